This design comes from an exercise in tuning for a short achievable clock period and few clock cycles on the open sky130 flow, not from production work. At most, simulation tests tie the RTL to the original design; equivalence was not proved. The runs stand in the order in which they began. Some may have run side by side, so a run need not build on the results above it, and the first need not be the original design. Not every run is shown, and edits may drop behaviour that the tests do not exercise. The RTL of runs 2 and 3 was laid out without a check of its function. No activity file was given, so power comes from the tool's default toggle rates.

<file path="flow/design.v">
module pxc_decoder (
    input             clk,
    input             rst,
    input             start,
    input      [3:0]  op,
    input      [4:0]  fmt,
    input      [10:0] width,
    input      [10:0] height,
    input      [23:0] in_len,
    output            busy,
    output reg        done,
    output reg [2:0]  sel_codec,
    output reg        sel_ov,
    output reg        sel_lr,
    output reg [1:0]  err,
    output reg [10:0] err_info,
    output reg        w_rsvd,
    output reg        w_dim,
    output reg        w_fmt,
    output reg        w_trunc,
    output reg        w_fallback,
    output reg [31:0] hdr,
    output            in_re,
    output     [21:0] in_addr,
    input      [31:0] in_rdata,
    output            pal_re,
    output     [7:0]  pal_raddr,
    input      [31:0] pal_rdata,
    output reg        pal_we,
    output reg [7:0]  pal_waddr,
    output reg [31:0] pal_wdata,
    output reg        out_we,
    output reg [21:0] out_addr,
    output reg [31:0] out_data
);
    localparam ERR_NONE    = 2'd0;
    localparam ERR_TRUNC   = 2'd1;
    localparam ERR_ILLEGAL = 2'd2;
    localparam C_NONE = 3'd0, C_I1 = 3'd1, C_I2 = 3'd2, C_I4 = 3'd3, C_I8 = 3'd4,
               C_565  = 3'd5, C_888 = 3'd6, C_8888 = 3'd7;
    localparam S_IDLE  = 4'd0;
    localparam S_START = 4'd1;    
    localparam S_HDR   = 4'd2;    
    localparam S_DIM   = 4'd3;    
    localparam S_RES   = 4'd4;    
    localparam S_PRD   = 4'd5;    
    localparam S_PWR   = 4'd6;    
    localparam S_RD0   = 4'd7;    
    localparam S_RD1   = 4'd8;    
    localparam S_RD2   = 4'd9;    
    localparam S_PIX   = 4'd10;   
    localparam S_PAL   = 4'd11;   
    localparam S_FIN   = 4'd12;   
    reg [3:0]  state;
    reg [3:0]  op_r;
    reg [4:0]  fmt_r;
    reg [10:0] w_r, h_r;
    reg [23:0] len_r;
    reg [31:0] hdr_new;
    reg [21:0] n_r;         
    reg [23:0] pl_r;        
    reg [23:0] base_r;      
    reg [23:0] dlen_r;      
    reg [8:0]  pj;          
    reg [21:0] pix;         
    reg [26:0] bitpos;      
    reg [31:0] w0, w1;
    assign busy = (state != S_IDLE);
    wire        indexed = (sel_codec >= C_I1) && (sel_codec <= C_I8);
    reg  [5:0]  bpp;
    reg  [2:0]  bytes_pp;
    reg  [8:0]  entries;
    always @(*) begin
        case (sel_codec)
            C_I1:    begin bpp = 6'd1;  bytes_pp = 3'd0; entries = 9'd2;   end
            C_I2:    begin bpp = 6'd2;  bytes_pp = 3'd0; entries = 9'd4;   end
            C_I4:    begin bpp = 6'd4;  bytes_pp = 3'd0; entries = 9'd16;  end
            C_I8:    begin bpp = 6'd8;  bytes_pp = 3'd1; entries = 9'd256; end
            C_565:   begin bpp = 6'd16; bytes_pp = 3'd2; entries = 9'd0;   end
            C_888:   begin bpp = 6'd24; bytes_pp = 3'd3; entries = 9'd0;   end
            default: begin bpp = 6'd32; bytes_pp = 3'd4; entries = 9'd0;   end
        endcase
    end
    wire [10:0] pal_bytes = {entries, 2'b00};
    wire [24:0] n2 = {2'b00, n_r, 1'b0};
    wire [24:0] n3 = {2'b00, n_r, 1'b0} + {3'b000, n_r};
    wire [24:0] n4 = {1'b0, n_r, 2'b00};
    wire [24:0] pl = {1'b0, pl_r};
    wire        fmt_indexed = (fmt_r >= 5'd7) && (fmt_r <= 5'd10);
    reg  [2:0]  r_codec;
    reg         r_ov, r_lr, r_fb;
    always @(*) begin
        r_codec = C_565;
        r_ov    = 1'b0;
        r_lr    = 1'b0;
        r_fb    = 1'b0;
        if (op_r == 4'd0) begin
            if (pl == n2)      r_codec = C_565;
            else if (pl == n3) r_codec = C_888;
            else begin         r_codec = C_565; r_fb = 1'b1; end
        end else if (op_r <= 4'd7) begin
            r_codec = op_r[2:0];
        end else if (pl == n2) begin
            r_codec = C_565;
            r_ov    = (fmt_r != 5'd4);
        end else if (pl == n4) begin
            r_codec = C_8888;
            r_ov    = (fmt_r != 5'd5);
        end else if (fmt_indexed) begin
            r_codec = fmt_r[2:0] - 3'd6;           
        end else if (fmt_r == 5'd4) begin
            if (pl == n3) r_codec = C_888;
            else begin    r_codec = C_565; r_fb = 1'b1; end
        end else if (fmt_r == 5'd5) begin
            r_codec = C_8888;
        end else begin
            r_codec = C_565;
            r_lr    = 1'b1;
            r_fb    = 1'b1;
        end
    end
    wire [23:0] byte_pos = bitpos[26:3];
    wire [24:0] byte_end = {1'b0, byte_pos} + {22'd0, bytes_pp};
    wire        present  = indexed ? (byte_pos < dlen_r)
                                   : (byte_end <= {1'b0, dlen_r});
    wire        straddle = (sel_codec == C_888) && byte_pos[1];
    wire [63:0] both_words = {w1, w0};
    wire [63:0] win_full   = both_words >> {byte_pos[1:0], 3'b000};
    wire [7:0]  b0 = win_full[7:0];
    wire [7:0]  b1 = win_full[15:8];
    wire [7:0]  b2 = win_full[23:16];
    wire [7:0]  b3 = win_full[31:24];
    wire [3:0] shift = 4'd8 - bpp[3:0] - {1'b0, bitpos[2:0]};
    wire [7:0] idx_raw = b0 >> shift;
    reg  [7:0] idx;
    always @(*) begin
        case (sel_codec)
            C_I1:    idx = {7'd0, idx_raw[0]};
            C_I2:    idx = {6'd0, idx_raw[1:0]};
            C_I4:    idx = {4'd0, idx_raw[3:0]};
            default: idx = idx_raw;
        endcase
    end
    wire [15:0] p565 = {b1, b0};
    wire [4:0]  r5 = p565[15:11];
    wire [5:0]  g6 = p565[10:5];
    wire [4:0]  c5 = p565[4:0];
    reg  [31:0] tc_pix;
    always @(*) begin
        case (sel_codec)
            C_565:   tc_pix = {8'hFF, c5, c5[4:2], g6, g6[5:4], r5, r5[4:2]};
            C_888:   tc_pix = {8'hFF, b2, b1, b0};
            default: tc_pix = {b3, b2, b1, b0};
        endcase
    end
    wire        px_live  = (state == S_RD0) && (pix != n_r);
    wire        rd_hdr   = (state == S_START) && (op_r == 4'd10) && (len_r >= 24'd4);
    wire        rd_pal   = (state == S_PRD);
    wire        rd_first = px_live && present;
    wire        rd_second = (state == S_RD1) && straddle;
    wire [21:0] pix_word = base_r[23:2] + byte_pos[23:2] + {21'd0, rd_second};
    assign in_re   = rd_hdr || rd_pal || rd_first || rd_second;
    assign in_addr = rd_hdr ? 22'd0 :
                     rd_pal ? base_r[23:2] + {13'd0, pj} :
                              pix_word;
    assign pal_re    = indexed && ((px_live && !present) || (state == S_PIX));
    assign pal_raddr = (state == S_PIX) ? idx : 8'd0;
    always @(posedge clk) begin
        if (rst) begin
            state      <= S_IDLE;
            done       <= 1'b0;
            sel_codec  <= C_NONE;
            sel_ov     <= 1'b0;
            sel_lr     <= 1'b0;
            err        <= ERR_NONE;
            err_info   <= 11'd0;
            w_rsvd     <= 1'b0;
            w_dim      <= 1'b0;
            w_fmt      <= 1'b0;
            w_trunc    <= 1'b0;
            w_fallback <= 1'b0;
            hdr        <= 32'd0;
            pal_we     <= 1'b0;
            pal_waddr  <= 8'd0;
            pal_wdata  <= 32'd0;
            out_we     <= 1'b0;
            out_addr   <= 22'd0;
            out_data   <= 32'd0;
            op_r       <= 4'd0;
            fmt_r      <= 5'd0;
            w_r        <= 11'd0;
            h_r        <= 11'd0;
            len_r      <= 24'd0;
            hdr_new    <= 32'd0;
            n_r        <= 22'd0;
            pl_r       <= 24'd0;
            base_r     <= 24'd0;
            dlen_r     <= 24'd0;
            pj         <= 9'd0;
            pix        <= 22'd0;
            bitpos     <= 27'd0;
            w0         <= 32'd0;
            w1         <= 32'd0;
        end else begin
            done   <= 1'b0;
            pal_we <= 1'b0;
            out_we <= 1'b0;
            case (state)
                S_IDLE: begin
                    if (start) begin
                        op_r       <= op;
                        fmt_r      <= fmt;
                        w_r        <= width;
                        h_r        <= height;
                        len_r      <= in_len;
                        sel_codec  <= C_NONE;
                        sel_ov     <= 1'b0;
                        sel_lr     <= 1'b0;
                        err        <= ERR_NONE;
                        err_info   <= 11'd0;
                        w_rsvd     <= 1'b0;
                        w_dim      <= 1'b0;
                        w_fmt      <= 1'b0;
                        w_trunc    <= 1'b0;
                        w_fallback <= 1'b0;
                        state      <= S_START;
                    end
                end
                S_START: begin
                    if (op_r > 4'd10) begin
                        err      <= ERR_ILLEGAL;
                        err_info <= {7'd0, op_r};
                        state    <= S_FIN;
                    end else if (op_r == 4'd10) begin
                        if (len_r < 24'd4) begin
                            err      <= ERR_TRUNC;
                            err_info <= 11'd4;
                            state    <= S_FIN;
                        end else begin
                            state <= S_HDR;
                        end
                    end else begin
                        state <= S_DIM;
                    end
                end
                S_HDR: begin
                    hdr_new <= in_rdata;
                    fmt_r   <= in_rdata[4:0];
                    w_r     <= in_rdata[20:10];
                    h_r     <= in_rdata[31:21];
                    w_rsvd  <= (in_rdata[7:5] != 3'd0);
                    w_dim   <= (in_rdata[20:10] == 11'd0) || (in_rdata[31:21] == 11'd0);
                    w_fmt   <= (in_rdata[4:0] >= 5'd11);
                    state   <= S_DIM;
                end
                S_DIM: begin
                    n_r    <= w_r * h_r;
                    pl_r   <= (op_r == 4'd10) ? len_r - 24'd4 : len_r;
                    base_r <= (op_r == 4'd10) ? 24'd4 : 24'd0;
                    state  <= S_RES;
                end
                S_RES: begin
                    sel_codec  <= r_codec;
                    sel_ov     <= r_ov;
                    sel_lr     <= r_lr;
                    w_fallback <= r_fb;
                    pix        <= 22'd0;
                    bitpos     <= 27'd0;
                    pj         <= 9'd0;
                    dlen_r     <= pl_r;
                    if (op_r == 4'd8) begin
                        state <= S_FIN;
                    end else if (op_r >= 4'd9 && r_codec >= C_I1 && r_codec <= C_I8) begin
                        state <= S_PRD;
                    end else begin
                        state <= S_RD0;
                    end
                end
                S_PRD: begin
                    if (pl_r < {13'd0, pal_bytes}) begin
                        err       <= ERR_TRUNC;
                        err_info  <= pal_bytes;
                        sel_codec <= C_NONE;
                        state     <= S_FIN;
                    end else begin
                        state <= S_PWR;
                    end
                end
                S_PWR: begin
                    pal_we    <= 1'b1;
                    pal_waddr <= pj[7:0];
                    pal_wdata <= {in_rdata[31:24], in_rdata[7:0], in_rdata[15:8], in_rdata[23:16]};
                    pj        <= pj + 9'd1;
                    if (pj + 9'd1 == entries) begin
                        base_r <= base_r + {13'd0, pal_bytes};
                        dlen_r <= pl_r - {13'd0, pal_bytes};
                        state  <= S_RD0;
                    end else begin
                        state <= S_PRD;
                    end
                end
                S_RD0: begin
                    if (pix == n_r) begin
                        state <= S_FIN;
                    end else if (present) begin
                        state <= S_RD1;
                    end else begin
                        w_trunc <= 1'b1;
                        if (indexed) begin
                            state <= S_PAL;
                        end else begin
                            out_we   <= 1'b1;
                            out_addr <= pix;
                            out_data <= 32'd0;
                            pix      <= pix + 22'd1;
                            bitpos   <= bitpos + {21'd0, bpp};
                        end
                    end
                end
                S_RD1: begin
                    w0    <= in_rdata;
                    state <= straddle ? S_RD2 : S_PIX;
                end
                S_RD2: begin
                    w1    <= in_rdata;
                    state <= S_PIX;
                end
                S_PIX: begin
                    if (indexed) begin
                        state <= S_PAL;
                    end else begin
                        out_we   <= 1'b1;
                        out_addr <= pix;
                        out_data <= tc_pix;
                        pix      <= pix + 22'd1;
                        bitpos   <= bitpos + {21'd0, bpp};
                        state    <= S_RD0;
                    end
                end
                S_PAL: begin
                    out_we   <= 1'b1;
                    out_addr <= pix;
                    out_data <= pal_rdata;
                    pix      <= pix + 22'd1;
                    bitpos   <= bitpos + {21'd0, bpp};
                    state    <= S_RD0;
                end
                S_FIN: begin
                    if (op_r == 4'd10 && err == ERR_NONE) hdr <= hdr_new;
                    done  <= 1'b1;
                    state <= S_IDLE;
                end
                default: state <= S_IDLE;
            endcase
        end
    end
endmodule
</file>
<file path="flow/run.sh">
#!/bin/bash
# synth_recipe.tcl (not shown) runs the flow's synth.tcl, then flattens the netlist and writes it again
# the make line also repeats each setting of config.mk as NAME=value (left out here)
make -C /OpenROAD-flow-scripts/flow DESIGN_CONFIG=/design/flow/config.mk WORK_HOME=/design/flow/orfs CLKGATE_MAP_FILE= SYNTH_SCRIPT=/design/flow/synth_recipe.tcl finish
</file>
<file path="flow/config.mk">
export PLATFORM = sky130hd
export DESIGN_NAME = pxc_decoder
export DESIGN_NICKNAME = pxc_decoder
export VERILOG_FILES = /design/flow/design.v
export SDC_FILE = /design/flow/constraint.sdc
export NUM_CORES = 4
export LEC_CHECK = 0
export CAP_MARGIN = 20
export CORE_MARGIN = 2
export CORE_UTILIZATION = 40
export SLEW_MARGIN = 20
</file>
<file path="flow/constraint.sdc">
create_clock -name core_clock -period 6.5 [get_ports {clk}]
set_input_delay 1.3000 -clock core_clock [delete_from_list [all_inputs] [get_ports {clk}]]
set_output_delay 1.3000 -clock core_clock [all_outputs]
set_load 0.01 [all_outputs]
</file>
==> results of run 1 <==
==> layout make-up <==
class / count / area, um^2 / share of cell area [%]
Clock buffer: 69 / 1500 / 4.25
Sequential cell: 445 / 8910 / 25.3
Inverter: 175 / 657 / 1.87
Multi-Input combinational cell: 2931 / 19100 / 54.2
Timing Repair Buffer: 365 / 3500 / 9.94
Tap cell: 959 / 1200 / 3.41
Clock inverter: 28 / 350 / 0.996
==> routing by layer <==
layer	up-vias	share of wire, %	GRT usage [%]
li1	13346	-	-
met1	12727	44	33.3
met2	706	46	41.1
met3	165	6.2	4.81
met4	12	2.9	7.17
met5	-	0.083	0
==> state kept, by name (all words and copies together), names as in the netlist, 24 cells and up <==
name       flops
bitpos        27
dlen_r        24
hdr           32
hdr_new       32
len_r         24
out_data      32
pal_wdata     32
pl_r          24
w0            32
w1            24
==> path summary, 6_finish.rpt <==
path                                     to                       from  cells past startpoint  slack [ns]
hold / removal    pal_wdata[9]$_SDFFE_PP0P_  pal_wdata[9]$_SDFFE_PP0P_                      2        0.45
setup reg to reg       n_r[21]$_SDFFE_PP0P_        w_r[5]$_SDFFE_PP0P_                     20        0.70
setup / recovery                      in_re  sel_codec[1]$_SDFFE_PP0P_                     21        0.30
hold reg to reg   pal_wdata[9]$_SDFFE_PP0P_  pal_wdata[9]$_SDFFE_PP0P_                      2        0.45
==> through the flow <==
step	hold WS (ns)	power, uW	std cells	cell area (um^2)
6_report	0.452	9020	4972	35200
3_5_place_dp	0.444	5930	4871	33200
3_3_place_gp	0.439	5910	4871	33200
2_1_floorplan	0.433	4990	3793	29400
5_1_grt	0.468	9510	4972	35200
4_1_cts	0.453	9070	4971	35100
==> power groups by stage <==
stage | registers [uW] | logic [uW] | clock network [uW]
6_report | 3280 | 2620 | 3120
2_1_floorplan | 3100 | 1880 | 0
4_1_cts | 3270 | 2620 | 3190
3_3_place_gp | 3320 | 2590 | 0
5_1_grt | 3310 | 2910 | 3290
3_5_place_dp | 3330 | 2600 | 0
==> critical path, stage by stage (launching register included) <==
cell and delay [ns]:
dfxtp_1 0.35, buf_4 0.18, or3_1 0.40, nand2_1 0.11, ha_1 0.27, a21o_1 0.21
nand2b_1 0.12, nand2b_4 0.15, nor2_1 0.05, xor2_1 0.14, ha_1 0.31, a21o_1 0.16
a21o_1 0.17, a21o_1 0.17, a21oi_1 0.14, nor2b_1 0.07, o31ai_2 0.25, nand3_2 0.14
or2_2 0.34, o21ai_1 0.13, buf_4 0.14, dlygate4sd2_1 0.26
==> kinds of logic (layout without fill, tap and decap cells) <==
logic type	count (synthesis)	after routing	share of synthesized area, %
flip-flops	445	445	30.3
other	1	4	0.0128
buffers and inverters	417	637	5.44
AO/OA/AOI/OAI	856	856	17.8
multiplexers	79	79	2.81
adder cells (fa/ha/maj)	273	273	13.9
XOR/XNOR	244	244	7.27
AND/OR/NAND/NOR	1475	1475	22.5
==> what timing repair did <==
action                     in CTS  in global routing
gates resized for setup        13                 12
pin swaps                       2                  2
setup endpoints to repair       3                  6
setup buffers                   3                  1
==> cells in the mapped netlist (56+ instances only) <==
master    number  area share, %
nand2_1      711            9.1
dfxtp_1      445             30
a21oi_1      384            6.5
nor2_1       329            4.2
clkbuf_1     211            2.7
ha_1         184            7.8
inv_1        173            2.2
xnor2_1      155            4.6
o21ai_0      120            2.0
fa_1          89            6.1
xor2_1        89            2.7
a211oi_1      85            2.2
nor3_1        70            1.2
and2_1        63            1.3
mux2i_1       60            2.0
nand3_1       56           0.95
==> key figures, run 1 <==
Floorplan
  – Row Count: 99
  – Initial Util: 40.4%
  – Die Area: 75700 um^2
  – Io pins: 307
  – Die width: 275 um
  – Die Ht: 275 um
  – Std-Cell Core Area: 72800 um^2

Synth
  – Area of the mapped netlist: 29400 um^2
  – Top FF cell, synth: dfxtp_1
  – EDFF count, synth: 0
  – Mapped Cells: 3790
  – Yosys reg bits: 445
  – YS warnings: 1
  – Yosys cell types: 84
  – Post-synthesis sequential area ratio: 30.3%
  – Asr flop ratio synth: 0%
  – Average cell area after synthesis: 7.76 um^2

STA
  – Slew headroom: 28.5%
  – Final period util: 95.4%
  – Setup Skew: 0.0455 ns
  – Max Slew Vio Count: 0
  – Final Hold Fails: 0
  – Worst Tran Pin Value: 1.07 ns
  – Setup TNS Final: 0 ns
  – # setup viols final: 0
  – Fmax: 161 MHz
  – RSZ-0062 raised after global routing: no
  – Worst setup margin: 0.302 ns
  – Fin crit period: 6.20 ns

Setup path
  – Worst Path Max Fanout: 9
  – Crit. End Element: output port
  – Startpoint Class: flop
  – CP arrival: 4.90 ns
  – Req. time, crit path: 5.20 ns
  – Crit path kind: flop to output port

Placement
  – Number of port buffers: 302
  – Dpl ws: 0.229 ns
  – Routability cong.: 0.945
  – Final HPWL DP: 72700 um

Power
  – Switching power: 3250 uW
  – Pwr dens: 256 nW/um^2
  – Combinational Power Share: 29.0%
  – Switching share of power: 36.1%
  – Pleak: 0.0135 uW
  – Sequential Power Share: 36.4%
  – Internal Power: 5760 uW
  – Max IR drop VDD: 0.203 mV
  – Clk pwr share: 34.6%

Clocking
  – CTS Root Cell: clkbuf_16
  – Number of clock sinks: 445
  – Htree depth: 2
  – Clock transition at the registers of the reported paths: 0.06 ns
  – Clock Path Buffers: 3
  – CTS tree: built
  – Num CTS Buffers: 52
  – Worst-Skew Late Latency: 0.64 ns
  – Hold-fix buffers, CTS: 0

Global route
  – GR Overflow Total: 0
  – Largest net degree at the start of global routing: 127
  – Vias in the first global route: 25661
  – GRT Overall Usage: 25.0%
  – First-pass GRT wire length: 150000 um
  – Antenna violations before repair: 7

Routing
  – TritonRoute pass-1 iters: 8
  – Antenna Violating Nets Remaining: 0
  – Initial DRC count: 1770
  – Via count: 26956
  – Residual DRC: 0
  – Final WL: 96500 um
  – Routed WL per cell: 19.4 um
  – Post-DR vias/cell: 5.42

Final layout
  – Leading cell types in the layout, fill and taps excluded: nand2_1 (709), dfxtp_1 (441), a21oi_1 (382), nor2_1 (326), clkdlybuf4s50_1 (298)
  – Share of layout cells above drive strength 1: 6.06%
  – NumNets Final: 4365
  – Filler instances: 7294
  – Most common cell after layout, fill and taps aside: nand2_1
  – Final design utilization: 48.3%
  – Area Overhead vs Synth: 19.7%
  – Antenna diode count: 0

Worst hold path
  – HP Class: flop to flop

Run
  – Max cap viols: 0

Run status
  – Status: no timing/DRC/antenna violations
==> run 2, diff against run 1 <==
==> flow/design.v (replaced) <==
module pxc_decoder (
    input             clk,
    input             rst,
    input             start,
    input      [3:0]  op,
    input      [4:0]  fmt,
    input      [10:0] width,
    input      [10:0] height,
    input      [23:0] in_len,
    output            busy,
    output reg        done,
    output reg [2:0]  sel_codec,
    output reg        sel_ov,
    output reg        sel_lr,
    output reg [1:0]  err,
    output reg [10:0] err_info,
    output reg        w_rsvd,
    output reg        w_dim,
    output reg        w_fmt,
    output reg        w_trunc,
    output reg        w_fallback,
    output reg [31:0] hdr,
    output            in_re,
    output     [21:0] in_addr,
    input      [31:0] in_rdata,
    output            pal_re,
    output     [7:0]  pal_raddr,
    input      [31:0] pal_rdata,
    output reg        pal_we,
    output reg [7:0]  pal_waddr,
    output reg [31:0] pal_wdata,
    output reg        out_we,
    output reg [21:0] out_addr,
    output reg [31:0] out_data
);
    localparam ERR_NONE    = 2'd0;
    localparam ERR_TRUNC   = 2'd1;
    localparam ERR_ILLEGAL = 2'd2;
    localparam C_NONE = 3'd0, C_I1 = 3'd1, C_I2 = 3'd2, C_I4 = 3'd3, C_I8 = 3'd4,
               C_565  = 3'd5, C_888 = 3'd6, C_8888 = 3'd7;
    localparam S_IDLE = 3'd0;    
    localparam S_DEC  = 3'd1;    
    localparam S_HDR  = 3'd2;    
    localparam S_WAIT = 3'd3;    
    localparam S_RES  = 3'd4;    
    localparam S_INIT = 3'd5;    
    localparam S_PAL  = 3'd6;    
    localparam S_PIX  = 3'd7;    
    reg [2:0]  state;
    reg        busy_r;
    reg [2:0]  wcnt;
    reg [3:0]  op_r;
    reg [4:0]  fmt_r;
    reg [10:0] w_r, h_r;
    reg [23:0] len_r;
    reg [31:0] hdr_new;
    assign busy = busy_r;
    reg [13:0] mp0, mp1, mp2;
    reg [12:0] mp3;
    reg [16:0] ms0;
    reg [15:0] ms1;
    reg [21:0] n_r;
    always @(posedge clk) begin
        mp0 <= ({3'd0, w_r} & {14{h_r[0]}}) + ({2'd0, w_r, 1'b0} & {14{h_r[1]}}) +
               ({1'b0, w_r, 2'b0} & {14{h_r[2]}});
        mp1 <= ({3'd0, w_r} & {14{h_r[3]}}) + ({2'd0, w_r, 1'b0} & {14{h_r[4]}}) +
               ({1'b0, w_r, 2'b0} & {14{h_r[5]}});
        mp2 <= ({3'd0, w_r} & {14{h_r[6]}}) + ({2'd0, w_r, 1'b0} & {14{h_r[7]}}) +
               ({1'b0, w_r, 2'b0} & {14{h_r[8]}});
        mp3 <= ({2'd0, w_r} & {13{h_r[9]}}) + ({1'b0, w_r, 1'b0} & {13{h_r[10]}});
        ms0 <= {3'd0, mp0} + {mp1, 3'd0};
        ms1 <= {3'd0, mp2} + {mp3, 3'd0};
        n_r <= {5'd0, ms0} + {ms1, 6'd0};
    end
    reg  [23:0] pl_r;
    always @(posedge clk)
        pl_r <= (op_r == 4'd10) ? len_r - 24'd4 : len_r;
    function automatic sum_eq;
        input [24:0] a, b, k;
        reg   [24:0] c;
        begin
            c = {(a[23:0] & b[23:0]) | ((a[23:0] ^ b[23:0]) & ~k[23:0]), 1'b0};
            sum_eq = ((a ^ b ^ k) == c);
        end
    endfunction
    reg        eq2, eq3, eq4, n_zero, n_one;
    reg [21:0] nm1;
    always @(posedge clk) begin
        eq2    <= ({1'b0, pl_r} == {2'b00, n_r, 1'b0});
        eq4    <= ({1'b0, pl_r} == {1'b0, n_r, 2'b00});
        eq3    <= sum_eq({3'd0, n_r}, {2'd0, n_r, 1'b0}, {1'b0, pl_r});
        n_zero <= (n_r == 22'd0);
        n_one  <= (n_r == 22'd1);
        nm1    <= n_r - 22'd1;
    end
    reg [24:0] d_ix0, d_ix2, d_ix4, d_ix16, d_ix256, d_565, d_888, d_8888;
    reg        lt_2, lt_4, lt_16, lt_256;
    always @(posedge clk) begin
        d_ix0   <= {1'b0, pl_r} - 25'd1;
        d_ix2   <= {1'b0, pl_r} - 25'd9;
        d_ix4   <= {1'b0, pl_r} - 25'd17;
        d_ix16  <= {1'b0, pl_r} - 25'd65;
        d_ix256 <= {1'b0, pl_r} - 25'd1025;
        d_565   <= {1'b0, pl_r} - 25'd2;
        d_888   <= {1'b0, pl_r} - 25'd3;
        d_8888  <= {1'b0, pl_r} - 25'd4;
        lt_2    <= (pl_r < 24'd8);
        lt_4    <= (pl_r < 24'd16);
        lt_16   <= (pl_r < 24'd64);
        lt_256  <= (pl_r < 24'd1024);
    end
    wire       fmt_indexed = (fmt_r >= 5'd7) && (fmt_r <= 5'd10);
    reg  [2:0] r_codec;
    reg        r_ov, r_lr, r_fb;
    always @(*) begin
        r_codec = C_565;
        r_ov    = 1'b0;
        r_lr    = 1'b0;
        r_fb    = 1'b0;
        if (op_r == 4'd0) begin
            if (eq2)      r_codec = C_565;
            else if (eq3) r_codec = C_888;
            else begin    r_codec = C_565; r_fb = 1'b1; end
        end else if (op_r <= 4'd7) begin
            r_codec = op_r[2:0];
        end else if (eq2) begin
            r_codec = C_565;
            r_ov    = (fmt_r != 5'd4);
        end else if (eq4) begin
            r_codec = C_8888;
            r_ov    = (fmt_r != 5'd5);
        end else if (fmt_indexed) begin
            r_codec = fmt_r[2:0] - 3'd6;           
        end else if (fmt_r == 5'd4) begin
            if (eq3) r_codec = C_888;
            else begin r_codec = C_565; r_fb = 1'b1; end
        end else if (fmt_r == 5'd5) begin
            r_codec = C_8888;
        end else begin
            r_codec = C_565;
            r_lr    = 1'b1;
            r_fb    = 1'b1;
        end
    end
    reg [2:0]  cod;
    reg        c_ov, c_lr, c_fb;
    wire       cod_ix   = (cod != C_565) && (cod != C_888) && (cod != C_8888);
    wire       pal_need = (op_r[3] && (op_r[1] || op_r[0])) && cod_ix;    
    reg  [5:0]  st_bpp;
    reg  [10:0] st_pbytes;     
    reg         st_lt;         
    reg  [24:0] st_d;          
    reg  [2:0]  st_dlo;
    reg  [10:0] st_pbase;      
    reg  [7:0]  st_kmax;
    always @(*) begin
        case (cod)
            C_I1:    begin st_bpp = 6'd1;  st_pbytes = 11'd8;    st_lt = lt_2;   st_kmax = 8'd1;   end
            C_I2:    begin st_bpp = 6'd2;  st_pbytes = 11'd16;   st_lt = lt_4;   st_kmax = 8'd3;   end
            C_I4:    begin st_bpp = 6'd4;  st_pbytes = 11'd64;   st_lt = lt_16;  st_kmax = 8'd15;  end
            C_I8:    begin st_bpp = 6'd8;  st_pbytes = 11'd1024; st_lt = lt_256; st_kmax = 8'd255; end
            C_565:   begin st_bpp = 6'd16; st_pbytes = 11'd0;    st_lt = 1'b0;   st_kmax = 8'd0;   end
            C_888:   begin st_bpp = 6'd24; st_pbytes = 11'd0;    st_lt = 1'b0;   st_kmax = 8'd0;   end
            default: begin st_bpp = 6'd32; st_pbytes = 11'd0;    st_lt = 1'b0;   st_kmax = 8'd0;   end
        endcase
        st_dlo = 3'b111;
        if (!cod_ix) begin
            st_dlo = 3'b000;
            case (cod)
                C_565:   st_d = d_565;
                C_888:   st_d = d_888;
                default: st_d = d_8888;
            endcase
        end else if (!pal_need) begin
            st_d = d_ix0;
        end else begin
            case (cod)
                C_I1:    st_d = d_ix2;
                C_I2:    st_d = d_ix4;
                C_I4:    st_d = d_ix16;
                default: st_d = d_ix256;
            endcase
        end
        st_pbase = {10'd0, op_r == 4'd10} << 2;
        if (pal_need)     st_pbase = st_pbase + st_pbytes;
        else if (!cod_ix) st_pbase = st_pbase + {8'd0, st_bpp[5:3]} - 11'd1;
    end
    reg [26:0] g_p;         
    reg [29:0] g_rem;       
    reg [21:0] g_left;      
    reg        g_last;      
    reg [5:0]  g_step;
    reg [7:0]  g_j;         
    reg [7:0]  g_kmax;
    reg [8:0]  g_pa;        
    reg        g_nz;        
    reg        g_ix;        
    reg        g_565, g_888;
    reg        in_re_r;
    reg [21:0] in_addr_r;
    reg        a_v, a_pal, a_last, a_pres;
    reg [4:0]  a_off;
    reg [7:0]  a_j;
    reg        b_v, b_pal, b_last, b_pres;
    reg [4:0]  b_off;
    reg [7:0]  b_j;
    reg        c_v, c_pal, c_last, c_pres;
    reg [4:0]  c_off;
    reg [31:0] cur, prev;
    reg        d_v, d_pal, d_last, d_pres;
    reg [31:0] d_win;
    reg        pal_re_r;
    reg [7:0]  pal_raddr_r;
    reg        e_v, e_pal, e_last;
    reg [31:0] e_pix;
    reg [21:0] ocnt;
    assign in_re     = in_re_r;
    assign in_addr   = in_addr_r;
    assign pal_re    = pal_re_r;
    assign pal_raddr = pal_raddr_r;
    wire g_pres = ~g_rem[29];
    always @(posedge clk) begin
        if (rst) begin
            state      <= S_IDLE;
            busy_r     <= 1'b0;
            done       <= 1'b0;
            sel_codec  <= C_NONE;
            sel_ov     <= 1'b0;
            sel_lr     <= 1'b0;
            err        <= ERR_NONE;
            err_info   <= 11'd0;
            w_rsvd     <= 1'b0;
            w_dim      <= 1'b0;
            w_fmt      <= 1'b0;
            w_trunc    <= 1'b0;
            w_fallback <= 1'b0;
            hdr        <= 32'd0;
            in_re_r    <= 1'b0;
            a_v        <= 1'b0;
            b_v        <= 1'b0;
            c_v        <= 1'b0;
            d_v        <= 1'b0;
            e_v        <= 1'b0;
            pal_re_r   <= 1'b0;
            pal_we     <= 1'b0;
            out_we     <= 1'b0;
        end else begin
            done    <= 1'b0;
            in_re_r <= 1'b0;
            a_v     <= 1'b0;
            case (state)
                S_IDLE: begin
                    if (!busy_r && start) begin
                        busy_r  <= 1'b1;
                        state   <= S_DEC;
                        in_re_r <= (op == 4'd10);      
                    end
                end
                S_DEC: begin
                    sel_codec  <= C_NONE;
                    sel_ov     <= 1'b0;
                    sel_lr     <= 1'b0;
                    err        <= ERR_NONE;
                    err_info   <= 11'd0;
                    w_rsvd     <= 1'b0;
                    w_dim      <= 1'b0;
                    w_fmt      <= 1'b0;
                    w_trunc    <= 1'b0;
                    w_fallback <= 1'b0;
                    wcnt       <= 3'd2;
                    if (op_r > 4'd10) begin
                        err      <= ERR_ILLEGAL;
                        err_info <= {7'd0, op_r};
                        done     <= 1'b1;
                        busy_r   <= 1'b0;
                        state    <= S_IDLE;
                    end else if (op_r == 4'd10) begin
                        if (len_r < 24'd4) begin
                            err      <= ERR_TRUNC;
                            err_info <= 11'd4;
                            done     <= 1'b1;
                            busy_r   <= 1'b0;
                            state    <= S_IDLE;
                        end else begin
                            state <= S_HDR;
                        end
                    end else begin
                        state <= S_WAIT;
                    end
                end
                S_HDR: begin
                    w_rsvd <= (in_rdata[7:5] != 3'd0);
                    w_dim  <= (in_rdata[20:10] == 11'd0) || (in_rdata[31:21] == 11'd0);
                    w_fmt  <= (in_rdata[4:0] >= 5'd11);
                    wcnt   <= 3'd3;
                    state  <= S_WAIT;
                end
                S_WAIT: begin
                    wcnt <= wcnt - 3'd1;
                    if (wcnt == 3'd0) state <= S_RES;
                end
                S_RES: begin
                    cod   <= r_codec;
                    c_ov  <= r_ov;
                    c_lr  <= r_lr;
                    c_fb  <= r_fb;
                    state <= S_INIT;
                end
                S_INIT: begin
                    sel_codec  <= cod;
                    sel_ov     <= c_ov;
                    sel_lr     <= c_lr;
                    w_fallback <= c_fb;
                    g_p      <= {13'd0, st_pbase, 3'b000};
                    g_rem    <= {{2{st_d[24]}}, st_d, st_dlo};
                    g_left   <= nm1;
                    g_last   <= n_one;
                    g_step   <= st_bpp;
                    g_j      <= 8'd0;
                    g_kmax   <= st_kmax;
                    g_pa     <= {8'd0, op_r == 4'd10};
                    g_nz     <= !n_zero;
                    g_ix     <= cod_ix;
                    g_565    <= (cod == C_565);
                    g_888    <= (cod == C_888);
                    ocnt     <= 22'd0;
                    if (op_r == 4'd8) begin
                        done   <= 1'b1;
                        busy_r <= 1'b0;
                        state  <= S_IDLE;
                    end else if (pal_need && st_lt) begin
                        err       <= ERR_TRUNC;
                        err_info  <= st_pbytes;
                        sel_codec <= C_NONE;
                        done      <= 1'b1;
                        busy_r    <= 1'b0;
                        state     <= S_IDLE;
                    end else begin
                        if (op_r == 4'd10) hdr <= hdr_new;
                        if (pal_need) begin
                            state <= S_PAL;
                        end else if (!n_zero) begin
                            state <= S_PIX;
                        end else begin
                            done   <= 1'b1;
                            busy_r <= 1'b0;
                            state  <= S_IDLE;
                        end
                    end
                end
                S_PAL: begin
                    in_re_r <= 1'b1;
                    a_v     <= 1'b1;
                    a_pal   <= 1'b1;
                    a_last  <= (g_j == g_kmax) && !g_nz;
                    a_j     <= g_j;
                    g_j     <= g_j + 8'd1;
                    g_pa    <= g_pa + 9'd1;
                    if (g_j == g_kmax) state <= g_nz ? S_PIX : S_IDLE;
                end
                S_PIX: begin
                    in_re_r <= g_pres;
                    a_v     <= 1'b1;
                    a_pal   <= 1'b0;
                    a_last  <= g_last;
                    a_pres  <= g_pres;
                    a_off   <= g_p[4:0];
                    if (!g_pres) w_trunc <= 1'b1;
                    g_p     <= g_p + {21'd0, g_step};
                    g_rem   <= g_rem - {24'd0, g_step};
                    g_left  <= g_left - 22'd1;
                    g_last  <= (g_left == 22'd1);
                    if (g_last) state <= S_IDLE;
                end
                default: state <= S_IDLE;
            endcase
            b_v      <= a_v;
            c_v      <= b_v;
            pal_we   <= b_v && b_pal;
            d_v      <= c_v;
            pal_re_r <= c_v && !c_pal && g_ix;
            e_v      <= d_v;
            out_we <= e_v && !e_pal;
            if (e_v && !e_pal) ocnt <= ocnt + 22'd1;
            if (e_v && e_last) begin
                done   <= 1'b1;
                busy_r <= 1'b0;
            end
        end
        if (!busy_r) begin
            op_r  <= op;
            fmt_r <= fmt;
            w_r   <= width;
            h_r   <= height;
            len_r <= in_len;
        end else if (state == S_HDR) begin
            hdr_new <= in_rdata;
            fmt_r   <= in_rdata[4:0];
            w_r     <= in_rdata[20:10];
            h_r     <= in_rdata[31:21];
        end
        if (state == S_PAL)      in_addr_r <= {13'd0, g_pa};
        else if (!busy_r)        in_addr_r <= 22'd0;
        else                     in_addr_r <= g_p[26:5];
        b_pal     <= a_pal;
        b_last    <= a_last;
        b_pres    <= a_pres;
        b_off     <= a_off;
        b_j       <= a_j;
        c_pal     <= b_pal;
        c_last    <= b_last;
        c_pres    <= b_pres;
        c_off     <= b_off;
        cur       <= in_rdata;
        prev      <= cur;
        pal_waddr <= b_j;
        pal_wdata <= {in_rdata[31:24], in_rdata[7:0], in_rdata[15:8], in_rdata[23:16]};
        d_pal       <= c_pal;
        d_last      <= c_last;
        d_pres      <= c_pres;
        pal_raddr_r <= c_pres ? idx : 8'd0;
        d_win       <= win;
        e_pal  <= d_pal;
        e_last <= d_last;
        if (!d_pres)    e_pix <= 32'd0;
        else if (g_565) e_pix <= {8'hFF, d_win[4:0], d_win[4:2], d_win[10:5], d_win[10:9],
                                  d_win[15:11], d_win[15:13]};
        else if (g_888) e_pix <= {8'hFF, d_win[23:0]};
        else            e_pix <= d_win;
        out_addr <= ocnt;
        out_data <= g_ix ? pal_rdata : e_pix;
    end
    reg [7:0] ibyte;
    reg [7:0] idx;
    always @(*) begin
        case (c_off[4:3])
            2'd0:    ibyte = cur[7:0];
            2'd1:    ibyte = cur[15:8];
            2'd2:    ibyte = cur[23:16];
            default: ibyte = cur[31:24];
        endcase
        case (g_step[3:0])
            4'd1:    idx = {7'd0, ibyte[3'd7 - c_off[2:0]]};
            4'd2:    case (c_off[2:1])
                         2'd0:    idx = {6'd0, ibyte[7:6]};
                         2'd1:    idx = {6'd0, ibyte[5:4]};
                         2'd2:    idx = {6'd0, ibyte[3:2]};
                         default: idx = {6'd0, ibyte[1:0]};
                     endcase
            4'd4:    idx = c_off[2] ? {4'd0, ibyte[3:0]} : {4'd0, ibyte[7:4]};
            default: idx = ibyte;
        endcase
    end
    reg [31:0] win;
    always @(*) begin
        if (g_565)
            win = c_off[4] ? {16'd0, cur[31:16]} : {16'd0, cur[15:0]};
        else if (g_888)
            case (c_off[4:3])
                2'd0:    win = {8'd0, cur[7:0], prev[31:16]};
                2'd1:    win = {8'd0, cur[15:0], prev[31:24]};
                2'd2:    win = {8'd0, cur[23:0]};
                default: win = {8'd0, cur[31:8]};
            endcase
        else
            win = cur;
    end
endmodule
==> run 2 against run 1 <==
Compared with the run above: die area is 33% higher; count of clock-buffer cells in the layout is 58 higher; worst setup slack better by 2.8 ns; final cell count is 8.1% higher; largest power group unchanged.
==> key figures, run 2 <==
Run status
  – Status: no timing/DRC/antenna violations

Final layout
  – Area Overhead vs Synth: 19.1%
  – Share of layout cells above drive strength 1: 8.94% (+2.9 points)
  – NumNets Final: 4322 (-0.99%)
  – Leading cell types in the layout, fill and taps excluded: dfxtp_1 (636), nand2_1 (333), xnor2_1 (314), clkdlybuf4s50_1 (301), nor2_1 (264)
  – Final std cells w/o fill: 5374 (+8.1%)
  – Filler instances: 9022 (+24%)
  – Most common cell after layout, fill and taps aside: dfxtp_1
  – Fin area: 46900 um^2 (+33%)

STA
  – Final Hold Fails: 0 (unchanged)
  – Worst setup margin: 3.06 ns (+2.76 ns)
  – Slew headroom: 32.6% (+4.0 points)
  – Final period util: 52.9% (-42 points)
  – Worst Tran Pin Value: 1.01 ns (-0.0604 ns)
  – # setup viols final: 0 (unchanged)
  – Setup TNS Final: 0 ns (unchanged)
  – Max Slew Vio Count: 0 (unchanged)
  – Fin crit period: 3.44 ns (-2.76 ns)
  – Fmax: 291 MHz (+80%)
  – WHS: 0.310 ns (-0.142 ns)
  – Setup Skew: 0.0383 ns (-0.00717 ns)
  – RSZ-0062 raised after global routing: no

Synth
  – Area fraction of the dominant cell type after synthesis: 32.4% (+2.1 points)
  – Synth top area cells: dfxtp_1 (32%), edfxtp_1 (19%), xnor2_1 (7.0%), ha_1 (4.4%), nand2_1 (3.2%)
  – Asr flop ratio synth: 0% (unchanged)
  – Average cell area after synthesis: 10.5 um^2 (+36%)
  – Top FF cell, synth: dfxtp_1
  – Yosys cell types: 87 (+3.6%)
  – Area of the mapped netlist: 39400 um^2 (+34%)
  – Post-synthesis sequential area ratio: 51.1% (+21 points)
  – EDFF count, synth: 245 (+245)
  – Cell taking the most area after synthesis: dfxtp_1
  – Mapped Cells: 3736 (-1.4%)
  – Top post-synthesis cells by count: dfxtp_1 (638), nand2_1 (333), xnor2_1 (314), nor2_1 (265), edfxtp_1 (245)
  – Yosys reg bits: 883 (+98%)
  – YS warnings: 1 (unchanged)
  – Top-count cell post-synth: dfxtp_1

Power
  – Internal Power: 13000 uW (+130%)
  – Combinational Power Share: 32.9% (+3.9 points)
  – Clk pwr share: 27.3% (-7.3 points)
  – Switching share of power: 35.1% (-0.99 points)
  – Max IR drop VDD: 0.396 mV (+95%)
  – Sequential Power Share: 39.8% (+3.4 points)
  – Pleak: 0.0179 uW (+33%)
  – Pwr dens: 428 nW/um^2 (+67%)
  – Switching power: 7050 uW (+120%)

Floorplan
  – Io pins: 307 (unchanged)
  – Row Count: 115 (+16%)
  – Die width: 318 um (+16%)
  – Initial Util: 40.2% (-0.17 points)
  – Die Ht: 318 um (+16%)
  – Die Area: 101000 um^2 (+33%)
  – Std-Cell Core Area: 98000 um^2 (+35%)

Routing
  – TritonRoute pass-1 iters: 6 (-2)
  – Initial DRC count: 2266 (+28%)
  – Final WL: 107000 um (+11%)
  – Routed WL per cell: 19.9 um (+2.5%)
  – Post-DR vias/cell: 5.21 (-4.0%)
  – Residual DRC: 0 (unchanged)
  – Antenna Violating Nets Remaining: 0 (unchanged)
  – Via count: 27979 (+3.8%)

Setup path
  – Most used cell, CP: o21ai_0
  – Slowest-stage cell, CP: inv_2
  – Delay-heaviest family, CP: adder cells
  – FF-to-FF End: g_p[6]$_DFFE_PP_
  – CP Capture Point: g_p[6]$_DFFE_PP_
  – Reg-to-reg slack, setup: 3.06 ns (+2.36 ns)
  – Worst-path cell chain: inv_2 > nor2_1 > o21ai_0 > inv_1 > or2_2 > ha_1 > fa_1 > xor2_1 > o21ai_0 > nand2_1 > o21ai_0
  – FF-to-FF path depth: 11 (-45%)
  – Worst Path Max Fanout: 37 (+28)
  – Worst path bufs/invs: 2 (-1)
  – Crit path from: cod[0]$_DFFE_PP_
  – WP depth: 11 (-48%)
  – Crit path kind: flop to flop
  – Slowest stage delay, CP: 0.58 ns (+0.18 ns)
  – Startpoint Class: flop
  – Req. time, crit path: 6.91 ns (+1.71 ns)
  – R2R Path Start: cod[0]$_DFFE_PP_
  – Crit. End Element: flop
  – CP arrival: 3.85 ns (-1.05 ns)

Worst hold path
  – Hold_sp: ms0[0]$_DFF_P_
  – HP Class: flop to flop

Clocking
  – Num CTS Buffers: 94 (+81%)
  – Number of clock sinks: 883 (+98%)
  – CTS Root Cell: clkbuf_16
  – Setup Fix Bufs, Post-CTS: 0 (-3)
  – CTS tree: built
  – Clock Path Buffers: 3 (unchanged)
  – Htree depth: 3 (+1)
  – Worst-Skew Late Latency: 0.69 ns (+0.05 ns)
  – Hold-fix buffers, CTS: 0 (unchanged)
  – Clock transition at the registers of the reported paths: 0.06 ns (about the same)
  – PostCTS Resize Cnt: 0 (-13)

Placement
  – Dpl ws: 2.60 ns (+2.37 ns)
  – Routability cong.: 0.882 (-6.7%)
  – Placed Area: 43700 um^2 (+31%)
  – Final HPWL DP: 78200 um (+7.7%)
  – Dpl cells: 5193 (+6.6%)
  – Number of port buffers: 302 (unchanged)

Global route
  – Antenna violations before repair: 8 (+1)
  – Vias in the first global route: 27388 (+6.7%)
  – GRT Overall Usage: 20.9% (-4.1 points)
  – Largest net degree at the start of global routing: 70 (-45%)
  – GR Overflow Total: 0 (unchanged)
  – First-pass GRT wire length: 165000 um (+10%)

Run
  – Max cap viols: 0 (unchanged)
run 2: cell count changes after synthesis, moves of 36 or more:
cell,change
nor2_1,-64
ha_1,-44
nand3_1,+36
a211oi_1,-57
o22ai_1,+49
xnor2_1,+159
a21oi_1,-266
nand2_1,-378
edfxtp_1,+245
clkbuf_1,-89
dfxtp_1,+193
mux2_2,+84
run 2: worst min path at each step:
stage,to,slack (ns),depth (start not counted)
final,n_r[0]$_DFF_P_,0.31,0
after global routing,n_r[0]$_DFF_P_,0.32,0
after CTS,n_r[0]$_DFF_P_,0.31,0
after detailed placement,c_off[2]$_DFF_P_,0.31,0
after global placement,ms1[0]$_DFF_P_,0.31,0
after floorplan,c_last$_DFF_P_,0.31,0
run 2: cell type report:
| cell class | count | area, um^2 | area share [%] |
|---|---|---|---|
| antenna | 3 | 7.51 | 0.0160 |
| clock buffer | 127 | 2700 | 5.75 |
| clock inverter | 51 | 526 | 1.12 |
| inverter | 174 | 653 | 1.39 |
| multi-input combinational | 2507 | 18000 | 38.3 |
| sequential | 883 | 20100 | 42.9 |
| tap | 1287 | 1610 | 3.43 |
| timing repair buffer | 342 | 3320 | 7.07 |
run 2: cell families after synthesis:
logic type / synth area share, %
xor gates and xnor gates: 9.30
muxes: 5.61
buffers and inverters: 3.46
AOI/OAI and AO/OA: 8.93
other: 0.00952
DFF: 51.1
adders and majority gates: 7.40
and+or+nand+nor: 14.2
run 2: per-layer routing:
layer	up-vias	GRT usage (%)	routed length, um
li1	13465	-	-
met1	13536	29.4	49000
met2	795	32.7	48000
met3	179	3.59	6690
met4	4	6.71	3180
met5	-	0	33
run 2: metrics by stage:
step           utilization [%]  total power [uW]
2_1_floorplan                -             12600
3_3_place_gp              44.6             14600
3_5_place_dp              44.6             14700
4_1_cts                   47.8             20300
5_1_grt                   47.9             21400
6_report                  47.9             20100
run 2: power by group through the flow:
stage	logic [uW]	registers, uW	clock network, uW
2_1_floorplan	5050	7520	0
3_3_place_gp	6540	8100	0
3_5_place_dp	6610	8100	0
4_1_cts	6660	8000	5610
5_1_grt	7450	8120	5830
6_report	6600	8000	5490
==> run 3, diff against run 2 <==
--- a/flow/design.v
+++ b/flow/design.v
@@ -46,4 +46,4 @@
     localparam S_INIT = 3'd5;    
-    localparam S_PAL  = 3'd6;    
-    localparam S_PIX  = 3'd7;    
+    localparam S_TC   = 3'd6;    
+    localparam S_IX   = 3'd7;    
     reg [2:0]  state;
@@ -87,2 +87,3 @@
     reg [21:0] nm1;
+    reg [19:0] wn1, wn2, wn4, wn8;      
     always @(posedge clk) begin
@@ -94,2 +95,6 @@
         nm1    <= n_r - 22'd1;
+        wn1    <= {3'd0, n_r[21:5]} + {19'd0, n_r[4:0] != 5'd0};
+        wn2    <= {2'd0, n_r[21:4]} + {19'd0, n_r[3:0] != 4'd0};
+        wn4    <= {1'd0, n_r[21:3]} + {19'd0, n_r[2:0] != 3'd0};
+        wn8    <= n_r[21:2] + {19'd0, n_r[1:0] != 2'd0};
     end
@@ -155,11 +160,12 @@
     reg  [7:0]  st_kmax;
+    reg  [19:0] st_words;      
     always @(*) begin
         case (cod)
-            C_I1:    begin st_bpp = 6'd1;  st_pbytes = 11'd8;    st_lt = lt_2;   st_kmax = 8'd1;   end
-            C_I2:    begin st_bpp = 6'd2;  st_pbytes = 11'd16;   st_lt = lt_4;   st_kmax = 8'd3;   end
-            C_I4:    begin st_bpp = 6'd4;  st_pbytes = 11'd64;   st_lt = lt_16;  st_kmax = 8'd15;  end
-            C_I8:    begin st_bpp = 6'd8;  st_pbytes = 11'd1024; st_lt = lt_256; st_kmax = 8'd255; end
-            C_565:   begin st_bpp = 6'd16; st_pbytes = 11'd0;    st_lt = 1'b0;   st_kmax = 8'd0;   end
-            C_888:   begin st_bpp = 6'd24; st_pbytes = 11'd0;    st_lt = 1'b0;   st_kmax = 8'd0;   end
-            default: begin st_bpp = 6'd32; st_pbytes = 11'd0;    st_lt = 1'b0;   st_kmax = 8'd0;   end
+            C_I1:    begin st_bpp = 6'd1;  st_pbytes = 11'd8;    st_lt = lt_2;   st_kmax = 8'd1;   st_words = wn1; end
+            C_I2:    begin st_bpp = 6'd2;  st_pbytes = 11'd16;   st_lt = lt_4;   st_kmax = 8'd3;   st_words = wn2; end
+            C_I4:    begin st_bpp = 6'd4;  st_pbytes = 11'd64;   st_lt = lt_16;  st_kmax = 8'd15;  st_words = wn4; end
+            C_I8:    begin st_bpp = 6'd8;  st_pbytes = 11'd1024; st_lt = lt_256; st_kmax = 8'd255; st_words = wn8; end
+            C_565:   begin st_bpp = 6'd16; st_pbytes = 11'd0;    st_lt = 1'b0;   st_kmax = 8'd0;   st_words = 20'd0; end
+            C_888:   begin st_bpp = 6'd24; st_pbytes = 11'd0;    st_lt = 1'b0;   st_kmax = 8'd0;   st_words = 20'd0; end
+            default: begin st_bpp = 6'd32; st_pbytes = 11'd0;    st_lt = 1'b0;   st_kmax = 8'd0;   st_words = 20'd0; end
         endcase
@@ -183,5 +189,12 @@
         end
-        st_pbase = {10'd0, op_r == 4'd10} << 2;
-        if (pal_need)     st_pbase = st_pbase + st_pbytes;
-        else if (!cod_ix) st_pbase = st_pbase + {8'd0, st_bpp[5:3]} - 11'd1;
+        case (cod)
+            C_I1:    st_pbase = pal_need ? 11'd8    : 11'd0;
+            C_I2:    st_pbase = pal_need ? 11'd16   : 11'd0;
+            C_I4:    st_pbase = pal_need ? 11'd64   : 11'd0;
+            C_I8:    st_pbase = pal_need ? 11'd1024 : 11'd0;
+            C_565:   st_pbase = 11'd1;
+            C_888:   st_pbase = 11'd2;
+            default: st_pbase = 11'd3;
+        endcase
+        if (op_r == 4'd10) st_pbase[2] = 1'b1;
     end
@@ -191,26 +204,35 @@
     reg        g_last;      
+    reg        g_any;       
     reg [5:0]  g_step;
-    reg [7:0]  g_j;         
-    reg [7:0]  g_kmax;
-    reg [8:0]  g_pa;        
-    reg        g_nz;        
     reg        g_ix;        
     reg        g_565, g_888;
+    reg        g_ld;        
+    reg [8:0]  g_b0;        
+    reg [255:0] vld;        
+    reg [7:0]   f_j;        
+    reg [8:0]   f_pa;       
+    reg [7:0]   f_kmax;
+    reg         f_done;
+    reg         px_done;    
+    reg [21:0]  fa;         
+    reg [19:0]  f_left;     
+    reg [31:0]  fq0, fq1, fq2, fq3;
+    reg [2:0]   fq_n;
+    reg         x_v, x_last;
+    reg [7:0]   x_idx;
     reg        in_re_r;
     reg [21:0] in_addr_r;
-    reg        a_v, a_pal, a_last, a_pres;
-    reg [4:0]  a_off;
-    reg [7:0]  a_j;
-    reg        b_v, b_pal, b_last, b_pres;
-    reg [4:0]  b_off;
-    reg [7:0]  b_j;
-    reg        c_v, c_pal, c_last, c_pres;
-    reg [4:0]  c_off;
+    reg        a_v, a_px, a_hit, a_pres, a_ld, a_fetch, a_end;
+    reg [1:0]  a_off;
+    reg [7:0]  a_pidx, a_ldi;
+    reg        b_v, b_px, b_hit, b_pres, b_ld, b_fetch, b_end;
+    reg [1:0]  b_off;
+    reg [7:0]  b_pidx, b_ldi;
+    reg        c_v, c_px, c_hit, c_pres, c_end;
+    reg [1:0]  c_off;
     reg [31:0] cur, prev;
-    reg        d_v, d_pal, d_last, d_pres;
-    reg [31:0] d_win;
     reg        pal_re_r;
     reg [7:0]  pal_raddr_r;
-    reg        e_v, e_pal, e_last;
-    reg [31:0] e_pix;
+    reg        d_v, d_px, d_hit, d_pres, d_end;
+    reg [31:0] d_win;
     reg [21:0] ocnt;
@@ -221,2 +243,36 @@
     wire g_pres = ~g_rem[29];
+    wire       x_hit     = !g_ld || vld[x_idx];
+    wire       miss      = x_v && !x_hit;
+    wire [2:0] fq_occ    = fq_n + {2'd0, a_v && a_fetch} + {2'd0, b_v && b_fetch};
+    wire       fetch_ok  = (f_left != 20'd0) && !fq_occ[2];
+    wire       f_is_vld  = vld[f_j];
+    wire       do_fetch  = !miss && fetch_ok;
+    wire       do_fill   = !miss && !fetch_ok && !f_done && !f_is_vld;
+    wire       f_step    = !f_done && (f_is_vld || do_fill);
+    wire       ix_end    = px_done && f_done;
+    reg  [7:0] ibyte;
+    reg  [7:0] xidx;
+    always @(*) begin
+        case (g_p[4:3])
+            2'd0:    ibyte = fq0[7:0];
+            2'd1:    ibyte = fq0[15:8];
+            2'd2:    ibyte = fq0[23:16];
+            default: ibyte = fq0[31:24];
+        endcase
+        case (g_step[3:0])
+            4'd1:    xidx = {7'd0, ibyte[3'd7 - g_p[2:0]]};
+            4'd2:    case (g_p[2:1])
+                         2'd0:    xidx = {6'd0, ibyte[7:6]};
+                         2'd1:    xidx = {6'd0, ibyte[5:4]};
+                         2'd2:    xidx = {6'd0, ibyte[3:2]};
+                         default: xidx = {6'd0, ibyte[1:0]};
+                     endcase
+            4'd4:    xidx = g_p[2] ? {4'd0, ibyte[3:0]} : {4'd0, ibyte[7:4]};
+            default: xidx = ibyte;
+        endcase
+    end
+    wire [5:0] g_p_nx  = {1'b0, g_p[4:0]} + g_step;
+    wire       x_go    = (state == S_IX) && g_any && (!g_pres || fq_n != 3'd0);
+    wire       x_pop   = x_go && g_pres && g_p_nx[5];
+    wire       q_push  = b_v && b_fetch;
     always @(posedge clk) begin
@@ -242,3 +298,4 @@
             d_v        <= 1'b0;
-            e_v        <= 1'b0;
+            x_v        <= 1'b0;
+            g_any      <= 1'b0;
             pal_re_r   <= 1'b0;
@@ -250,2 +307,3 @@
             a_v     <= 1'b0;
+            x_v     <= 1'b0;
             case (state)
@@ -317,7 +375,4 @@
                     g_last   <= n_one;
+                    g_any    <= cod_ix && !n_zero;
                     g_step   <= st_bpp;
-                    g_j      <= 8'd0;
-                    g_kmax   <= st_kmax;
-                    g_pa     <= {8'd0, op_r == 4'd10};
-                    g_nz     <= !n_zero;
                     g_ix     <= cod_ix;
@@ -325,2 +380,12 @@
                     g_888    <= (cod == C_888);
+                    g_ld     <= pal_need;
+                    g_b0     <= {8'd0, op_r == 4'd10};
+                    vld      <= 256'd0;
+                    f_j      <= 8'd0;
+                    f_pa     <= {8'd0, op_r == 4'd10};
+                    f_kmax   <= st_kmax;
+                    f_done   <= !pal_need;
+                    px_done  <= n_zero;
+                    fa       <= {11'd0, st_pbase[10:2]};
+                    f_left   <= st_words;
                     ocnt     <= 22'd0;
@@ -339,6 +404,6 @@
                         if (op_r == 4'd10) hdr <= hdr_new;
-                        if (pal_need) begin
-                            state <= S_PAL;
+                        if (cod_ix) begin
+                            state <= S_IX;
                         end else if (!n_zero) begin
-                            state <= S_PIX;
+                            state <= S_TC;
                         end else begin
@@ -350,19 +415,12 @@
                 end
-                S_PAL: begin
-                    in_re_r <= 1'b1;
-                    a_v     <= 1'b1;
-                    a_pal   <= 1'b1;
-                    a_last  <= (g_j == g_kmax) && !g_nz;
-                    a_j     <= g_j;
-                    g_j     <= g_j + 8'd1;
-                    g_pa    <= g_pa + 9'd1;
-                    if (g_j == g_kmax) state <= g_nz ? S_PIX : S_IDLE;
-                end
-                S_PIX: begin
+                S_TC: begin
                     in_re_r <= g_pres;
                     a_v     <= 1'b1;
-                    a_pal   <= 1'b0;
-                    a_last  <= g_last;
+                    a_px    <= 1'b1;
+                    a_hit   <= 1'b0;
                     a_pres  <= g_pres;
-                    a_off   <= g_p[4:0];
+                    a_ld    <= 1'b0;
+                    a_fetch <= 1'b0;
+                    a_end   <= g_last;
+                    a_off   <= g_p[4:3];
                     if (!g_pres) w_trunc <= 1'b1;
@@ -374,2 +432,36 @@
                 end
+                S_IX: begin
+                    if (x_go) begin
+                        x_v    <= 1'b1;
+                        x_idx  <= g_pres ? xidx : 8'd0;
+                        x_last <= g_last;
+                        if (!g_pres) w_trunc <= 1'b1;
+                        g_p    <= g_p + {21'd0, g_step};
+                        g_rem  <= g_rem - {24'd0, g_step};
+                        g_left <= g_left - 22'd1;
+                        g_last <= (g_left == 22'd1);
+                        if (g_last) g_any <= 1'b0;
+                    end
+                    in_re_r <= miss || do_fetch || do_fill;
+                    a_v     <= 1'b1;
+                    a_px    <= x_v;
+                    a_hit   <= x_hit;
+                    a_pres  <= 1'b1;
+                    a_ld    <= miss || do_fill;
+                    a_fetch <= do_fetch;
+                    a_end   <= ix_end;
+                    if (miss)    vld[x_idx] <= 1'b1;
+                    if (do_fill) vld[f_j]   <= 1'b1;
+                    if (do_fetch) begin
+                        fa     <= fa + 22'd1;
+                        f_left <= f_left - 20'd1;
+                    end
+                    if (f_step) begin
+                        f_j  <= f_j + 8'd1;
+                        f_pa <= f_pa + 9'd1;
+                        if (f_j == f_kmax) f_done <= 1'b1;
+                    end
+                    if (x_v && x_last) px_done <= 1'b1;
+                    if (ix_end) state <= S_IDLE;
+                end
                 default: state <= S_IDLE;
@@ -378,9 +470,8 @@
             c_v      <= b_v;
-            pal_we   <= b_v && b_pal;
+            pal_we   <= b_v && b_ld;
+            pal_re_r <= b_v && b_px && b_hit;
             d_v      <= c_v;
-            pal_re_r <= c_v && !c_pal && g_ix;
-            e_v      <= d_v;
-            out_we <= e_v && !e_pal;
-            if (e_v && !e_pal) ocnt <= ocnt + 22'd1;
-            if (e_v && e_last) begin
+            out_we <= d_v && d_px;
+            if (d_v && d_px) ocnt <= ocnt + 22'd1;
+            if (d_v && d_end) begin
                 done   <= 1'b1;
@@ -388,2 +479,4 @@
             end
+            if (state == S_INIT) fq_n <= 3'd0;
+            else                 fq_n <= fq_n + {2'd0, q_push} - {2'd0, x_pop};
         end
@@ -401,53 +494,52 @@
         end
-        if (state == S_PAL)      in_addr_r <= {13'd0, g_pa};
-        else if (!busy_r)        in_addr_r <= 22'd0;
-        else                     in_addr_r <= g_p[26:5];
-        b_pal     <= a_pal;
-        b_last    <= a_last;
-        b_pres    <= a_pres;
-        b_off     <= a_off;
-        b_j       <= a_j;
-        c_pal     <= b_pal;
-        c_last    <= b_last;
-        c_pres    <= b_pres;
-        c_off     <= b_off;
-        cur       <= in_rdata;
-        prev      <= cur;
-        pal_waddr <= b_j;
-        pal_wdata <= {in_rdata[31:24], in_rdata[7:0], in_rdata[15:8], in_rdata[23:16]};
-        d_pal       <= c_pal;
-        d_last      <= c_last;
-        d_pres      <= c_pres;
-        pal_raddr_r <= c_pres ? idx : 8'd0;
-        d_win       <= win;
-        e_pal  <= d_pal;
-        e_last <= d_last;
-        if (!d_pres)    e_pix <= 32'd0;
-        else if (g_565) e_pix <= {8'hFF, d_win[4:0], d_win[4:2], d_win[10:5], d_win[10:9],
-                                  d_win[15:11], d_win[15:13]};
-        else if (g_888) e_pix <= {8'hFF, d_win[23:0]};
-        else            e_pix <= d_win;
+        if (!busy_r)        in_addr_r <= 22'd0;
+        else if (!g_ix)     in_addr_r <= g_p[26:5];
+        else if (miss)      in_addr_r <= {14'd0, x_idx} + {13'd0, g_b0};
+        else if (fetch_ok)  in_addr_r <= fa;
+        else                in_addr_r <= {13'd0, f_pa};
+        if (miss) a_ldi <= x_idx;
+        else      a_ldi <= f_j;
+        a_pidx <= x_idx;
+        if (x_pop) begin
+            fq0 <= (q_push && fq_n == 3'd1) ? in_rdata : fq1;
+            fq1 <= (q_push && fq_n == 3'd2) ? in_rdata : fq2;
+            fq2 <= (q_push && fq_n == 3'd3) ? in_rdata : fq3;
+            fq3 <= in_rdata;
+        end else if (q_push) begin
+            if (fq_n == 3'd0) fq0 <= in_rdata;
+            if (fq_n == 3'd1) fq1 <= in_rdata;
+            if (fq_n == 3'd2) fq2 <= in_rdata;
+            if (fq_n == 3'd3) fq3 <= in_rdata;
+        end
+        b_px    <= a_px;
+        b_hit   <= a_hit;
+        b_pres  <= a_pres;
+        b_ld    <= a_ld;
+        b_fetch <= a_fetch;
+        b_end   <= a_end;
+        b_off   <= a_off;
+        b_pidx  <= a_pidx;
+        b_ldi   <= a_ldi;
+        c_px        <= b_px;
+        c_hit       <= b_hit;
+        c_pres      <= b_pres;
+        c_end       <= b_end;
+        c_off       <= b_off;
+        cur         <= in_rdata;
+        prev        <= cur;
+        pal_waddr   <= b_ldi;
+        pal_wdata   <= {in_rdata[31:24], in_rdata[7:0], in_rdata[15:8], in_rdata[23:16]};
+        pal_raddr_r <= b_pidx;
+        d_px   <= c_px;
+        d_hit  <= c_hit;
+        d_pres <= c_pres;
+        d_end  <= c_end;
+        d_win  <= win;
         out_addr <= ocnt;
-        out_data <= g_ix ? pal_rdata : e_pix;
-    end
-    reg [7:0] ibyte;
-    reg [7:0] idx;
-    always @(*) begin
-        case (c_off[4:3])
-            2'd0:    ibyte = cur[7:0];
-            2'd1:    ibyte = cur[15:8];
-            2'd2:    ibyte = cur[23:16];
-            default: ibyte = cur[31:24];
-        endcase
-        case (g_step[3:0])
-            4'd1:    idx = {7'd0, ibyte[3'd7 - c_off[2:0]]};
-            4'd2:    case (c_off[2:1])
-                         2'd0:    idx = {6'd0, ibyte[7:6]};
-                         2'd1:    idx = {6'd0, ibyte[5:4]};
-                         2'd2:    idx = {6'd0, ibyte[3:2]};
-                         default: idx = {6'd0, ibyte[1:0]};
-                     endcase
-            4'd4:    idx = c_off[2] ? {4'd0, ibyte[3:0]} : {4'd0, ibyte[7:4]};
-            default: idx = ibyte;
-        endcase
+        if (d_hit)        out_data <= pal_rdata;
+        else if (!d_pres) out_data <= 32'd0;
+        else if (g_565)   out_data <= {8'hFF, d_win[4:0], d_win[4:2], d_win[10:5], d_win[10:9],
+                                       d_win[15:11], d_win[15:13]};
+        else if (g_888)   out_data <= {8'hFF, d_win[23:0]};
+        else              out_data <= d_win;
     end
@@ -455,6 +547,8 @@
     always @(*) begin
-        if (g_565)
-            win = c_off[4] ? {16'd0, cur[31:16]} : {16'd0, cur[15:0]};
+        if (g_ix)
+            win = pal_wdata;
+        else if (g_565)
+            win = c_off[1] ? {16'd0, cur[31:16]} : {16'd0, cur[15:0]};
         else if (g_888)
-            case (c_off[4:3])
+            case (c_off)
                 2'd0:    win = {8'd0, cur[7:0], prev[31:16]};
--- a/flow/config.mk
+++ b/flow/config.mk
@@ -7,2 +7,3 @@
 export LEC_CHECK = 0
+export ABC_CLOCK_PERIOD_IN_PS = 2500
 export CAP_MARGIN = 20
@@ -10,2 +11,3 @@
 export CORE_UTILIZATION = 40
+export SETUP_SLACK_MARGIN = 4.0
 export SLEW_MARGIN = 20
==> run 3 against run 2 <==
Compared with the run above: still clean on timing, DRC and antenna; via count rose by 100%; flip-flop and latch count rose by 500; synthesized cell count rose by 67%; highest routed layer unchanged.
==> key figures, run 3 <==
Clocking
  – Hold-fix buffers, CTS: 0 (unchanged)
  – Clock transition at the registers of the reported paths: 0.06 ns (about the same)
  – Worst-Skew Late Latency: 0.83 ns (+0.14 ns)
  – CTS tree: built
  – CTS Root Cell: clkbuf_16
  – Number of clock sinks: 1383 (+57%)
  – Htree depth: 4 (+1)
  – Num CTS Buffers: 154 (+64%)
  – Clock Path Buffers: 3 (unchanged)

Synth
  – Cell taking the most area after synthesis: edfxtp_1
  – Asr flop ratio synth: 0% (unchanged)
  – Mapped Cells: 6252 (+67%)
  – Top post-synthesis cells by count: nand2_1 (890), dfxtp_1 (705), edfxtp_1 (678), xnor2_1 (380), nor2_1 (367)
  – Largest family of logic cells by synthesized area: simple AND/OR/NAND/NOR gates
  – Top FF cell, synth: dfxtp_1
  – Post-synthesis xor/xnor area fraction: 6.76% (-2.5 points)
  – Synth top area cells: edfxtp_1 (30%), dfxtp_1 (21%), nand2_1 (5.0%), xnor2_1 (4.9%), ha_1 (3.4%)
  – YS warnings: 1 (unchanged)
  – Top-count cell post-synth: nand2_1
  – Area fraction of the dominant cell type after synthesis: 30.2% (-2.2 points)
  – Area share of and/or/nand/nor cells after synthesis: 13.4% (-0.82 points)
  – Multiplexer share of the synthesized area: 8.24% (+2.6 points)
  – Yosys cell types: 92 (+5.7%)
  – Post-synthesis sequential area ratio: 51.1% (about the same)
  – Adder-Cell Fraction of Synth Area: 5.10% (-2.3 points)
  – Area of the mapped netlist: 67400 um^2 (+71%)
  – Average cell area after synthesis: 10.8 um^2 (+2.3%)
  – EDFF count, synth: 678 (+180%)
  – Compound-Gate Fraction of Synth Area: 11.4% (+2.5 points)
  – Yosys reg bits: 1383 (+57%)

Setup path
  – Worst path bufs/invs: 3 (+1)
  – Worst Path Max Fanout: 50 (+35%)
  – Startpoint Class: flop
  – Slowest-stage cell, CP: nor2b_1
  – Crit path kind: flop to flop
  – Delay-heaviest family, CP: simple AND/OR/NAND/NOR gates
  – Slowest stage delay, CP: 0.53 ns (-0.05 ns)
  – Most used cell, CP: buf_12
  – FF-to-FF End: vld[226]$_SDFFCE_PN0P_
  – Worst-path cell chain: buf_12 > nor2b_1 > a22oi_1 > nand4_1 > nand3_1 > o32a_4 > o21ai_4 > and2_4 > buf_12 > buf_12 > nand2_8 > o221ai_1
  – Reg-to-reg slack, setup: 2.89 ns (-0.18 ns)
  – FF-to-FF path depth: 12 (+1)
  – Req. time, crit path: 7.09 ns (+0.18 ns)
  – Crit. End Element: flop
  – CP arrival: 4.21 ns (+0.36 ns)
  – R2R Path Start: x_idx[2]$_SDFFCE_PP0P_

Final layout
  – Share of layout cells above drive strength 1: 32.8% (+24 points)
  – Area Overhead vs Synth: 34.2%
  – Fin area: 90400 um^2 (+93%)
  – Most common cell after layout, fill and taps aside: nand2_1
  – Max FFs per register: 256
  – NumNets Final: 7387 (+71%)
  – Reg with most FFs: vld
  – Leading cell types in the layout, fill and taps excluded: nand2_1 (774), edfxtp_1 (678), dfxtp_1 (525), xnor2_1 (356), buf_6 (336)

Floorplan
  – Std-Cell Core Area: 167000 um^2 (+71%)
  – Io pins: 307 (unchanged)
  – Die Ht: 415 um (+30%)
  – Die width: 415 um (+30%)
  – Die Area: 172000 um^2 (+70%)
  – Initial Util: 40.3% (+0.13 points)
  – Row Count: 150 (+30%)

Global route
  – Largest net degree at the start of global routing: 94 (+34%)
  – Vias in the first global route: 54095 (+98%)
  – GRT Overall Usage: 28.0% (+7.1 points)
  – First-pass GRT wire length: 362000 um (+120%)
  – GR Overflow Total: 0 (unchanged)
  – Antenna violations before repair: 7 (-1)

STA
  – Slew headroom: 21.4% (-11 points)
  – Final Hold Fails: 0 (unchanged)
  – Fin crit period: 3.61 ns (+0.175 ns)
  – Setup Skew: 0.0582 ns (+0.0199 ns)
  – Setup TNS Final: 0 ns (unchanged)
  – Worst Tran Pin Value: 1.18 ns (+0.167 ns)
  – RSZ-0062 raised after global routing: yes
  – Fmax: 277 MHz (-4.8%)
  – Final period util: 55.6% (+2.7 points)
  – Max Slew Vio Count: 0 (unchanged)
  – # setup viols final: 0 (unchanged)
  – Worst setup margin: 2.89 ns (-0.175 ns)
  – WHS: 0.323 ns (+0.0128 ns)

Worst hold path
  – Hold endpoint: pal_waddr[3]$_DFF_P_
  – WHS Path Cells: 0 (unchanged)
  – HP Class: flop to flop
  – Hold_sp: b_ldi[3]$_DFF_P_

Power
  – Switching share of power: 33.6% (-1.5 points)
  – Internal Power: 21400 uW (+64%)
  – Sequential Power Share: 37.3% (-2.5 points)
  – Power consumption: 32300 uW (+61%)
  – Clk pwr share: 28.4% (+1.1 points)
  – Combinational Power Share: 34.4% (+1.5 points)
  – Switching power: 10900 uW (+54%)
  – Max IR drop VDD: 0.824 mV (+110%)
  – Pleak: 0.0335 uW (+87%)
  – Pwr dens: 357 nW/um^2 (-17%)

Routing
  – Initial DRC count: 6878 (+200%)
  – Final WL: 259000 um (+140%)
  – Residual DRC: 0 (unchanged)
  – Antenna Violating Nets Remaining: 0 (unchanged)
  – Routed WL per cell: 27.7 um (+39%)
  – Post-DR vias/cell: 6.01 (+15%)
  – Via count: 56258 (+100%)
  – TritonRoute pass-1 iters: 6 (unchanged)

Placement
  – Dpl ws: 1.41 ns (-1.20 ns)
  – Number of port buffers: 302 (unchanged)
  – Routability cong.: 1.02 (+15%)
  – Final HPWL DP: 160000 um (+100%)
  – Placed Area: 72500 um^2 (+66%)

Run status
  – Status: no timing/DRC/antenna violations

Run
  – Max cap viols: 0 (unchanged)
run 3: how the worst max path moves through the flow:
stage / from / end / slack (ns) / cells after the start
global placement: x_idx[1]$_SDFFCE_PP0P_ / vld[25]$_SDFFCE_PN0P_ / 1.45 / 10
global route: x_idx[0]$_SDFFCE_PP0P_ / vld[168]$_SDFFCE_PN0P_ / 2.84 / 14
finish: x_idx[2]$_SDFFCE_PP0P_ / vld[226]$_SDFFCE_PN0P_ / 2.89 / 12
CTS: f_j[0]$_SDFFCE_PN0P_ / vld[249]$_SDFFCE_PN0P_ / 3.01 / 9
detailed placement: x_idx[1]$_SDFFCE_PP0P_ / vld[57]$_SDFFCE_PN0P_ / 1.41 / 10
floorplan: rst / vld[0]$_SDFFCE_PN0P_ / 0.77 / 3
run 3: repair_timing:
item | 4_1_cts | 5_1_grt
setup buffers | 386 | 111
resized for setup | 2037 | 615
setup endpoints to repair | 1372 | 1091
cloned | 62 | 30
pin swaps | 250 | 271
run 3: power by group through the flow:
stage / clock network [uW] / logic [uW] / registers (uW)
after floorplan: 0 / 5960 / 11500
after global placement: 0 / 7600 / 12300
after detailed placement: 0 / 7760 / 12300
after CTS: 9240 / 9990 / 12000
after global routing: 9590 / 12000 / 12200
final: 9170 / 11100 / 12000
run 3: area by class of cell:
type	instances	area (um^2)
Timing Repair Buffer	961	11000
Inverter	240	966
Fill cell	13811	76800
Clock buffer	220	4480
Sequential cell	1383	34800
Timing Repair inverter	1	5.00
Clock inverter	62	822
Tap cell	2204	2760
Multi-Input combinational cell	4284	35600
Antenna cell	6	15.0
run 3: logic make-up (layout without fill, tap and decap cells):
| kind of cell | after synthesis | in the layout |
|---|---|---|
| AND/OR/NAND/NOR | 1961 | 1990 |
| flip-flops | 1383 | 1383 |
| AO/OA/AOI/OAI | 1109 | 1111 |
| buffers and inverters | 619 | 1484 |
| XOR/XNOR | 520 | 520 |
| multiplexers | 419 | 419 |
| adder cells (fa/ha/maj) | 240 | 240 |
| other | 1 | 10 |
run 3: per-stage QoR:
step                std cells  utilization, %
floorplan                6255               -
global placement         8482            43.3
detailed placement       8484            43.3
CTS                      9214            51.6
global route             9358            54.1
finish                   9361            54.1
run 3: per-layer routing:
layer	part of all wire (%)	global-route usage, %	routed length [um]	vias up
met5	0.040	0.306	103	-
met4	7.8	17.2	20200	6
met3	9.4	5.65	24200	1003
met2	45	44.7	118000	3348
met1	37	35.0	96800	27680
li1	-	-	-	24221
run 3: worst reg2reg max path: stages, from the launching register on:
cell and delay [ns]:
edfxtp_1 0.41, buf_12 0.21, nor2b_1 0.60, a22oi_1 0.21
nand4_1 0.14, nand3_1 0.19, o32a_4 0.48, o21ai_4 0.22
and2_4 0.22, buf_12 0.14, buf_12 0.17, nand2_8 0.14
o221ai_1 0.28
==> run 4, diff against run 3 <==
--- a/flow/design.v
+++ b/flow/design.v
@@ -57,18 +57,21 @@
     assign busy = busy_r;
-    reg [13:0] mp0, mp1, mp2;
-    reg [12:0] mp3;
-    reg [16:0] ms0;
-    reg [15:0] ms1;
+    reg [12:0] mq0, mq1, mq2, mq3, mq4;
+    reg [10:0] mq5;
+    reg [14:0] mr0, mr1;
+    reg [13:0] mr2, mr2d;
+    reg [18:0] ms0;
     reg [21:0] n_r;
     always @(posedge clk) begin
-        mp0 <= ({3'd0, w_r} & {14{h_r[0]}}) + ({2'd0, w_r, 1'b0} & {14{h_r[1]}}) +
-               ({1'b0, w_r, 2'b0} & {14{h_r[2]}});
-        mp1 <= ({3'd0, w_r} & {14{h_r[3]}}) + ({2'd0, w_r, 1'b0} & {14{h_r[4]}}) +
-               ({1'b0, w_r, 2'b0} & {14{h_r[5]}});
-        mp2 <= ({3'd0, w_r} & {14{h_r[6]}}) + ({2'd0, w_r, 1'b0} & {14{h_r[7]}}) +
-               ({1'b0, w_r, 2'b0} & {14{h_r[8]}});
-        mp3 <= ({2'd0, w_r} & {13{h_r[9]}}) + ({1'b0, w_r, 1'b0} & {13{h_r[10]}});
-        ms0 <= {3'd0, mp0} + {mp1, 3'd0};
-        ms1 <= {3'd0, mp2} + {mp3, 3'd0};
-        n_r <= {5'd0, ms0} + {ms1, 6'd0};
+        mq0  <= ({2'd0, w_r} & {13{h_r[0]}}) + ({1'b0, w_r, 1'b0} & {13{h_r[1]}});
+        mq1  <= ({2'd0, w_r} & {13{h_r[2]}}) + ({1'b0, w_r, 1'b0} & {13{h_r[3]}});
+        mq2  <= ({2'd0, w_r} & {13{h_r[4]}}) + ({1'b0, w_r, 1'b0} & {13{h_r[5]}});
+        mq3  <= ({2'd0, w_r} & {13{h_r[6]}}) + ({1'b0, w_r, 1'b0} & {13{h_r[7]}});
+        mq4  <= ({2'd0, w_r} & {13{h_r[8]}}) + ({1'b0, w_r, 1'b0} & {13{h_r[9]}});
+        mq5  <= w_r & {11{h_r[10]}};
+        mr0  <= {2'd0, mq0} + {mq1, 2'd0};
+        mr1  <= {2'd0, mq2} + {mq3, 2'd0};
+        mr2  <= {1'd0, mq4} + {1'b0, mq5, 2'd0};
+        ms0  <= {4'd0, mr0} + {mr1, 4'd0};
+        mr2d <= mr2;
+        n_r  <= {3'd0, ms0} + {mr2d, 8'd0};
     end
@@ -200,4 +203,7 @@
     end
-    reg [26:0] g_p;         
-    reg [29:0] g_rem;       
+    reg [21:0] t_w;
+    reg [1:0]  t_b;
+    reg [4:0]  x_b;
+    reg [23:0] r_hi;
+    reg [5:0]  r_lo;
     reg [21:0] g_left;      
@@ -205,3 +211,4 @@
     reg        g_any;       
-    reg [5:0]  g_step;
+    reg [5:0]  g_step;      
+    reg [4:0]  g_bmask;     
     reg        g_ix;        
@@ -211,5 +218,10 @@
     reg [255:0] vld;        
-    reg [7:0]   f_j;        
-    reg [8:0]   f_pa;       
-    reg [7:0]   f_kmax;
+    reg [3:0]   fg, fg1;    
+    reg [4:0]   fg2;        
+    reg [4:0]   fg_p1;      
+    reg [3:0]   fg_last;
+    reg [31:0]  f_win;      
+    reg         p_v;
+    reg [7:0]   p_ent;
+    reg [8:0]   p_addr;
     reg         f_done;
@@ -218,6 +230,11 @@
     reg [19:0]  f_left;     
+    reg         f_any;      
     reg [31:0]  fq0, fq1, fq2, fq3;
     reg [2:0]   fq_n;
+    reg [2:0]   fq_occ;     
     reg         x_v, x_last;
     reg [7:0]   x_idx;
+    reg         y_v, y_last, y_hr;
+    reg [7:0]   y_idx;
+    reg [8:0]   y_addr;
     reg        in_re_r;
@@ -242,12 +259,61 @@
     assign pal_raddr = pal_raddr_r;
-    wire g_pres = ~g_rem[29];
-    wire       x_hit     = !g_ld || vld[x_idx];
-    wire       miss      = x_v && !x_hit;
-    wire [2:0] fq_occ    = fq_n + {2'd0, a_v && a_fetch} + {2'd0, b_v && b_fetch};
-    wire       fetch_ok  = (f_left != 20'd0) && !fq_occ[2];
-    wire       f_is_vld  = vld[f_j];
+    wire       g_pres = ~r_hi[23];
+    wire [6:0] r_lo_nx = {1'b0, r_lo} - {1'b0, g_step};
+    wire [23:0] r_hi_nx = (r_lo_nx[6] && g_pres) ? r_hi - 24'd1 : r_hi;
+    wire [2:0]  t_b_nx  = {1'b0, t_b} + g_step[5:3];
+    wire [21:0] t_w_nx  = t_b_nx[2] ? t_w + 22'd1 : t_w;
+    wire       miss      = y_v && g_ld && !y_hr;
+    wire       fetch_ok  = f_any && !fq_occ[2];
     wire       do_fetch  = !miss && fetch_ok;
-    wire       do_fill   = !miss && !fetch_ok && !f_done && !f_is_vld;
-    wire       f_step    = !f_done && (f_is_vld || do_fill);
+    wire       do_fill   = !miss && !fetch_ok && !f_done && p_v;
+    wire       f_adv     = !f_done && (&f_win[15:0]);
     wire       ix_end    = px_done && f_done;
+    wire [31:0] f_set = {{16{y_v && y_idx[7:4] == fg1}} & (16'd1 << y_idx[3:0]),
+                         {16{y_v && y_idx[7:4] == fg}}  & (16'd1 << y_idx[3:0])} |
+                        {{16{do_fill && p_ent[7:4] == fg1}} & (16'd1 << p_ent[3:0]),
+                         {16{do_fill && p_ent[7:4] == fg}}  & (16'd1 << p_ent[3:0])};
+    wire [15:0] f_set2 = {16{y_v && {1'b0, y_idx[7:4]} == fg2}} & (16'd1 << y_idx[3:0]);
+    wire        f_beyond2 = (fg2 > {1'b0, fg_last});
+    wire [31:0] f_win_nx = f_adv ? {(f_beyond2 ? 16'hFFFF : vld[{fg2[3:0], 4'd0} +: 16] | f_set2),
+                                    f_win[31:16] | f_set[31:16]}
+                                 : f_win | f_set;
+    function automatic [2:0] first_zero4;     
+        input [3:0] m;
+        begin
+            casez (m)
+                4'b???0: first_zero4 = 3'b100;
+                4'b??01: first_zero4 = 3'b101;
+                4'b?011: first_zero4 = 3'b110;
+                4'b0111: first_zero4 = 3'b111;
+                default: first_zero4 = 3'b000;
+            endcase
+        end
+    endfunction
+    reg  [7:0] pk_ent;
+    reg  [8:0] pk_addr;
+    reg  [8:0] faddr;
+    reg  [2:0] fzb;
+    reg        pk_v;
+    reg  [2:0] fzq;
+    reg  [7:0] fent;
+    integer    qi;
+    always @(*) begin
+        pk_v   = 1'b0;
+        pk_ent = 8'd0;
+        pk_addr = 9'd0;
+        for (qi = 7; qi >= 0; qi = qi - 1) begin
+            fzq  = first_zero4(f_win[4*qi +: 4]);
+            fent = {qi < 4 ? fg : fg1, qi[1:0], fzq[1:0]};
+            fzb  = {1'b0, fzq[1:0]} + {2'd0, g_b0[0]};
+            if (!fzb[2])    faddr = {1'b0, fent[7:2], fzb[1:0]};
+            else if (qi == 3) faddr = {fg_p1, 4'd0};
+            else if (qi == 7) faddr = {fg2, 4'd0};
+            else            faddr = {1'b0, qi < 4 ? fg : fg1, qi[1:0] + 2'd1, 2'd0};
+            if (fzq[2] && !(y_v && y_idx == fent) && !(p_v && p_ent == fent)) begin
+                pk_v   = 1'b1;
+                pk_ent = fent;
+                pk_addr = faddr;
+            end
+        end
+    end
     reg  [7:0] ibyte;
@@ -255,3 +321,3 @@
     always @(*) begin
-        case (g_p[4:3])
+        case (x_b[4:3])
             2'd0:    ibyte = fq0[7:0];
@@ -262,4 +328,4 @@
         case (g_step[3:0])
-            4'd1:    xidx = {7'd0, ibyte[3'd7 - g_p[2:0]]};
-            4'd2:    case (g_p[2:1])
+            4'd1:    xidx = {7'd0, ibyte[3'd7 - x_b[2:0]]};
+            4'd2:    case (x_b[2:1])
                          2'd0:    xidx = {6'd0, ibyte[7:6]};
@@ -269,3 +335,3 @@
                      endcase
-            4'd4:    xidx = g_p[2] ? {4'd0, ibyte[3:0]} : {4'd0, ibyte[7:4]};
+            4'd4:    xidx = x_b[2] ? {4'd0, ibyte[3:0]} : {4'd0, ibyte[7:4]};
             default: xidx = ibyte;
@@ -273,6 +339,7 @@
     end
-    wire [5:0] g_p_nx  = {1'b0, g_p[4:0]} + g_step;
+    wire       x_wend  = &(x_b | g_bmask);             
     wire       x_go    = (state == S_IX) && g_any && (!g_pres || fq_n != 3'd0);
-    wire       x_pop   = x_go && g_pres && g_p_nx[5];
+    wire       x_pop   = x_go && g_pres && x_wend;
     wire       q_push  = b_v && b_fetch;
+    wire [7:0] x_new   = g_pres ? xidx : 8'd0;
     always @(posedge clk) begin
@@ -299,3 +366,6 @@
             x_v        <= 1'b0;
+            y_v        <= 1'b0;
             g_any      <= 1'b0;
+            fq_n       <= 3'd0;
+            fq_occ     <= 3'd0;
             pal_re_r   <= 1'b0;
@@ -308,2 +378,3 @@
             x_v     <= 1'b0;
+            y_v     <= x_v;
             case (state)
@@ -327,3 +398,3 @@
                     w_fallback <= 1'b0;
-                    wcnt       <= 3'd2;
+                    wcnt       <= 3'd3;
                     if (op_r > 4'd10) begin
@@ -352,3 +423,3 @@
                     w_fmt  <= (in_rdata[4:0] >= 5'd11);
-                    wcnt   <= 3'd3;
+                    wcnt   <= 3'd4;
                     state  <= S_WAIT;
@@ -371,4 +442,7 @@
                     w_fallback <= c_fb;
-                    g_p      <= {13'd0, st_pbase, 3'b000};
-                    g_rem    <= {{2{st_d[24]}}, st_d, st_dlo};
+                    t_w      <= {11'd0, st_pbase[10:2]};
+                    t_b      <= st_pbase[1:0];
+                    x_b      <= 5'd0;
+                    r_hi     <= {{2{st_d[24]}}, st_d[24:3]};
+                    r_lo     <= {st_d[2:0], st_dlo};
                     g_left   <= nm1;
@@ -377,2 +451,3 @@
                     g_step   <= st_bpp;
+                    g_bmask  <= st_bpp[4:0] - 5'd1;
                     g_ix     <= cod_ix;
@@ -383,5 +458,12 @@
                     vld      <= 256'd0;
-                    f_j      <= 8'd0;
-                    f_pa     <= {8'd0, op_r == 4'd10};
-                    f_kmax   <= st_kmax;
+                    fg       <= 4'd0;
+                    fg1      <= 4'd1;
+                    fg2      <= 5'd2;
+                    fg_p1    <= 5'd1;
+                    fg_last  <= st_kmax[7:4];
+                    f_win    <= {st_kmax[7] ? 16'h0000 : 16'hFFFF,
+                                 ~(16'hFFFF >> (4'd15 - st_kmax[3:0]))};
+                    p_v      <= 1'b1;
+                    p_ent    <= 8'd0;
+                    p_addr   <= {8'd0, op_r == 4'd10};
                     f_done   <= !pal_need;
@@ -390,2 +472,3 @@
                     f_left   <= st_words;
+                    f_any    <= (st_words != 20'd0);
                     ocnt     <= 22'd0;
@@ -424,6 +507,8 @@
                     a_end   <= g_last;
-                    a_off   <= g_p[4:3];
+                    a_off   <= t_b;
                     if (!g_pres) w_trunc <= 1'b1;
-                    g_p     <= g_p + {21'd0, g_step};
-                    g_rem   <= g_rem - {24'd0, g_step};
+                    t_w     <= t_w_nx;
+                    t_b     <= t_b_nx[1:0];
+                    r_lo    <= r_lo_nx[5:0];
+                    r_hi    <= r_hi_nx;
                     g_left  <= g_left - 22'd1;
@@ -435,7 +520,8 @@
                         x_v    <= 1'b1;
-                        x_idx  <= g_pres ? xidx : 8'd0;
+                        x_idx  <= x_new;
                         x_last <= g_last;
                         if (!g_pres) w_trunc <= 1'b1;
-                        g_p    <= g_p + {21'd0, g_step};
-                        g_rem  <= g_rem - {24'd0, g_step};
+                        x_b    <= x_b + g_step[4:0];
+                        r_lo   <= r_lo_nx[5:0];
+                        r_hi   <= r_hi_nx;
                         g_left <= g_left - 22'd1;
@@ -446,4 +532,4 @@
                     a_v     <= 1'b1;
-                    a_px    <= x_v;
-                    a_hit   <= x_hit;
+                    a_px    <= y_v;
+                    a_hit   <= !miss;
                     a_pres  <= 1'b1;
@@ -452,4 +538,4 @@
                     a_end   <= ix_end;
-                    if (miss)    vld[x_idx] <= 1'b1;
-                    if (do_fill) vld[f_j]   <= 1'b1;
+                    if (y_v)     vld[y_idx] <= 1'b1;
+                    if (do_fill) vld[p_ent] <= 1'b1;
                     if (do_fetch) begin
@@ -457,9 +543,16 @@
                         f_left <= f_left - 20'd1;
+                        f_any  <= (f_left != 20'd1);
                     end
-                    if (f_step) begin
-                        f_j  <= f_j + 8'd1;
-                        f_pa <= f_pa + 9'd1;
-                        if (f_j == f_kmax) f_done <= 1'b1;
+                    if (f_adv) begin
+                        if (fg == fg_last) f_done <= 1'b1;
+                        fg  <= fg1;
+                        fg1 <= fg2[3:0];
+                        fg2 <= fg2 + 5'd1;
+                        fg_p1 <= fg2;
                     end
-                    if (x_v && x_last) px_done <= 1'b1;
+                    f_win  <= f_win_nx;
+                    p_v    <= pk_v;
+                    p_ent  <= pk_ent;
+                    p_addr <= pk_addr;
+                    if (y_v && y_last) px_done <= 1'b1;
                     if (ix_end) state <= S_IDLE;
@@ -479,4 +572,9 @@
             end
-            if (state == S_INIT) fq_n <= 3'd0;
-            else                 fq_n <= fq_n + {2'd0, q_push} - {2'd0, x_pop};
+            if (state == S_INIT) begin
+                fq_n   <= 3'd0;
+                fq_occ <= 3'd0;
+            end else begin
+                fq_n   <= fq_n + {2'd0, q_push} - {2'd0, x_pop};
+                fq_occ <= fq_occ + {2'd0, state == S_IX && do_fetch} - {2'd0, x_pop};
+            end
         end
@@ -495,9 +593,13 @@
         if (!busy_r)        in_addr_r <= 22'd0;
-        else if (!g_ix)     in_addr_r <= g_p[26:5];
-        else if (miss)      in_addr_r <= {14'd0, x_idx} + {13'd0, g_b0};
+        else if (!g_ix)     in_addr_r <= t_w;
+        else if (miss)      in_addr_r <= {13'd0, y_addr};
         else if (fetch_ok)  in_addr_r <= fa;
-        else                in_addr_r <= {13'd0, f_pa};
-        if (miss) a_ldi <= x_idx;
-        else      a_ldi <= f_j;
-        a_pidx <= x_idx;
+        else                in_addr_r <= {13'd0, p_addr};
+        if (miss) a_ldi <= y_idx;
+        else      a_ldi <= p_ent;
+        a_pidx <= y_idx;
+        y_idx  <= x_idx;
+        y_last <= x_last;
+        y_addr <= {1'b0, x_idx} + g_b0;
+        y_hr   <= vld[x_idx] || (y_v && y_idx == x_idx) || (do_fill && p_ent == x_idx);
         if (x_pop) begin
==> run 4 against run 3 <==
Compared with the run above: clock power is 6.3% higher; non-clock buffer count is 159 higher; area after synthesis is 10% higher; fmax is 21% higher; critical path type unchanged.
==> key figures, run 4 <==
STA
  – Fin crit period: 2.99 ns (-0.621 ns)
  – Fmax: 334 MHz (+21%)
  – Worst Tran Pin Value: 1.09 ns (-0.0915 ns)
  – Final period util: 46.0% (-9.6 points)
  – # setup viols final: 0 (unchanged)
  – Setup Skew: 0.0602 ns (+0.00194 ns)
  – RSZ-0062 raised after global routing: yes
  – Slew headroom: 27.4% (+5.9 points)
  – Setup TNS Final: 0 ns (unchanged)
  – Final Hold Fails: 0 (unchanged)
  – Max Slew Vio Count: 0 (unchanged)

Worst hold path
  – HP Class: flop to flop

Synth
  – Yosys reg bits: 1523 (+10%)
  – YS warnings: 1 (unchanged)
  – Average cell area after synthesis: 10.7 um^2 (-0.66%)
  – Top FF cell, synth: dfxtp_1
  – Top-count cell post-synth: dfxtp_1
  – Synth top area cells: edfxtp_1 (29%), dfxtp_1 (21%), mux4_2 (5.2%), xnor2_1 (5.0%), nor2_1 (3.9%)
  – Yosys cell types: 94 (+2.2%)
  – Post-synthesis sequential area ratio: 50.9% (-0.27 points)
  – Asr flop ratio synth: 0% (unchanged)
  – Cell taking the most area after synthesis: edfxtp_1
  – Top post-synthesis cells by count: dfxtp_1 (796), nor2_1 (779), edfxtp_1 (727), nand2_1 (605), xnor2_1 (426)
  – EDFF count, synth: 727 (+7.2%)
  – Area fraction of the dominant cell type after synthesis: 29.4% (-0.80 points)
  – Area of the mapped netlist: 74200 um^2 (+10%)
  – Mapped Cells: 6931 (+11%)

Clocking
  – Htree depth: 4 (unchanged)
  – Clock Path Buffers: 3 (unchanged)
  – Num CTS Buffers: 165 (+7.1%)
  – Worst-Skew Late Latency: 0.86 ns (+0.03 ns)
  – Number of clock sinks: 1523 (+10%)
  – CTS Root Cell: clkbuf_16
  – CTS tree: built
  – Clock transition at the registers of the reported paths: 0.06 ns (about the same)

Final layout
  – NumNets Final: 8232 (+11%)
  – Final std cells w/o fill: 10470 (+12%)
  – Register area: 38100 um^2 (+9.5%)
  – Leading cell types in the layout, fill and taps excluded: edfxtp_1 (727), nor2_1 (631), dfxtp_1 (625), nand2_1 (528), buf_4 (492)
  – Share of layout cells above drive strength 1: 34.5% (+1.7 points)
  – Area Overhead vs Synth: 35.6%
  – Filler instances: 15218 (+10%)
  – Most common cell after layout, fill and taps aside: edfxtp_1
  – Area of the multi-input gates: 40400 um^2 (+14%)
  – Max FFs per register: 256 (unchanged)
  – Reg with most FFs: vld

Floorplan
  – Initial Util: 40.2% (-0.15 points)
  – Die Ht: 435 um (+4.9%)
  – Die Area: 189000 um^2 (+10%)
  – Die width: 435 um (+4.9%)
  – Io pins: 307 (unchanged)
  – Row Count: 158 (+5.3%)
  – Std-Cell Core Area: 185000 um^2 (+11%)

Global route
  – First-pass GRT wire length: 392000 um (+8.4%)
  – Largest net degree at the start of global routing: 134 (+43%)
  – GRT Overall Usage: 27.5% (-0.56 points)
  – Antenna violations before repair: 25 (+18)
  – GR Overflow Total: 0 (unchanged)
  – Vias in the first global route: 59080 (+9.2%)

Power
  – Pleak: 0.0374 uW (+12%)
  – Max IR drop VDD: 0.248 mV (-70%)
  – Pwr dens: 284 nW/um^2 (-20%)
  – Power consumption: 28600 uW (-11%)

Routing
  – TritonRoute pass-1 iters: 7 (+1)
  – Initial DRC count: 8230 (+20%)
  – Residual DRC: 0 (unchanged)
  – Post-DR vias/cell: 6.01 (about the same)
  – Final WL: 287000 um (+11%)
  – Via count: 62886 (+12%)
  – Antenna Violating Nets Remaining: 0 (unchanged)
  – Routed WL per cell: 27.4 um (-0.87%)

Placement
  – Number of port buffers: 302 (unchanged)
  – Routability cong.: 0.976 (-4.0%)
  – Dpl cells: 9426 (+11%)
  – Final HPWL DP: 174000 um (+8.8%)

Run
  – Max cap viols: 0 (unchanged)

Setup path
  – Crit path kind: flop to flop
  – CP arrival: 3.69 ns (-0.52 ns)
  – Req. time, crit path: 7.19 ns (+0.10 ns)
  – Worst Path Max Fanout: 71 (+42%)
  – Startpoint Class: flop
  – Crit. End Element: flop

Run status
  – Status: no timing/DRC/antenna violations
[run 4: cell families after synthesis]
| kind of cell | after synthesis | share of synthesized area, % |
|---|---|---|
| buffers and inverters | 664 | 3.54 |
| other | 1 | 0.00505 |
| adder cells (fa/ha/maj) | 268 | 4.88 |
| XOR/XNOR | 569 | 6.71 |
| AO/OA/AOI/OAI | 1241 | 11.1 |
| AND/OR/NAND/NOR | 2243 | 14.1 |
| flip-flops | 1523 | 50.9 |
| multiplexers | 422 | 8.81 |
[run 4: worst paths after layout]
| check | start | to | slack, ns | depth (start not counted) |
|---|---|---|---|---|
| hold reg to reg | mq4[0]$_DFF_P_ | mr2[0]$_DFF_P_ | 0.31 | 0 |
| hold / removal | mq4[0]$_DFF_P_ | mr2[0]$_DFF_P_ | 0.31 | 0 |
| setup / recovery | x_idx[1]$_SDFFCE_PP0P_ | y_hr$_DFF_P_ | 3.51 | 8 |
| setup reg to reg | x_idx[1]$_SDFFCE_PP0P_ | y_hr$_DFF_P_ | 3.51 | 8 |
[run 4: metrics by stage]
| stage | util [%] | worst slack [ns] | hold slack [ns] | area (um^2) |
|---|---|---|---|---|
| after floorplan | - | 0.601 | 0.310 | 74300 |
| after global placement | 43.2 | 2.24 | 0.310 | 79800 |
| after detailed placement | 43.2 | 2.10 | 0.312 | 79800 |
| after CTS | 50.7 | 3.62 | 0.310 | 93700 |
| after global routing | 54.5 | 3.45 | 0.323 | 101000 |
| final | 54.5 | 3.51 | 0.314 | 101000 |
[run 4: cell type report]
cell class | instances | share of cell area (%)
flip-flops and latches | 1523 | 37.9
inverters | 265 | 1.06
clock inverters | 69 | 0.714
multi-input cells | 4767 | 40.1
repair buffers | 1120 | 12.2
clock buffers | 238 | 4.87
diodes | 8 | 0.0199
well taps | 2480 | 3.08
[run 4: per-layer routing]
layer | GRT usage (%) | part of all wire (%) | up-vias
li1 | - | - | 26856
met1 | 35.5 | 38 | 30717
met2 | 42.8 | 44 | 4111
met3 | 7.30 | 12 | 1178
met4 | 12.9 | 6.2 | 24
met5 | 0.0504 | 0.12 | -
[run 4: what timing repair did]
item / 4_1_cts / 5_1_grt
hold buffers: 0 / 0
setup buffers: 442 / 209
gates resized for setup: 1930 / 899
gates cloned: 47 / 31
pin swaps: 238 / 457
setup endpoints to repair: 1513 / 832
[run 4: worst max-delay path, cell delays in order (launching register included)]
cell,delay [ns]
edfxtp_1,0.38
buf_12,0.28
mux4_2,0.49
mux4_2,0.51
mux2_4,0.30
nand4_1,0.13
o31ai_2,0.11
a311oi_2,0.30
o211ai_1,0.12
[run 4: where the power goes]
part,leakage (uW),internal (uW),switching [uW],total (uW)
clock network,0.00276,5580,4170,9750
registers,0.0135,11300,845,12200
logic,0.0211,3010,3670,6680
Testbench counts for the RTL of run 4, summed over its fixed seeds: cycles 86,196.
==> run 5, diff against run 4 <==
--- a/flow/design.v
+++ b/flow/design.v
@@ -40,11 +40,12 @@
                C_565  = 3'd5, C_888 = 3'd6, C_8888 = 3'd7;
-    localparam S_IDLE = 3'd0;    
-    localparam S_DEC  = 3'd1;    
-    localparam S_HDR  = 3'd2;    
-    localparam S_WAIT = 3'd3;    
-    localparam S_RES  = 3'd4;    
-    localparam S_INIT = 3'd5;    
-    localparam S_TC   = 3'd6;    
-    localparam S_IX   = 3'd7;    
-    reg [2:0]  state;
+    localparam S_IDLE = 4'd0;    
+    localparam S_DEC  = 4'd1;    
+    localparam S_HDR  = 4'd2;    
+    localparam S_WAIT = 4'd3;    
+    localparam S_RES  = 4'd4;    
+    localparam S_PRE  = 4'd8;    
+    localparam S_INIT = 4'd5;    
+    localparam S_TC   = 4'd6;    
+    localparam S_IX   = 4'd7;    
+    reg [3:0]  state;
     reg        busy_r;
@@ -55,2 +56,3 @@
     reg [23:0] len_r;
+    reg        len_lt4;     
     reg [31:0] hdr_new;
@@ -154,4 +156,4 @@
     reg        c_ov, c_lr, c_fb;
-    wire       cod_ix   = (cod != C_565) && (cod != C_888) && (cod != C_8888);
-    wire       pal_need = (op_r[3] && (op_r[1] || op_r[0])) && cod_ix;    
+    wire        r_ix  = (cod != C_565) && (cod != C_888) && (cod != C_8888);
+    wire        r_pal = (op_r[3] && (op_r[1] || op_r[0])) && r_ix;    
     reg  [5:0]  st_bpp;
@@ -175,3 +177,3 @@
         st_dlo = 3'b111;
-        if (!cod_ix) begin
+        if (!r_ix) begin
             st_dlo = 3'b000;
@@ -182,3 +184,3 @@
             endcase
-        end else if (!pal_need) begin
+        end else if (!r_pal) begin
             st_d = d_ix0;
@@ -193,6 +195,6 @@
         case (cod)
-            C_I1:    st_pbase = pal_need ? 11'd8    : 11'd0;
-            C_I2:    st_pbase = pal_need ? 11'd16   : 11'd0;
-            C_I4:    st_pbase = pal_need ? 11'd64   : 11'd0;
-            C_I8:    st_pbase = pal_need ? 11'd1024 : 11'd0;
+            C_I1:    st_pbase = r_pal ? 11'd8    : 11'd0;
+            C_I2:    st_pbase = r_pal ? 11'd16   : 11'd0;
+            C_I4:    st_pbase = r_pal ? 11'd64   : 11'd0;
+            C_I8:    st_pbase = r_pal ? 11'd1024 : 11'd0;
             C_565:   st_pbase = 11'd1;
@@ -203,2 +205,11 @@
     end
+    reg  [5:0]  s_bpp;
+    reg  [10:0] s_pbytes;
+    reg         s_trunc;        
+    reg  [24:0] s_d;
+    reg  [2:0]  s_dlo;
+    reg  [10:0] s_pbase;
+    reg  [7:0]  s_kmax;
+    reg  [19:0] s_words;
+    reg         s_ix, s_pal, s_565, s_888;
     reg [21:0] t_w;
@@ -221,2 +232,3 @@
     reg [4:0]   fg_p1;      
+    reg [15:0]  fg_oh, fg1_oh, fg2_oh;    
     reg [3:0]   fg_last;
@@ -236,2 +248,8 @@
     reg [7:0]   x_idx;
+    reg [15:0]  x_hoh, x_loh;    
+    reg [15:0]  y_hoh, y_loh;
+    reg [31:0]  y_wm;            
+    reg [15:0]  y_w2;            
+    reg [31:0]  p_wm;            
+    reg [15:0]  p_hoh, p_loh;
     reg         y_v, y_last, y_hr;
@@ -270,50 +288,62 @@
     wire       ix_end    = px_done && f_done;
-    wire [31:0] f_set = {{16{y_v && y_idx[7:4] == fg1}} & (16'd1 << y_idx[3:0]),
-                         {16{y_v && y_idx[7:4] == fg}}  & (16'd1 << y_idx[3:0])} |
-                        {{16{do_fill && p_ent[7:4] == fg1}} & (16'd1 << p_ent[3:0]),
-                         {16{do_fill && p_ent[7:4] == fg}}  & (16'd1 << p_ent[3:0])};
-    wire [15:0] f_set2 = {16{y_v && {1'b0, y_idx[7:4]} == fg2}} & (16'd1 << y_idx[3:0]);
+    wire [31:0] f_set  = ({32{y_v}} & y_wm) | ({32{do_fill}} & p_wm);
+    wire [15:0] f_set2 = {16{y_v}} & y_w2;
     wire        f_beyond2 = (fg2 > {1'b0, fg_last});
-    wire [31:0] f_win_nx = f_adv ? {(f_beyond2 ? 16'hFFFF : vld[{fg2[3:0], 4'd0} +: 16] | f_set2),
+    reg  [15:0] f_sl2;       
+    integer     gk;
+    always @(*) begin
+        f_sl2 = 16'd0;
+        for (gk = 0; gk < 16; gk = gk + 1)
+            f_sl2 = f_sl2 | (vld[16*gk +: 16] & {16{fg2_oh[gk]}});
+    end
+    wire [31:0] f_win_nx = f_adv ? {(f_beyond2 ? 16'hFFFF : f_sl2 | f_set2),
                                     f_win[31:16] | f_set[31:16]}
                                  : f_win | f_set;
-    function automatic [2:0] first_zero4;     
-        input [3:0] m;
-        begin
-            casez (m)
-                4'b???0: first_zero4 = 3'b100;
-                4'b??01: first_zero4 = 3'b101;
-                4'b?011: first_zero4 = 3'b110;
-                4'b0111: first_zero4 = 3'b111;
-                default: first_zero4 = 3'b000;
-            endcase
-        end
-    endfunction
-    reg  [7:0] pk_ent;
-    reg  [8:0] pk_addr;
-    reg  [8:0] faddr;
-    reg  [2:0] fzb;
-    reg        pk_v;
-    reg  [2:0] fzq;
-    reg  [7:0] fent;
-    integer    qi;
+    wire [3:0] fga = (state == S_IX && f_adv) ? fg1 : fg;
+    wire [3:0] fgb = (state == S_IX && f_adv) ? fg2[3:0] : fg1;
+    wire [4:0] fgc = (state == S_IX && f_adv) ? fg2 + 5'd1 : fg2;
+    integer    gj;
+    reg        x_vld;
+    integer    gi;
     always @(*) begin
-        pk_v   = 1'b0;
-        pk_ent = 8'd0;
-        pk_addr = 9'd0;
-        for (qi = 7; qi >= 0; qi = qi - 1) begin
-            fzq  = first_zero4(f_win[4*qi +: 4]);
-            fent = {qi < 4 ? fg : fg1, qi[1:0], fzq[1:0]};
-            fzb  = {1'b0, fzq[1:0]} + {2'd0, g_b0[0]};
-            if (!fzb[2])    faddr = {1'b0, fent[7:2], fzb[1:0]};
-            else if (qi == 3) faddr = {fg_p1, 4'd0};
-            else if (qi == 7) faddr = {fg2, 4'd0};
-            else            faddr = {1'b0, qi < 4 ? fg : fg1, qi[1:0] + 2'd1, 2'd0};
-            if (fzq[2] && !(y_v && y_idx == fent) && !(p_v && p_ent == fent)) begin
-                pk_v   = 1'b1;
-                pk_ent = fent;
-                pk_addr = faddr;
-            end
+        x_vld = 1'b0;
+        for (gi = 0; gi < 16; gi = gi + 1)
+            x_vld = x_vld | (x_hoh[gi] && ((vld[16*gi +: 16] & x_loh) != 16'd0));
+    end
+    wire [31:0] f_pkw = f_win | ({32{y_v}} & y_wm) | ({32{p_v}} & p_wm);
+    reg  [31:0] f_lz;        
+    reg  [7:0]  f_qz;        
+    reg  [7:0]  f_qsel;      
+    reg  [31:0] pk_oh;       
+    reg  [3:0]  f_m;
+    integer     qi;
+    always @(*) begin
+        for (qi = 0; qi < 8; qi = qi + 1) begin
+            f_m = f_pkw[4*qi +: 4];
+            f_lz[4*qi +: 4] = {~f_m[3] & f_m[2] & f_m[1] & f_m[0], ~f_m[2] & f_m[1] & f_m[0],
+                               ~f_m[1] & f_m[0], ~f_m[0]};
+            f_qz[qi] = ~&f_m;
         end
+        for (qi = 0; qi < 8; qi = qi + 1)
+            f_qsel[qi] = f_qz[qi] && ((f_qz & ((8'd1 << qi) - 8'd1)) == 8'd0);
+        for (qi = 0; qi < 8; qi = qi + 1)
+            pk_oh[4*qi +: 4] = f_lz[4*qi +: 4] & {4{f_qsel[qi]}};
     end
+    function automatic [3:0] enc16;
+        input [15:0] oh;
+        integer b;
+        begin
+            enc16 = 4'd0;
+            for (b = 0; b < 16; b = b + 1)
+                if (oh[b]) enc16 = enc16 | b[3:0];
+        end
+    endfunction
+    wire        pk_v    = (f_qz != 8'd0);
+    wire        pk_hi   = (f_qz[3:0] == 4'd0);          
+    wire [15:0] pk_loh  = pk_oh[15:0] | pk_oh[31:16];
+    wire [3:0]  pk_e    = enc16(pk_loh);
+    wire [3:0]  pk_e1   = enc16({pk_loh[14:0], 1'b0});   
+    wire [7:0]  pk_ent  = {pk_hi ? fg1 : fg, pk_e};
+    wire [4:0]  pk_g1   = pk_loh[15] ? (pk_hi ? fg2 : fg_p1) : {1'b0, pk_hi ? fg1 : fg};
+    wire [8:0]  pk_addr = g_b0[0] ? {pk_g1, pk_e1} : {1'b0, pk_ent};
     reg  [7:0] ibyte;
@@ -406,3 +436,3 @@
                     end else if (op_r == 4'd10) begin
-                        if (len_r < 24'd4) begin
+                        if (len_lt4) begin
                             err      <= ERR_TRUNC;
@@ -416,2 +446,3 @@
                     end else begin
+                        if (op_r != 4'd0 && op_r[3] == 1'b0) wcnt <= 3'd2;
                         state <= S_WAIT;
@@ -435,3 +466,18 @@
                     c_fb  <= r_fb;
-                    state <= S_INIT;
+                    state <= S_PRE;
+                end
+                S_PRE: begin
+                    s_bpp    <= st_bpp;
+                    s_pbytes <= st_pbytes;
+                    s_trunc  <= r_pal && st_lt;
+                    s_d      <= st_d;
+                    s_dlo    <= st_dlo;
+                    s_pbase  <= st_pbase;
+                    s_kmax   <= st_kmax;
+                    s_words  <= st_words;
+                    s_ix     <= r_ix;
+                    s_pal    <= r_pal;
+                    s_565    <= (cod == C_565);
+                    s_888    <= (cod == C_888);
+                    state    <= S_INIT;
                 end
@@ -442,16 +488,16 @@
                     w_fallback <= c_fb;
-                    t_w      <= {11'd0, st_pbase[10:2]};
-                    t_b      <= st_pbase[1:0];
+                    t_w      <= {11'd0, s_pbase[10:2]};
+                    t_b      <= s_pbase[1:0];
                     x_b      <= 5'd0;
-                    r_hi     <= {{2{st_d[24]}}, st_d[24:3]};
-                    r_lo     <= {st_d[2:0], st_dlo};
+                    r_hi     <= {{2{s_d[24]}}, s_d[24:3]};
+                    r_lo     <= {s_d[2:0], s_dlo};
                     g_left   <= nm1;
                     g_last   <= n_one;
-                    g_any    <= cod_ix && !n_zero;
-                    g_step   <= st_bpp;
-                    g_bmask  <= st_bpp[4:0] - 5'd1;
-                    g_ix     <= cod_ix;
-                    g_565    <= (cod == C_565);
-                    g_888    <= (cod == C_888);
-                    g_ld     <= pal_need;
+                    g_any    <= s_ix && !n_zero;
+                    g_step   <= s_bpp;
+                    g_bmask  <= s_bpp[4:0] - 5'd1;
+                    g_ix     <= s_ix;
+                    g_565    <= s_565;
+                    g_888    <= s_888;
+                    g_ld     <= s_pal;
                     g_b0     <= {8'd0, op_r == 4'd10};
@@ -461,6 +507,9 @@
                     fg2      <= 5'd2;
+                    fg_oh    <= 16'd1;
+                    fg1_oh   <= 16'd2;
+                    fg2_oh   <= 16'd4;
                     fg_p1    <= 5'd1;
-                    fg_last  <= st_kmax[7:4];
-                    f_win    <= {st_kmax[7] ? 16'h0000 : 16'hFFFF,
-                                 ~(16'hFFFF >> (4'd15 - st_kmax[3:0]))};
+                    fg_last  <= s_kmax[7:4];
+                    f_win    <= {s_kmax[7] ? 16'h0000 : 16'hFFFF,
+                                 ~(16'hFFFF >> (4'd15 - s_kmax[3:0]))};
                     p_v      <= 1'b1;
@@ -468,7 +517,10 @@
                     p_addr   <= {8'd0, op_r == 4'd10};
-                    f_done   <= !pal_need;
+                    p_wm     <= 32'd1;
+                    p_hoh    <= 16'd1;
+                    p_loh    <= 16'd1;
+                    f_done   <= !s_pal;
                     px_done  <= n_zero;
-                    fa       <= {11'd0, st_pbase[10:2]};
-                    f_left   <= st_words;
-                    f_any    <= (st_words != 20'd0);
+                    fa       <= {11'd0, s_pbase[10:2]};
+                    f_left   <= s_words;
+                    f_any    <= s_ix && !n_zero;
                     ocnt     <= 22'd0;
@@ -478,5 +530,5 @@
                         state  <= S_IDLE;
-                    end else if (pal_need && st_lt) begin
+                    end else if (s_trunc) begin
                         err       <= ERR_TRUNC;
-                        err_info  <= st_pbytes;
+                        err_info  <= s_pbytes;
                         sel_codec <= C_NONE;
@@ -487,3 +539,3 @@
                         if (op_r == 4'd10) hdr <= hdr_new;
-                        if (cod_ix) begin
+                        if (s_ix) begin
                             state <= S_IX;
@@ -521,2 +573,4 @@
                         x_idx  <= x_new;
+                        x_hoh  <= 16'd1 << x_new[7:4];
+                        x_loh  <= 16'd1 << x_new[3:0];
                         x_last <= g_last;
@@ -538,4 +592,6 @@
                     a_end   <= ix_end;
-                    if (y_v)     vld[y_idx] <= 1'b1;
-                    if (do_fill) vld[p_ent] <= 1'b1;
+                    for (gj = 0; gj < 16; gj = gj + 1)
+                        vld[16*gj +: 16] <= vld[16*gj +: 16] |
+                                            ({16{y_v && y_hoh[gj]}} & y_loh) |
+                                            ({16{do_fill && p_hoh[gj]}} & p_loh);
                     if (do_fetch) begin
@@ -550,2 +606,5 @@
                         fg2 <= fg2 + 5'd1;
+                        fg_oh  <= fg1_oh;
+                        fg1_oh <= fg2_oh;
+                        fg2_oh <= {fg2_oh[14:0], 1'b0};
                         fg_p1 <= fg2;
@@ -555,2 +614,5 @@
                     p_ent  <= pk_ent;
+                    p_wm   <= f_adv ? {16'd0, pk_oh[31:16]} : pk_oh;
+                    p_hoh  <= pk_hi ? fg1_oh : fg_oh;
+                    p_loh  <= pk_loh;
                     p_addr <= pk_addr;
@@ -586,2 +648,3 @@
             len_r <= in_len;
+            len_lt4 <= (in_len[23:2] == 22'd0);
         end else if (state == S_HDR) begin
@@ -601,5 +664,9 @@
         y_idx  <= x_idx;
+        y_hoh  <= x_hoh;
+        y_loh  <= x_loh;
+        y_wm   <= {(x_idx[7:4] == fgb) ? x_loh : 16'd0, (x_idx[7:4] == fga) ? x_loh : 16'd0};
+        y_w2   <= (!fgc[4] && x_idx[7:4] == fgc[3:0]) ? x_loh : 16'd0;
         y_last <= x_last;
         y_addr <= {1'b0, x_idx} + g_b0;
-        y_hr   <= vld[x_idx] || (y_v && y_idx == x_idx) || (do_fill && p_ent == x_idx);
+        y_hr   <= x_vld || (y_v && y_idx == x_idx) || (do_fill && p_ent == x_idx);
         if (x_pop) begin
==> flow/config.mk (replaced) <==
export PLATFORM = sky130hd
export DESIGN_NAME = pxc_decoder
export DESIGN_NICKNAME = pxc_decoder
export VERILOG_FILES = /design/flow/design.v
export SDC_FILE = /design/flow/constraint.sdc
export NUM_CORES = 4
export LEC_CHECK = 0
export ABC_CLOCK_PERIOD_IN_PS = 1800
export CAP_MARGIN = 40
export CORE_MARGIN = 2
export CORE_UTILIZATION = 50
export PLACE_DENSITY = 0.65
export SETUP_SLACK_MARGIN = 3.8
export SLEW_MARGIN = 40
==> run 5 against run 4 <==
Compared with the run above: worst setup slack better by 0.097 ns; first-iteration DRC count is 9.3% higher; area after synthesis is 7.9% higher; critical endpoint unchanged; largest cell class is now registers.
==> key figures, run 5 <==
Run status
  – Status: no timing/DRC/antenna violations

STA
  – WHS: 0.295 ns (-0.0187 ns)
  – Setup TNS Final: 0 ns (unchanged)
  – RSZ-0062 raised after global routing: yes
  – Final period util: 44.5% (-1.5 points)
  – Setup Skew: 0.0493 ns (-0.0109 ns)
  – Slew headroom: 37.4% (+10 points)
  – # setup viols final: 0 (unchanged)
  – Worst Tran Pin Value: 0.938 ns (-0.149 ns)
  – Fin crit period: 2.90 ns (-0.0970 ns)
  – Fmax: 345 MHz (+3.4%)
  – Final Hold Fails: 0 (unchanged)
  – Max Slew Vio Count: 0 (unchanged)

Clocking
  – Clock Path Buffers: 3 (unchanged)
  – CTS Root Cell: clkbuf_16
  – Worst-Skew Late Latency: 0.84 ns (-0.02 ns)
  – CTS tree: built
  – Hold-fix buffers, CTS: 0 (unchanged)
  – Num CTS Buffers: 184 (+12%)
  – Htree depth: 4 (unchanged)
  – Number of clock sinks: 1787 (+17%)
  – Clock transition at the registers of the reported paths: 0.06 ns (about the same)

Global route
  – GR Overflow Total: 0 (unchanged)
  – GRT Overall Usage: 31.9% (+4.5 points)
  – Vias in the first global route: 58962 (-0.20%)
  – First-pass GRT wire length: 390000 um (-0.52%)
  – Antenna violations before repair: 30 (+20%)
  – Largest net degree at the start of global routing: 110 (-18%)

Final layout
  – Area of the multi-input gates: 34000 um^2 (-16%)
  – Filler instances: 13078 (-14%)
  – Most common cell after layout, fill and taps aside: edfxtp_1
  – Share of layout cells above drive strength 1: 16.8% (-18 points)
  – Reg with most FFs: vld
  – Leading cell types in the layout, fill and taps excluded: edfxtp_1 (910), dfxtp_1 (783), nor2_1 (681), nand2_1 (675), xnor2_1 (400)
  – Area Overhead vs Synth: 18.2%
  – Register area: 45100 um^2 (+18%)
  – Max FFs per register: 256 (unchanged)
  – NumNets Final: 8094 (-1.7%)

Synth
  – Average cell area after synthesis: 10.9 um^2 (+1.4%)
  – Top FF cell, synth: edfxtp_1
  – Area of the mapped netlist: 80100 um^2 (+7.9%)
  – Yosys cell types: 86 (-8.5%)
  – Top post-synthesis cells by count: edfxtp_1 (910), dfxtp_1 (877), nor2_1 (704), nand2_1 (682), xnor2_1 (401)
  – Synth top area cells: edfxtp_1 (34%), dfxtp_1 (22%), xnor2_1 (4.4%), a221oi_1 (3.9%), nor2_1 (3.3%)
  – YS warnings: 1 (unchanged)
  – Top-count cell post-synth: edfxtp_1
  – Post-synthesis sequential area ratio: 56.0% (+5.2 points)
  – Area fraction of the dominant cell type after synthesis: 34.1% (+4.7 points)
  – Mapped Cells: 7373 (+6.4%)
  – Asr flop ratio synth: 0% (unchanged)
  – EDFF count, synth: 910 (+25%)
  – Cell taking the most area after synthesis: edfxtp_1
  – Yosys reg bits: 1787 (+17%)

Setup path
  – Req. time, crit path: 7.10 ns (-0.09 ns)
  – FF-to-FF path depth: 8 (unchanged)
  – CP arrival: 3.49 ns (-0.20 ns)
  – R2R Path Start: x_loh[8]$_SDFFCE_PN0P_
  – Startpoint Class: flop
  – Worst Path Max Fanout: 9 (-87%)
  – FF-to-FF End: y_hr$_DFF_P_
  – Reg-to-reg slack, setup: 3.60 ns (+0.10 ns)
  – Crit. End Element: flop
  – Crit path kind: flop to flop

Floorplan
  – Row Count: 146 (-7.6%)
  – Die width: 404 um (-7.0%)
  – Die Area: 163000 um^2 (-14%)
  – Std-Cell Core Area: 159000 um^2 (-14%)
  – Die Ht: 404 um (-7.0%)
  – Io pins: 307 (unchanged)
  – Initial Util: 50.4% (+10 points)

Power
  – Pleak: 0.0351 uW (-6.1%)
  – Max IR drop VDD: 0.299 mV (+21%)
  – Pwr dens: 354 nW/um^2 (+25%)

Placement
  – Number of port buffers: 302 (unchanged)
  – Final HPWL DP: 178000 um (+2.1%)
  – Routability cong.: 1.03 (+5.2%)

Routing
  – Residual DRC: 0 (unchanged)
  – Post-DR vias/cell: 6.30 (+4.9%)
  – Routed WL per cell: 27.1 um (-1.2%)
  – TritonRoute pass-1 iters: 12 (+5)
  – Via count: 62795 (-0.14%)
  – Antenna Violating Nets Remaining: 0 (unchanged)
  – Initial DRC count: 8994 (+9.3%)
  – Final WL: 270000 um (-6.0%)

Worst hold path
  – Hold endpoint: n_r[2]$_DFF_P_
  – Hold_sp: ms0[2]$_DFF_P_
  – HP Class: flop to flop
  – WHS Path Cells: 0 (unchanged)

Run
  – Max cap viols: 0 (unchanged)
-- run 5: cell count changes in the layout (fill, tap and decap cells not counted), moves of 158 or more --
cell / change
buf_6: -229
a221oi_2: -177
edfxtp_1: +183
buf_4: -229
a221oi_1: +307
dfxtp_1: +158
mux4_2: -162
-- run 5: timing repair --
| action | CTS | global route |
|---|---|---|
| gates cloned | 17 | 5 |
| resized for setup | 909 | 210 |
| setup buffers | 131 | 56 |
| setup endpoints to repair | 1481 | 630 |
| pin swaps | 41 | 79 |
-- run 5: layer usage --
| metal | global-route usage (%) | part of all wire [%] | up-vias |
|---|---|---|---|
| met2 | 47.5 | 43 | 3875 |
| met5 | 0.387 | 0.13 | - |
| met3 | 8.77 | 12 | 924 |
| met4 | 13.6 | 5.2 | 22 |
| li1 | - | - | 27440 |
| met1 | 43.7 | 40 | 30534 |
-- run 5: logic make-up after synthesis --
group / Yosys count / share of synthesized area [%]
other cells: 1 / 0.00468
buf+inv: 719 / 3.50
xor+xnor: 555 / 6.07
fa+ha+maj: 244 / 4.15
flops: 1787 / 56.0
compound gates: 1475 / 12.9
simple gates: 2319 / 13.6
mux: 273 / 3.77
-- run 5: area by class of cell --
type                            count  area share [%]
Antenna cell                        9          0.0238
Clock buffer                      255            5.47
Multi-Input combinational cell   4877            35.9
Timing Repair Buffer              653            6.23
Clock inverter                     90            1.01
Inverter                          221           0.923
Sequential cell                  1787            47.7
Timing Repair inverter              4          0.0383
Tap cell                         2072            2.74
-- run 5: worst max-delay path by stage --
stage | startpoint | to | slack, ns | cells after the start
after floorplan | rst | f_win[0]$_SDFFCE_PN0P_ | -0.86 | 2
after global placement | rst | vld[63]$_SDFFCE_PN0P_ | 2.25 | 4
after detailed placement | state[0]$_SDFFE_PP0P_ | y_wm[7]$_SDFF_PP0_ | 2.23 | 8
after CTS | r_hi[23]$_DFFE_PP_ | fq_occ[2]$_SDFF_PP0_ | 3.65 | 12
after global routing | p_v$_SDFFCE_PN1P_ | p_ent[2]$_SDFFCE_PN0P_ | 3.60 | 10
final | x_loh[8]$_SDFFCE_PN0P_ | y_hr$_DFF_P_ | 3.60 | 8
-- run 5: critical path: stages, from the launching register on --
cell and delay (ns):
edfxtp_1 0.43, buf_12 0.18, buf_4 0.23, a221oi_1 0.28, nand3_1 0.12, o21ai_0 0.70, nand3_1 0.24, nor3_2 0.21
nand4_1 0.26
-- run 5: stage by stage --
stage / cell area (um^2) / power [uW] / setup WS (ns) / util (%) / cells
after floorplan: 80300 / 20100 / -0.859 / - / 7376
after global placement: 84900 / 22400 / 2.25 / 53.5 / 9374
after detailed placement: 85400 / 22600 / 2.23 / 53.8 / 9404
after CTS: 93500 / 33400 / 3.65 / 58.9 / 9897
after global routing: 94600 / 35100 / 3.60 / 59.6 / 9961
final: 94600 / 33500 / 3.60 / 59.6 / 9968
-- run 5: report_power, final --
group          switching (uW)  internal (uW)
clock                    4660           6030
sequential               1190          13600
combinational            4640           3430
total                   10500          23000
Testbench counts for the RTL of run 5, summed over its fixed seeds: cycles 86,281.
==> run 6, diff against run 5 <==
--- a/flow/design.v
+++ b/flow/design.v
@@ -244,4 +244,4 @@
     reg [31:0]  fq0, fq1, fq2, fq3;
-    reg [2:0]   fq_n;
-    reg [2:0]   fq_occ;     
+    reg [3:0]   fq_n;       
+    reg [3:0]   fq_occ;     
     reg         x_v, x_last;
@@ -283,3 +283,3 @@
     wire       miss      = y_v && g_ld && !y_hr;
-    wire       fetch_ok  = f_any && !fq_occ[2];
+    wire       fetch_ok  = f_any && !fq_occ[3];
     wire       do_fetch  = !miss && fetch_ok;
@@ -370,3 +370,3 @@
     wire       x_wend  = &(x_b | g_bmask);             
-    wire       x_go    = (state == S_IX) && g_any && (!g_pres || fq_n != 3'd0);
+    wire       x_go    = (state == S_IX) && g_any && (!g_pres || fq_n[0]);
     wire       x_pop   = x_go && g_pres && x_wend;
@@ -398,4 +398,4 @@
             g_any      <= 1'b0;
-            fq_n       <= 3'd0;
-            fq_occ     <= 3'd0;
+            fq_n       <= 4'd0;
+            fq_occ     <= 4'd0;
             pal_re_r   <= 1'b0;
@@ -635,7 +635,9 @@
             if (state == S_INIT) begin
-                fq_n   <= 3'd0;
-                fq_occ <= 3'd0;
+                fq_n   <= 4'd0;
+                fq_occ <= 4'd0;
             end else begin
-                fq_n   <= fq_n + {2'd0, q_push} - {2'd0, x_pop};
-                fq_occ <= fq_occ + {2'd0, state == S_IX && do_fetch} - {2'd0, x_pop};
+                if (q_push && !x_pop)      fq_n <= {fq_n[2:0], 1'b1};
+                else if (!q_push && x_pop) fq_n <= {1'b0, fq_n[3:1]};
+                if (state == S_IX && do_fetch && !x_pop)      fq_occ <= {fq_occ[2:0], 1'b1};
+                else if (!(state == S_IX && do_fetch) && x_pop) fq_occ <= {1'b0, fq_occ[3:1]};
             end
@@ -672,11 +674,11 @@
         if (x_pop) begin
-            fq0 <= (q_push && fq_n == 3'd1) ? in_rdata : fq1;
-            fq1 <= (q_push && fq_n == 3'd2) ? in_rdata : fq2;
-            fq2 <= (q_push && fq_n == 3'd3) ? in_rdata : fq3;
+            fq0 <= (q_push && fq_n[1:0] == 2'b01) ? in_rdata : fq1;
+            fq1 <= (q_push && fq_n[2:1] == 2'b01) ? in_rdata : fq2;
+            fq2 <= (q_push && fq_n[3:2] == 2'b01) ? in_rdata : fq3;
             fq3 <= in_rdata;
         end else if (q_push) begin
-            if (fq_n == 3'd0) fq0 <= in_rdata;
-            if (fq_n == 3'd1) fq1 <= in_rdata;
-            if (fq_n == 3'd2) fq2 <= in_rdata;
-            if (fq_n == 3'd3) fq3 <= in_rdata;
+            if (!fq_n[0])             fq0 <= in_rdata;
+            if (fq_n[1:0] == 2'b01)   fq1 <= in_rdata;
+            if (fq_n[2:1] == 2'b01)   fq2 <= in_rdata;
+            if (fq_n[3:2] == 2'b01)   fq3 <= in_rdata;
         end
==> run 6 against run 5 <==
Compared with the run above: synthesized cell count down 0.73%; worst hold slack better by 0.026 ns; worst setup slack better by 0.046 ns; critical path type unchanged; first-iteration DRC count down 13%; routed wire length down 3.9%; still clean on timing, DRC and antenna.
==> key figures, run 6 <==
Synth
  – Top-count cell post-synth: edfxtp_1
  – EDFF count, synth: 910 (unchanged)
  – Yosys reg bits: 1789 (+0.11%)
  – Top FF cell, synth: edfxtp_1
  – Post-synthesis sequential area ratio: 56.3% (+0.24 points)
  – Mapped Cells: 7319 (-0.73%)
  – Cell taking the most area after synthesis: edfxtp_1
  – Top post-synthesis cells by count: edfxtp_1 (910), dfxtp_1 (879), nor2_1 (740), nand2_1 (638), clkbuf_1 (397)
  – Area of the mapped netlist: 79800 um^2 (-0.33%)
  – YS warnings: 1 (unchanged)
  – Average cell area after synthesis: 10.9 um^2 (+0.40%)
  – Synth top area cells: edfxtp_1 (34%), dfxtp_1 (22%), xnor2_1 (4.3%), a221oi_1 (4.1%), nor2_1 (3.5%)
  – Yosys cell types: 98 (+14%)
  – Asr flop ratio synth: 0% (unchanged)
  – Area fraction of the dominant cell type after synthesis: 34.2% (+0.11 points)

STA
  – Slew headroom: 37.0% (-0.48 points)
  – Worst Tran Pin Value: 0.938 ns (+0.00000811 ns)
  – WHS: 0.321 ns (+0.0259 ns)
  – RSZ-0062 raised after global routing: yes
  – Worst setup margin: 3.65 ns (+0.0460 ns)
  – Final Hold Fails: 0 (unchanged)
  – Max Slew Vio Count: 0 (unchanged)
  – Final period util: 43.8% (-0.71 points)
  – Fin crit period: 2.85 ns (-0.0460 ns)
  – Fmax: 351 MHz (+1.6%)
  – Setup Skew: 0.0588 ns (+0.00949 ns)
  – # setup viols final: 0 (unchanged)
  – Setup TNS Final: 0 ns (unchanged)

Run status
  – Status: no timing/DRC/antenna violations

Routing
  – Antenna Violating Nets Remaining: 0 (unchanged)
  – Routed WL per cell: 26.3 um (-2.9%)
  – Via count: 61204 (-2.5%)
  – Final WL: 260000 um (-3.9%)
  – TritonRoute pass-1 iters: 9 (-3)
  – Residual DRC: 0 (unchanged)
  – Post-DR vias/cell: 6.20 (-1.5%)
  – Initial DRC count: 7794 (-13%)

Floorplan
  – Std-Cell Core Area: 158000 um^2 (-0.23%)
  – Die Ht: 404 um (-0.17%)
  – Io pins: 307 (unchanged)
  – Initial Util: 50.4% (-0.052 points)
  – Die width: 404 um (-0.17%)
  – Row Count: 146 (unchanged)
  – Die Area: 163000 um^2 (-0.33%)

Global route
  – Vias in the first global route: 58717 (-0.42%)
  – GRT Overall Usage: 31.0% (-0.93 points)
  – Largest net degree at the start of global routing: 121 (+10%)
  – Antenna violations before repair: 11 (-63%)
  – GR Overflow Total: 0 (unchanged)
  – First-pass GRT wire length: 381000 um (-2.4%)

Setup path
  – FF-to-FF End: p_addr[0]$_DFFE_PP_
  – R2R Path Start: p_v$_SDFFCE_PN1P_
  – Reg-to-reg slack, setup: 3.65 ns (+0.05 ns)
  – Req. time, crit path: 7.06 ns (-0.04 ns)
  – Startpoint Class: flop
  – Crit. End Element: flop
  – FF-to-FF path depth: 10 (+2)
  – Crit path from: p_v$_SDFFCE_PN1P_
  – CP arrival: 3.41 ns (-0.08 ns)
  – Crit path kind: flop to flop
  – Worst Path Max Fanout: 10 (+1)
  – CP Capture Point: p_addr[0]$_DFFE_PP_

Final layout
  – Final design utilization: 59.1% (-0.50 points)
  – Share of layout cells above drive strength 1: 16.7% (-0.092 points)
  – Area Overhead vs Synth: 17.3%
  – Reg with most FFs: vld
  – Most common cell after layout, fill and taps aside: edfxtp_1
  – Leading cell types in the layout, fill and taps excluded: edfxtp_1 (910), dfxtp_1 (795), nor2_1 (721), nand2_1 (628), xnor2_1 (395)
  – Filler instances: 12997 (-0.62%)
  – NumNets Final: 7983 (-1.4%)
  – Max FFs per register: 256 (unchanged)
  – Fin area: 93600 um^2 (-1.1%)

Power
  – Pleak: 0.0346 uW (-1.5%)
  – Max IR drop VDD: 0.374 mV (+25%)
  – Pwr dens: 353 nW/um^2 (-0.43%)

Clocking
  – Clock Path Buffers: 3 (unchanged)
  – Clock transition at the registers of the reported paths: 0.06 ns (about the same)
  – CTS tree: built
  – Htree depth: 4 (unchanged)
  – Num CTS Buffers: 183 (-0.54%)
  – Worst-Skew Late Latency: 0.85 ns (about the same)
  – CTS Root Cell: clkbuf_16
  – Number of clock sinks: 1789 (+0.11%)

Placement
  – Final HPWL DP: 174000 um (-2.1%)
  – Placed Area: 85000 um^2 (-0.48%)
  – Routability cong.: 0.984 (-4.2%)
  – Dpl ws: 2.52 ns (+0.291 ns)
  – Number of port buffers: 302 (unchanged)

Run
  – Max cap viols: 0 (unchanged)

Worst hold path
  – HP Class: flop to flop
  – WHS Path Cells: 0 (unchanged)
run 6: cell count changes in the layout (fill, tap and decap cells not counted), sizes merged, moves of 10 or more:
| cell | before | now |
|---|---|---|
| o21ai | 335 | 318 |
| nor2 | 706 | 741 |
| nor4 | 77 | 67 |
| nand2 | 683 | 640 |
| nand4 | 77 | 64 |
| mux2 | 138 | 159 |
| nor2b | 63 | 47 |
| a221oi | 359 | 379 |
| mux2i | 126 | 109 |
| clkbuf | 280 | 267 |
| a32oi | 19 | 4 |
run 6: worst min-delay path by stage:
stage / start / end / slack [ns]
floorplan: a_ldi[0]$_DFF_P_ / b_ldi[0]$_DFF_P_ / 0.31
global placement: mr0[1]$_DFF_P_ / ms0[1]$_DFF_P_ / 0.31
detailed placement: c_px$_DFF_P_ / d_px$_DFF_P_ / 0.31
CTS: c_hit$_DFF_P_ / d_hit$_DFF_P_ / 0.32
global route: ms0[3]$_DFF_P_ / n_r[3]$_DFF_P_ / 0.33
finish: mr2[5]$_DFF_P_ / mr2d[5]$_DFF_P_ / 0.32
run 6: cell type report:
type | instances | area [um^2] | area share, %
repair buffers | 617 | 5290 | 5.65
multi-input cells | 4824 | 33600 | 35.9
repair inverters | 2 | 13.8 | 0.0147
diodes | 5 | 12.5 | 0.0134
clock buffers | 259 | 5280 | 5.64
clock inverters | 87 | 892 | 0.953
inverters | 209 | 817 | 0.873
flip-flops and latches | 1789 | 45100 | 48.2
well taps | 2072 | 2590 | 2.77
run 6: kinds of logic after synthesis:
kind of cell             after synthesis  synth area share [%]
AO/OA/AOI/OAI                       1466                  12.9
multiplexers                         277                  3.90
AND/OR/NAND/NOR                     2289                  13.4
XOR/XNOR                             548                  6.01
flip-flops                          1789                  56.3
buffers and inverters                714                  3.53
adder cells (fa/ha/maj)              235                  4.00
other                                  1               0.00470
run 6: power breakdown:
part	switching [uW]	internal [uW]	leakage, uW
Sequential	1090	13500	0.0165
Combinational	4420	3310	0.0150
Clock	4630	6050	0.00302
run 6: what timing repair did:
item | CTS | global route
endpoints found under the setup margin | 1447 | 498
pin swaps | 32 | 49
cloned | 8 | 4
setup buffers | 104 | 62
hold buffers | 0 | 0
gates resized for setup | 982 | 116
run 6: through the flow:
step                power (uW)  cells
finish                   33000   9864
global route             34600   9862
CTS                      33000   9789
detailed placement       22300   9331
global placement         22100   9299
floorplan                19900   7322
run 6: metal layers:
layer  wire length [um]  part of all wire (%)  vias to the layer above  track usage, %
met2             117000                    45                     3508            48.7
met3              25500                   9.8                      891            6.80
li1                   -                     -                    27128               -
met1             102000                    39                    29675            40.8
met4              14700                   5.7                        2            14.6
met5                 42                 0.016                        -               0
run 6: worst max-delay path, cell delays in order, from the launching register on:
cell	delay, ns
edfxtp_1	0.44
buf_4	0.19
buf_16	0.17
a221oi_4	0.30
nor4_2	0.08
buf_4	0.16
a31o_4	0.26
a311oi_4	0.30
nand4_1	0.16
nand4b_1	0.23
o311a_1	0.31
Testbench counts for the RTL of run 6, summed over its fixed seeds: cycles 86,281.
==> run 7, diff against run 6 <==
--- a/flow/config.mk
+++ b/flow/config.mk
@@ -10,5 +10,5 @@
 export CORE_MARGIN = 2
-export CORE_UTILIZATION = 50
-export PLACE_DENSITY = 0.65
-export SETUP_SLACK_MARGIN = 3.8
+export CORE_UTILIZATION = 45
+export PLACE_DENSITY = 0.62
+export SETUP_SLACK_MARGIN = 3.6
 export SLEW_MARGIN = 40
==> run 7 against run 6 <==
Compared with the run above: die area is 11% higher; area after synthesis unchanged; power shrank 0.20%; clock power barely moved; worst setup slack worse by 0.12 ns; core utilization fell by 6.2 points; clock skew fell by 0.035 ns; final cell count rose by 1.8%; critical path type unchanged; critical endpoint unchanged.
==> key figures, run 7 <==
STA
  – Fin crit period: 2.97 ns (+0.122 ns)
  – RSZ-0062 raised after global routing: yes
  – Final period util: 45.7% (+1.9 points)
  – Worst Tran Pin Value: 0.937 ns (-0.00165 ns)
  – Setup Skew: 0.0239 ns (-0.0349 ns)
  – Slew headroom: 37.5% (+0.59 points)
  – Fmax: 336 MHz (-4.1%)
  – # setup viols final: 0 (unchanged)
  – Final Hold Fails: 0 (unchanged)
  – Max Slew Vio Count: 0 (unchanged)

Power
  – Max IR drop VDD: 0.327 mV (-12%)
  – Internal Power: 23000 uW (+0.58%)
  – Pleak: 0.0343 uW (-0.69%)
  – Combinational Power Share: 22.8% (-0.6 points)
  – Sequential Power Share: 44.6% (+0.3 points)
  – Clk pwr share: 32.5% (+0.2 points)
  – Switching share of power: 30.2% (-0.54 points)
  – Switching power: 9950 uW (-2.0%)
  – Pwr dens: 354 nW/um^2 (+0.30%)

Global route
  – Largest net degree at the start of global routing: 142 (+17%)
  – First-pass GRT wire length: 380000 um (-0.28%)
  – Vias in the first global route: 57923 (-1.4%)
  – Antenna violations before repair: 13 (+2)
  – GR Overflow Total: 0 (unchanged)
  – GRT Overall Usage: 27.9% (-3.1 points)

Setup path
  – Crit path from: p_v$_SDFFCE_PN1P_
  – Crit. End Element: flop
  – R2R Path Start: p_v$_SDFFCE_PN1P_
  – Req. time, crit path: 7.07 ns (about the same)
  – Slowest stage delay, CP: 0.39 ns (-0.05 ns)
  – Worst Path Max Fanout: 10 (unchanged)
  – Startpoint Class: flop
  – Slowest-stage cell, CP: edfxtp_1
  – CP arrival: 3.54 ns (+0.13 ns)
  – Reg-to-reg slack, setup: 3.53 ns (-0.12 ns)
  – Most used cell, CP: buf_4
  – Worst-path cell chain: buf_4 > buf_6 > buf_16 > a221oi_4 > nor4_2 > and4_4 > buf_4 > a311oi_4 > nand4_1 > nand4b_1 > o311a_1
  – Crit path kind: flop to flop

Routing
  – Via count: 60948 (-0.42%)
  – Post-DR vias/cell: 6.07 (-2.2%)
  – Routed WL per cell: 25.9 um (-1.5%)
  – Final WL: 261000 um (+0.34%)
  – Residual DRC: 0 (unchanged)
  – Antenna Violating Nets Remaining: 0 (unchanged)
  – Initial DRC count: 7802 (+0.10%)
  – TritonRoute pass-1 iters: 9 (unchanged)

Final layout
  – Area Overhead vs Synth: 16.7%
  – Max FFs per register: 256 (unchanged)
  – Register area: 45000 um^2 (-0.23%)
  – Share of layout cells above drive strength 1: 12.8% (-4.0 points)
  – Final design utilization: 52.9% (-6.2 points)
  – Final std cells w/o fill: 10043 (+1.8%)
  – Reg with most FFs: vld
  – Area of the multi-input gates: 33100 um^2 (-1.4%)
  – Filler instances: 15616 (+20%)
  – NumNets Final: 7899 (-1.1%)
  – Leading cell types in the layout, fill and taps excluded: edfxtp_1 (910), dfxtp_1 (816), nor2_1 (727), nand2_1 (631), xnor2_1 (395)
  – Most common cell after layout, fill and taps aside: edfxtp_1

Synth
  – Synth top area cells: edfxtp_1 (34%), dfxtp_1 (22%), xnor2_1 (4.3%), a221oi_1 (4.1%), nor2_1 (3.5%)
  – Yosys cell types: 98 (unchanged)
  – Yosys reg bits: 1789 (unchanged)
  – Average cell area after synthesis: 10.9 um^2 (unchanged)
  – Area fraction of the dominant cell type after synthesis: 34.2% (unchanged)
  – Top FF cell, synth: edfxtp_1
  – Asr flop ratio synth: 0% (unchanged)
  – EDFF count, synth: 910 (unchanged)
  – Mapped Cells: 7319 (unchanged)
  – Top post-synthesis cells by count: edfxtp_1 (910), dfxtp_1 (879), nor2_1 (740), nand2_1 (638), clkbuf_1 (397)
  – Top-count cell post-synth: edfxtp_1
  – YS warnings: 1 (unchanged)
  – Cell taking the most area after synthesis: edfxtp_1
  – Post-synthesis sequential area ratio: 56.3% (unchanged)
  – Area of the mapped netlist: 79800 um^2 (unchanged)

Floorplan
  – Std-Cell Core Area: 176000 um^2 (+11%)
  – Die width: 425 um (+5.4%)
  – Die Area: 181000 um^2 (+11%)
  – Initial Util: 45.3% (-5.1 points)
  – Io pins: 307 (unchanged)
  – Die Ht: 425 um (+5.4%)
  – Row Count: 154 (+5.5%)

Worst hold path
  – Hold_sp: b_off[0]$_DFF_P_
  – HP Class: flop to flop

Clocking
  – Clock Path Buffers: 3 (unchanged)
  – Num CTS Buffers: 181 (-1.1%)
  – CTS tree: built
  – CTS Root Cell: clkbuf_16
  – Number of clock sinks: 1789 (unchanged)
  – Worst-Skew Late Latency: 0.83 ns (-0.02 ns)
  – Htree depth: 4 (unchanged)
  – Clock transition at the registers of the reported paths: 0.06 ns (about the same)

Placement
  – Number of port buffers: 302 (unchanged)
  – Routability cong.: 0.990 (+0.58%)
  – Dpl cells: 9598 (+2.9%)
  – Final HPWL DP: 174000 um (about the same)

Run
  – Max cap viols: 0 (unchanged)

Run status
  – Status: no timing/DRC/antenna violations
run 7: cell type report:
| type | instances | share of cell area (%) |
|---|---|---|
| clock buffers | 253 | 5.80 |
| clock inverters | 86 | 0.758 |
| repair buffers | 540 | 5.50 |
| multi-input cells | 4820 | 35.6 |
| flip-flops and latches | 1789 | 48.3 |
| diodes | 5 | 0.0134 |
| well taps | 2340 | 3.14 |
| inverters | 209 | 0.885 |
| repair inverters | 1 | 0.00537 |
run 7: cell families (layout without fill, tap and decap cells):
| group | Yosys count | after routing | synth area share (%) |
|---|---|---|---|
| and+or+nand+nor | 2289 | 2290 | 13.4 |
| adders and majority gates | 235 | 235 | 4.00 |
| AOI/OAI and AO/OA | 1466 | 1466 | 12.9 |
| muxes | 277 | 277 | 3.90 |
| DFF | 1789 | 1789 | 56.3 |
| xor gates and xnor gates | 548 | 548 | 6.01 |
| buffers and inverters | 714 | 1089 | 3.53 |
| other | 1 | 9 | 0.00470 |
run 7: critical path: cells and delay by family, from the launching register on:
family                 cells  cell delay, ns
AOI/OAI and AO/OA          3            0.93
buffers and inverters      4            0.62
DFF                        1            0.39
and+or+nand+nor            4            0.78
run 7: worst paths after layout:
path / cells after the start / endpoint
max reg2reg: 11 / p_addr[0]$_DFFE_PP_
max: 11 / p_addr[0]$_DFFE_PP_
min: 0 / c_off[0]$_DFF_P_
min reg2reg: 0 / c_off[0]$_DFF_P_
run 7: metrics by stage:
step | hold slack (ns) | total power (uW) | cell area, um^2 | setup TNS [ns] | setup WS [ns]
after global placement | 0.311 | 22000 | 84800 | 0 | 2.13
final | 0.323 | 33000 | 93200 | 0 | 3.53
after floorplan | 0.310 | 19900 | 79900 | -364.74 | -0.986
after CTS | 0.325 | 32900 | 92500 | 0 | 3.60
after detailed placement | 0.312 | 22200 | 85300 | 0 | 2.07
after global routing | 0.329 | 34500 | 93200 | 0 | 3.45
run 7: repair_timing:
action | CTS | global route
pin swaps | 16 | 16
hold buffers | 0 | 0
gates resized for setup | 373 | 77
setup buffers | 55 | 39
endpoints found under the setup margin | 1138 | 437
cloned | 5 | 2
hold endpoints to repair | 0 | 0
run 7: power groups by stage:
| stage | logic [uW] | clock network, uW | registers, uW |
|---|---|---|---|
| 2_1_floorplan | 5550 | 0 | 14300 |
| 3_3_place_gp | 7070 | 0 | 15000 |
| 3_5_place_dp | 7210 | 0 | 15000 |
| 4_1_cts | 7280 | 10800 | 14800 |
| 5_1_grt | 8400 | 11300 | 14900 |
| 6_report | 7520 | 10700 | 14700 |
run 7: metal layers:
| metal | GRT usage [%] | vias up | wire (um) |
|---|---|---|---|
| met4 | 12.3 | 4 | 13100 |
| li1 | - | 26958 | - |
| met3 | 5.92 | 787 | 25200 |
| met5 | 0 | - | 25 |
| met2 | 43.2 | 3345 | 116000 |
| met1 | 37.6 | 29854 | 106000 |
==> run 8, diff against run 7 <==
--- a/flow/design.v
+++ b/flow/design.v
@@ -301,5 +301,7 @@
                                  : f_win | f_set;
-    wire [3:0] fga = (state == S_IX && f_adv) ? fg1 : fg;
-    wire [3:0] fgb = (state == S_IX && f_adv) ? fg2[3:0] : fg1;
-    wire [4:0] fgc = (state == S_IX && f_adv) ? fg2 + 5'd1 : fg2;
+    wire       f_adv_e = (state == S_IX) && f_adv;
+    wire       x_in0   = (x_hoh & fg_oh)  != 16'd0;     
+    wire       x_in1   = (x_hoh & fg1_oh) != 16'd0;     
+    wire       x_in2   = (x_hoh & fg2_oh) != 16'd0;     
+    wire       x_in3   = (x_hoh & {fg2_oh[14:0], 1'b0}) != 16'd0;    
     integer    gj;
@@ -668,4 +670,4 @@
         y_loh  <= x_loh;
-        y_wm   <= {(x_idx[7:4] == fgb) ? x_loh : 16'd0, (x_idx[7:4] == fga) ? x_loh : 16'd0};
-        y_w2   <= (!fgc[4] && x_idx[7:4] == fgc[3:0]) ? x_loh : 16'd0;
+        y_wm   <= {x_loh & {16{f_adv_e ? x_in2 : x_in1}}, x_loh & {16{f_adv_e ? x_in1 : x_in0}}};
+        y_w2   <= x_loh & {16{f_adv_e ? x_in3 : x_in2}};
         y_last <= x_last;
--- a/flow/config.mk
+++ b/flow/config.mk
@@ -10,5 +10,5 @@
 export CORE_MARGIN = 2
-export CORE_UTILIZATION = 45
-export PLACE_DENSITY = 0.62
-export SETUP_SLACK_MARGIN = 3.6
+export CORE_UTILIZATION = 50
+export PLACE_DENSITY = 0.65
+export SETUP_SLACK_MARGIN = 3.8
 export SLEW_MARGIN = 40
==> run 8 against run 7 <==
Compared with the run above: still clean; final cell count is 2.4% lower; routed wire length is 0.50% lower; die area is 10% lower; worst setup slack better by 0.10 ns; register-to-register slack better by 0.10 ns; critical path depth is 1 higher; count of clock-buffer cells in the layout is 4 lower; worst hold slack worse by 0.0013 ns; fmax is 3.6% higher; clock skew is 0.024 ns higher; sequential share of layout area is 0.33 points lower; critical endpoint unchanged.
==> key figures, run 8 <==
Final layout
  – Register area: 45100 um^2 (+0.27%)
  – Leading cell types in the layout, fill and taps excluded: edfxtp_1 (910), dfxtp_1 (783), nor2_1 (686), nand2_1 (631), xnor2_1 (382)
  – Area of the multi-input gates: 33600 um^2 (+1.6%)
  – Most common cell after layout, fill and taps aside: edfxtp_1
  – Filler instances: 12881 (-18%)
  – Max FFs per register: 256 (unchanged)
  – Final std cells w/o fill: 9804 (-2.4%)
  – Reg with most FFs: vld
  – Area Overhead vs Synth: 18.5%
  – NumNets Final: 7929 (+0.38%)
  – Share of layout cells above drive strength 1: 17.6% (+4.9 points)

Clocking
  – Worst-Skew Late Latency: 0.83 ns (about the same)
  – Clock transition at the registers of the reported paths: 0.06 ns (about the same)
  – Clock Path Buffers: 3 (unchanged)
  – Number of clock sinks: 1789 (unchanged)
  – Hold-fix buffers, CTS: 0 (unchanged)
  – Num CTS Buffers: 185 (+2.2%)
  – CTS Root Cell: clkbuf_16
  – Htree depth: 4 (unchanged)
  – CTS tree: built

STA
  – Final period util: 44.1% (-1.6 points)
  – Setup Skew: 0.0477 ns (+0.0238 ns)
  – RSZ-0062 raised after global routing: yes
  – Fmax: 349 MHz (+3.6%)
  – Setup TNS Final: 0 ns (unchanged)
  – Worst Tran Pin Value: 0.990 ns (+0.0531 ns)
  – Fin crit period: 2.87 ns (-0.104 ns)
  – Max Slew Vio Count: 0 (unchanged)
  – # setup viols final: 0 (unchanged)
  – Worst setup margin: 3.63 ns (+0.104 ns)
  – Slew headroom: 34.0% (-3.5 points)
  – Final Hold Fails: 0 (unchanged)

Setup path
  – Worst Path Max Fanout: 5 (-5)
  – Crit path kind: flop to flop
  – Crit. End Element: flop
  – Startpoint Class: flop
  – Req. time, crit path: 7.03 ns (-0.04 ns)
  – CP arrival: 3.40 ns (-0.14 ns)

Power
  – Pwr dens: 353 nW/um^2 (-0.32%)
  – Max IR drop VDD: 0.307 mV (-6.4%)
  – Pleak: 0.0347 uW (+1.1%)

Global route
  – GRT Overall Usage: 30.7% (+2.9 points)
  – Antenna violations before repair: 11 (-2)
  – First-pass GRT wire length: 377000 um (-0.70%)
  – Largest net degree at the start of global routing: 84 (-41%)
  – GR Overflow Total: 0 (unchanged)
  – Vias in the first global route: 58182 (+0.45%)

Placement
  – Routability cong.: 0.974 (-1.6%)
  – Dpl ws: 2.05 ns (-0.0224 ns)
  – Number of port buffers: 302 (unchanged)
  – Dpl cells: 9254 (-3.6%)
  – Final HPWL DP: 166000 um (-4.7%)

Routing
  – Residual DRC: 0 (unchanged)
  – Post-DR vias/cell: 6.20 (+2.2%)
  – Final WL: 259000 um (-0.50%)
  – Routed WL per cell: 26.4 um (+1.9%)
  – Initial DRC count: 8002 (+2.6%)
  – Via count: 60827 (-0.20%)
  – TritonRoute pass-1 iters: 9 (unchanged)
  – Antenna Violating Nets Remaining: 0 (unchanged)

Floorplan
  – Io pins: 307 (unchanged)
  – Row Count: 146 (-5.2%)
  – Die Area: 162000 um^2 (-10%)
  – Initial Util: 50.2% (+4.9 points)
  – Die Ht: 402 um (-5.4%)
  – Die width: 402 um (-5.4%)
  – Std-Cell Core Area: 158000 um^2 (-10%)

Synth
  – Top post-synthesis cells by count: edfxtp_1 (910), dfxtp_1 (879), nor2_1 (721), nand2_1 (643), clkbuf_1 (396)
  – Synth top area cells: edfxtp_1 (34%), dfxtp_1 (22%), xnor2_1 (4.2%), a221oi_1 (3.8%), nor2_1 (3.4%)
  – Top-count cell post-synth: edfxtp_1
  – Asr flop ratio synth: 0% (unchanged)
  – EDFF count, synth: 910 (unchanged)
  – Average cell area after synthesis: 10.9 um^2 (+0.22%)
  – Top FF cell, synth: edfxtp_1
  – YS warnings: 1 (unchanged)
  – Area of the mapped netlist: 79300 um^2 (-0.59%)
  – Yosys reg bits: 1789 (unchanged)
  – Area fraction of the dominant cell type after synthesis: 34.4% (+0.20 points)
  – Post-synthesis sequential area ratio: 56.6% (+0.34 points)
  – Cell taking the most area after synthesis: edfxtp_1
  – Yosys cell types: 89 (-9.2%)
  – Mapped Cells: 7260 (-0.81%)

Worst hold path
  – HP Class: flop to flop

Run status
  – Status: no timing/DRC/antenna violations

Run
  – Max cap viols: 0 (unchanged)
run 8: cell types whose count changed after synthesis, sizes merged, moves of 10 or more:
| cell | delta |
|---|---|
| a211oi | +19 |
| a221o | -10 |
| a221oi | -24 |
| a22oi | +75 |
| a31oi | -14 |
| buf | -15 |
| mux2i | -15 |
| nor2 | -19 |
| nor3 | -11 |
| o21ai | +14 |
| xnor2 | -12 |
run 8: logic make-up (layout without fill, tap and decap cells):
kind of cell	count (synthesis)	in the layout	synth area share, %
adder cells (fa/ha/maj)	235	235	4.03
AND/OR/NAND/NOR	2251	2255	13.2
multiplexers	265	265	3.74
AO/OA/AOI/OAI	1492	1495	13.2
other	1	6	0.00473
buffers and inverters	694	1154	3.38
XOR/XNOR	533	533	5.88
flip-flops	1789	1789	56.6
run 8: critical path, stage by stage, from the launching register on:
cell	delay, ns
edfxtp_1	0.42
buf_4	0.19
clkbuf_16	0.18
a221oi_4	0.36
nor4_4	0.07
nand3_2	0.14
nor4_4	0.07
buf_4	0.17
buf_8	0.14
a21oi_4	0.24
nand4_1	0.24
o41ai_2	0.32
a21oi_1	0.07
run 8: power by group:
group / switching [uW] / total [uW] / internal, uW
sequential: 1160 / 14700 / 13600
combinational: 4220 / 7570 / 3350
clock: 4630 / 10900 / 6260
run 8: repair_timing:
item	4_1_cts	5_1_grt
gates resized for setup	945	238
setup buffers	108	66
hold endpoints to repair	0	0
endpoints found under the setup margin	1294	641
pin swaps	39	69
cloned	18	10
run 8: worst paths after layout:
path	start	endpoint	slack [ns]	cells past startpoint
setup / recovery	p_v$_SDFFCE_PN1P_	p_addr[0]$_DFFE_PP_	3.63	12
hold / removal	ms0[1]$_DFF_P_	n_r[1]$_DFF_P_	0.32	0
setup reg to reg	p_v$_SDFFCE_PN1P_	p_addr[0]$_DFFE_PP_	3.63	12
hold reg to reg	ms0[1]$_DFF_P_	n_r[1]$_DFF_P_	0.32	0
run 8: routing by layer:
layer	vias up	track usage [%]	share of wire, %
li1	26921	-	-
met1	29580	40.9	39
met2	3509	47.9	45
met3	805	7.05	11
met4	12	14.1	5.3
met5	-	0	0.027
run 8: area by class of cell:
| type | count | share of cell area [%] |
|---|---|---|
| Clock buffer | 249 | 5.60 |
| Sequential cell | 1789 | 48.0 |
| Inverter | 206 | 0.851 |
| Tap cell | 2072 | 2.76 |
| Multi-Input combinational cell | 4787 | 35.8 |
| Timing Repair inverter | 2 | 0.0186 |
| Antenna cell | 2 | 0.00532 |
| Timing Repair Buffer | 601 | 5.89 |
| Clock inverter | 96 | 1.11 |
run 8: through the flow:
stage          hold WS, ns  instance area, um^2  total power [uW]  util (%)
6_report             0.322                94100             33200      59.5
3_5_place_dp         0.312                84400             22000      53.4
3_3_place_gp         0.310                84000             21800      53.1
5_1_grt              0.319                94000             34700      59.5
4_1_cts              0.323                92700             33100      58.7
2_1_floorplan        0.310                79500             19800         -
Testbench counts for the RTL of run 8, summed over its fixed seeds: cycles 86,281.
==> run 9, diff against run 8 <==
--- a/flow/design.v
+++ b/flow/design.v
@@ -345,7 +345,23 @@
     wire [15:0] pk_loh  = pk_oh[15:0] | pk_oh[31:16];
-    wire [3:0]  pk_e    = enc16(pk_loh);
-    wire [3:0]  pk_e1   = enc16({pk_loh[14:0], 1'b0});   
-    wire [7:0]  pk_ent  = {pk_hi ? fg1 : fg, pk_e};
-    wire [4:0]  pk_g1   = pk_loh[15] ? (pk_hi ? fg2 : fg_p1) : {1'b0, pk_hi ? fg1 : fg};
-    wire [8:0]  pk_addr = g_b0[0] ? {pk_g1, pk_e1} : {1'b0, pk_ent};
+    reg  [7:0]  pk_ent;
+    reg  [8:0]  pk_addr;
+    reg  [1:0]  q_z;
+    reg  [7:0]  q_ent;
+    reg  [8:0]  q_addr;
+    integer     qa;
+    always @(*) begin
+        pk_ent  = 8'd0;
+        pk_addr = 9'd0;
+        for (qa = 0; qa < 8; qa = qa + 1) begin
+            q_z   = {f_lz[4*qa + 3] | f_lz[4*qa + 2], f_lz[4*qa + 3] | f_lz[4*qa + 1]};
+            q_ent = {qa < 4 ? fg : fg1, qa[1:0], q_z};
+            if (!g_b0[0])       q_addr = {1'b0, q_ent};
+            else if (q_z != 2'd3) q_addr = {1'b0, q_ent[7:2], q_z + 2'd1};
+            else if (qa == 3)   q_addr = {fg_p1, 4'd0};
+            else if (qa == 7)   q_addr = {fg2, 4'd0};
+            else                q_addr = {1'b0, qa < 4 ? fg : fg1, qa[1:0] + 2'd1, 2'd0};
+            pk_ent  = pk_ent  | (q_ent  & {8{f_qsel[qa]}});
+            pk_addr = pk_addr | (q_addr & {9{f_qsel[qa]}});
+        end
+    end
     reg  [7:0] ibyte;
==> run 9 against run 8 <==
Compared with the run above: fmax down 6.5%; via count up 2.0%; core utilization up 0.12 points; routed wire length down 0.32%; global-route usage about the same; sequential share of layout area down 0.36 points; non-clock buffer count unchanged; final cell count up 1.2%; final area up 0.66%; worst setup slack worse by 0.20 ns; combinational power up 1%; clock power about the same.
==> key figures, run 9 <==
Clocking
  – Hold-fix buffers, CTS: 0 (unchanged)
  – Number of clock sinks: 1789 (unchanged)
  – Clock transition at the registers of the reported paths: 0.06 ns (about the same)
  – Htree depth: 4 (unchanged)
  – Clock Path Buffers: 3 (unchanged)
  – Num CTS Buffers: 185 (unchanged)
  – Worst-Skew Late Latency: 0.82 ns (about the same)
  – CTS tree: built
  – CTS Root Cell: clkbuf_16

Floorplan
  – Std-Cell Core Area: 159000 um^2 (+0.46%)
  – Initial Util: 50.5% (+0.28 points)
  – Die Ht: 404 um (+0.51%)
  – Io pins: 307 (unchanged)
  – Die width: 404 um (+0.51%)
  – Die Area: 164000 um^2 (+1.0%)
  – Row Count: 146 (unchanged)

Power
  – Sequential Power Share: 44.8% (+0.4 points)
  – Switching share of power: 30.3% (+0.10 points)
  – Combinational Power Share: 22.7% (about the same)
  – Internal Power: 23500 uW (+1.3%)
  – Switching power: 10200 uW (+1.8%)
  – Pwr dens: 356 nW/um^2 (+0.79%)
  – Pleak: 0.0348 uW (+0.37%)
  – Clk pwr share: 32.5% (-0.3 points)
  – Max IR drop VDD: 0.316 mV (+2.9%)

Placement
  – Final HPWL DP: 170000 um (+2.7%)
  – Number of port buffers: 302 (unchanged)
  – Routability cong.: 0.978 (+0.36%)
  – Dpl ws: 2.37 ns (+0.320 ns)

Synth
  – Post-synthesis xor/xnor area fraction: 5.85% (-0.038 points)
  – Mapped Cells: 7376 (+1.6%)
  – YS warnings: 1 (unchanged)
  – Cell taking the most area after synthesis: edfxtp_1
  – Post-synthesis sequential area ratio: 56.0% (-0.58 points)
  – Adder-Cell Fraction of Synth Area: 4.11% (+0.084 points)
  – EDFF count, synth: 910 (unchanged)
  – Area fraction of the dominant cell type after synthesis: 34.1% (-0.35 points)
  – Top FF cell, synth: edfxtp_1
  – Yosys reg bits: 1789 (unchanged)
  – Area share of and/or/nand/nor cells after synthesis: 13.3% (+0.056 points)
  – Yosys cell types: 85 (-4.5%)
  – Synth top area cells: edfxtp_1 (34%), dfxtp_1 (22%), xnor2_1 (4.2%), a221oi_1 (3.9%), nor2_1 (3.4%)
  – Multiplexer share of the synthesized area: 3.89% (+0.15 points)
  – Average cell area after synthesis: 10.9 um^2 (-0.56%)
  – Area of the mapped netlist: 80200 um^2 (+1.0%)
  – Asr flop ratio synth: 0% (unchanged)
  – Top post-synthesis cells by count: edfxtp_1 (910), dfxtp_1 (879), nor2_1 (720), nand2_1 (647), clkbuf_1 (394)
  – Largest family of logic cells by synthesized area: compound AO/OA/AOI/OAI gates
  – Compound-Gate Fraction of Synth Area: 13.4% (+0.30 points)
  – Top-count cell post-synth: edfxtp_1

Final layout
  – Reg with most FFs: vld
  – Area Overhead vs Synth: 18.1%
  – Max FFs per register: 256 (unchanged)
  – NumNets Final: 8048 (+1.5%)
  – Final design utilization: 59.6% (+0.12 points)
  – Most common cell after layout, fill and taps aside: edfxtp_1
  – Filler instances: 12933 (+0.40%)
  – Leading cell types in the layout, fill and taps excluded: edfxtp_1 (910), dfxtp_1 (791), nor2_1 (699), nand2_1 (621), xnor2_1 (387)
  – Share of layout cells above drive strength 1: 16.8% (-0.80 points)

STA
  – Fin crit period: 3.07 ns (+0.199 ns)
  – Setup Skew: 0.0310 ns (-0.0167 ns)
  – Max Slew Vio Count: 0 (unchanged)
  – Final period util: 47.2% (+3.1 points)
  – Final Hold Fails: 0 (unchanged)
  – Fmax: 326 MHz (-6.5%)
  – WHS: 0.324 ns (+0.00238 ns)
  – Worst setup margin: 3.43 ns (-0.199 ns)
  – # setup viols final: 0 (unchanged)
  – Slew headroom: 35.0% (+1.0 points)
  – Worst Tran Pin Value: 0.975 ns (-0.0152 ns)
  – RSZ-0062 raised after global routing: yes

Routing
  – Final WL: 258000 um (-0.32%)
  – Antenna Violating Nets Remaining: 0 (unchanged)
  – Via count: 62055 (+2.0%)
  – TritonRoute pass-1 iters: 8 (-1)
  – Routed WL per cell: 26.1 um (-1.5%)
  – Residual DRC: 0 (unchanged)
  – Post-DR vias/cell: 6.26 (+0.86%)
  – Initial DRC count: 8585 (+7.3%)

Setup path
  – Crit path kind: flop to flop
  – CP arrival: 3.74 ns (+0.34 ns)
  – Req. time, crit path: 7.17 ns (+0.14 ns)
  – Reg-to-reg slack, setup: 3.43 ns (-0.20 ns)
  – Crit. End Element: flop
  – Startpoint Class: flop
  – Worst Path Max Fanout: 5 (unchanged)

Run status
  – Status: no timing/DRC/antenna violations

Global route
  – Vias in the first global route: 59219 (+1.8%)
  – First-pass GRT wire length: 381000 um (+0.92%)
  – GR Overflow Total: 0 (unchanged)
  – Largest net degree at the start of global routing: 97 (+15%)
  – Antenna violations before repair: 11 (unchanged)
  – GRT Overall Usage: 30.7% (about the same)

Run
  – Max cap viols: 0 (unchanged)

Worst hold path
  – HP Class: flop to flop
[run 9: path summary, 6_finish.rpt]
| kind | start | endpoint | depth (start not counted) |
|---|---|---|---|
| worst min-delay path | mr2[9]$_DFF_P_ | mr2d[9]$_DFF_P_ | 0 |
| worst max-delay path | p_v$_SDFFCE_PN1P_ | p_wm[7]$_SDFFCE_PN0P_ | 13 |
| worst min register to register | mr2[9]$_DFF_P_ | mr2d[9]$_DFF_P_ | 0 |
| worst max register to register | p_v$_SDFFCE_PN1P_ | p_wm[7]$_SDFFCE_PN0P_ | 13 |
[run 9: worst max-delay path: stages (launching register included)]
cell and delay (ns):
edfxtp_1 0.39, buf_12 0.16, buf_12 0.13, buf_16 0.13
a221oi_4 0.07, buf_4 0.16, or4_4 0.59, nor4_4 0.34
buf_4 0.17, buf_6 0.11, nand2_4 0.04, or3_4 0.36
o21a_1 0.19, nor2_1 0.09
[run 9: power by group through the flow]
stage	Clock, uW	Combinational (uW)	Sequential, uW
after detailed placement	0	7240	15400
after global placement	0	7050	15300
after global routing	11500	8520	15200
final	10900	7650	15100
after CTS	11100	7480	15100
after floorplan	0	5740	14500
[run 9: final cells by class]
cell class | instances | area (um^2) | share of cell area [%]
multi-input combinational | 4890 | 34400 | 36.3
tap | 2072 | 2590 | 2.74
timing repair buffer | 601 | 5430 | 5.74
antenna | 1 | 2.50 | 0.00264
inverter | 216 | 835 | 0.881
sequential | 1789 | 45100 | 47.6
clock buffer | 273 | 5520 | 5.83
clock inverter | 75 | 808 | 0.854
[run 9: what timing repair did]
action                                  in CTS  in global routing
gates cloned                                 9                  8
setup buffers                              107                 58
pin swaps                                   29                 79
endpoints found under the setup margin    1603                581
gates resized for setup                    932                220
[run 9: logic make-up (layout without fill, tap and decap cells)]
| kind of cell | count (synthesis) | count (layout) |
|---|---|---|
| flops | 1789 | 1789 |
| compound gates | 1536 | 1541 |
| fa+ha+maj | 243 | 243 |
| xor+xnor | 535 | 535 |
| other cells | 1 | 5 |
| buf+inv | 707 | 1165 |
| mux | 280 | 280 |
| simple gates | 2285 | 2287 |
[run 9: through the flow]
stage / std cells / TNS, ns / cell area, um^2 / power [uW]
detailed placement: 9382 / 0 / 85300 / 22600
finish: 9917 / 0 / 94700 / 33700
CTS: 9846 / 0 / 93300 / 33600
floorplan: 7379 / -367.41 / 80300 / 20200
global route: 9917 / 0 / 94700 / 35300
global placement: 9356 / 0 / 84800 / 22400
[run 9: routing by layer]
| layer | track usage, % | routed length [um] | up-vias |
|---|---|---|---|
| met3 | 6.79 | 25500 | 784 |
| met4 | 13.9 | 13400 | 2 |
| met5 | 0.119 | 13 | - |
| met2 | 48.5 | 118000 | 3556 |
| li1 | - | - | 27442 |
| met1 | 40.5 | 101000 | 30271 |
Testbench counts for the RTL of run 9, summed over its fixed seeds: cycles 86,281.
==> run 10, diff against run 9 <==
--- a/flow/design.v
+++ b/flow/design.v
@@ -345,23 +345,7 @@
     wire [15:0] pk_loh  = pk_oh[15:0] | pk_oh[31:16];
-    reg  [7:0]  pk_ent;
-    reg  [8:0]  pk_addr;
-    reg  [1:0]  q_z;
-    reg  [7:0]  q_ent;
-    reg  [8:0]  q_addr;
-    integer     qa;
-    always @(*) begin
-        pk_ent  = 8'd0;
-        pk_addr = 9'd0;
-        for (qa = 0; qa < 8; qa = qa + 1) begin
-            q_z   = {f_lz[4*qa + 3] | f_lz[4*qa + 2], f_lz[4*qa + 3] | f_lz[4*qa + 1]};
-            q_ent = {qa < 4 ? fg : fg1, qa[1:0], q_z};
-            if (!g_b0[0])       q_addr = {1'b0, q_ent};
-            else if (q_z != 2'd3) q_addr = {1'b0, q_ent[7:2], q_z + 2'd1};
-            else if (qa == 3)   q_addr = {fg_p1, 4'd0};
-            else if (qa == 7)   q_addr = {fg2, 4'd0};
-            else                q_addr = {1'b0, qa < 4 ? fg : fg1, qa[1:0] + 2'd1, 2'd0};
-            pk_ent  = pk_ent  | (q_ent  & {8{f_qsel[qa]}});
-            pk_addr = pk_addr | (q_addr & {9{f_qsel[qa]}});
-        end
-    end
+    wire [3:0]  pk_e    = enc16(pk_loh);
+    wire [3:0]  pk_e1   = enc16({pk_loh[14:0], 1'b0});   
+    wire [7:0]  pk_ent  = {pk_hi ? fg1 : fg, pk_e};
+    wire [4:0]  pk_g1   = pk_loh[15] ? (pk_hi ? fg2 : fg_p1) : {1'b0, pk_hi ? fg1 : fg};
+    wire [8:0]  pk_addr = g_b0[0] ? {pk_g1, pk_e1} : {1'b0, pk_ent};
     reg  [7:0] ibyte;
--- a/flow/config.mk
+++ b/flow/config.mk
@@ -12,3 +12,3 @@
 export PLACE_DENSITY = 0.65
-export SETUP_SLACK_MARGIN = 3.8
+export SETUP_SLACK_MARGIN = 4.0
 export SLEW_MARGIN = 40
==> run 10 against run 9 <==
Compared with the run above: routed wire length increased by 5.6%; flip-flop and latch count unchanged; count of clock-buffer cells in the layout shrank 4; critical path depth fell by 1; clock power hardly changed; final area is 4.9% higher; fmax rose by 7.6%; worst hold slack lost 0.022 ns; combinational power up 8.8%; die area shrank 1.0%.
==> key figures, run 10 <==
Routing
  – TritonRoute pass-1 iters: 12 (+4)
  – Residual DRC: 0 (unchanged)
  – Final WL: 273000 um (+5.6%)
  – Antenna Violating Nets Remaining: 0 (unchanged)
  – Initial DRC count: 8361 (-2.6%)
  – Post-DR vias/cell: 6.28 (+0.31%)
  – Routed WL per cell: 27.3 um (+4.6%)
  – Via count: 62826 (+1.2%)

Setup path
  – CP arrival: 3.41 ns (-0.33 ns)
  – Crit path from: x_b[3]$_SDFFCE_PN0P_
  – R2R Path Start: x_b[3]$_SDFFCE_PN0P_
  – Crit. End Element: flop
  – Crit path kind: flop to flop
  – Slowest-stage cell, CP: mux4_2
  – Req. time, crit path: 7.06 ns (-0.11 ns)
  – Worst-path cell chain: buf_12 > mux4_2 > mux2i_1 > buf_4 > buf_4 > buf_6 > a211oi_2 > o21a_1 > a211oi_4 > buf_6 > or3b_4 > nor2_2
  – Startpoint Class: flop
  – FF-to-FF path depth: 12 (-1)
  – Slowest stage delay, CP: 0.57 ns (-0.02 ns)
  – Worst Path Max Fanout: 8 (+3)

Floorplan
  – Initial Util: 50.2% (-0.28 points)
  – Std-Cell Core Area: 158000 um^2 (-0.46%)
  – Io pins: 307 (unchanged)
  – Die width: 402 um (-0.51%)
  – Die Ht: 402 um (-0.51%)
  – Row Count: 146 (unchanged)
  – Die Area: 162000 um^2 (-1.0%)

Placement
  – Final HPWL DP: 171000 um (+0.29%)
  – Placed Area: 84600 um^2 (-0.76%)
  – Dpl ws: 2.38 ns (+0.00851 ns)
  – Number of port buffers: 302 (unchanged)
  – Dpl cells: 9275 (-1.1%)
  – Routability cong.: 1.00 (+2.6%)

Power
  – Pleak: 0.0371 uW (+6.5%)
  – Pwr dens: 340 nW/um^2 (-4.3%)
  – Internal Power: 23400 uW (-0.15%)
  – Sequential Power Share: 43.8% (-1.0 points)
  – Switching share of power: 30.7% (+0.44 points)
  – Switching power: 10400 uW (+1.9%)
  – Combinational Power Share: 24.6% (+1.9 points)
  – Max IR drop VDD: 0.371 mV (+18%)
  – Clk pwr share: 31.6% (-0.9 points)

STA
  – Max Slew Vio Count: 0 (unchanged)
  – Fmax: 351 MHz (+7.6%)
  – Final period util: 43.9% (-3.3 points)
  – Worst Tran Pin Value: 1.08 ns (+0.102 ns)
  – Final Hold Fails: 0 (unchanged)
  – Slew headroom: 28.2% (-6.8 points)
  – # setup viols final: 0 (unchanged)
  – Fin crit period: 2.85 ns (-0.216 ns)
  – Setup Skew: 0.0318 ns (+0.000838 ns)
  – WHS: 0.302 ns (-0.0223 ns)
  – Worst setup margin: 3.65 ns (+0.216 ns)
  – RSZ-0062 raised after global routing: yes
  – Setup TNS Final: 0 ns (unchanged)

Clocking
  – Hold-fix buffers, CTS: 0 (unchanged)
  – Worst-Skew Late Latency: 0.82 ns (about the same)
  – Number of clock sinks: 1789 (unchanged)
  – CTS tree: built
  – Htree depth: 4 (unchanged)
  – CTS Root Cell: clkbuf_16
  – Num CTS Buffers: 186 (+0.54%)
  – Clock transition at the registers of the reported paths: 0.06 ns (about the same)
  – Clock Path Buffers: 3 (unchanged)

Synth
  – YS warnings: 1 (unchanged)
  – Cell taking the most area after synthesis: edfxtp_1
  – Top post-synthesis cells by count: edfxtp_1 (910), dfxtp_1 (879), nor2_1 (721), nand2_1 (643), clkbuf_1 (396)
  – Yosys cell types: 89 (+4.7%)
  – Asr flop ratio synth: 0% (unchanged)
  – Post-synthesis sequential area ratio: 56.6% (+0.58 points)
  – EDFF count, synth: 910 (unchanged)
  – Mapped Cells: 7260 (-1.6%)
  – Area fraction of the dominant cell type after synthesis: 34.4% (+0.35 points)
  – Synth top area cells: edfxtp_1 (34%), dfxtp_1 (22%), xnor2_1 (4.2%), a221oi_1 (3.8%), nor2_1 (3.4%)
  – Top-count cell post-synth: edfxtp_1
  – Area of the mapped netlist: 79300 um^2 (-1.0%)
  – Yosys reg bits: 1789 (unchanged)
  – Top FF cell, synth: edfxtp_1
  – Average cell area after synthesis: 10.9 um^2 (+0.56%)

Global route
  – Vias in the first global route: 59569 (+0.59%)
  – GR Overflow Total: 0 (unchanged)
  – Antenna violations before repair: 11 (unchanged)
  – First-pass GRT wire length: 394000 um (+3.5%)
  – GRT Overall Usage: 32.4% (+1.6 points)
  – Largest net degree at the start of global routing: 97 (unchanged)

Run status
  – Status: no timing/DRC/antenna violations

Final layout
  – Reg with most FFs: vld
  – Share of layout cells above drive strength 1: 26.0% (+9.1 points)
  – Final std cells w/o fill: 10009 (+0.93%)
  – Leading cell types in the layout, fill and taps excluded: edfxtp_1 (910), dfxtp_1 (682), nor2_1 (672), nand2_1 (621), xnor2_1 (379)
  – Most common cell after layout, fill and taps aside: edfxtp_1
  – Fin area: 99400 um^2 (+4.9%)
  – Max FFs per register: 256 (unchanged)
  – Area Overhead vs Synth: 25.2%
  – NumNets Final: 8126 (+0.97%)

Worst hold path
  – Hold_sp: ms0[3]$_DFF_P_
  – HP Class: flop to flop
  – WHS Path Cells: 0 (unchanged)

Run
  – Max cap viols: 0 (unchanged)
-- run 10: power groups by stage --
| stage | clock, uW | combinational [uW] | sequential, uW |
|---|---|---|---|
| floorplan | 0 | 5460 | 14300 |
| global route | 11200 | 9160 | 14900 |
| finish | 10700 | 8320 | 14800 |
| CTS | 10800 | 7910 | 14800 |
| global placement | 0 | 7010 | 15000 |
| detailed placement | 0 | 7170 | 15000 |
-- run 10: per-layer routing --
metal,vias up,GRT usage [%],part of all wire (%)
met5,-,1.46,0.14
met4,14,14.9,5.5
met3,1049,8.81,11
met2,3867,48.8,44
met1,30509,43.4,39
li1,27387,-,-
-- run 10: worst max-delay path: cells and delay by family, from the launching register on --
family | cells | cell delay (ns)
AOI/OAI and AO/OA | 3 | 0.44
buffers and inverters | 5 | 0.67
DFF | 1 | 0.40
muxes | 2 | 0.84
and+or+nand+nor | 2 | 0.22
-- run 10: worst paths after layout --
path,to,slack [ns]
max,x_loh[9]$_SDFFCE_PN0P_,3.65
min,n_r[3]$_DFF_P_,0.30
max reg2reg,x_loh[9]$_SDFFCE_PN0P_,3.65
min reg2reg,n_r[3]$_DFF_P_,0.30
-- run 10: final cells by class --
class,count,area (um^2)
inverters,206,813
diodes,6,15.0
repair inverters,2,17.5
clock buffers,269,5440
clock inverters,81,713
repair buffers,783,8390
flip-flops and latches,1789,45300
well taps,2072,2590
multi-input cells,4801,36100
fillers,12276,58700
-- run 10: cells by family (layout without fill, tap and decap cells) --
group | count (synthesis) | in the layout | share of synthesized area (%)
compound gates | 1492 | 1497 | 13.2
xor+xnor | 533 | 533 | 5.88
fa+ha+maj | 235 | 235 | 4.03
buf+inv | 694 | 1341 | 3.38
flops | 1789 | 1789 | 56.6
mux | 265 | 265 | 3.74
other cells | 1 | 10 | 0.00473
simple gates | 2251 | 2267 | 13.2
-- run 10: stage by stage --
stage | power (uW) | util [%]
after floorplan | 19800 | -
after global placement | 22000 | 53.2
after detailed placement | 22200 | 53.6
after CTS | 33400 | 61.1
after global routing | 35300 | 62.9
final | 33800 | 62.9
-- run 10: what timing repair did --
item                                    in CTS  in global routing
endpoints found under the hold margin        0                  0
setup buffers                              240                 87
endpoints found under the setup margin    1441                914
pin swaps                                  302                217
cloned                                      43                  6
resized for setup                         1679                450
Testbench counts for the RTL of run 10, summed over its fixed seeds: cycles 86,281.
==> run 11, diff against run 10 <==
--- a/flow/design.v
+++ b/flow/design.v
@@ -301,7 +301,5 @@
                                  : f_win | f_set;
-    wire       f_adv_e = (state == S_IX) && f_adv;
-    wire       x_in0   = (x_hoh & fg_oh)  != 16'd0;     
-    wire       x_in1   = (x_hoh & fg1_oh) != 16'd0;     
-    wire       x_in2   = (x_hoh & fg2_oh) != 16'd0;     
-    wire       x_in3   = (x_hoh & {fg2_oh[14:0], 1'b0}) != 16'd0;    
+    wire [3:0] fga = (state == S_IX && f_adv) ? fg1 : fg;
+    wire [3:0] fgb = (state == S_IX && f_adv) ? fg2[3:0] : fg1;
+    wire [4:0] fgc = (state == S_IX && f_adv) ? fg2 + 5'd1 : fg2;
     integer    gj;
@@ -670,4 +668,4 @@
         y_loh  <= x_loh;
-        y_wm   <= {x_loh & {16{f_adv_e ? x_in2 : x_in1}}, x_loh & {16{f_adv_e ? x_in1 : x_in0}}};
-        y_w2   <= x_loh & {16{f_adv_e ? x_in3 : x_in2}};
+        y_wm   <= {(x_idx[7:4] == fgb) ? x_loh : 16'd0, (x_idx[7:4] == fga) ? x_loh : 16'd0};
+        y_w2   <= (!fgc[4] && x_idx[7:4] == fgc[3:0]) ? x_loh : 16'd0;
         y_last <= x_last;
--- a/flow/config.mk
+++ b/flow/config.mk
@@ -10,5 +10,5 @@
 export CORE_MARGIN = 2
-export CORE_UTILIZATION = 50
-export PLACE_DENSITY = 0.65
-export SETUP_SLACK_MARGIN = 4.0
+export CORE_UTILIZATION = 55
+export PLACE_DENSITY = 0.7
+export SETUP_SLACK_MARGIN = 3.8
 export SLEW_MARGIN = 40
==> run 11 against run 10 <==
Compared with the run above: via count fell by 1.0%; flip-flop and latch count is the same; count of clock-buffer cells in the layout fell by 11; critical path depth decreased by 2; routed wire length is 5.8% lower; area after synthesis increased by 0.60%; worst setup slack lost 0.082 ns; critical path type unchanged; clock skew is 0.0043 ns lower; final area is 5.8% lower; final cell count fell by 3.2%; still clean; fmax is 2.8% lower.
==> key figures, run 11 <==
Final layout
  – Reg with most FFs: vld
  – NumNets Final: 7979 (-1.8%)
  – Max FFs per register: 256 (unchanged)
  – Register area: 45100 um^2 (-0.33%)
  – Filler instances: 10951 (-11%)
  – Most common cell after layout, fill and taps aside: edfxtp_1
  – Area of the multi-input gates: 33500 um^2 (-7.1%)
  – Leading cell types in the layout, fill and taps excluded: edfxtp_1 (910), dfxtp_1 (792), nor2_1 (711), nand2_1 (629), xnor2_1 (395)
  – Share of layout cells above drive strength 1: 16.7% (-9.3 points)
  – Fin area: 93600 um^2 (-5.8%)
  – Area Overhead vs Synth: 17.2%

Floorplan
  – Die Ht: 385 um (-4.3%)
  – Row Count: 139 (-4.8%)
  – Die Area: 148000 um^2 (-8.5%)
  – Initial Util: 55.5% (+5.3 points)
  – Io pins: 307 (unchanged)
  – Std-Cell Core Area: 144000 um^2 (-9.0%)
  – Die width: 385 um (-4.3%)

STA
  – Worst setup margin: 3.57 ns (-0.0822 ns)
  – Setup Skew: 0.0276 ns (-0.00427 ns)
  – Max Slew Vio Count: 0 (unchanged)
  – # setup viols final: 0 (unchanged)
  – Fmax: 341 MHz (-2.8%)
  – Final Hold Fails: 0 (unchanged)
  – Fin crit period: 2.93 ns (+0.0822 ns)
  – Worst Tran Pin Value: 0.891 ns (-0.186 ns)
  – Slew headroom: 40.6% (+12 points)
  – Final period util: 45.1% (+1.3 points)
  – RSZ-0062 raised after global routing: yes
  – Setup TNS Final: 0 ns (unchanged)
  – WHS: 0.314 ns (+0.0118 ns)

Run status
  – Status: no timing/DRC/antenna violations

Routing
  – Final WL: 257000 um (-5.8%)
  – Antenna Violating Nets Remaining: 0 (unchanged)
  – Initial DRC count: 8237 (-1.5%)
  – Residual DRC: 0 (unchanged)
  – TritonRoute pass-1 iters: 9 (-3)
  – Via count: 62168 (-1.0%)
  – Post-DR vias/cell: 6.41 (+2.2%)
  – Routed WL per cell: 26.5 um (-2.7%)

Synth
  – Mapped Cells: 7319 (+0.81%)
  – Top post-synthesis cells by count: edfxtp_1 (910), dfxtp_1 (879), nor2_1 (740), nand2_1 (638), clkbuf_1 (397)
  – Yosys cell types: 98 (+10%)
  – Average cell area after synthesis: 10.9 um^2 (-0.21%)
  – Asr flop ratio synth: 0% (unchanged)
  – Post-synthesis sequential area ratio: 56.3% (-0.34 points)
  – YS warnings: 1 (unchanged)
  – Area of the mapped netlist: 79800 um^2 (+0.60%)
  – EDFF count, synth: 910 (unchanged)
  – Area fraction of the dominant cell type after synthesis: 34.2% (-0.20 points)
  – Cell taking the most area after synthesis: edfxtp_1
  – Synth top area cells: edfxtp_1 (34%), dfxtp_1 (22%), xnor2_1 (4.3%), a221oi_1 (4.1%), nor2_1 (3.5%)
  – Top-count cell post-synth: edfxtp_1
  – Yosys reg bits: 1789 (unchanged)
  – Top FF cell, synth: edfxtp_1

Clocking
  – CTS tree: built
  – Clock Path Buffers: 3 (unchanged)
  – Number of clock sinks: 1789 (unchanged)
  – Hold-fix buffers, CTS: 0 (unchanged)
  – Num CTS Buffers: 183 (-1.6%)
  – CTS Root Cell: clkbuf_16
  – Htree depth: 4 (unchanged)
  – Clock transition at the registers of the reported paths: 0.07 ns (about the same)
  – Worst-Skew Late Latency: 0.81 ns (about the same)

Power
  – Clk pwr share: 32.3% (+0.7 points)
  – Sequential Power Share: 44.6% (+0.8 points)
  – Combinational Power Share: 23.1% (-1.5 points)
  – Pwr dens: 352 nW/um^2 (+3.3%)
  – Switching power: 9990 uW (-4.0%)
  – Max IR drop VDD: 0.331 mV (-11%)
  – Internal Power: 22900 uW (-2.1%)
  – Pleak: 0.0345 uW (-6.9%)
  – Switching share of power: 30.3% (-0.41 points)

Global route
  – Antenna violations before repair: 15 (+4)
  – Vias in the first global route: 59325 (-0.41%)
  – First-pass GRT wire length: 378000 um (-4.1%)
  – GRT Overall Usage: 33.9% (+1.5 points)
  – GR Overflow Total: 0 (unchanged)
  – Largest net degree at the start of global routing: 147 (+52%)

Placement
  – Number of port buffers: 302 (unchanged)
  – Placed Area: 84800 um^2 (+0.23%)
  – Routability cong.: 1.02 (+1.8%)
  – Dpl ws: 2.40 ns (+0.0157 ns)
  – Final HPWL DP: 170000 um (-0.33%)

Worst hold path
  – Hold_sp: ms0[7]$_DFF_P_
  – WHS Path Cells: 0 (unchanged)
  – Hold endpoint: n_r[7]$_DFF_P_
  – HP Class: flop to flop

Setup path
  – R2R Path Start: p_v$_SDFFCE_PN1P_
  – Reg-to-reg slack, setup: 3.57 ns (-0.08 ns)
  – Crit path kind: flop to flop
  – Crit. End Element: flop
  – Worst Path Max Fanout: 7 (-1)
  – CP arrival: 3.49 ns (+0.08 ns)
  – Startpoint Class: flop
  – FF-to-FF End: p_addr[0]$_DFFE_PP_
  – Crit path from: p_v$_SDFFCE_PN1P_
  – FF-to-FF path depth: 10 (-2)
  – Req. time, crit path: 7.06 ns (about the same)

Run
  – Max cap viols: 0 (unchanged)
run 11: stage by stage:
stage                     total power [uW]  instances  utilization (%)
final                                32900       9693             65.1
after CTS                            32900       9612             64.2
after floorplan                      19900       7322                -
after global placement               21900       9120             58.5
after global routing                 34400       9690             65.1
after detailed placement             22100       9160             59.0
run 11: layout make-up:
cell class	count	area share, %
Multi-Input combinational cell	4823	35.8
Clock inverter	87	0.920
Inverter	209	0.881
Tap cell	1903	2.54
Sequential cell	1789	48.2
Antenna cell	8	0.0214
Timing Repair Buffer	614	5.95
Timing Repair inverter	2	0.0147
Clock buffer	258	5.61
run 11: routing by layer:
layer / track usage [%] / routed length, um
met1: 44.7 / 97700
met2: 52.1 / 113000
met3: 8.89 / 30800
met4: 16.0 / 15300
met5: 0.325 / 128
run 11: logic make-up (layout without fill, tap and decap cells):
| kind of cell | after synthesis | in the layout | share of synthesized area, % |
|---|---|---|---|
| adders and majority gates | 235 | 235 | 4.00 |
| AOI/OAI and AO/OA | 1466 | 1468 | 12.9 |
| xor gates and xnor gates | 548 | 548 | 6.01 |
| buffers and inverters | 714 | 1170 | 3.53 |
| other | 1 | 12 | 0.00470 |
| muxes | 277 | 277 | 3.90 |
| DFF | 1789 | 1789 | 56.3 |
| and+or+nand+nor | 2289 | 2291 | 13.4 |
run 11: power by group through the flow:
| stage | clock [uW] | sequential [uW] | combinational [uW] |
|---|---|---|---|
| detailed placement | 0 | 15000 | 7150 |
| CTS | 10700 | 14700 | 7510 |
| floorplan | 0 | 14300 | 5550 |
| finish | 10600 | 14700 | 7620 |
| global placement | 0 | 14900 | 6970 |
| global route | 11200 | 14800 | 8470 |
run 11: how the worst max path moves through the flow:
stage | end | slack [ns] | cells after the start
3_5_place_dp | vld[35]$_SDFFCE_PN0P_ | 2.40 | 6
2_1_floorplan | f_win[0]$_SDFFCE_PN0P_ | -0.99 | 4
5_1_grt | x_loh[1]$_SDFFCE_PP0P_ | 3.48 | 10
6_report | p_addr[0]$_DFFE_PP_ | 3.57 | 10
3_3_place_gp | y_wm[11]$_SDFF_PP0_ | 2.43 | 8
4_1_cts | p_addr[0]$_DFFE_PP_ | 3.69 | 10
run 11: what timing repair did:
action / CTS / global route
gates resized for setup: 850 / 200
endpoints found under the setup margin: 1491 / 573
setup buffers: 100 / 62
hold endpoints to repair: 0 / 0
cloned: 7 / 6
pin swaps: 27 / 46
run 11: critical path, stage by stage (launching register included):
cell and delay, ns:
edfxtp_1 0.43, buf_6 0.18, clkbuf_16 0.18, a221oi_4 0.34, nor4b_2 0.09, buf_4 0.16, a31o_1 0.21, a311oi_4 0.32
nand4_1 0.18, nand4b_1 0.27, o311a_1 0.33
Testbench counts for the RTL of run 11, summed over its fixed seeds: cycles 86,281.

==> afterwards: timing with drivers on the ports <==
How much do the figures lean on ideal ports? The routed layouts below were timed once more, with nothing changed but the port constraints.
Step 1 sets driving cells, clkbuf_16 on the clock port and buf_2 on the other inputs (assumed; they add their load-dependent delay and slew).
Step 2 moves the port delays by t, midway between the first and last clock arrival at a register: inputs arrive t later, outputs are due t later. That takes back most of the time a late clock gives input paths.
a / b / c = no drivers / after step 1 / after step 2; a / b = the first two.
run | shift t [ns] | setup slack, ns | worst setup path after step 2
run 1 | 0.689 | 0.302 / 0.234 / 0.696 | register to register
run 2 | 0.732 | 3.062 / 3.062 / 2.900 | input to register
run 3 | 0.883 | 2.886 / 2.886 / 2.886 | register to register
run 4 | 0.912 | 3.508 / 3.508 / 3.001 | input to register
run 5 | 0.898 | 3.605 / 3.605 / 2.986 | input to register
run 6 | 0.903 | 3.651 / 3.651 / 2.865 | input to register
run 7 | 0.901 | 3.528 / 3.528 / 2.794 | input to register
run 8 | 0.885 | 3.632 / 3.632 / 3.068 | input to register
run 9 | 0.881 | 3.433 / 3.433 / 3.072 | input to register
run 10 | 0.893 | 3.649 / 3.649 / 3.132 | input to register
run 11 | 0.875 | 3.567 / 3.567 / 2.986 | input to register
After both steps every run listed still meets setup and hold. The setup slack of run 6, which loses most, moves by 0.000 ns with the drivers and by -0.786 ns with both steps.
